What follows belongs to an exercise in optimizing a design on an open flow for small area, a short achievable clock period and few clock cycles; a production flow would make more cautious choices.
RTL that was checked went through simulation tests only; none was proved equivalent to the original.
Order is by start time. A run may have started before the one above it ended, and the first run may already hold edits.
Not every run is shown, and edits may drop behaviour that the tests do not exercise.
The RTL of runs 5, 7, 9, 15, 20, 22 and 23 was laid out without a check of its function.
No activity file was given, so power comes from the tool's default toggle rates.

==> run.sh <==
#!/bin/bash
# synth_recipe.tcl (not shown) runs the flow's synth.tcl, then flattens the netlist and writes it again
# the make line also repeats each setting of config.mk as NAME=value (left out here)
make -C /OpenROAD-flow-scripts/flow DESIGN_CONFIG=/design/flow/config.mk WORK_HOME=/design/flow/orfs CLKGATE_MAP_FILE= SYNTH_SCRIPT=/design/flow/synth_recipe.tcl finish
==> constraint.sdc <==
create_clock -name core_clock -period 8.0 [get_ports {clk}]
set_input_delay 1.6000 -clock core_clock [delete_from_list [all_inputs] [get_ports {clk}]]
set_output_delay 1.6000 -clock core_clock [all_outputs]
set_load 0.01 [all_outputs]
==> design.v <==
module sdio_host_seq (
    input  wire        clk,
    input  wire        rst,           
    input  wire        gpio_irq,      
    input  wire        req_valid,
    output wire        req_ready,
    input  wire [3:0]  req_op,
    input  wire [31:0] req_arg0,
    input  wire [31:0] req_arg1,
    output wire        rsp_valid,
    output reg  [2:0]  rsp_code,
    output reg  [31:0] rsp_value,
    output wire        cmd_valid,
    input  wire        cmd_ready,
    output reg         cmd_kind,      
    output reg  [31:0] cmd_arg,
    output reg         cmd_reg,       
    output reg  [31:0] cmd_off,       
    output reg  [31:0] cmd_wdata,     
    input  wire        bus_rsp_valid,
    input  wire        bus_rsp_fail,
    input  wire [7:0]  bus_rsp_data,
    input  wire [31:0] bus_rsp_word
);
    localparam [3:0] OP_INIT    = 4'd0,  OP_DEINIT  = 4'd1,  OP_RDREG  = 4'd2,
                     OP_WRREG   = 4'd3,  OP_BLKRD   = 4'd4,  OP_BLKWR  = 4'd5,
                     OP_STATUS  = 4'd6,  OP_CLEAR   = 4'd7,  OP_PEND   = 4'd8,
                     OP_SYNC    = 4'd9,
                     OP_RESET   = 4'd12, OP_ISINIT  = 4'd13, OP_SUSP   = 4'd14,
                     OP_RESUME  = 4'd15;
    localparam [2:0] RC_OK = 3'd0, RC_TRANSPORT = 3'd1, RC_NOT_READY = 3'd2,
                     RC_UNSUPPORTED = 3'd3, RC_TOO_MANY = 3'd4, RC_REFUSED = 3'd5;
    localparam [1:0] VAR_UNKNOWN = 2'd0, VAR_A = 2'd1, VAR_B = 2'd2;
    localparam [16:0] WIN_EN_REG  = 17'h100, F0_BLKSZ_LO = 17'h10,  F0_BLKSZ_HI = 17'h11,
                      IO_EN_REG   = 17'h02,  IO_RDY_REG  = 17'h03,  F1_BLKSZ_LO = 17'h110,
                      F1_BLKSZ_HI = 17'h111, INT_EN_REG  = 17'h04,  RESET_REG   = 17'h06,
                      WIN_ADDR0   = 17'h10C, WIN_DATA    = 17'h10F, DMA_CNT_LO  = 17'h0F2,
                      DMA_CNT_HI  = 17'h0F3, IRQ_FLAGS_A = 17'h0F7, IRQ_FLAGS_B = 17'h0FE,
                      INT_STATUS  = 17'h04,   
                      INT_CLR_A   = 17'h0F8, INT_ACK_B   = 17'h0FE, VMM_CTL_B   = 17'h0F1;
    localparam [7:0]  WIN_EN_VAL = 8'h80, IO_EN_VAL = 8'h02, IO_RDY_MASK = 8'h02,
                      INT_EN_VAL = 8'h03, RESET_VAL = 8'h08;
    localparam [31:0] CHIP_ID_REG  = 32'h1000,   CHIP_ID_MASK = 32'hFFFFF000,
                      CHIP_ID_PAT_A = 32'h00100000, CHIP_ID_PAT_B = 32'h00300000,
                      MISC_REG = 32'h1428, PINMUX_REG = 32'h1408,
                      INTR_EN1_REG = 32'h1A00, INTR_EN2_REG = 32'h1A84;
    localparam [31:0] DIRECT_LO = 32'hF0, DIRECT_HI = 32'hFF;
    localparam [3:0]  MAX_INT_LINES = 4'd8;
    localparam [2:0] S_IDLE = 3'd0, S_START = 3'd1, S_CMD = 3'd2, S_WAIT = 3'd3,
                     S_RESP = 3'd4, S_DONE = 3'd5, S_XSTART = 3'd6;
    localparam [4:0] T_W0     = 5'd0,  T_W1     = 5'd1,  T_W2     = 5'd2,
                     T_SBRD   = 5'd3,  T_SBWR   = 5'd4,  T_REGRD  = 5'd5,
                     T_REGWR  = 5'd6,  T_XA     = 5'd7,  T_XB     = 5'd8,
                     T_N1     = 5'd9,  T_N2LO   = 5'd10, T_N2HI   = 5'd11,
                     T_N3     = 5'd12, T_POLL   = 5'd13, T_N5LO   = 5'd14,
                     T_N5HI   = 5'd15, T_N6     = 5'd16, T_C0     = 5'd17,
                     T_C1     = 5'd18, T_FLG    = 5'd19, T_STS    = 5'd20,
                     T_CLA    = 5'd21, T_CLB0   = 5'd22, T_CLB1   = 5'd23,
                     T_RST    = 5'd24;
    reg [2:0]  state;
    reg [4:0]  step;         
    reg [4:0]  after_win;    
    reg        h_bs_set;     
    reg [1:0]  h_variant;
    reg        h_gpio;
    reg [3:0]  h_nint;
    reg        h_init;
    reg [3:0]  op;
    reg [31:0] arg0;
    reg [31:0] arg1;
    reg [31:0] wa;           
    reg [31:0] word;         
    reg [23:0] nblk;         
    reg [8:0]  nleft;        
    reg [31:0] cur;          
    reg [1:0]  polls;
    reg [7:0]  cnt_lo;
    reg [7:0]  cnt_hi;
    reg        in_sync;      
    reg [3:0]  sync_n;
    reg [2:0]  rmw_k;        
    reg        r_fail;
    reg [7:0]  r_data;
    reg [31:0] r_word;
    assign req_ready = (state == S_IDLE);
    assign cmd_valid = (state == S_CMD);
    assign rsp_valid = (state == S_DONE);
    function [31:0] sb_word(input rw, input [2:0] fn, input raw, input [16:0] addr,
                            input [7:0] data);
        sb_word = {rw, fn, raw, 1'b0, addr, 1'b0, data};
    endfunction
    function [31:0] blk_word(input rw, input [2:0] fn, input bm, input [16:0] addr,
                             input [8:0] count);
        blk_word = {rw, fn, bm, 1'b1, addr, count};
    endfunction
    function [31:0] rmw_addr(input [2:0] k);
        case (k)
            3'd0:    rmw_addr = MISC_REG;
            3'd1:    rmw_addr = PINMUX_REG;
            3'd2:    rmw_addr = INTR_EN1_REG;
            default: rmw_addr = INTR_EN2_REG;
        endcase
    endfunction
    function [31:0] en1_bits(input [3:0] n);
        integer i;
        begin
            en1_bits = 32'd0;
            for (i = 0; i < 5; i = i + 1)
                if (i < n) en1_bits[27 + i] = 1'b1;
        end
    endfunction
    function [31:0] en2_bits(input [3:0] n);
        integer j;
        begin
            en2_bits = 32'd0;
            for (j = 0; j < 3; j = j + 1)
                if (j + 5 < n) en2_bits[j] = 1'b1;
        end
    endfunction
    function rmw_needed(input [2:0] k, input [1:0] variant, input gpio, input [3:0] n);
        case (k)
            3'd0:    rmw_needed = (variant == VAR_B);
            3'd1:    rmw_needed = gpio;
            3'd2:    rmw_needed = gpio;
            3'd3:    rmw_needed = gpio && (n > 4'd5);
            default: rmw_needed = 1'b0;
        endcase
    endfunction
    function [2:0] rmw_next(input [2:0] k, input [1:0] variant, input gpio, input [3:0] n);
        integer i;
        reg found;
        begin
            rmw_next = 3'd4;
            found = 1'b0;
            for (i = 0; i < 4; i = i + 1)
                if (!found && i >= k && rmw_needed(i[2:0], variant, gpio, n)) begin
                    rmw_next = i[2:0];
                    found = 1'b1;
                end
        end
    endfunction
    wire        xfer_direct = (arg0 == 32'd0);
    wire        xfer_wr     = (op == OP_BLKWR);
    wire [32:0] xfer_sz     = {1'b0, arg1} + 33'd3;    
    wire [7:0]  clr_val_a = (h_gpio ? (arg0[7:0] & 8'h1F) : 8'h00) |
                            {arg0[7], arg0[6], arg0[5], 5'b0};
    wire [7:0]  clr_ack_b = arg0[7:0] & 8'h1F;
    wire [7:0]  clr_vmm_b = {5'b0, arg0[7], arg0[6], arg0[5]};
    wire [4:0]  sts_flags = {r_data[5], r_data[4], r_data[3], r_data[2], r_data[0]};
    wire [4:0]  gpio_flags = (h_variant == VAR_A) ? (r_data[4:0] & 5'h1F)
                                                  : (r_data[4:0] & 5'h0F);
    reg [31:0] rmw_clr, rmw_set;
    always @(*) begin
        rmw_clr = 32'd0;
        rmw_set = 32'd0;
        case (rmw_k)
            3'd0: rmw_clr = 32'd1 << 8;
            3'd1: rmw_set = 32'd1 << 8;
            3'd2: rmw_set = en1_bits(sync_n);
            default: rmw_set = en2_bits(sync_n);
        endcase
    end
    always @(*) begin
        cmd_kind  = 1'b0;
        cmd_arg   = 32'd0;
        cmd_reg   = 1'b0;
        cmd_off   = 32'd0;
        cmd_wdata = 32'd0;
        case (step)
            T_W0:    cmd_arg = sb_word(1'b1, 3'd0, 1'b0, WIN_ADDR0,         wa[7:0]);
            T_W1:    cmd_arg = sb_word(1'b1, 3'd0, 1'b0, WIN_ADDR0 + 17'd1, wa[15:8]);
            T_W2:    cmd_arg = sb_word(1'b1, 3'd0, 1'b0, WIN_ADDR0 + 17'd2, wa[23:16]);
            T_SBRD:  cmd_arg = sb_word(1'b0, 3'd0, 1'b0, wa[16:0], 8'h00);
            T_SBWR:  cmd_arg = sb_word(1'b1, 3'd0, 1'b0, wa[16:0], word[7:0]);
            T_REGRD: begin
                cmd_kind = 1'b1;
                cmd_reg  = 1'b1;
                cmd_arg  = blk_word(1'b0, 3'd0, 1'b0, WIN_DATA, 9'd4);
            end
            T_REGWR: begin
                cmd_kind  = 1'b1;
                cmd_reg   = 1'b1;
                cmd_arg   = blk_word(1'b1, 3'd0, 1'b0, WIN_DATA, 9'd4);
                cmd_wdata = word;
            end
            T_XA: begin
                cmd_kind = 1'b1;
                cmd_arg  = blk_word(xfer_wr, xfer_direct ? 3'd1 : 3'd0, 1'b1,
                                    xfer_direct ? 17'd0 : WIN_DATA, nblk[8:0]);
                cmd_off  = 32'd0;
            end
            T_XB: begin
                cmd_kind = 1'b1;
                cmd_arg  = blk_word(xfer_wr, xfer_direct ? 3'd1 : 3'd0, 1'b0,
                                    xfer_direct ? 17'd0 : WIN_DATA, nleft);
                cmd_off  = cur;
            end
            T_N1:    cmd_arg = sb_word(1'b1, 3'd0, 1'b0, WIN_EN_REG,  WIN_EN_VAL);
            T_N2LO:  cmd_arg = sb_word(1'b1, 3'd0, 1'b0, F0_BLKSZ_LO, 8'h00);
            T_N2HI:  cmd_arg = sb_word(1'b1, 3'd0, 1'b0, F0_BLKSZ_HI, 8'h02);
            T_N3:    cmd_arg = sb_word(1'b1, 3'd0, 1'b0, IO_EN_REG,   IO_EN_VAL);
            T_POLL:  cmd_arg = sb_word(1'b0, 3'd0, 1'b0, IO_RDY_REG,  8'h00);
            T_N5LO:  cmd_arg = sb_word(1'b1, 3'd0, 1'b0, F1_BLKSZ_LO, 8'h00);
            T_N5HI:  cmd_arg = sb_word(1'b1, 3'd0, 1'b0, F1_BLKSZ_HI, 8'h02);
            T_N6:    cmd_arg = sb_word(1'b1, 3'd0, 1'b0, INT_EN_REG,  INT_EN_VAL);
            T_C0:    cmd_arg = sb_word(1'b0, 3'd0, 1'b0, DMA_CNT_LO,  8'h00);
            T_C1:    cmd_arg = sb_word(1'b0, 3'd0, 1'b0, DMA_CNT_HI,  8'h00);
            T_FLG:   cmd_arg = sb_word(1'b0, 3'd0, 1'b0,
                                       (h_variant == VAR_A) ? IRQ_FLAGS_A : IRQ_FLAGS_B, 8'h00);
            T_STS:   cmd_arg = sb_word(1'b0, 3'd1, 1'b0, INT_STATUS,  8'h00);
            T_CLA:   cmd_arg = sb_word(1'b1, 3'd0, 1'b0, INT_CLR_A,   clr_val_a);
            T_CLB0:  cmd_arg = sb_word(1'b1, 3'd0, 1'b0, INT_ACK_B,   clr_ack_b);
            T_CLB1:  cmd_arg = sb_word(1'b1, 3'd0, 1'b0, VMM_CTL_B,   clr_vmm_b);
            T_RST:   cmd_arg = sb_word(1'b1, 3'd0, 1'b1, RESET_REG,   RESET_VAL);
            default: cmd_arg = 32'd0;
        endcase
    end
    task go;
        input [4:0] t;
        begin
            step  <= t;
            state <= S_CMD;
        end
    endtask
    task go_window;
        input [4:0] t;
        begin
            after_win <= t;
            go(T_W0);
        end
    endtask
    task done_op;
        input [2:0]  code;
        input [31:0] value;
        begin
            rsp_code  <= code;
            rsp_value <= value;
            state     <= S_DONE;
        end
    endtask
    task start_rmw;
        input [2:0] k;
        begin
            if (k == 3'd4) begin
                done_op(RC_OK, 32'd0);
            end else begin
                rmw_k  <= k;
                wa     <= rmw_addr(k);
                go_window(T_REGRD);
            end
        end
    endtask
    task start_phase_a;
        begin
            if (nblk > 24'd511)           
                done_op(RC_TRANSPORT, 32'd0);
            else
                go(T_XA);
        end
    endtask
    task start_phase_b;
        begin
            if (nleft == 9'd0)
                done_op(RC_OK, 32'd0);
            else if (xfer_direct)
                go(T_XB);
            else
                go_window(T_XB);
        end
    endtask
    task init_commit;
        begin
            h_bs_set <= 1'b1;
            h_init   <= 1'b1;
            if (op == OP_RESUME) begin
                in_sync <= 1'b1;
                sync_n  <= h_nint;
                start_rmw(rmw_next(3'd0, h_variant, h_gpio, h_nint));
            end else begin
                done_op(RC_OK, 32'd0);
            end
        end
    endtask
    always @(posedge clk) begin
        if (rst) begin
            state     <= S_IDLE;
            step      <= T_W0;
            after_win <= T_W0;
            h_bs_set  <= 1'b0;
            h_variant <= VAR_UNKNOWN;
            h_gpio    <= gpio_irq;
            h_nint    <= 4'd0;
            h_init    <= 1'b0;
            rsp_code  <= RC_OK;
            rsp_value <= 32'd0;
            in_sync   <= 1'b0;
        end else begin
            case (state)
                S_IDLE: begin
                    if (req_valid) begin
                        op      <= req_op;
                        arg0    <= req_arg0;
                        arg1    <= req_arg1;
                        in_sync <= 1'b0;
                        state   <= S_START;
                    end
                end
                S_START: begin
                    case (op)
                        OP_INIT, OP_RESUME: begin
                            h_init <= 1'b0;
                            polls  <= 2'd0;
                            go(T_N1);
                        end
                        OP_DEINIT: begin
                            h_init <= 1'b0;
                            done_op(RC_OK, 32'd0);
                        end
                        OP_RDREG: begin
                            wa <= arg0;
                            if ((arg0 >= DIRECT_LO) && (arg0 <= DIRECT_HI))
                                go(T_SBRD);
                            else
                                go_window(T_REGRD);
                        end
                        OP_WRREG: begin
                            wa   <= arg0;
                            word <= arg1;
                            if ((arg0 >= DIRECT_LO) && (arg0 <= DIRECT_HI))
                                go(T_SBWR);
                            else
                                go_window(T_REGWR);
                        end
                        OP_BLKRD, OP_BLKWR: begin
                            wa    <= arg0;
                            nblk  <= xfer_sz[32:9];
                            nleft <= {xfer_sz[8:2], 2'b00};
                            cur   <= 32'd0;
                            if (!h_bs_set)
                                done_op(RC_TRANSPORT, 32'd0);
                            else
                                state <= S_XSTART;
                        end
                        OP_STATUS: begin
                            if (h_gpio && h_variant == VAR_UNKNOWN)
                                done_op(RC_REFUSED, 32'd0);
                            else
                                go(T_C0);
                        end
                        OP_PEND: go(T_C0);
                        OP_CLEAR: begin
                            if (h_variant == VAR_A) begin
                                if (clr_val_a != 8'd0) go(T_CLA);
                                else done_op(RC_OK, 32'd0);
                            end else if (h_variant == VAR_B) begin
                                if (h_gpio && clr_ack_b != 8'd0) go(T_CLB0);
                                else if (clr_vmm_b != 8'd0) go(T_CLB1);
                                else done_op(RC_OK, 32'd0);
                            end else begin
                                done_op(RC_REFUSED, 32'd0);
                            end
                        end
                        OP_SYNC: begin
                            if (arg0 > {28'd0, MAX_INT_LINES}) begin
                                done_op(RC_TOO_MANY, 32'd0);
                            end else if (h_variant == VAR_UNKNOWN) begin
                                done_op(RC_REFUSED, 32'd0);
                            end else begin
                                h_nint  <= arg0[3:0];
                                sync_n  <= arg0[3:0];
                                in_sync <= 1'b1;
                                start_rmw(rmw_next(3'd0, h_variant, h_gpio, arg0[3:0]));
                            end
                        end
                        OP_RESET, OP_SUSP: go(T_RST);
                        OP_ISINIT: done_op(RC_OK, {31'd0, h_init});
                        default: done_op(RC_REFUSED, 32'd0);    
                    endcase
                end
                S_CMD: begin
                    if (cmd_ready)
                        state <= S_WAIT;
                end
                S_WAIT: begin
                    if (bus_rsp_valid) begin
                        r_fail <= bus_rsp_fail;
                        r_data <= bus_rsp_data;
                        r_word <= bus_rsp_word;
                        state  <= S_RESP;
                    end
                end
                S_XSTART: begin
                    if (nblk != 24'd0) begin
                        if (xfer_direct) start_phase_a;
                        else             go_window(T_XA);
                    end else begin
                        start_phase_b;
                    end
                end
                S_RESP: begin
                    if (r_fail) begin
                        if (step == T_RST) h_init <= 1'b0;
                        done_op(RC_TRANSPORT, 32'd0);
                    end else begin
                        case (step)
                            T_W0: go(T_W1);
                            T_W1: go(T_W2);
                            T_W2: begin
                                if (after_win == T_XA) start_phase_a;
                                else                   go(after_win);
                            end
                            T_SBRD:  done_op(RC_OK, {24'd0, r_data});
                            T_SBWR:  done_op(RC_OK, 32'd0);
                            T_REGRD: begin
                                if (op == OP_RDREG) begin
                                    done_op(RC_OK, r_word);
                                end else if (in_sync) begin
                                    word   <= (r_word & ~rmw_clr) | rmw_set;
                                    go_window(T_REGWR);
                                end else begin
                                    if ((r_word & CHIP_ID_MASK) == CHIP_ID_PAT_A) begin
                                        h_variant <= VAR_A;
                                        init_commit;
                                    end else if ((r_word & CHIP_ID_MASK) == CHIP_ID_PAT_B) begin
                                        h_variant <= VAR_B;
                                        init_commit;
                                    end else begin
                                        done_op(RC_UNSUPPORTED, 32'd0);
                                    end
                                end
                            end
                            T_REGWR: begin
                                if (in_sync)
                                    start_rmw(rmw_next(rmw_k + 3'd1, h_variant, h_gpio, sync_n));
                                else
                                    done_op(RC_OK, 32'd0);
                            end
                            T_XA: begin
                                cur <= {nblk[22:0], 9'd0};
                                wa  <= wa + {nblk[22:0], 9'd0};
                                start_phase_b;
                            end
                            T_XB: done_op(RC_OK, 32'd0);
                            T_N1:   go(T_N2LO);
                            T_N2LO: go(T_N2HI);
                            T_N2HI: go(T_N3);
                            T_N3:   go(T_POLL);
                            T_POLL: begin
                                polls <= polls + 2'd1;
                                if ((r_data & IO_RDY_MASK) != 8'd0)
                                    go(T_N5LO);
                                else if (polls == 2'd2)
                                    done_op(RC_NOT_READY, 32'd0);
                                else
                                    go(T_POLL);
                            end
                            T_N5LO: go(T_N5HI);
                            T_N5HI: go(T_N6);
                            T_N6: begin
                                if (op == OP_INIT && !arg0[0]) begin
                                    wa <= CHIP_ID_REG;
                                    go_window(T_REGRD);
                                end else if (h_variant == VAR_UNKNOWN) begin
                                    done_op(RC_UNSUPPORTED, 32'd0);
                                end else begin
                                    init_commit;
                                end
                            end
                            T_C0: begin
                                cnt_lo <= r_data;
                                go(T_C1);
                            end
                            T_C1: begin
                                cnt_hi <= r_data;
                                if (op == OP_PEND)
                                    done_op(RC_OK, {16'd0, r_data, cnt_lo});
                                else if (h_gpio)
                                    go(T_FLG);
                                else
                                    go(T_STS);
                            end
                            T_FLG: done_op(RC_OK, {11'd0, gpio_flags, cnt_hi, cnt_lo});
                            T_STS: done_op(RC_OK, {11'd0, sts_flags, cnt_hi, cnt_lo});
                            T_CLA: done_op(RC_OK, 32'd0);
                            T_CLB0: begin
                                if (clr_vmm_b != 8'd0) go(T_CLB1);
                                else done_op(RC_OK, 32'd0);
                            end
                            T_CLB1: done_op(RC_OK, 32'd0);
                            T_RST: begin
                                h_init <= 1'b0;
                                done_op(RC_OK, 32'd0);
                            end
                            default: done_op(RC_REFUSED, 32'd0);
                        endcase
                    end
                end
                S_DONE: state <= S_IDLE;
                default: state <= S_IDLE;
            endcase
        end
    end
endmodule
==> config.mk <==
export PLATFORM = sky130hd
export DESIGN_NAME = sdio_host_seq
export DESIGN_NICKNAME = sdio_host_seq
export VERILOG_FILES = /design/flow/design.v
export SDC_FILE = /design/flow/constraint.sdc
export NUM_CORES = 4
export LEC_CHECK = 0
export CAP_MARGIN = 20
export CORE_MARGIN = 2
export CORE_UTILIZATION = 40
export SLEW_MARGIN = 20
==> results of run 1 <==
-- layout make-up --
type                       count  area, µm²  area share (%)
sequential                   302       8500            42.3
multi-input combinational   1137       7000            34.8
timing repair buffer         279       2690            13.4
clock buffer                  46        937            4.67
tap                          525        657            3.27
clock inverter                17        210            1.05
inverter                      25       93.8           0.467
antenna                        1       2.50          0.0125
-- registers in the layout (all words and copies together) (netlist names), 7 cells and up --
name       cells
nleft          7
r_word        32
arg1          32
word          32
cur           23
arg0          32
cnt_hi         8
rsp_value     32
cnt_lo         8
wa            24
r_data         8
nblk          24
-- worst min-delay path by stage --
stage | from | slack, ns | cells after the start | end
CTS | rsp_value[30] | 0.48 | 1 | rsp_value[30]
global placement | rsp_value[23] | 0.45 | 1 | rsp_value[23]
detailed placement | rsp_value[19] | 0.45 | 1 | rsp_value[19]
global route | rsp_value[19] | 0.49 | 1 | rsp_value[19]
floorplan | h_init | 0.45 | 2 | h_init
finish | rsp_value[19] | 0.47 | 1 | rsp_value[19]
-- worst max-delay path, cell delays in order (launching register included) --
cell and delay (ns):
edfxtp_1 0.42, nor4_1 0.41, nand4_1 0.43, nor4_4 0.32, buf_4 0.27, o21ai_0 0.10, a21oi_1 0.17, o32ai_1 0.11
or3_1 0.39, clkdlybuf4s50_1 0.48
-- kinds of logic after synthesis --
| family | count (synthesis) |
|---|---|
| other | 1 |
| DFF | 302 |
| AOI/OAI and AO/OA | 406 |
| and+or+nand+nor | 642 |
| xor gates and xnor gates | 44 |
| muxes | 10 |
| buffers and inverters | 135 |
| adders and majority gates | 24 |
-- stage by stage --
step / hold slack (ns) / std cells / cell area, µm² / util [%] / setup slack, ns
floorplan: 0.450 / 1574 / 16000 / - / 2.65
global placement: 0.454 / 2267 / 18900 / 47.8 / 3.21
detailed placement: 0.451 / 2267 / 18900 / 47.9 / 3.15
CTS: 0.477 / 2330 / 20100 / 50.8 / 2.55
global route: 0.485 / 2331 / 20100 / 50.8 / 2.55
finish: 0.473 / 2332 / 20100 / 50.8 / 2.75
-- power by group through the flow --
stage                     Combinational (µW)  Clock [µW]  Sequential, µW
final                                   1720        1620            2020
after global routing                    1840        1720            2030
after CTS                               1690        1650            2010
after detailed placement                1680           0            2050
after global placement                  1680           0            2040
after floorplan                          976           0            1990
-- placed cells by master (no fill, tap or decap), types with 23 or more instances in the layout --
master,instances
xnor2_1,30
buf_4,39
nor2_1,114
dfxtp_1,57
nand2_1,185
o2bb2ai_1,24
inv_1,25
edfxtp_1,245
a222oi_1,23
clkbuf_16,35
nand3_1,46
clkdlybuf4s50_1,239
nor3_1,39
a21oi_1,91
and2_1,61
and3_1,49
o21ai_0,76
ha_1,23
nand4_1,25
-- metal layers --
metal	vias up	wire, µm	global-route usage (%)	share of wire, %
met5	-	13	0	0.022
met4	2	2260	11.3	3.8
met3	127	6490	6.23	11
met2	864	25900	42.5	43
met1	6778	25100	40.4	42
li1	6366	-	-	-
==> flow_metrics.tcl, run 1 <==
set metrics [dict create \
    synth_top_area_share_pct 46.2 \
    synthFlopType "edfxtp_1" \
    critical_path_class "reg2out" \
    endpoint_kind "output port" \
    worst_slew_pin_slew_ns 1.21 \
    critPathArrivalTime_ns 3.65 \
    synth_common_cells "edfxtp_1 (245), nand2_1 (185), nor2_1 (115), a21oi_1 (91), clkbuf_1 (81)" \
    synthesis.area_um2 15900 \
    place.gp.congestion 0.962 \
    fmax_mhz 191 \
    power_uw 5360 \
    grt_pass1_vias 13538 \
    synthAdderAreaFrac_pct 1.93 \
    p_seq_share_pct 37.7 \
    worstReg2RegStart "step[0]" \
    synth_comb_area_leader "simple AND/OR/NAND/NOR gates" \
    first_iter_violations 1794 \
    clock-sinks 302 \
    post-dp-hpwl_um 44200 \
    leakagePower_uw 0.00695 \
    synth_compound_area_share_pct 17.7 \
    synth_mux_area_share_pct 0.652 \
    synth_xor_area_share_pct 2.42 \
    antenna_left 0 \
    fp.dieArea_um2 41400 \
    yosysTopAreaCell "edfxtp_1" \
    areaGrowthSynthToFinish_pct 26.1 \
    status "complete, no violations" \
    core_um2 39500 \
    timing.rr.end "rsp_value[4]" \
    drv_cap 0 \
    first_pass_iters 6 \
    yosysMostFrequentCell "edfxtp_1" \
    fin_crit_sh_pct 65.6 \
    endpoint "cmd_arg[11]" \
    synthTopCellsByArea "edfxtp_1 (46%), dfxtp_1 (7.2%), nand2_1 (4.4%)" \
    setup_violations 0 \
    worstPathRequired_ns 6.40 \
    ys_warn_count 1 \
    slew_headroom_pct 18.9 \
    cts_root_buf "clkbuf_16" \
    num_vias 14137 \
    switchingPower_uw 1850 \
    clk_pin_slew_worst_paths_ns 0.06 \
    fin_tns_setup_ns 0 \
    start_util_pct 40.3 \
    crit_start "arg0[8]" \
    sw_frac_of_total_pct 34.5 \
    critPathLaunchType "flop" \
    yosysUniqueCellTypes 82 \
    cts_tree "built" \
    rrSetupSlack_ns 3.98 \
    post_cts_buffers 0 \
    slew_viol_final 0 \
    drive_above_1_share_pct 6.98 \
    clock_tree.buffer_depth 3 \
    avgSynthCellArea_um2 10.2 \
    cts_resized 0 \
    port_buffers 239 \
    die_x_um 204 \
    htreeDepth 2 \
    grt_max_degree 69 \
    critical_path.max_fanout 14 \
    rsz0062_at_grt "false" \
    combPwrFrac_pct 32.0 \
    chipHeight_um 204 \
    power_density_nw_per_um2 267 \
    cts_made_buffers 35 \
    clkPwrFrac_pct 30.3 \
    internal_power_uw 3510 \
    antenna_found_initial 2 \
    ys_seq_area_share_pct 53.3 \
    reg2reg_depth 9 \
    rows 73 \
    period_needed_ns 5.25 \
    syn_inst 1564 \
    grt_util_all_layers_pct 28.5 \
    hold_violations 0 \
    insertion_delay_ns 0.56 \
    routed_via_density 6.06 \
    grt_first_pass_wirelength_um 87800 \
    wl_per_cell_um 25.6 \
    async_flop_share_pct 0 \
    synth_edf_count 245 \
    peakVddDrop_mv 0.121 \
    io-pin-count 251 \
    nFillCells 3608 \
    hold_path.class "reg2reg" \
    holdBufCountCts 0 \
    nNetsFinal 1919 \
    drc 0 \
    synth-simple-area-share_pct 20.4 \
    synth-seq-cells 302 \
    wirelength_um 59800 \
    grt_overflow_total 0 \
    finClkSkew_ns 0.0260 \
]
Testbench counts, summed over its fixed seeds: cycles 40,233.
==> inputs of run 2 (changes only) <==
==> design.v (replaced) <==
module sdio_host_seq (
    input  wire        clk,
    input  wire        rst,           
    input  wire        gpio_irq,      
    input  wire        req_valid,
    output wire        req_ready,
    input  wire [3:0]  req_op,
    input  wire [31:0] req_arg0,
    input  wire [31:0] req_arg1,
    output wire        rsp_valid,
    output wire [2:0]  rsp_code,
    output reg  [31:0] rsp_value,
    output wire        cmd_valid,
    input  wire        cmd_ready,
    output reg         cmd_kind,      
    output reg  [31:0] cmd_arg,
    output reg         cmd_reg,       
    output wire [31:0] cmd_off,       
    output wire [31:0] cmd_wdata,     
    input  wire        bus_rsp_valid,
    input  wire        bus_rsp_fail,
    input  wire [7:0]  bus_rsp_data,
    input  wire [31:0] bus_rsp_word
);
    localparam [3:0] OP_INIT    = 4'd0,  OP_DEINIT  = 4'd1,  OP_RDREG  = 4'd2,
                     OP_WRREG   = 4'd3,  OP_BLKRD   = 4'd4,  OP_BLKWR  = 4'd5,
                     OP_STATUS  = 4'd6,  OP_CLEAR   = 4'd7,  OP_PEND   = 4'd8,
                     OP_SYNC    = 4'd9,
                     OP_RESET   = 4'd12, OP_ISINIT  = 4'd13, OP_SUSP   = 4'd14,
                     OP_RESUME  = 4'd15;
    localparam [2:0] RC_OK = 3'd0, RC_TRANSPORT = 3'd1, RC_NOT_READY = 3'd2,
                     RC_UNSUPPORTED = 3'd3, RC_TOO_MANY = 3'd4, RC_REFUSED = 3'd5;
    localparam [1:0] VAR_UNKNOWN = 2'd0, VAR_A = 2'd1, VAR_B = 2'd2;
    localparam [31:0] CHIP_ID_MASK = 32'hFFFFF000,
                      CHIP_ID_PAT_A = 32'h00100000, CHIP_ID_PAT_B = 32'h00300000;
    localparam [4:0] T_W0     = 5'd0,  T_W1     = 5'd1,  T_W2     = 5'd2,
                     T_SBRD   = 5'd3,  T_SBWR   = 5'd4,  T_REGRD  = 5'd5,
                     T_REGWR  = 5'd6,  T_XA     = 5'd7,  T_XB     = 5'd8,
                     T_N1     = 5'd9,  T_N2LO   = 5'd10, T_N2HI   = 5'd11,
                     T_N3     = 5'd12, T_POLL   = 5'd13, T_N5LO   = 5'd14,
                     T_N5HI   = 5'd15, T_N6     = 5'd16, T_C0     = 5'd17,
                     T_C1     = 5'd18, T_FLG    = 5'd19, T_STS    = 5'd20,
                     T_CLA    = 5'd21, T_CLB0   = 5'd22, T_CLB1   = 5'd23,
                     T_RST    = 5'd24;
    localparam [1:0] AW_REGRD = 2'd0, AW_REGWR = 2'd1, AW_XA = 2'd2, AW_XB = 2'd3;
    localparam [1:0] CAP_NONE = 2'd0, CAP_LO = 2'd1, CAP_HI = 2'd2, CAP_RMW = 2'd3;
    reg        pend;         
    reg        wc;           
    reg        wf;           
    reg        wd;           
    reg        dn;           
    reg [2:0]  code;
    reg [4:0]  step;         
    reg [1:0]  aw;           
    reg [1:0]  cap;
    reg        h_bs_set;     
    reg [1:0]  h_variant;
    reg        h_gpio;
    reg [3:0]  h_nint;
    reg        h_init;
    reg [3:0]  op;
    reg        rs;           
    reg        dir;          
    reg        ovf;          
    reg [8:0]  nblk;         
    reg [6:0]  nleft;        
    reg [1:0]  k;            
    reg [1:0]  polls;
    reg [23:0] a;            
    reg [31:0] word;         
    wire v    = bus_rsp_valid;
    wire f    = bus_rsp_fail;
    wire wt   = wc | wf | wd;
    wire fin  = v & (wf | (f & (wc | wd)));         
    assign cmd_valid = pend | (wc & v & ~f);
    assign rsp_valid = dn | fin;
    assign req_ready = ~(pend | wt) | fin;
    assign rsp_code  = {code[2:1], code[0] | (wt & f)};
    wire take = cmd_valid & cmd_ready;
    wire acc  = req_valid & req_ready;
    function [31:0] sb_word(input rw, input [2:0] fn, input raw, input [16:0] addr,
                            input [7:0] data);
        sb_word = {rw, fn, raw, 1'b0, addr, 1'b0, data};
    endfunction
    function [31:0] blk_word(input rw, input [2:0] fn, input bm, input [16:0] addr,
                             input [8:0] count);
        blk_word = {rw, fn, bm, 1'b1, addr, count};
    endfunction
    function [23:0] rmw_addr(input [1:0] kk);
        case (kk)
            2'd0:    rmw_addr = 24'h1428;
            2'd1:    rmw_addr = 24'h1408;
            2'd2:    rmw_addr = 24'h1A00;
            default: rmw_addr = 24'h1A84;
        endcase
    endfunction
    function [2:0] rmw_first(input [1:0] variant, input gpio);
        if (variant == VAR_B)  rmw_first = {1'b1, 2'd0};
        else if (gpio)         rmw_first = {1'b1, 2'd1};
        else                   rmw_first = {1'b0, 2'd0};
    endfunction
    function [2:0] rmw_after(input [1:0] kk, input gpio, input [3:0] n);
        case (kk)
            2'd0:    rmw_after = {gpio, 2'd1};
            2'd1:    rmw_after = {1'b1, 2'd2};
            2'd2:    rmw_after = {(n > 4'd5), 2'd3};
            default: rmw_after = {1'b0, 2'd0};
        endcase
    endfunction
    function [31:0] rmw_val(input [1:0] kk, input [3:0] n, input [31:0] w);
        integer i;
        begin
            rmw_val = w;
            case (kk)
                2'd0: rmw_val[8] = 1'b0;
                2'd1: rmw_val[8] = 1'b1;
                2'd2: for (i = 0; i < 5; i = i + 1)
                          if (i < n) rmw_val[27 + i] = 1'b1;
                default: for (i = 0; i < 3; i = i + 1)
                          if (i + 5 < n) rmw_val[i] = 1'b1;
            endcase
        end
    endfunction
    wire [2:0] xfn   = dir ? 3'd1 : 3'd0;
    wire [16:0] xadr = dir ? 17'd0 : 17'h10F;
    wire [7:0] clr_a = {word[7:5], h_gpio ? word[4:0] : 5'd0};
    assign cmd_wdata = word;
    assign cmd_off   = {14'd0, (step == T_XB) ? nblk : 9'd0, 9'd0};
    always @(*) begin
        cmd_kind  = 1'b0;
        cmd_reg   = 1'b0;
        case (step)
            T_W0:    cmd_arg = sb_word(1'b1, 3'd0, 1'b0, 17'h10C, a[7:0]);
            T_W1:    cmd_arg = sb_word(1'b1, 3'd0, 1'b0, 17'h10D, a[15:8]);
            T_W2:    cmd_arg = sb_word(1'b1, 3'd0, 1'b0, 17'h10E, a[23:16]);
            T_SBRD:  cmd_arg = sb_word(1'b0, 3'd0, 1'b0, {13'h000F, a[3:0]}, 8'h00);
            T_SBWR:  cmd_arg = sb_word(1'b1, 3'd0, 1'b0, {13'h000F, a[3:0]}, word[7:0]);
            T_REGRD: begin
                cmd_kind = 1'b1;
                cmd_reg  = 1'b1;
                cmd_arg  = blk_word(1'b0, 3'd0, 1'b0, 17'h10F, 9'd4);
            end
            T_REGWR: begin
                cmd_kind = 1'b1;
                cmd_reg  = 1'b1;
                cmd_arg  = blk_word(1'b1, 3'd0, 1'b0, 17'h10F, 9'd4);
            end
            T_XA: begin
                cmd_kind = 1'b1;
                cmd_arg  = blk_word(op[0], xfn, 1'b1, xadr, nblk);
            end
            T_XB: begin
                cmd_kind = 1'b1;
                cmd_arg  = blk_word(op[0], xfn, 1'b0, xadr, {nleft, 2'b00});
            end
            T_N1:    cmd_arg = sb_word(1'b1, 3'd0, 1'b0, 17'h100, 8'h80);
            T_N2LO:  cmd_arg = sb_word(1'b1, 3'd0, 1'b0, 17'h010, 8'h00);
            T_N2HI:  cmd_arg = sb_word(1'b1, 3'd0, 1'b0, 17'h011, 8'h02);
            T_N3:    cmd_arg = sb_word(1'b1, 3'd0, 1'b0, 17'h002, 8'h02);
            T_POLL:  cmd_arg = sb_word(1'b0, 3'd0, 1'b0, 17'h003, 8'h00);
            T_N5LO:  cmd_arg = sb_word(1'b1, 3'd0, 1'b0, 17'h110, 8'h00);
            T_N5HI:  cmd_arg = sb_word(1'b1, 3'd0, 1'b0, 17'h111, 8'h02);
            T_N6:    cmd_arg = sb_word(1'b1, 3'd0, 1'b0, 17'h004, 8'h03);
            T_C0:    cmd_arg = sb_word(1'b0, 3'd0, 1'b0, 17'h0F2, 8'h00);
            T_C1:    cmd_arg = sb_word(1'b0, 3'd0, 1'b0, 17'h0F3, 8'h00);
            T_FLG:   cmd_arg = sb_word(1'b0, 3'd0, 1'b0,
                                       (h_variant == VAR_A) ? 17'h0F7 : 17'h0FE, 8'h00);
            T_STS:   cmd_arg = sb_word(1'b0, 3'd1, 1'b0, 17'h004, 8'h00);
            T_CLA:   cmd_arg = sb_word(1'b1, 3'd0, 1'b0, 17'h0F8, clr_a);
            T_CLB0:  cmd_arg = sb_word(1'b1, 3'd0, 1'b0, 17'h0FE, {3'd0, word[4:0]});
            T_CLB1:  cmd_arg = sb_word(1'b1, 3'd0, 1'b0, 17'h0F1, {5'd0, word[7:5]});
            T_RST:   cmd_arg = sb_word(1'b1, 3'd0, 1'b1, 17'h006, 8'h08);
            default: cmd_arg = 32'd0;
        endcase
    end
    wire [7:0] d = bus_rsp_data;
    wire [4:0] flags = h_gpio ? ((h_variant == VAR_A) ? d[4:0] : {1'b0, d[3:0]})
                              : {d[5], d[4], d[3], d[2], d[0]};
    always @(*) begin
        case (op)
            OP_RDREG:  rsp_value = dir ? {24'd0, d} : bus_rsp_word;
            OP_STATUS: rsp_value = {11'd0, flags, word[15:0]};
            OP_PEND:   rsp_value = {16'd0, d, word[7:0]};
            default:   rsp_value = {31'd0, h_init};
        endcase
    end
    wire        q_dir_reg = (req_arg0[31:4] == 28'h000000F);
    wire        q_dir_x   = (req_arg0 == 32'd0);
    wire        q_up      = (req_arg1[1:0] != 2'd0);            
    wire [15:0] q_sz      = req_arg1[17:2] + {15'd0, q_up};     
    wire        q_hi      = (req_arg1[31:18] != 14'd0) || (q_up && (&req_arg1[17:2]));
    wire        q_ovf     = q_hi;                               
    wire        q_hasa    = q_hi || (q_sz[15:7] != 9'd0);       
    wire        q_hasb    = (q_sz[6:0] != 7'd0);                
    wire [4:0]  q_mlo     = req_arg0[4:0];
    wire [2:0]  q_mhi     = req_arg0[7:5];
    wire [2:0]  q_rmw0    = rmw_first(h_variant, h_gpio);
    wire [2:0]  r_rmw0    = rmw_first(h_variant, h_gpio);
    wire [2:0]  r_rmwn    = rmw_after(k, h_gpio, h_nint);
    wire [31:0] chip      = bus_rsp_word & CHIP_ID_MASK;
    always @(posedge clk) begin
        if (rst) begin
            pend      <= 1'b0;
            wc        <= 1'b0;
            wf        <= 1'b0;
            wd        <= 1'b0;
            dn        <= 1'b0;
            h_bs_set  <= 1'b0;
            h_variant <= VAR_UNKNOWN;
            h_gpio    <= gpio_irq;
            h_nint    <= 4'd0;
            h_init    <= 1'b0;
        end else begin
            dn <= 1'b0;
            if (wt && v) begin
                wc <= 1'b0;
                wf <= 1'b0;
                wd <= 1'b0;
                if (wc && !f) pend <= 1'b1;    
                case (cap)
                    CAP_LO:  word[7:0]  <= d;
                    CAP_HI:  word[15:8] <= d;
                    CAP_RMW: word       <= rmw_val(k, h_nint, bus_rsp_word);
                    default: ;
                endcase
                if (wd && !f) begin
                    case (step)
                        T_POLL: begin
                            polls <= polls + 2'd1;
                            if (d[1]) begin
                                step <= T_N5LO;
                                pend <= 1'b1;
                            end else if (polls == 2'd2) begin
                                code <= RC_NOT_READY;
                                dn   <= 1'b1;
                            end else begin
                                pend <= 1'b1;
                            end
                        end
                        T_N6: begin    
                            if (h_variant == VAR_UNKNOWN) begin
                                code <= RC_UNSUPPORTED;
                                dn   <= 1'b1;
                            end else begin
                                h_bs_set <= 1'b1;
                                h_init   <= 1'b1;
                                if (op == OP_RESUME && r_rmw0[2]) begin
                                    k    <= r_rmw0[1:0];
                                    a    <= rmw_addr(r_rmw0[1:0]);
                                    aw   <= AW_REGRD;
                                    step <= T_W0;
                                    pend <= 1'b1;
                                end else begin
                                    code <= RC_OK;
                                    dn   <= 1'b1;
                                end
                            end
                        end
                        default: begin    
                            dn <= 1'b1;
                            if (chip == CHIP_ID_PAT_A || chip == CHIP_ID_PAT_B) begin
                                h_variant <= (chip == CHIP_ID_PAT_A) ? VAR_A : VAR_B;
                                h_bs_set  <= 1'b1;
                                h_init    <= 1'b1;
                                code      <= RC_OK;
                            end else begin
                                code      <= RC_UNSUPPORTED;
                            end
                        end
                    endcase
                end
            end
            if (take) begin
                pend <= 1'b0;
                code <= RC_OK;
                cap  <= CAP_NONE;
                wc   <= 1'b1;
                case (step)
                    T_W0: step <= T_W1;
                    T_W1: step <= T_W2;
                    T_W2: begin
                        case (aw)
                            AW_REGRD: step <= T_REGRD;
                            AW_REGWR: step <= T_REGWR;
                            AW_XA: begin
                                if (ovf) begin
                                    wc   <= 1'b0;
                                    wf   <= 1'b1;
                                    code <= RC_TRANSPORT;
                                end else begin
                                    step <= T_XA;
                                end
                            end
                            default: step <= T_XB;
                        endcase
                    end
                    T_REGRD: begin
                        if (op == OP_RDREG) begin
                            wc <= 1'b0;
                            wf <= 1'b1;
                        end else if (op == OP_INIT) begin
                            wc <= 1'b0;
                            wd <= 1'b1;
                        end else begin
                            cap  <= CAP_RMW;
                            aw   <= AW_REGWR;
                            step <= T_W0;
                        end
                    end
                    T_REGWR: begin
                        if (op == OP_WRREG || !r_rmwn[2]) begin
                            wc <= 1'b0;
                            wf <= 1'b1;
                        end else begin
                            k    <= r_rmwn[1:0];
                            a    <= rmw_addr(r_rmwn[1:0]);
                            aw   <= AW_REGRD;
                            step <= T_W0;
                        end
                    end
                    T_XA: begin
                        if (nleft == 7'd0) begin
                            wc <= 1'b0;
                            wf <= 1'b1;
                        end else if (dir) begin
                            step <= T_XB;
                        end else begin
                            a[23:9] <= a[23:9] + {6'd0, nblk};
                            aw      <= AW_XB;
                            step    <= T_W0;
                        end
                    end
                    T_N1:   step <= T_N2LO;
                    T_N2LO: step <= T_N2HI;
                    T_N2HI: step <= T_N3;
                    T_N3:   step <= T_POLL;
                    T_POLL: begin
                        wc <= 1'b0;
                        wd <= 1'b1;
                    end
                    T_N5LO: step <= T_N5HI;
                    T_N5HI: step <= T_N6;
                    T_N6: begin
                        if (rs) begin
                            wc <= 1'b0;
                            wd <= 1'b1;
                        end else begin
                            aw   <= AW_REGRD;
                            step <= T_W0;
                        end
                    end
                    T_C0: begin
                        cap  <= CAP_LO;
                        step <= T_C1;
                    end
                    T_C1: begin
                        if (op == OP_PEND) begin
                            wc <= 1'b0;
                            wf <= 1'b1;
                        end else begin
                            cap  <= CAP_HI;
                            step <= h_gpio ? T_FLG : T_STS;
                        end
                    end
                    T_CLB0: begin
                        if (word[7:5] != 3'd0) begin
                            step <= T_CLB1;
                        end else begin
                            wc <= 1'b0;
                            wf <= 1'b1;
                        end
                    end
                    default: begin    
                        wc <= 1'b0;
                        wf <= 1'b1;
                    end
                endcase
            end
            if (acc) begin
                op <= req_op;
                case (req_op)
                    OP_INIT, OP_RESUME: begin
                        h_init <= 1'b0;
                        polls  <= 2'd0;
                        rs     <= (req_op == OP_RESUME) | req_arg0[0];
                        a      <= 24'h001000;
                        step   <= T_N1;
                        pend   <= 1'b1;
                    end
                    OP_DEINIT: begin
                        h_init <= 1'b0;
                        code   <= RC_OK;
                        dn     <= 1'b1;
                    end
                    OP_RDREG, OP_WRREG: begin
                        a    <= req_arg0[23:0];
                        word <= req_arg1;
                        dir  <= q_dir_reg;
                        aw   <= req_op[0] ? AW_REGWR : AW_REGRD;
                        step <= q_dir_reg ? (req_op[0] ? T_SBWR : T_SBRD) : T_W0;
                        pend <= 1'b1;
                    end
                    OP_BLKRD, OP_BLKWR: begin
                        a     <= req_arg0[23:0];
                        dir   <= q_dir_x;
                        ovf   <= q_ovf;
                        nblk  <= q_sz[15:7];
                        nleft <= q_sz[6:0];
                        aw    <= q_hasa ? AW_XA : AW_XB;
                        if (!h_bs_set) begin
                            code <= RC_TRANSPORT;
                            dn   <= 1'b1;
                        end else if (!q_hasa && !q_hasb) begin
                            code <= RC_OK;
                            dn   <= 1'b1;
                        end else if (!q_dir_x) begin
                            step <= T_W0;
                            pend <= 1'b1;
                        end else if (q_hasa && q_ovf) begin
                            code <= RC_TRANSPORT;
                            dn   <= 1'b1;
                        end else begin
                            step <= q_hasa ? T_XA : T_XB;
                            pend <= 1'b1;
                        end
                    end
                    OP_STATUS, OP_PEND: begin
                        if (!req_op[3] && h_gpio && h_variant == VAR_UNKNOWN) begin
                            code <= RC_REFUSED;
                            dn   <= 1'b1;
                        end else begin
                            step <= T_C0;
                            pend <= 1'b1;
                        end
                    end
                    OP_CLEAR: begin
                        word[7:0] <= req_arg0[7:0];
                        code      <= RC_OK;
                        if (h_variant == VAR_A) begin
                            if (q_mhi != 3'd0 || (h_gpio && q_mlo != 5'd0)) begin
                                step <= T_CLA;
                                pend <= 1'b1;
                            end else begin
                                dn   <= 1'b1;
                            end
                        end else if (h_variant == VAR_B) begin
                            if (h_gpio && q_mlo != 5'd0) begin
                                step <= T_CLB0;
                                pend <= 1'b1;
                            end else if (q_mhi != 3'd0) begin
                                step <= T_CLB1;
                                pend <= 1'b1;
                            end else begin
                                dn   <= 1'b1;
                            end
                        end else begin
                            code <= RC_REFUSED;
                            dn   <= 1'b1;
                        end
                    end
                    OP_SYNC: begin
                        if (req_arg0[31:4] != 28'd0 || (req_arg0[3] && req_arg0[2:0] != 3'd0)) begin
                            code <= RC_TOO_MANY;
                            dn   <= 1'b1;
                        end else if (h_variant == VAR_UNKNOWN) begin
                            code <= RC_REFUSED;
                            dn   <= 1'b1;
                        end else begin
                            h_nint <= req_arg0[3:0];
                            if (q_rmw0[2]) begin
                                k    <= q_rmw0[1:0];
                                a    <= rmw_addr(q_rmw0[1:0]);
                                aw   <= AW_REGRD;
                                step <= T_W0;
                                pend <= 1'b1;
                            end else begin
                                code <= RC_OK;
                                dn   <= 1'b1;
                            end
                        end
                    end
                    OP_RESET, OP_SUSP: begin
                        h_init <= 1'b0;
                        step   <= T_RST;
                        pend   <= 1'b1;
                    end
                    OP_ISINIT: begin
                        code <= RC_OK;
                        dn   <= 1'b1;
                    end
                    default: begin    
                        code <= RC_REFUSED;
                        dn   <= 1'b1;
                    end
                endcase
            end
        end
    end
endmodule
==> run 2 against run 1 <==
Effect of this change: clock-buffer cell count shrank 36; register-to-register slack gained 0.51 ns; cell count shrank 26%; fmax shrank 0.24%; total power shrank 65%; wire length shrank 30%; utilization grew 0.65 points; flip-flop and latch count shrank 193; sequential share of layout area shrank 17 points; largest power group unchanged.
==> flow_metrics.tcl, run 2 <==
set metrics [dict create \
    nNetsFinal 1537 \
    die_x_um 160 \
    p_seq_share_pct 39.1 \
    worstPathRequired_ns 6.40 \
    synth_common_cells "nand2_1 (147), o21ai_0 (113), nor2_1 (104), edfxtp_1 (96), a21oi_1 (86)" \
    synthTopCellsByArea "edfxtp_1 (30%), o21ai_0 (5.8%), nand2_1 (5.7%)" \
    final_common_cell "clkdlybuf4s50_1" \
    peakVddDrop_mv 0.112 \
    clock_tree.buffer_depth 2 \
    cts_made_buffers 9 \
    combPwrFrac_pct 33.9 \
    rows 57 \
    multiInputGateArea_um2 6080 \
    switchingPower_uw 663 \
    io-pin-count 251 \
    drc 0 \
    fin_crit_sh_pct 65.7 \
    synthFlopType "edfxtp_1" \
    slew_viol_final 0 \
    post-dp-hpwl_um 32500 \
    clk_pin_slew_worst_paths_ns 0.09 \
    setup_violations 0 \
    num_vias 10683 \
    synth-seq-cells 109 \
    final_util_pct 51.4 \
    internal_power_uw 1200 \
    critical_path_class "reg2out" \
    avgSynthCellArea_um2 7.96 \
    clock-sinks 109 \
    grt_pass1_vias 9943 \
    period_needed_ns 5.26 \
    first_iter_violations 1186 \
    critical_path.max_fanout 27 \
    critPathLaunchType "flop" \
    critPathArrivalTime_ns 3.66 \
    syn_inst 1227 \
    yosysUniqueCellTypes 83 \
    first_pass_iters 5 \
    grt_max_degree 53 \
    hold_path.class "reg2reg" \
    status "complete, no violations" \
    power_density_nw_per_um2 150 \
    finClkSkew_ns 0.0173 \
    largest_reg_flops 32 \
    slew_headroom_pct 29.4 \
    routed_via_density 6.18 \
    wirelength_um 42000 \
    slowest_delay_ns 0.92 \
    seqCellArea_um2 3140 \
    drive_above_1_share_pct 4.69 \
    largest_register "word" \
    endpoint_kind "output port" \
    fmax_mhz 190 \
    largest_registers "word (32), a (24), nblk (9)" \
    synth_edf_count 96 \
    antennaDiodeCount 0 \
    insertion_delay_ns 0.37 \
    grt_first_pass_wirelength_um 62800 \
    synth_top_area_share_pct 29.5 \
    mostFrequentLayoutCells "clkdlybuf4s50_1 (217), nand2_1 (147), o21ai_0 (113)" \
    grt_overflow_total 0 \
    ys_warn_count 1 \
    antenna_left 0 \
    cts_root_buf "clkbuf_16" \
    fp.dieArea_um2 25700 \
    leakagePower_uw 0.00447 \
    cts_resized 0 \
    htreeDepth 3 \
    worst-path-buf-inv 1 \
    path_cells "or2_1, nor3_1, a22oi_1, nand3_1, clkdlybuf4s50_1" \
    hold_violations 0 \
    yosysTopAreaCell "edfxtp_1" \
    synthesis.area_um2 9760 \
    critPathTopFamily "simple AND/OR/NAND/NOR gates" \
    drv_cap 0 \
    place.gp.congestion 0.960 \
    rsz0062_at_grt "false" \
    fin_tns_setup_ns 0 \
    async_flop_share_pct 0 \
    ys_seq_area_share_pct 32.2 \
    worst_slew_pin_slew_ns 1.05 \
    wl_per_cell_um 24.3 \
    clkPwrFrac_pct 27.0 \
    areaGrowthSynthToFinish_pct 27.0 \
    port_buffers 217 \
    chipHeight_um 160 \
    power_uw 1860 \
    antenna_found_initial 0 \
    nFillCells 2423 \
    post_cts_buffers 0 \
    start_util_pct 40.5 \
    yosysMostFrequentCell "nand2_1" \
    core_um2 24100 \
    cts_tree "built" \
    sw_frac_of_total_pct 35.6 \
    grt_util_all_layers_pct 31.9 \
    holdBufCountCts 0 \
    slowest_stage "nor3_1" \
]
[run 2: cell count changes after synthesis, sizes merged, moves of 16 or more]
cell / before / now
clkbuf: 81 / 55
buf: 29 / 51
edfxtp: 245 / 96
dfxtp: 57 / 13
o21ai: 77 / 115
and2: 61 / 29
nand2: 185 / 147
xnor2: 30 / 14
o2bb2ai: 25 / 2
and3: 50 / 15
mux2i: 7 / 46
[run 2: kinds of logic (layout without fill, tap and decap cells)]
kind of cell / Yosys count / count (layout) / share of synthesized area [%]
and+or+nand+nor: 489 / 489 / 24.8
AOI/OAI and AO/OA: 392 / 392 / 26.0
buffers and inverters: 142 / 289 / 6.97
DFF: 109 / 109 / 32.2
muxes: 48 / 48 / 4.95
xor gates and xnor gates: 25 / 25 / 2.24
adders and majority gates: 21 / 21 / 2.77
other: 1 / 33 / 0.0384
[run 2: worst paths after layout]
kind | cells past startpoint | slack, ns | from | end
max | 5 | 2.74 | step[0] | cmd_arg[6]
min | 2 | 0.51 | h_bs_set | h_bs_set
max reg2reg | 8 | 4.49 | step[0] | a[20]
min reg2reg | 2 | 0.51 | h_bs_set | h_bs_set
[run 2: final cells by class]
class	count	share of cell area, %
Clock buffer	10	1.85
Clock inverter	6	0.666
Inverter	36	1.11
Multi-Input combinational cell	1008	49.0
Sequential cell	109	25.3
Tap cell	324	3.27
Timing Repair Buffer	237	18.7
[run 2: power groups by stage]
stage                     Combinational (µW)  Clock [µW]  Sequential [µW]
final                                    632         502              729
after global routing                     682         522              735
after CTS                                625         502              728
after detailed placement                 622           0              739
after global placement                   620           0              740
after floorplan                          351           0              721
[run 2: worst reg2reg max path, delay by kind of cell, from the launching register on]
family / cells / cell delay [ns]
compound gates: 4 / 0.62
flops: 1 / 0.74
simple gates: 4 / 1.93
[run 2: through the flow]
stage	cell area, µm²	hold WS [ns]	worst slack, ns	instances
6_report	12400	0.512	2.74	1730
5_1_grt	12400	0.535	2.62	1730
4_1_cts	12400	0.515	2.84	1730
3_5_place_dp	12100	0.500	2.47	1714
3_3_place_gp	12100	0.484	2.24	1713
2_1_floorplan	9880	0.463	3.70	1259
[run 2: per-layer routing]
layer	GRT usage (%)	up-vias	share of wire, %
li1	-	4916	-
met4	10.1	0	3.0
met1	44.6	5081	43
met2	50.8	611	45
met5	0	-	0
met3	5.12	75	8.5
Testbench counts for the RTL of run 2, summed over its fixed seeds: cycles 13,179.
==> inputs of run 3 (changes only) <==
--- a/config.mk
+++ b/config.mk
@@ -8,4 +8,5 @@
 export CAP_MARGIN = 20
 export CORE_MARGIN = 2
 export CORE_UTILIZATION = 40
+export SETUP_SLACK_MARGIN = 4.2
 export SLEW_MARGIN = 20
==> run 3 against run 2 <==
Effect of this change: critical endpoint is now code[2]; clock-buffer cell count up 2; global-route usage grew 2.5 points; clock skew is 0.0036 ns lower; largest cell class unchanged.
==> flow_metrics.tcl, run 3 <==
set metrics [dict create \
    peakVddDrop_mv 0.102 \
    synthFlopType "edfxtp_1" \
    reg2reg_depth 11 \
    crit_start "req_arg1[0]" \
    grt_overflow_total 0 \
    num_vias 11556 \
    cts_root_buf "clkbuf_16" \
    cts_made_buffers 9 \
    slew_viol_final 0 \
    place.gp.congestion 0.969 \
    period_needed_ns 4.03 \
    hold_violations 0 \
    critical_path_class "in2reg" \
    slowest_delay_ns 0.42 \
    wirelength_um 46100 \
    rsz0062_at_grt "true" \
    hold_path.class "reg2reg" \
    drc 0 \
    finClkSkew_ns 0.0138 \
    io-pin-count 251 \
    m1WireLength_um 18500 \
    yosysMostFrequentCell "nand2_1" \
    worstReg2RegStart "step[3]" \
    die_x_um 160 \
    first_pass_iters 7 \
    antennaDiodeCount 0 \
    setup_violations 0 \
    first_iter_violations 1283 \
    avgSynthCellArea_um2 7.96 \
    start_util_pct 40.5 \
    drive_above_1_share_pct 27.2 \
    worst_slew_pin_slew_ns 0.988 \
    holdBufCountCts 0 \
    syn_inst 1227 \
    ys_seq_area_share_pct 32.2 \
    cts_tree "built" \
    slew_headroom_pct 33.9 \
    leakagePower_uw 0.00576 \
    clock-sinks 109 \
    clk_pin_slew_worst_paths_ns 0.08 \
    synthesis.area_um2 9760 \
    status "complete, no violations" \
    htreeDepth 3 \
    largest_register "word" \
    synth_edf_count 96 \
    largest_reg_flops 32 \
    critPathLaunchType "input port" \
    drv_cap 0 \
    grt_pass1_vias 10851 \
    worstPathRequired_ns 8.13 \
    post-dp-hpwl_um 32500 \
    fin_crit_sh_pct 50.4 \
    grt_first_pass_wirelength_um 67400 \
    async_flop_share_pct 0 \
    critPathArrivalTime_ns 4.17 \
    hp-start "h_bs_set" \
    fp.dieArea_um2 25700 \
    rows 57 \
    synthTopCellsByArea "edfxtp_1 (30%), o21ai_0 (5.8%), nand2_1 (5.7%)" \
    ys_warn_count 1 \
    chipHeight_um 160 \
    routed_via_density 6.25 \
    areaGrowthSynthToFinish_pct 44.9 \
    hold_depth 2 \
    slowest_stage "or3_4" \
    largest_registers "word (32), a (24), nblk (9)" \
    critical_path.max_fanout 5 \
    mostFrequentLayoutCells "nand2_1 (135), buf_4 (99), edfxtp_1 (96)" \
    nNetsFinal 1655 \
    port_buffers 217 \
    synth-seq-cells 109 \
    endpoint_kind "flop" \
    routed-wl-met3_um 4530 \
    final_util_pct 58.7 \
    antenna_found_initial 1 \
    fin_tns_setup_ns 0 \
    core_um2 24100 \
    yosysTopAreaCell "edfxtp_1" \
    antenna_left 0 \
    clock_tree.buffer_depth 2 \
    synth_common_cells "nand2_1 (147), o21ai_0 (113), nor2_1 (104), edfxtp_1 (96), a21oi_1 (86)" \
    grt_util_all_layers_pct 34.4 \
    wl_per_cell_um 24.9 \
    power_density_nw_per_um2 145 \
    wl_met2_um 21200 \
    path_cells "buf_8, nor2_4, inv_2, ha_4, ha_4, xor2_2, or3_1, or3_1, or3_4, nor3_4, buf_6, nor3_2, a311oi_2, o21ai_1" \
    synth_top_area_share_pct 29.5 \
    fmax_mhz 248 \
    grt_max_degree 53 \
    top_layer "met5" \
    final_common_cell "nand2_1" \
    yosysUniqueCellTypes 83 \
    insertion_delay_ns 0.38 \
]
run 3: area by class of cell:
class	instances	area, µm²
fill	2326	9950
multi-input combinational	1009	6910
timing repair buffer	353	3230
sequential	109	3140
tap	324	405
clock buffer	12	256
inverter	36	146
clock inverter	4	52.6
timing repair inverter	1	7.51
run 3: per-layer routing:
| layer | track usage (%) | vias to the layer above |
|---|---|---|
| met5 | 0 | - |
| met3 | 7.09 | 118 |
| met2 | 55.8 | 722 |
| met4 | 12.0 | 2 |
| met1 | 45.7 | 5559 |
| li1 | - | 5155 |
run 3: report_power, final:
part           total [µW]  leakage, µW  internal [µW]  switching (µW)
combinational         824      0.00457            375             449
sequential            728      0.00104            675            52.9
clock                 496     0.000154            263             233
total                2050      0.00576           1310             735
run 3: path summary, 6_finish.rpt:
kind / slack [ns] / end
worst max register to register: 4.62 / a[20]
worst max-delay path: 3.97 / code[2]
worst min-delay path: 0.51 / h_bs_set
worst min register to register: 0.51 / h_bs_set
run 3: through the flow:
step | cell area, µm² | setup WS (ns) | hold WS (ns) | instances | power (µW)
floorplan | 9950 | 3.97 | 0.463 | 1259 | 1070
global placement | 12200 | 2.41 | 0.483 | 1716 | 1370
detailed placement | 12200 | 2.34 | 0.496 | 1716 | 1370
CTS | 13700 | 3.91 | 0.515 | 1809 | 1970
global route | 14200 | 3.91 | 0.566 | 1848 | 2120
finish | 14200 | 3.97 | 0.510 | 1848 | 2050
run 3: critical path: cells and delay by family:
kind	cells	cell delay [ns]
AND/OR/NAND/NOR	6	1.43
adder cells (fa/ha/maj)	2	0.34
AO/OA/AOI/OAI	2	0.33
buffers and inverters	3	0.31
XOR/XNOR	1	0.14
run 3: cells by family after synthesis:
logic type	Yosys count	synth area share, %
AO/OA/AOI/OAI	392	26.0
XOR/XNOR	25	2.24
adder cells (fa/ha/maj)	21	2.77
buffers and inverters	142	6.97
flip-flops	109	32.2
multiplexers	48	4.95
other	1	0.0384
AND/OR/NAND/NOR	489	24.8
run 3: timing repair:
item	4_1_cts	5_1_grt
pin swaps	62	57
gates cloned	9	3
setup endpoints to repair	216	96
setup buffers	68	36
resized for setup	554	184
==> inputs of run 4 (changes only) <==
--- a/config.mk
+++ b/config.mk
@@ -8,5 +8,5 @@
 export CAP_MARGIN = 20
 export CORE_MARGIN = 2
 export CORE_UTILIZATION = 40
-export SETUP_SLACK_MARGIN = 4.2
+export SETUP_SLACK_MARGIN = 3.0
 export SLEW_MARGIN = 20
==> run 4 against run 3 <==
Effect of this change: global-route usage fell by 2.5 points; non-clock buffer count fell by 116; critical path depth fell by 10; fmax fell by 18%; final area fell by 12%; utilization fell by 7.1 points; still clean on timing, DRC and antenna; wire length fell by 8.6%; hold slack improved by 0.0026 ns; sequential share of layout area rose by 3.1 points.
==> flow_metrics.tcl, run 4 <==
set metrics [dict create \
    status "complete, no violations" \
    slew_viol_final 0 \
    nNetsFinal 1537 \
    power_density_nw_per_um2 150 \
    pre_cts_slack_ns 2.47 \
    grt_pass1_vias 9943 \
    num_vias 10746 \
    post-dp-hpwl_um 32500 \
    critPathLaunchType "input port" \
    largest_reg_flops 32 \
    peakVddDrop_mv 0.112 \
    insertion_delay_ns 0.37 \
    grt_util_all_layers_pct 31.9 \
    fp.dieArea_um2 25700 \
    fin_crit_sh_pct 61.8 \
    async_flop_share_pct 0 \
    fin_ws_ns 3.06 \
    port_buffers 217 \
    yosysMostFrequentCell "nand2_1" \
    first_iter_violations 1172 \
    cts_tree "built" \
    grt_max_degree 53 \
    synth-seq-cells 109 \
    fin_tns_setup_ns 0 \
    core_um2 24100 \
    syn_inst 1227 \
    first_pass_iters 6 \
    mostFrequentLayoutCells "clkdlybuf4s50_1 (216), nand2_1 (147), o21ai_0 (113)" \
    synthesis.area_um2 9760 \
    cts_root_buf "clkbuf_16" \
    fmax_mhz 202 \
    worst_slew_pin_slew_ns 1.00 \
    avgSynthCellArea_um2 7.96 \
    yosysUniqueCellTypes 83 \
    synthTopCellsByArea "edfxtp_1 (30%), o21ai_0 (5.8%), nand2_1 (5.7%)" \
    hold_violations 0 \
    final_common_cell "clkdlybuf4s50_1" \
    post_dp_cell_area_um2 12100 \
    fin_area_um2 12400 \
    rows 57 \
    period_needed_ns 4.94 \
    clock_tree.buffer_depth 2 \
    endpoint_kind "output port" \
    slew_headroom_pct 32.5 \
    routed_via_density 6.21 \
    yosysTopAreaCell "edfxtp_1" \
    largest_registers "word (32), a (24), nblk (9)" \
    setup_violations 0 \
    chipHeight_um 160 \
    holdBufCountCts 0 \
    drv_cap 0 \
    hold_path.class "reg2reg" \
    final_util_pct 51.6 \
    leakagePower_uw 0.00449 \
    drive_above_1_share_pct 4.98 \
    antenna_found_initial 0 \
    rsz0062_at_grt "true" \
    clock-sinks 109 \
    worstPathRequired_ns 6.40 \
    grt_first_pass_wirelength_um 62800 \
    areaGrowthSynthToFinish_pct 27.3 \
    die_x_um 160 \
    finClkSkew_ns 0.0167 \
    wirelength_um 42100 \
    whs_ns 0.512 \
    grt_overflow_total 0 \
    ys_seq_area_share_pct 32.2 \
    io-pin-count 251 \
    largest_register "word" \
    cts_made_buffers 9 \
    antennaDiodeCount 0 \
    critical_path.max_fanout 2 \
    synthFlopType "edfxtp_1" \
    synth_top_area_share_pct 29.5 \
    htreeDepth 3 \
    nFillCells 2421 \
    ys_warn_count 1 \
    start_util_pct 40.5 \
    critPathArrivalTime_ns 3.34 \
    drc 0 \
    synth_common_cells "nand2_1 (147), o21ai_0 (113), nor2_1 (104), edfxtp_1 (96), a21oi_1 (86)" \
    wl_per_cell_um 24.3 \
    synth_edf_count 96 \
    critical_path_class "in2out" \
    place.gp.congestion 0.960 \
    clk_pin_slew_worst_paths_ns 0.09 \
    antenna_left 0 \
]
## run 4: repair_timing
item	in CTS	in global routing
gates resized for setup	5	3
setup buffers	0	0
pin swaps	1	0
endpoints found under the setup margin	20	11
## run 4: path summary, 6_finish.rpt
kind | from | to | slack [ns] | cells after the start
hold reg to reg | h_bs_set | h_bs_set | 0.51 | 2
setup / recovery | bus_rsp_word[27] | rsp_value[27] | 3.06 | 4
setup reg to reg | step[0] | a[20] | 4.46 | 8
hold / removal | h_bs_set | h_bs_set | 0.51 | 2
## run 4: cell type report
type	count	area, µm²	share of cell area (%)
tap	324	405	3.26
timing repair buffer	237	2320	18.7
sequential	109	3140	25.3
multi-input combinational	1008	6110	49.2
clock buffer	10	229	1.84
clock inverter	6	82.6	0.664
inverter	36	138	1.11
## run 4: cell families (layout without fill, tap and decap cells)
family / count (synthesis) / count (layout) / synth area share (%)
and+or+nand+nor: 489 / 489 / 24.8
AOI/OAI and AO/OA: 392 / 392 / 26.0
buffers and inverters: 142 / 289 / 6.97
DFF: 109 / 109 / 32.2
muxes: 48 / 48 / 4.95
xor gates and xnor gates: 25 / 25 / 2.24
adders and majority gates: 21 / 21 / 2.77
other: 1 / 33 / 0.0384
## run 4: per-layer routing
metal	up-vias	part of all wire (%)	track usage, %
met4	0	3.3	10.1
met3	87	8.6	5.12
met1	5134	43	44.6
met2	615	45	50.8
met5	-	0	0
li1	4910	-	-
## run 4: per-stage QoR
stage                     total power [µW]  instances
after floorplan                       1070       1259
after global placement                1360       1713
after detailed placement              1360       1714
after CTS                             1860       1730
after global routing                  1940       1730
final                                 1870       1730
## run 4: worst max-delay path, cell delays in order
cell and delay [ns]:
clkdlybuf4s50_1 0.52, inv_1 0.07, nor3_1 0.49, clkdlybuf4s50_1 0.66
## run 4: report_power, final
part	switching [µW]	leakage, µW	internal [µW]
logic	359	0.00331	275
clock network	251	0.000148	251
registers	54.7	0.00104	675
total	665	0.00449	1200
==> inputs of run 5 (changes only) <==
--- a/design.v
+++ b/design.v
@@ -43,7 +43,7 @@
                      T_CLA    = 5'd21, T_CLB0   = 5'd22, T_CLB1   = 5'd23,
                      T_RST    = 5'd24;
     localparam [1:0] AW_REGRD = 2'd0, AW_REGWR = 2'd1, AW_XA = 2'd2, AW_XB = 2'd3;
-    localparam [1:0] CAP_NONE = 2'd0, CAP_LO = 2'd1, CAP_HI = 2'd2, CAP_RMW = 2'd3;
+    localparam [1:0] CAP_NONE = 2'd0, CAP_BYTE = 2'd1, CAP_RMW = 2'd3;
     reg        pend;         
     reg        wc;           
     reg        wf;           
@@ -53,6 +53,7 @@
     reg [4:0]  step;         
     reg [1:0]  aw;           
     reg [1:0]  cap;
+    reg        cw;           
     reg        h_bs_set;     
     reg [1:0]  h_variant;
     reg        h_gpio;
@@ -62,12 +63,12 @@
     reg        rs;           
     reg        dir;          
     reg        ovf;          
-    reg [8:0]  nblk;         
-    reg [6:0]  nleft;        
     reg [1:0]  k;            
     reg [1:0]  polls;
     reg [23:0] a;            
     reg [31:0] word;         
+    wire [8:0] nblk  = word[17:9];    
+    wire [6:0] nleft = word[8:2];     
     wire v    = bus_rsp_valid;
     wire f    = bus_rsp_fail;
     wire wt   = wc | wf | wd;
@@ -86,12 +87,13 @@
                              input [8:0] count);
         blk_word = {rw, fn, bm, 1'b1, addr, count};
     endfunction
-    function [23:0] rmw_addr(input [1:0] kk);
-        case (kk)
-            2'd0:    rmw_addr = 24'h1428;
-            2'd1:    rmw_addr = 24'h1408;
-            2'd2:    rmw_addr = 24'h1A00;
-            default: rmw_addr = 24'h1A84;
+    function [15:0] fix_addr(input chipid, input [1:0] kk);
+        if (chipid) fix_addr = 16'h1000;
+        else case (kk)
+            2'd0:    fix_addr = 16'h1428;
+            2'd1:    fix_addr = 16'h1408;
+            2'd2:    fix_addr = 16'h1A00;
+            default: fix_addr = 16'h1A84;
         endcase
     endfunction
     function [2:0] rmw_first(input [1:0] variant, input gpio);
@@ -123,16 +125,18 @@
     endfunction
     wire [2:0] xfn   = dir ? 3'd1 : 3'd0;
     wire [16:0] xadr = dir ? 17'd0 : 17'h10F;
-    wire [7:0] clr_a = {word[7:5], h_gpio ? word[4:0] : 5'd0};
+    wire [7:0]  clr_a = {a[7:5], h_gpio ? a[4:0] : 5'd0};
+    wire [15:0] fa    = fix_addr(op == OP_INIT, k);
+    wire [23:0] wa    = cw ? {8'd0, fa} : a;
     assign cmd_wdata = word;
     assign cmd_off   = {14'd0, (step == T_XB) ? nblk : 9'd0, 9'd0};
     always @(*) begin
         cmd_kind  = 1'b0;
         cmd_reg   = 1'b0;
         case (step)
-            T_W0:    cmd_arg = sb_word(1'b1, 3'd0, 1'b0, 17'h10C, a[7:0]);
-            T_W1:    cmd_arg = sb_word(1'b1, 3'd0, 1'b0, 17'h10D, a[15:8]);
-            T_W2:    cmd_arg = sb_word(1'b1, 3'd0, 1'b0, 17'h10E, a[23:16]);
+            T_W0:    cmd_arg = sb_word(1'b1, 3'd0, 1'b0, 17'h10C, wa[7:0]);
+            T_W1:    cmd_arg = sb_word(1'b1, 3'd0, 1'b0, 17'h10D, wa[15:8]);
+            T_W2:    cmd_arg = sb_word(1'b1, 3'd0, 1'b0, 17'h10E, wa[23:16]);
             T_SBRD:  cmd_arg = sb_word(1'b0, 3'd0, 1'b0, {13'h000F, a[3:0]}, 8'h00);
             T_SBWR:  cmd_arg = sb_word(1'b1, 3'd0, 1'b0, {13'h000F, a[3:0]}, word[7:0]);
             T_REGRD: begin
@@ -167,8 +171,8 @@
                                        (h_variant == VAR_A) ? 17'h0F7 : 17'h0FE, 8'h00);
             T_STS:   cmd_arg = sb_word(1'b0, 3'd1, 1'b0, 17'h004, 8'h00);
             T_CLA:   cmd_arg = sb_word(1'b1, 3'd0, 1'b0, 17'h0F8, clr_a);
-            T_CLB0:  cmd_arg = sb_word(1'b1, 3'd0, 1'b0, 17'h0FE, {3'd0, word[4:0]});
-            T_CLB1:  cmd_arg = sb_word(1'b1, 3'd0, 1'b0, 17'h0F1, {5'd0, word[7:5]});
+            T_CLB0:  cmd_arg = sb_word(1'b1, 3'd0, 1'b0, 17'h0FE, {3'd0, a[4:0]});
+            T_CLB1:  cmd_arg = sb_word(1'b1, 3'd0, 1'b0, 17'h0F1, {5'd0, a[7:5]});
             T_RST:   cmd_arg = sb_word(1'b1, 3'd0, 1'b1, 17'h006, 8'h08);
             default: cmd_arg = 32'd0;
         endcase
@@ -179,7 +183,7 @@
     always @(*) begin
         case (op)
             OP_RDREG:  rsp_value = dir ? {24'd0, d} : bus_rsp_word;
-            OP_STATUS: rsp_value = {11'd0, flags, word[15:0]};
+            OP_STATUS: rsp_value = {11'd0, flags, word[7:0], word[15:8]};
             OP_PEND:   rsp_value = {16'd0, d, word[7:0]};
             default:   rsp_value = {31'd0, h_init};
         endcase
@@ -187,7 +191,9 @@
     wire        q_dir_reg = (req_arg0[31:4] == 28'h000000F);
     wire        q_dir_x   = (req_arg0 == 32'd0);
     wire        q_up      = (req_arg1[1:0] != 2'd0);            
-    wire [15:0] q_sz      = req_arg1[17:2] + {15'd0, q_up};     
+    wire        q_xfer    = (req_op[3:1] == 3'b010);
+    wire [15:0] q_sz      = req_arg1[17:2] + {15'd0, q_up & q_xfer};   
+    wire [29:0] q_word    = {req_arg1[31:18], q_sz};            
     wire        q_hi      = (req_arg1[31:18] != 14'd0) || (q_up && (&req_arg1[17:2]));
     wire        q_ovf     = q_hi;                               
     wire        q_hasa    = q_hi || (q_sz[15:7] != 9'd0);       
@@ -218,8 +224,7 @@
                 wd <= 1'b0;
                 if (wc && !f) pend <= 1'b1;    
                 case (cap)
-                    CAP_LO:  word[7:0]  <= d;
-                    CAP_HI:  word[15:8] <= d;
+                    CAP_BYTE: word[15:0] <= {word[7:0], d};
                     CAP_RMW: word       <= rmw_val(k, h_nint, bus_rsp_word);
                     default: ;
                 endcase
@@ -246,7 +251,7 @@
                                 h_init   <= 1'b1;
                                 if (op == OP_RESUME && r_rmw0[2]) begin
                                     k    <= r_rmw0[1:0];
-                                    a    <= rmw_addr(r_rmw0[1:0]);
+                                    cw   <= 1'b1;
                                     aw   <= AW_REGRD;
                                     step <= T_W0;
                                     pend <= 1'b1;
@@ -313,7 +318,7 @@
                             wf <= 1'b1;
                         end else begin
                             k    <= r_rmwn[1:0];
-                            a    <= rmw_addr(r_rmwn[1:0]);
+                            cw   <= 1'b1;
                             aw   <= AW_REGRD;
                             step <= T_W0;
                         end
@@ -350,7 +355,7 @@
                         end
                     end
                     T_C0: begin
-                        cap  <= CAP_LO;
+                        cap  <= CAP_BYTE;
                         step <= T_C1;
                     end
                     T_C1: begin
@@ -358,12 +363,12 @@
                             wc <= 1'b0;
                             wf <= 1'b1;
                         end else begin
-                            cap  <= CAP_HI;
+                            cap  <= CAP_BYTE;
                             step <= h_gpio ? T_FLG : T_STS;
                         end
                     end
                     T_CLB0: begin
-                        if (word[7:5] != 3'd0) begin
+                        if (a[7:5] != 3'd0) begin
                             step <= T_CLB1;
                         end else begin
                             wc <= 1'b0;
@@ -383,7 +388,7 @@
                         h_init <= 1'b0;
                         polls  <= 2'd0;
                         rs     <= (req_op == OP_RESUME) | req_arg0[0];
-                        a      <= 24'h001000;
+                        cw     <= 1'b1;
                         step   <= T_N1;
                         pend   <= 1'b1;
                     end
@@ -394,7 +399,8 @@
                     end
                     OP_RDREG, OP_WRREG: begin
                         a    <= req_arg0[23:0];
-                        word <= req_arg1;
+                        cw   <= 1'b0;
+                        word <= {q_word, req_arg1[1:0]};
                         dir  <= q_dir_reg;
                         aw   <= req_op[0] ? AW_REGWR : AW_REGRD;
                         step <= q_dir_reg ? (req_op[0] ? T_SBWR : T_SBRD) : T_W0;
@@ -402,10 +408,10 @@
                     end
                     OP_BLKRD, OP_BLKWR: begin
                         a     <= req_arg0[23:0];
+                        cw    <= 1'b0;
                         dir   <= q_dir_x;
                         ovf   <= q_ovf;
-                        nblk  <= q_sz[15:7];
-                        nleft <= q_sz[6:0];
+                        word  <= {q_word, req_arg1[1:0]};
                         aw    <= q_hasa ? AW_XA : AW_XB;
                         if (!h_bs_set) begin
                             code <= RC_TRANSPORT;
@@ -434,7 +440,7 @@
                         end
                     end
                     OP_CLEAR: begin
-                        word[7:0] <= req_arg0[7:0];
+                        a[7:0]    <= req_arg0[7:0];
                         code      <= RC_OK;
                         if (h_variant == VAR_A) begin
                             if (q_mhi != 3'd0 || (h_gpio && q_mlo != 5'd0)) begin
@@ -469,7 +475,7 @@
                             h_nint <= req_arg0[3:0];
                             if (q_rmw0[2]) begin
                                 k    <= q_rmw0[1:0];
-                                a    <= rmw_addr(q_rmw0[1:0]);
+                                cw   <= 1'b1;
                                 aw   <= AW_REGRD;
                                 step <= T_W0;
                                 pend <= 1'b1;
==> flow/run.sh (new file) <==
#!/bin/bash
# Standard layout, with the port buffers made from the smallest plain buffer cell.
set -euo pipefail
export BUFFER_PORTS_ARGS="-buffer_cell sky130_fd_sc_hd__buf_1"
bash standard.sh > standard.log 2>&1
==> standard.sh (new file) <==
#!/bin/bash
# synth_recipe.tcl (not shown) runs the flow's synth.tcl, then flattens the netlist and writes it again
# the make line also repeats each setting of config.mk as NAME=value (left out here)
make -C /OpenROAD-flow-scripts/flow DESIGN_CONFIG=/design/flow/config.mk WORK_HOME=/design/flow/orfs CLKGATE_MAP_FILE= SYNTH_SCRIPT=/design/flow/synth_recipe.tcl "${@:-finish}"
--- a/config.mk
+++ b/config.mk
@@ -8,5 +8,5 @@
 export CAP_MARGIN = 20
 export CORE_MARGIN = 2
 export CORE_UTILIZATION = 40
-export SETUP_SLACK_MARGIN = 3.0
+export SETUP_SLACK_MARGIN = 3.5
 export SLEW_MARGIN = 20
removed: run.sh
==> run 5 against run 4 <==
Effect of this change: still clean; die area decreased by 6.4%; synthesized cell count is 6.8% lower; hold slack improved by 0.020 ns; wire length down 9.5%; global-route usage is 1.2 points lower; combinational power is 27% lower; via count shrank 5.1%; utilization decreased by 5.5 points; clock skew is 0.00059 ns higher; critical endpoint is now step[2]; largest cell class unchanged; largest power group unchanged.
==> flow_metrics.tcl, run 5 <==
set metrics [dict create \
    worstPathRequired_ns 8.11 \
    largest_reg_flops 32 \
    endpoint_kind "flop" \
    cts_tree "built" \
    core_um2 22500 \
    die_x_um 155 \
    combPwrFrac_pct 29.8 \
    peakVddDrop_mv 0.108 \
    yosysMostFrequentCell "nand2_1" \
    grt_pass1_vias 9189 \
    htreeDepth 3 \
    fp.dieArea_um2 24000 \
    grt_overflow_total 0 \
    port_buffers 217 \
    ys_warn_count 1 \
    critPathArrivalTime_ns 4.47 \
    cts_root_buf "clkbuf_16" \
    critPathLaunchType "input port" \
    insertion_delay_ns 0.37 \
    post-dp-hpwl_um 29000 \
    hold_path.class "reg2reg" \
    holdBufCountCts 0 \
    fmax_mhz 229 \
    setup_violations 0 \
    mostFrequentLayoutCells "buf_1 (214), nand2_1 (116), nor2_1 (112)" \
    cts_made_buffers 9 \
    period_needed_ns 4.36 \
    synth_edf_count 81 \
    synthTopCellsByArea "edfxtp_1 (27%), o21ai_0 (5.0%), a21oi_1 (4.8%)" \
    synth_top_area_share_pct 26.7 \
    first_pass_iters 9 \
    dp.cells 1582 \
    nNetsFinal 1449 \
    yosysUniqueCellTypes 97 \
    leakagePower_uw 0.00365 \
    io-pin-count 251 \
    routed_via_density 6.36 \
    synth_common_cells "nand2_1 (117), nor2_1 (116), o21ai_0 (91), a21oi_1 (88), edfxtp_1 (81)" \
    slew_viol_final 0 \
    wirelength_um 38100 \
    grt_first_pass_wirelength_um 56400 \
    synthesis.area_um2 9120 \
    place.gp.congestion 0.936 \
    clock-sinks 94 \
    rsz0062_at_grt "false" \
    fin_crit_sh_pct 54.5 \
    grt_max_degree 81 \
    areaGrowthSynthToFinish_pct 13.6 \
    rrSetupSlack_ns 4.73 \
    clock_tree.buffer_depth 2 \
    critical_path.max_fanout 16 \
    fin_tns_setup_ns 0 \
    chipHeight_um 155 \
    largest_registers "word (32), a (24), step (5)" \
    stdcell_count 1603 \
    wl_per_cell_um 23.8 \
    avgSynthCellArea_um2 7.97 \
    ys_seq_area_share_pct 29.5 \
    fin_ws_ns 3.64 \
    drv_cap 0 \
    final_common_cell "buf_1" \
    finClkSkew_ns 0.0173 \
    rows 55 \
    nFillCells 2330 \
    whs_ns 0.532 \
    worst_slew_pin_slew_ns 1.08 \
    clkPwrFrac_pct 29.5 \
    syn_inst 1144 \
    pre_cts_slack_ns 2.58 \
    p_seq_share_pct 40.7 \
    clk_pin_slew_worst_paths_ns 0.07 \
    async_flop_share_pct 0 \
    synth-seq-cells 94 \
    switchingPower_uw 578 \
    status "complete, no violations" \
    drive_above_1_share_pct 7.74 \
    antenna_left 0 \
    first_iter_violations 1218 \
    start_util_pct 40.5 \
    hold_violations 0 \
    num_vias 10193 \
    power_uw 1560 \
    synthFlopType "edfxtp_1" \
    slew_headroom_pct 27.7 \
    antenna_found_initial 0 \
    power_density_nw_per_um2 150 \
    sw_frac_of_total_pct 37.2 \
    yosysTopAreaCell "edfxtp_1" \
    largest_register "word" \
    drc 0 \
    critical_path_class "in2reg" \
    grt_util_all_layers_pct 30.8 \
    antennaDiodeCount 0 \
    internal_power_uw 978 \
]
run 5: cell count changes in the layout (fill, tap and decap cells not counted), moves of 6 or more:
| cell | previous run | this run |
|---|---|---|
| and3_1 | 15 | 3 |
| nand2_1 | 147 | 116 |
| o31ai_1 | 13 | 4 |
| o21a_1 | 12 | 3 |
| buf_1 | 0 | 214 |
| mux2i_1 | 46 | 40 |
| edfxtp_1 | 96 | 81 |
| o21ai_0 | 113 | 91 |
| nand4_1 | 11 | 17 |
| clkdlybuf4s50_1 | 216 | 0 |
| a22oi_1 | 31 | 13 |
| nor2_1 | 103 | 112 |
| and2_1 | 28 | 22 |
| a211oi_1 | 12 | 22 |
run 5: final timing paths:
check | start | to | cells past startpoint
worst min register to register | h_variant[0] | h_variant[0] | 2
worst max-delay path | req_op[2] | step[2] | 14
worst max register to register | step[0] | code[0] | 9
worst min-delay path | h_variant[0] | h_variant[0] | 2
run 5: metrics by stage:
step	cell area [µm²]	util [%]
finish	10400	46.1
global route	10400	46.1
CTS	10300	45.6
detailed placement	9940	44.2
global placement	9940	44.2
floorplan	9240	-
run 5: area by class of cell:
| cell class | count | area [µm²] | area share (%) |
|---|---|---|---|
| multi-input cells | 936 | 5920 | 57.1 |
| well taps | 285 | 357 | 3.44 |
| clock inverters | 6 | 67.6 | 0.652 |
| clock buffers | 10 | 229 | 2.21 |
| repair buffers | 237 | 971 | 9.37 |
| flip-flops and latches | 94 | 2690 | 26.0 |
| inverters | 35 | 131 | 1.27 |
run 5: what timing repair did:
item                       in CTS  in global routing
pin swaps                       1                  4
setup endpoints to repair      32                 12
resized for setup               9                 14
setup buffers                   0                  5
run 5: cells by family (layout without fill, tap and decap cells):
family | count (synthesis) | in the layout | share of synthesized area [%]
and+or+nand+nor | 458 | 458 | 26.0
adders and majority gates | 21 | 21 | 2.96
other | 1 | 33 | 0.0411
buffers and inverters | 146 | 288 | 8.04
xor gates and xnor gates | 29 | 29 | 2.78
DFF | 94 | 94 | 29.5
muxes | 43 | 43 | 4.76
AOI/OAI and AO/OA | 352 | 352 | 25.9
run 5: worst max-delay path, cell delays in order:
cell and delay [ns]:
buf_4 0.18, nor2b_4 0.26, nand2b_4 0.11, nor2_1 0.12, ha_2 0.22, ha_4 0.17, nand4_1 0.19, nor4_4 0.30
and4b_1 0.28, o2111ai_2 0.14, nor3_2 0.29, o22a_2 0.21, a32oi_1 0.10, a211o_1 0.29
run 5: routing by layer:
metal / GRT usage [%] / share of wire, %
met2: 47.6 / 45
met3: 6.52 / 11
met5: 0 / 0
met1: 42.9 / 41
met4: 9.61 / 3.2
run 5: power by group through the flow:
stage | logic (µW) | clock network [µW] | registers (µW)
after floorplan | 305 | 0 | 618
after global placement | 445 | 0 | 641
after detailed placement | 445 | 0 | 641
after CTS | 449 | 458 | 630
after global routing | 504 | 482 | 636
final | 463 | 460 | 634
==> inputs of run 6 (changes only) <==
--- a/design.v
+++ b/design.v
@@ -196,8 +196,11 @@
     wire [29:0] q_word    = {req_arg1[31:18], q_sz};            
     wire        q_hi      = (req_arg1[31:18] != 14'd0) || (q_up && (&req_arg1[17:2]));
     wire        q_ovf     = q_hi;                               
-    wire        q_hasa    = q_hi || (q_sz[15:7] != 9'd0);       
-    wire        q_hasb    = (q_sz[6:0] != 7'd0);                
+    wire        q_lo1     = &req_arg1[8:2];
+    wire        q_lo0     = ~|req_arg1[8:2];
+    wire        q_hasa    = (req_arg1[31:9] != 23'd0) || (q_lo1 && q_up);    
+    wire        q_hasb    = !((q_lo0 && !q_up) || (q_lo1 && q_up));          
+    wire        q_zero    = (req_arg1 == 32'd0);                            
     wire [4:0]  q_mlo     = req_arg0[4:0];
     wire [2:0]  q_mhi     = req_arg0[7:5];
     wire [2:0]  q_rmw0    = rmw_first(h_variant, h_gpio);
@@ -416,7 +419,7 @@
                         if (!h_bs_set) begin
                             code <= RC_TRANSPORT;
                             dn   <= 1'b1;
-                        end else if (!q_hasa && !q_hasb) begin
+                        end else if (q_zero) begin
                             code <= RC_OK;
                             dn   <= 1'b1;
                         end else if (!q_dir_x) begin
--- a/config.mk
+++ b/config.mk
@@ -8,5 +8,5 @@
 export CAP_MARGIN = 20
 export CORE_MARGIN = 2
 export CORE_UTILIZATION = 40
-export SETUP_SLACK_MARGIN = 3.5
+export SETUP_SLACK_MARGIN = 4.4
 export SLEW_MARGIN = 20
==> run 6 against run 5 <==
Effect of this change: first-iteration DRC count rose by 11%; total power is 14% higher; combinational power grew 51%; via count rose by 4.2%; cell count increased by 6.6%; wire length grew 10%; die area decreased by 2.2%; register-to-register slack improved by 0.14 ns; clock skew down 0.0046 ns; sequential power barely moved.
==> flow_metrics.tcl, run 6 <==
set metrics [dict create \
    status "complete, no violations" \
    switchingPower_uw 678 \
    worstReg2RegStart "step[0]" \
    clk_pin_slew_worst_paths_ns 0.07 \
    drv_cap 0 \
    internal_power_uw 1090 \
    synth_top_area_share_pct 27.3 \
    fmax_mhz 253 \
    final_util_pct 55.3 \
    cts_tree "built" \
    fp.dieArea_um2 23500 \
    largest_reg_flops 32 \
    hold_violations 0 \
    finClkSkew_ns 0.0127 \
    antenna_found_initial 1 \
    wirelength_um 42100 \
    p_seq_share_pct 35.9 \
    clock_tree.buffer_depth 2 \
    slowest_delay_ns 0.46 \
    drc 0 \
    peakVddDrop_mv 0.0975 \
    synthFlopType "edfxtp_1" \
    m1WireLength_um 17600 \
    largest_register "word" \
    wl_per_cell_um 24.6 \
    antenna_left 0 \
    grt_max_degree 87 \
    largest_registers "word (32), a (24), step (5)" \
    critPathTopFamily "compound AO/OA/AOI/OAI gates" \
    grt_util_all_layers_pct 34.4 \
    power_density_nw_per_um2 147 \
    yosysTopAreaCell "edfxtp_1" \
    die_x_um 153 \
    slew_viol_final 0 \
    clock-sinks 94 \
    synth_common_cells "nor2_1 (144), nand2_1 (112), o21ai_0 (103), a21oi_1 (92), edfxtp_1 (81)" \
    core_um2 21800 \
    fin_tns_setup_ns 0 \
    setup_violations 0 \
    sw_frac_of_total_pct 38.3 \
    hp-start "h_variant[0]" \
    combPwrFrac_pct 39.4 \
    post-dp-hpwl_um 30200 \
    areaGrowthSynthToFinish_pct 35.2 \
    ys_warn_count 1 \
    rsz0062_at_grt "true" \
    worst_slew_pin_slew_ns 0.975 \
    num_vias 10623 \
    fin_crit_sh_pct 49.4 \
    critPathArrivalTime_ns 2.35 \
    hold_path.class "reg2reg" \
    chipHeight_um 153 \
    htreeDepth 3 \
    cts_root_buf "clkbuf_16" \
    critical_path_class "reg2out" \
    critical_path.max_fanout 6 \
    avgSynthCellArea_um2 7.75 \
    worst-path-buf-inv 3 \
    start_util_pct 40.9 \
    mostFrequentLayoutCells "buf_1 (136), nor2_1 (129), nand2_1 (104)" \
    clkPwrFrac_pct 24.7 \
    leakagePower_uw 0.00487 \
    rrSetupSlack_ns 4.87 \
    wl_met2_um 17600 \
    synthTopCellsByArea "edfxtp_1 (27%), nor2_1 (6.1%), o21ai_0 (5.8%)" \
    grt_first_pass_wirelength_um 61500 \
    path_cells "buf_12, buf_8, nand2b_4, nor2_4, a222oi_1, nor2_1, a221oi_2, o221ai_1, buf_2" \
    ys_seq_area_share_pct 30.2 \
    first_pass_iters 7 \
    io-pin-count 251 \
    insertion_delay_ns 0.36 \
    critPathLaunchType "flop" \
    place.gp.congestion 0.967 \
    period_needed_ns 3.95 \
    slowest_stage "edfxtp_1" \
    top_layer "met5" \
    power_uw 1770 \
    first_iter_violations 1350 \
    synthesis.area_um2 8920 \
    antennaDiodeCount 0 \
    drive_above_1_share_pct 23.5 \
    crit_start "step[1]" \
    nNetsFinal 1563 \
    async_flop_share_pct 0 \
    cts_made_buffers 9 \
    yosysMostFrequentCell "nor2_1" \
    routed_via_density 6.22 \
    routed-wl-met3_um 5050 \
    syn_inst 1150 \
    yosysUniqueCellTypes 77 \
    synth_edf_count 81 \
    rows 54 \
    grt_overflow_total 0 \
    slew_headroom_pct 35.0 \
    synth-seq-cells 94 \
    port_buffers 217 \
    grt_pass1_vias 9683 \
    worstPathRequired_ns 6.40 \
    endpoint_kind "output port" \
    final_common_cell "buf_1" \
]
-- run 6: cell families after synthesis --
| logic type | share of synthesized area (%) |
|---|---|
| and+or+nand+nor | 25.6 |
| AOI/OAI and AO/OA | 25.7 |
| buffers and inverters | 7.35 |
| DFF | 30.2 |
| muxes | 4.94 |
| xor gates and xnor gates | 2.65 |
| adders and majority gates | 3.59 |
| other | 0.0421 |
-- run 6: worst reg2reg max path: stages (launching register included) --
cell      delay [ns]
edfxtp_1        0.43
buf_4           0.16
buf_6           0.13
buf_16          0.14
nor3b_1         0.40
buf_4           0.25
nand3b_1        0.25
nor2_1          0.32
nand2_1         0.20
a221o_1         0.33
o21ai_0         0.14
o22ai_1         0.14
-- run 6: area by class of cell --
| cell class | instances | area (µm²) |
|---|---|---|
| Fill cell | 2137 | 9760 |
| Multi-Input combinational cell | 953 | 6280 |
| Sequential cell | 94 | 2690 |
| Timing Repair Buffer | 330 | 2290 |
| Tap cell | 280 | 350 |
| Clock buffer | 9 | 225 |
| Inverter | 35 | 150 |
| Clock inverter | 7 | 66.3 |
-- run 6: metal layers --
metal,vias up,global-route usage [%]
met4,2,12.9
li1,4791,-
met5,-,0
met1,4986,49.6
met3,111,8.87
met2,733,49.1
-- run 6: stage by stage --
| step | cells | hold slack (ns) | area [µm²] | setup slack (ns) |
|---|---|---|---|---|
| 2_1_floorplan | 1182 | 0.482 | 9050 | 4.27 |
| 3_3_place_gp | 1595 | 0.509 | 9830 | 3.68 |
| 3_5_place_dp | 1595 | 0.528 | 9830 | 3.68 |
| 4_1_cts | 1691 | 0.542 | 11700 | 4.05 |
| 5_1_grt | 1708 | 0.559 | 12100 | 4.00 |
| 6_report | 1708 | 0.533 | 12100 | 4.05 |
-- run 6: repair_timing --
action | 4_1_cts | 5_1_grt
pin swaps | 51 | 36
setup endpoints to repair | 130 | 111
gates resized for setup | 252 | 82
cloned | 6 | 0
hold buffers | 0 | 0
setup buffers | 74 | 17
-- run 6: worst paths after layout --
path / to / cells past startpoint
worst max-delay path: cmd_arg[1] / 9
worst min-delay path: h_variant[0] / 2
worst max register to register: aw[0] / 11
worst min register to register: h_variant[0] / 2
-- run 6: power groups by stage --
stage	Clock [µW]	Sequential, µW	Combinational (µW)
3_3_place_gp	0	645	489
2_1_floorplan	0	621	329
3_5_place_dp	0	645	488
4_1_cts	441	632	647
5_1_grt	460	639	738
6_report	438	637	697
Testbench counts for the RTL of run 6, summed over its fixed seeds: cycles 13,179.
==> inputs of run 7 (changes only) <==
--- a/design.v
+++ b/design.v
@@ -43,7 +43,6 @@
                      T_CLA    = 5'd21, T_CLB0   = 5'd22, T_CLB1   = 5'd23,
                      T_RST    = 5'd24;
     localparam [1:0] AW_REGRD = 2'd0, AW_REGWR = 2'd1, AW_XA = 2'd2, AW_XB = 2'd3;
-    localparam [1:0] CAP_NONE = 2'd0, CAP_BYTE = 2'd1, CAP_RMW = 2'd3;
     reg        pend;         
     reg        wc;           
     reg        wf;           
@@ -52,7 +51,6 @@
     reg [2:0]  code;
     reg [4:0]  step;         
     reg [1:0]  aw;           
-    reg [1:0]  cap;
     reg        cw;           
     reg        h_bs_set;     
     reg [1:0]  h_variant;
@@ -60,11 +58,11 @@
     reg [3:0]  h_nint;
     reg        h_init;
     reg [3:0]  op;
-    reg        rs;           
     reg        dir;          
-    reg        ovf;          
     reg [1:0]  k;            
-    reg [1:0]  polls;
+    wire       rs  = dir;    
+    wire       ovf = k[0];
+    wire [1:0] polls = k;
     reg [23:0] a;            
     reg [31:0] word;         
     wire [8:0] nblk  = word[17:9];    
@@ -127,7 +125,8 @@
     wire [16:0] xadr = dir ? 17'd0 : 17'h10F;
     wire [7:0]  clr_a = {a[7:5], h_gpio ? a[4:0] : 5'd0};
     wire [15:0] fa    = fix_addr(op == OP_INIT, k);
-    wire [23:0] wa    = cw ? {8'd0, fa} : a;
+    wire [14:0] ab    = a[23:9] + ((aw == AW_XB) ? {6'd0, nblk} : 15'd0);
+    wire [23:0] wa    = cw ? {8'd0, fa} : {ab, a[8:0]};
     assign cmd_wdata = word;
     assign cmd_off   = {14'd0, (step == T_XB) ? nblk : 9'd0, 9'd0};
     always @(*) begin
@@ -226,15 +225,16 @@
                 wf <= 1'b0;
                 wd <= 1'b0;
                 if (wc && !f) pend <= 1'b1;    
-                case (cap)
-                    CAP_BYTE: word[15:0] <= {word[7:0], d};
-                    CAP_RMW: word       <= rmw_val(k, h_nint, bus_rsp_word);
+                case ({step == T_W0 && aw == AW_REGWR && cw,
+                       step == T_C1 || step == T_FLG || step == T_STS})
+                    2'b01:   word[15:0] <= {word[7:0], d};
+                    2'b10:   word       <= rmw_val(k, h_nint, bus_rsp_word);
                     default: ;
                 endcase
                 if (wd && !f) begin
                     case (step)
                         T_POLL: begin
-                            polls <= polls + 2'd1;
+                            k <= polls + 2'd1;
                             if (d[1]) begin
                                 step <= T_N5LO;
                                 pend <= 1'b1;
@@ -281,7 +281,6 @@
             if (take) begin
                 pend <= 1'b0;
                 code <= RC_OK;
-                cap  <= CAP_NONE;
                 wc   <= 1'b1;
                 case (step)
                     T_W0: step <= T_W1;
@@ -310,7 +309,6 @@
                             wc <= 1'b0;
                             wd <= 1'b1;
                         end else begin
-                            cap  <= CAP_RMW;
                             aw   <= AW_REGWR;
                             step <= T_W0;
                         end
@@ -333,7 +331,6 @@
                         end else if (dir) begin
                             step <= T_XB;
                         end else begin
-                            a[23:9] <= a[23:9] + {6'd0, nblk};
                             aw      <= AW_XB;
                             step    <= T_W0;
                         end
@@ -358,7 +355,6 @@
                         end
                     end
                     T_C0: begin
-                        cap  <= CAP_BYTE;
                         step <= T_C1;
                     end
                     T_C1: begin
@@ -366,7 +362,6 @@
                             wc <= 1'b0;
                             wf <= 1'b1;
                         end else begin
-                            cap  <= CAP_BYTE;
                             step <= h_gpio ? T_FLG : T_STS;
                         end
                     end
@@ -389,8 +384,8 @@
                 case (req_op)
                     OP_INIT, OP_RESUME: begin
                         h_init <= 1'b0;
-                        polls  <= 2'd0;
-                        rs     <= (req_op == OP_RESUME) | req_arg0[0];
+                        k      <= 2'd0;
+                        dir    <= (req_op == OP_RESUME) | req_arg0[0];
                         cw     <= 1'b1;
                         step   <= T_N1;
                         pend   <= 1'b1;
@@ -413,7 +408,7 @@
                         a     <= req_arg0[23:0];
                         cw    <= 1'b0;
                         dir   <= q_dir_x;
-                        ovf   <= q_ovf;
+                        k[0]  <= q_ovf;
                         word  <= {q_word, req_arg1[1:0]};
                         aw    <= q_hasa ? AW_XA : AW_XB;
                         if (!h_bs_set) begin
--- a/config.mk
+++ b/config.mk
@@ -8,5 +8,5 @@
 export CAP_MARGIN = 20
 export CORE_MARGIN = 2
 export CORE_UTILIZATION = 40
-export SETUP_SLACK_MARGIN = 4.4
+export SETUP_SLACK_MARGIN = 4.0
 export SLEW_MARGIN = 20
==> run 7 against run 6 <==
Effect of this change: utilization fell by 6.5 points; clock power decreased by 1%; flip-flop and latch count decreased by 6; hold slack worse by 0.023 ns; global-route usage fell by 3.9 points; clock skew shrank 0.00069 ns; via count decreased by 6.8%; wire length fell by 14%; cell count is 6.9% lower; sequential power shrank 9.9%; synthesized cell count down 3.0%; largest cell class unchanged; highest routed layer is now met4.
==> flow_metrics.tcl, run 7 <==
set metrics [dict create \
    post_dp_cell_area_um2 9480 \
    reg2reg_depth 9 \
    slew_headroom_pct 22.4 \
    grt_overflow_total 0 \
    fin_ws_ns 3.64 \
    yosysMostFrequentCell "nand2_1" \
    worstPathRequired_ns 6.40 \
    grt_util_all_layers_pct 30.5 \
    synth_edf_count 75 \
    mostFrequentLayoutCells "buf_1 (193), nand2_1 (130), nor2_1 (85)" \
    start_util_pct 40.9 \
    synthFlopType "edfxtp_1" \
    clock_tree.buffer_depth 2 \
    synth-seq-cells 88 \
    grt_max_degree 46 \
    worst_slew_pin_slew_ns 1.15 \
    routed_via_density 6.23 \
    power_density_nw_per_um2 146 \
    insertion_delay_ns 0.36 \
    clk_pin_slew_worst_paths_ns 0.08 \
    antennaDiodeCount 0 \
    critPathLaunchType "flop" \
    yosysUniqueCellTypes 81 \
    htreeDepth 3 \
    largest_register "word" \
    final_util_pct 48.7 \
    endpoint "cmd_arg[6]" \
    fin_tns_setup_ns 0 \
    drv_cap 0 \
    grt_first_pass_wirelength_um 52600 \
    cts_made_buffers 9 \
    wirelength_um 36400 \
    cts_root_buf "clkbuf_16" \
    antenna_left 0 \
    nNetsFinal 1447 \
    port_buffers 217 \
    ys_seq_area_share_pct 29.1 \
    leakagePower_uw 0.00370 \
    syn_inst 1116 \
    setup_violations 0 \
    critical_path.max_fanout 5 \
    post-dp-hpwl_um 27000 \
    timing.rr.end "word[30]" \
    num_vias 9898 \
    ys_warn_count 1 \
    largest_reg_flops 32 \
    grt_pass1_vias 8754 \
    yosysTopAreaCell "edfxtp_1" \
    worstReg2RegStart "step[1]" \
    largest_registers "word (32), a (24), step (5)" \
    critPathArrivalTime_ns 2.76 \
    synth_common_cells "nand2_1 (131), nor2_1 (94), edfxtp_1 (75), a21oi_1 (67), o21ai_0 (63)" \
    first_iter_violations 1262 \
    pre_cts_slack_ns 3.57 \
    core_um2 21100 \
    fp.dieArea_um2 22800 \
    hold_violations 0 \
    async_flop_share_pct 0 \
    areaGrowthSynthToFinish_pct 19.1 \
    io-pin-count 251 \
    antenna_found_initial 0 \
    period_needed_ns 4.36 \
    crit_start "aw[1]" \
    rrSetupSlack_ns 4.39 \
    first_pass_iters 6 \
    drc 0 \
    fin_area_um2 10300 \
    rsz0062_at_grt "true" \
    status "complete, no violations" \
    finClkSkew_ns 0.0120 \
    clock-sinks 88 \
    critical_path_class "reg2out" \
    nFillCells 2129 \
    fmax_mhz 229 \
    slew_viol_final 0 \
    fin_crit_sh_pct 54.6 \
    wl_per_cell_um 22.9 \
    final_common_cell "buf_1" \
    peakVddDrop_mv 0.0891 \
    synth_top_area_share_pct 26.1 \
    drive_above_1_share_pct 10.6 \
    holdBufCountCts 0 \
    avgSynthCellArea_um2 7.73 \
    endpoint_kind "output port" \
    place.gp.congestion 1.00 \
    rows 53 \
    chipHeight_um 151 \
    synthesis.area_um2 8630 \
    cts_tree "built" \
    die_x_um 151 \
    hold_path.class "reg2reg" \
    synthTopCellsByArea "edfxtp_1 (26%), nand2_1 (5.7%), nor2_1 (4.1%)" \
    whs_ns 0.510 \
]
[run 7: changes by cell type after synthesis, moves of 13 or more]
cell,before,now
nor2_1,144,94
o21ai_0,103,63
o21ai_1,3,41
a21oi_1,92,67
nand2_1,112,131
o211ai_1,9,25
mux2i_1,44,29
a211oi_1,22,8
a22oi_1,8,21
nor3_1,42,29
[run 7: worst min-delay path by stage]
| stage | start | endpoint | slack, ns | depth (start not counted) |
|---|---|---|---|---|
| floorplan | wf | wf | 0.45 | 2 |
| global placement | wf | wf | 0.48 | 2 |
| detailed placement | wf | wf | 0.48 | 2 |
| CTS | wf | wf | 0.50 | 2 |
| global route | wf | wf | 0.52 | 2 |
| finish | wf | wf | 0.51 | 2 |
[run 7: stage by stage]
step                      total power, µW  instances
final                                1500       1590
after global routing                 1560       1590
after CTS                            1470       1578
after detailed placement             1020       1546
after global placement               1030       1546
after floorplan                       868       1148
[run 7: layer usage]
metal  track usage (%)  vias to the layer above  share of wire, %
li1                  -                     4505                 -
met1              41.8                     4703                41
met2              49.5                      601                47
met3              4.73                       89               9.1
met4              9.53                        0               3.3
met5                 0                        -                 0
[run 7: logic make-up after synthesis]
group	after synthesis	synth area share [%]
mux	29	3.36
compound gates	368	28.6
buf+inv	148	8.26
simple gates	434	24.7
other cells	1	0.0435
fa+ha+maj	22	3.28
flops	88	29.1
xor+xnor	26	2.64
[run 7: final cells by class]
| cell class | count | area (µm²) | area share, % |
|---|---|---|---|
| flip-flops and latches | 88 | 2510 | 24.4 |
| well taps | 275 | 344 | 3.35 |
| inverters | 40 | 158 | 1.53 |
| repair buffers | 259 | 1210 | 11.7 |
| multi-input cells | 912 | 5760 | 56.0 |
| clock inverters | 7 | 73.8 | 0.718 |
| clock buffers | 9 | 225 | 2.19 |
[run 7: power by group]
part           internal (µW)  switching, µW
Combinational            172            319
Sequential               534           39.4
Clock                    221            212
Total                    928            571
[run 7: what timing repair did]
item,CTS,global route
gates resized for setup,44,47
setup endpoints to repair,55,73
hold endpoints to repair,0,0
pin swaps,6,6
gates cloned,0,0
setup buffers,16,12
[run 7: worst max-delay path, cell delays in order (launching register included)]
cell	delay, ns
edfxtp_1	0.48
buf_4	0.19
and3_1	0.17
ha_2	0.20
or3_1	0.46
o21bai_4	0.19
o21a_1	0.19
mux2i_1	0.25
o211ai_1	0.12
buf_2	0.17
==> inputs of run 8 (changes only) <==
==> design.v: back to that of run 6 <==
==> run 8 against run 7 <==
Effect of this change: area after synthesis rose by 3.3%; first-iteration DRC count rose by 12%; sequential power rose by 11%; total power rose by 12%.
==> flow_metrics.tcl, run 8 <==
set metrics [dict create \
    status "complete, no violations" \
    fp.dieArea_um2 23500 \
    slew_headroom_pct 22.8 \
    critPathLaunchType "flop" \
    critical_path_class "reg2out" \
    antennaDiodeCount 0 \
    nFillCells 2234 \
    hold_path.class "reg2reg" \
    worstPathRequired_ns 6.40 \
    clk_pin_slew_worst_paths_ns 0.07 \
    core_um2 21800 \
    critical_path.max_fanout 5 \
    largest_reg_flops 32 \
    pre_cts_slack_ns 3.37 \
    fmax_mhz 249 \
    rsz0062_at_grt "true" \
    clock_tree.buffer_depth 2 \
    ys_seq_area_share_pct 30.2 \
    period_needed_ns 4.01 \
    final_util_pct 48.8 \
    wirelength_um 40600 \
    yosysTopAreaCell "edfxtp_1" \
    power_density_nw_per_um2 158 \
    setup_violations 0 \
    antenna_found_initial 1 \
    largest_registers "word (32), a (24), step (5)" \
    endpoint_kind "output port" \
    grt_first_pass_wirelength_um 58300 \
    largest_register "word" \
    place.gp.congestion 1.00 \
    wl_per_cell_um 24.9 \
    fin_crit_sh_pct 50.2 \
    mostFrequentLayoutCells "buf_1 (197), nor2_1 (137), nand2_1 (109)" \
    num_vias 10240 \
    reg2reg_depth 10 \
    drv_cap 0 \
    yosysMostFrequentCell "nor2_1" \
    first_pass_iters 9 \
    chipHeight_um 153 \
    synth_top_area_share_pct 27.3 \
    synthesis.area_um2 8920 \
    port_buffers 217 \
    synth_common_cells "nor2_1 (144), nand2_1 (112), o21ai_0 (103), a21oi_1 (92), edfxtp_1 (81)" \
    slew_viol_final 0 \
    leakagePower_uw 0.00408 \
    synth-seq-cells 94 \
    finClkSkew_ns 0.0117 \
    grt_overflow_total 0 \
    insertion_delay_ns 0.36 \
    async_flop_share_pct 0 \
    cts_made_buffers 9 \
    post-dp-hpwl_um 30200 \
    die_x_um 153 \
    areaGrowthSynthToFinish_pct 19.5 \
    final_common_cell "buf_1" \
    routed_via_density 6.27 \
    synthTopCellsByArea "edfxtp_1 (27%), nor2_1 (6.1%), o21ai_0 (5.8%)" \
    critPathArrivalTime_ns 2.41 \
    hold_violations 0 \
    synthFlopType "edfxtp_1" \
    dp.cells 1597 \
    drc 0 \
    holdBufCountCts 0 \
    grt_max_degree 64 \
    stdcell_count 1634 \
    antenna_left 0 \
    fin_tns_setup_ns 0 \
    syn_inst 1150 \
    htreeDepth 3 \
    synth_edf_count 81 \
    start_util_pct 40.9 \
    fin_ws_ns 3.99 \
    worst_slew_pin_slew_ns 1.16 \
    ys_warn_count 1 \
    power_uw 1680 \
    grt_util_all_layers_pct 32.7 \
    drive_above_1_share_pct 9.53 \
    rows 54 \
    io-pin-count 251 \
    first_iter_violations 1416 \
    avgSynthCellArea_um2 7.75 \
    cts_tree "built" \
    clock-sinks 94 \
    nNetsFinal 1489 \
    hold_depth 2 \
    yosysUniqueCellTypes 77 \
    grt_pass1_vias 9246 \
    cts_root_buf "clkbuf_16" \
    peakVddDrop_mv 0.147 \
]
## run 8: worst paths after layout
kind / startpoint / endpoint / slack [ns]
setup / recovery: step[0] / cmd_arg[1] / 3.99
hold / removal: h_variant[0] / h_variant[0] / 0.54
setup reg to reg: step[0] / aw[0] / 4.84
hold reg to reg: h_variant[0] / h_variant[0] / 0.54
## run 8: critical path, stage by stage (launching register included)
cell      delay [ns]
edfxtp_1        0.51
buf_6           0.19
or3_4           0.19
nor2_4          0.07
a222oi_1        0.33
nor2_1          0.09
a221oi_2        0.33
o221ai_1        0.19
clkbuf_2        0.16
## run 8: where the power goes
group	internal, µW	switching (µW)	leakage [µW]
Combinational	204	362	0.00305
Sequential	579	59.6	0.000885
Clock	251	222	0.000152
Total	1030	645	0.00408
## run 8: final cells by class
type                    instances  area, µm²  share of cell area (%)
well taps                     280        350                    3.29
multi-input cells             955       5880                    55.2
flip-flops and latches         94       2690                    25.3
inverters                      35        143                    1.34
clock buffers                   9        225                    2.11
clock inverters                 7       88.8                   0.834
repair buffers                254       1270                    12.0
## run 8: cell families after synthesis
family	share of synthesized area [%]
xor+xnor	2.65
simple gates	25.6
fa+ha+maj	3.59
mux	4.94
other cells	0.0421
compound gates	25.7
buf+inv	7.35
flops	30.2
## run 8: through the flow
| step | hold WS (ns) | cell area [µm²] |
|---|---|---|
| CTS | 0.538 | 10400 |
| global route | 0.574 | 10700 |
| finish | 0.538 | 10700 |
| detailed placement | 0.526 | 9830 |
| global placement | 0.510 | 9830 |
| floorplan | 0.482 | 9040 |
## run 8: routing by layer
metal / global-route usage, % / vias to the layer above / part of all wire (%)
met5: 0 / - / 0.025
met1: 46.0 / 4853 / 42
met2: 47.0 / 655 / 42
li1: - / 4634 / -
met3: 9.81 / 96 / 12
met4: 12.7 / 2 / 4.3
## run 8: what timing repair did
action	CTS	global route
setup buffers	7	9
endpoints found under the setup margin	67	49
pin swaps	3	8
gates resized for setup	46	61
gates cloned	1	4
Testbench counts for the RTL of run 8, summed over its fixed seeds: cycles 13,179.
==> inputs of run 9 (changes only) <==
--- a/design.v
+++ b/design.v
@@ -43,7 +43,6 @@
                      T_CLA    = 5'd21, T_CLB0   = 5'd22, T_CLB1   = 5'd23,
                      T_RST    = 5'd24;
     localparam [1:0] AW_REGRD = 2'd0, AW_REGWR = 2'd1, AW_XA = 2'd2, AW_XB = 2'd3;
-    localparam [1:0] CAP_NONE = 2'd0, CAP_BYTE = 2'd1, CAP_RMW = 2'd3;
     reg        pend;         
     reg        wc;           
     reg        wf;           
@@ -52,7 +51,6 @@
     reg [2:0]  code;
     reg [4:0]  step;         
     reg [1:0]  aw;           
-    reg [1:0]  cap;
     reg        cw;           
     reg        h_bs_set;     
     reg [1:0]  h_variant;
@@ -60,11 +58,11 @@
     reg [3:0]  h_nint;
     reg        h_init;
     reg [3:0]  op;
-    reg        rs;           
     reg        dir;          
-    reg        ovf;          
     reg [1:0]  k;            
-    reg [1:0]  polls;
+    wire       rs  = dir;    
+    wire       ovf = k[0];
+    wire [1:0] polls = k;
     reg [23:0] a;            
     reg [31:0] word;         
     wire [8:0] nblk  = word[17:9];    
@@ -226,15 +224,16 @@
                 wf <= 1'b0;
                 wd <= 1'b0;
                 if (wc && !f) pend <= 1'b1;    
-                case (cap)
-                    CAP_BYTE: word[15:0] <= {word[7:0], d};
-                    CAP_RMW: word       <= rmw_val(k, h_nint, bus_rsp_word);
+                case ({step == T_W0 && aw == AW_REGWR && cw,
+                       step == T_C1 || step == T_FLG || step == T_STS})
+                    2'b01:   word[15:0] <= {word[7:0], d};
+                    2'b10:   word       <= rmw_val(k, h_nint, bus_rsp_word);
                     default: ;
                 endcase
                 if (wd && !f) begin
                     case (step)
                         T_POLL: begin
-                            polls <= polls + 2'd1;
+                            k <= polls + 2'd1;
                             if (d[1]) begin
                                 step <= T_N5LO;
                                 pend <= 1'b1;
@@ -281,7 +280,6 @@
             if (take) begin
                 pend <= 1'b0;
                 code <= RC_OK;
-                cap  <= CAP_NONE;
                 wc   <= 1'b1;
                 case (step)
                     T_W0: step <= T_W1;
@@ -310,7 +308,6 @@
                             wc <= 1'b0;
                             wd <= 1'b1;
                         end else begin
-                            cap  <= CAP_RMW;
                             aw   <= AW_REGWR;
                             step <= T_W0;
                         end
@@ -358,7 +355,6 @@
                         end
                     end
                     T_C0: begin
-                        cap  <= CAP_BYTE;
                         step <= T_C1;
                     end
                     T_C1: begin
@@ -366,7 +362,6 @@
                             wc <= 1'b0;
                             wf <= 1'b1;
                         end else begin
-                            cap  <= CAP_BYTE;
                             step <= h_gpio ? T_FLG : T_STS;
                         end
                     end
@@ -389,8 +384,8 @@
                 case (req_op)
                     OP_INIT, OP_RESUME: begin
                         h_init <= 1'b0;
-                        polls  <= 2'd0;
-                        rs     <= (req_op == OP_RESUME) | req_arg0[0];
+                        k      <= 2'd0;
+                        dir    <= (req_op == OP_RESUME) | req_arg0[0];
                         cw     <= 1'b1;
                         step   <= T_N1;
                         pend   <= 1'b1;
@@ -413,7 +408,7 @@
                         a     <= req_arg0[23:0];
                         cw    <= 1'b0;
                         dir   <= q_dir_x;
-                        ovf   <= q_ovf;
+                        k[0]  <= q_ovf;
                         word  <= {q_word, req_arg1[1:0]};
                         aw    <= q_hasa ? AW_XA : AW_XB;
                         if (!h_bs_set) begin
==> run 9 against run 8 <==
Effect of this change: final area rose by 4.5%; wire length fell by 3.5%; total power fell by 0.58%; via count rose by 1.8%; die area rose by 2.3%; register-to-register slack got worse by 0.37 ns; critical path type unchanged.
==> flow_metrics.tcl, run 9 <==
set metrics [dict create \
    fin_crit_sh_pct 50.4 \
    antennaDiodeCount 0 \
    power_uw 1670 \
    hold_path.class "reg2reg" \
    whs_ns 0.508 \
    fp.dieArea_um2 24000 \
    core_um2 22500 \
    rrSetupSlack_ns 4.47 \
    chipHeight_um 155 \
    peakVddDrop_mv 0.121 \
    endpoint_kind "output port" \
    areaGrowthSynthToFinish_pct 22.0 \
    setup_violations 0 \
    nFillCells 2300 \
    slew_viol_final 0 \
    synthTopCellsByArea "edfxtp_1 (25%), nand2_1 (6.3%), o21ai_0 (6.0%)" \
    synth_comb_area_leader "simple AND/OR/NAND/NOR gates" \
    drc 0 \
    stdcell_count 1673 \
    antenna_left 0 \
    largest_register "word" \
    pre_cts_slack_ns 3.28 \
    cts_root_buf "clkbuf_16" \
    largest_registers "word (32), a (24), step (5)" \
    critPathArrivalTime_ns 2.43 \
    mostFrequentLayoutCells "buf_1 (192), nand2_1 (152), o21ai_0 (101)" \
    async_flop_share_pct 0 \
    leakagePower_uw 0.00415 \
    grt_first_pass_wirelength_um 57500 \
    port_buffers 217 \
    insertion_delay_ns 0.36 \
    grt_pass1_vias 9371 \
    clk_pin_slew_worst_paths_ns 0.07 \
    final_common_cell "buf_1" \
    place.gp.congestion 1.00 \
    holdBufCountCts 0 \
    synth_compound_area_share_pct 26.2 \
    yosysTopAreaCell "edfxtp_1" \
    grt_max_degree 67 \
    clock-sinks 88 \
    power_density_nw_per_um2 150 \
    num_vias 10426 \
    fmax_mhz 248 \
    synth-seq-cells 88 \
    cts_made_buffers 9 \
    synthesis.area_um2 9130 \
    htreeDepth 3 \
    period_needed_ns 4.03 \
    first_pass_iters 6 \
    fin_tns_setup_ns 0 \
    status "complete, no violations" \
    grt_util_all_layers_pct 31.5 \
    cts_tree "built" \
    finClkSkew_ns 0.0151 \
    avgSynthCellArea_um2 7.79 \
    hold_violations 0 \
    syn_inst 1172 \
    die_x_um 155 \
    critPathLaunchType "flop" \
    yosysUniqueCellTypes 101 \
    nNetsFinal 1520 \
    drv_cap 0 \
    synth_xor_area_share_pct 2.78 \
    io-pin-count 251 \
    critical_path.max_fanout 22 \
    synth-simple-area-share_pct 28.1 \
    ys_seq_area_share_pct 27.5 \
    first_iter_violations 1182 \
    worst_slew_pin_slew_ns 0.969 \
    grt_overflow_total 0 \
    dp.cells 1611 \
    largest_reg_flops 32 \
    synthFlopType "edfxtp_1" \
    synth_edf_count 75 \
    synthAdderAreaFrac_pct 3.10 \
    wl_per_cell_um 23.4 \
    synth_top_area_share_pct 24.7 \
    worstPathRequired_ns 6.40 \
    ys_warn_count 1 \
    fin_ws_ns 3.97 \
    drive_above_1_share_pct 13.9 \
    antenna_found_initial 0 \
    critical_path_class "reg2out" \
    routed_via_density 6.23 \
    yosysMostFrequentCell "nand2_1" \
    rsz0062_at_grt "true" \
    rows 55 \
    synth_mux_area_share_pct 4.07 \
    post-dp-hpwl_um 28600 \
    wirelength_um 39200 \
    synth_common_cells "nand2_1 (153), o21ai_0 (110), nor2_1 (102), edfxtp_1 (75), a21oi_1 (70)" \
    start_util_pct 40.6 \
    clock_tree.buffer_depth 2 \
    slew_headroom_pct 35.4 \
]
## run 9: cell count changes in the layout (fill, tap and decap cells not counted), moves of 14 or more
cell     change
buf_4       +25
nor3_1      -14
nand2_1     +43
nor2_1      -42
a21oi_1     -26
a22oi_1     +16
## run 9: critical path: stages (launching register included)
cell,delay (ns)
edfxtp_1,0.43
buf_12,0.19
or3_4,0.40
or3_4,0.43
o21ai_4,0.17
buf_6,0.13
a221oi_2,0.05
o221ai_1,0.09
buf_2,0.17
## run 9: kinds of logic (layout without fill, tap and decap cells)
kind of cell             after synthesis  in the layout
AO/OA/AOI/OAI                        361            361
XOR/XNOR                              29             29
adder cells (fa/ha/maj)               22             22
buffers and inverters                151            335
flip-flops                            88             88
multiplexers                          37             37
other                                  1             33
AND/OR/NAND/NOR                      483            483
## run 9: final timing paths
check	endpoint	depth (start not counted)	from
setup / recovery	cmd_arg[1]	8	step[2]
hold / removal	h_bs_set	2	h_bs_set
setup reg to reg	word[17]	12	step[2]
hold reg to reg	h_bs_set	2	h_bs_set
## run 9: final cells by class
type / count / area (µm²) / share of cell area (%)
well taps: 285 / 357 / 3.20
flip-flops and latches: 88 / 2510 / 22.6
repair buffers: 281 / 1570 / 14.1
inverters: 38 / 146 / 1.31
clock buffers: 9 / 225 / 2.02
clock inverters: 7 / 100 / 0.899
multi-input cells: 965 / 6220 / 55.9
## run 9: what timing repair did
| action | CTS | global route |
|---|---|---|
| setup buffers | 19 | 21 |
| setup endpoints to repair | 62 | 38 |
| resized for setup | 56 | 64 |
| gates cloned | 5 | 1 |
| hold endpoints to repair | 0 | 0 |
| pin swaps | 6 | 17 |
## run 9: stage by stage
stage,cell area (µm²),utilization (%)
floorplan,9250,-
global placement,9970,44.3
detailed placement,9980,44.4
CTS,10800,47.9
global route,11100,49.5
finish,11100,49.5
## run 9: power by group
group | switching (µW) | total (µW) | internal [µW] | leakage (µW)
Sequential | 51.4 | 596 | 544 | 0.000836
Combinational | 360 | 590 | 230 | 0.00315
Clock | 206 | 483 | 278 | 0.000161
Total | 617 | 1670 | 1050 | 0.00415
## run 9: per-layer routing
layer	up-vias	global-route usage, %	wire [µm]	part of all wire (%)
met5	-	0	0	0
met4	0	11.8	1570	4.0
met3	102	6.21	3830	9.8
met2	643	49.9	17800	45
met1	4969	42.7	16000	41
li1	4712	-	-	-
==> inputs of run 10 (changes only) <==
==> design.v: back to that of run 6 <==
--- a/config.mk
+++ b/config.mk
@@ -8,5 +8,8 @@
 export CAP_MARGIN = 20
 export CORE_MARGIN = 2
 export CORE_UTILIZATION = 40
+export CTS_BUF_LIST = sky130_fd_sc_hd__clkbuf_8
+export CTS_CLUSTER_DIAMETER = 60
+export CTS_CLUSTER_SIZE = 30
 export SETUP_SLACK_MARGIN = 4.0
 export SLEW_MARGIN = 20
==> run 10 against run 9 <==
Effect of this change: wire length rose by 4.3%; hold slack improved by 0.031 ns; critical path depth fell by 2; area after synthesis fell by 2.3%; total power fell by 5.1%; register-to-register slack improved by 0.25 ns; cell count fell by 1.7%; final area fell by 4.1%; critical path type unchanged; critical endpoint is now cmd_arg[7].
==> flow_metrics.tcl, run 10 <==
set metrics [dict create \
    wl_per_cell_um 24.9 \
    gr-usage-met3_pct 7.91 \
    grt_overflow_total 0 \
    worstPathRequired_ns 6.40 \
    peakVddDrop_mv 0.125 \
    post-dp-hpwl_um 30200 \
    finClkSkew_ns 0.0223 \
    fin_crit_sh_pct 50.2 \
    synth_compound_area_share_pct 25.7 \
    synth_xor_area_share_pct 2.65 \
    yosysUniqueCellTypes 77 \
    grt_first_pass_wirelength_um 58500 \
    drv_cap 0 \
    hold_path.class "reg2reg" \
    largest_register "word" \
    grt_max_degree 64 \
    fmax_mhz 249 \
    num_vias 10300 \
    critical_path_class "reg2out" \
    use_met2_pct 47.5 \
    synth_common_cells "nor2_1 (144), nand2_1 (112), o21ai_0 (103), a21oi_1 (92), edfxtp_1 (81)" \
    clock-sinks 94 \
    ys_warn_count 1 \
    path_cells "buf_12, or2_4, nor3_4, a22oi_1, o221ai_1, buf_1" \
    largest_reg_flops 32 \
    die_x_um 153 \
    seqCellArea_um2 2690 \
    io-pin-count 251 \
    synthTopCellsByArea "edfxtp_1 (27%), nor2_1 (6.1%), o21ai_0 (5.8%)" \
    rsz0062_at_grt "true" \
    cts_root_buf "clkbuf_8" \
    clock_tree.buffer_depth 2 \
    whs_ns 0.539 \
    wirelength_um 40900 \
    antenna_left 0 \
    grt_use_met1_pct 47.3 \
    critical_path.max_fanout 19 \
    antenna_found_initial 1 \
    slowest_delay_ns 0.47 \
    synth_top_area_share_pct 27.3 \
    nFillCells 2232 \
    start_util_pct 40.9 \
    avgSynthCellArea_um2 7.75 \
    slew_viol_final 0 \
    critPathLaunchType "flop" \
    cts_tree "built" \
    chipHeight_um 153 \
    drc 0 \
    port_buffers 217 \
    multiInputGateArea_um2 5890 \
    grt_util_all_layers_pct 32.8 \
    nNetsFinal 1500 \
    place.gp.congestion 1.00 \
    synthFlopType "edfxtp_1" \
    synth_comb_area_leader "compound AO/OA/AOI/OAI gates" \
    critPathArrivalTime_ns 2.42 \
    areaGrowthSynthToFinish_pct 19.7 \
    endpoint_kind "output port" \
    syn_inst 1150 \
    insertion_delay_ns 0.40 \
    clk_pin_slew_worst_paths_ns 0.11 \
    final_common_cell "buf_1" \
    period_needed_ns 4.02 \
    cts_made_buffers 9 \
    core_um2 21800 \
    leakagePower_uw 0.00410 \
    synth-seq-cells 94 \
    largest_registers "word (32), a (24), step (5)" \
    holdBufCountCts 0 \
    slowest_stage "edfxtp_1" \
    setup_violations 0 \
    htreeDepth 3 \
    power_uw 1580 \
    yosysMostFrequentCell "nor2_1" \
    grt_pass1_vias 9200 \
    first_iter_violations 1473 \
    synthesis.area_um2 8920 \
    ys_seq_area_share_pct 30.2 \
    worst-path-buf-inv 2 \
    status "complete, no violations" \
    synthAdderAreaFrac_pct 3.59 \
    critPathTopFamily "simple AND/OR/NAND/NOR gates" \
    hold_violations 0 \
    routed_via_density 6.26 \
    fp.dieArea_um2 23500 \
    antennaDiodeCount 0 \
    fin_tns_setup_ns 0 \
    async_flop_share_pct 0 \
    busiest_layer "met2" \
    first_pass_iters 6 \
    rows 54 \
    drive_above_1_share_pct 10.2 \
    yosysTopAreaCell "edfxtp_1" \
    slew_headroom_pct 23.3 \
    synth_edf_count 81 \
    worst_slew_pin_slew_ns 1.15 \
    synth_mux_area_share_pct 4.94 \
    power_density_nw_per_um2 148 \
    synth-simple-area-share_pct 25.6 \
    mostFrequentLayoutCells "buf_1 (199), nor2_1 (137), nand2_1 (109)" \
]
[run 10: cell count changes after synthesis, moves of 11 or more]
cell      previous run  this run
nor2_1             102       144
nand2_1            153       112
a21oi_1             70        92
a22oi_1             24         8
nor3_1              27        42
a211oi_1            11        22
buf_2               16         5
[run 10: worst paths after layout]
check        cells past startpoint           end  slack [ns]    startpoint
max                              6    cmd_arg[7]        3.98       step[1]
min                              2  h_variant[0]        0.54  h_variant[0]
max reg2reg                     11         aw[0]        4.72       step[2]
min reg2reg                      2  h_variant[0]        0.54  h_variant[0]
[run 10: metrics by stage]
stage	setup slack, ns	util (%)	area, µm²	instances
2_1_floorplan	4.25	-	9040	1182
3_3_place_gp	3.50	45.1	9830	1597
3_5_place_dp	3.37	45.1	9830	1597
4_1_cts	3.97	47.4	10400	1625
5_1_grt	3.92	48.9	10700	1645
6_report	3.98	48.9	10700	1645
[run 10: worst reg2reg max path: stages, from the launching register on]
cell and delay, ns:
edfxtp_1 0.46, buf_4 0.17, buf_4 0.13, bufbuf_16 0.29
nor3b_1 0.41, buf_4 0.24, nand3b_1 0.24, nor2_1 0.31
nand2_1 0.18, a221o_1 0.31, o21ai_0 0.15, o22ai_1 0.15
[run 10: routing by layer]
layer | up-vias | wire (µm)
met3 | 82 | 4840
met2 | 687 | 17200
met5 | - | 10
met4 | 2 | 1590
met1 | 4871 | 17300
li1 | 4658 | -
[run 10: power breakdown]
part	internal [µW]	leakage, µW	total (µW)	switching, µW
Combinational	215	0.00311	582	367
Clock	153	0.000106	364	211
Sequential	579	0.000885	639	59.4
[run 10: logic make-up after synthesis]
| logic type | after synthesis |
|---|---|
| simple gates | 468 |
| buf+inv | 135 |
| xor+xnor | 27 |
| compound gates | 356 |
| other cells | 1 |
| flops | 94 |
| mux | 44 |
| fa+ha+maj | 25 |
[run 10: repair_timing]
item | 4_1_cts | 5_1_grt
cloned | 2 | 4
resized for setup | 55 | 49
setup endpoints to repair | 55 | 54
pin swaps | 4 | 9
setup buffers | 10 | 16
[run 10: layout make-up]
class / instances / share of cell area [%]
multi-input combinational: 955 / 55.2
sequential: 94 / 25.2
timing repair buffer: 265 / 13.0
tap: 280 / 3.28
inverter: 35 / 1.34
clock buffer: 9 / 1.16
clock inverter: 7 / 0.832
Testbench counts for the RTL of run 10, summed over its fixed seeds: cycles 13,179.
==> inputs of run 11 (changes only) <==
--- a/design.v
+++ b/design.v
@@ -65,6 +65,10 @@
     reg        ovf;          
     reg [1:0]  k;            
     reg [1:0]  polls;
+    reg        vs_w;         
+    reg        vs_d;         
+    reg        vs_p;         
+    reg        vs_s;         
     reg [23:0] a;            
     reg [31:0] word;         
     wire [8:0] nblk  = word[17:9];    
@@ -178,15 +182,21 @@
         endcase
     end
     wire [7:0] d = bus_rsp_data;
-    wire [4:0] flags = h_gpio ? ((h_variant == VAR_A) ? d[4:0] : {1'b0, d[3:0]})
-                              : {d[5], d[4], d[3], d[2], d[0]};
+    wire       fs_g  = vs_s & h_gpio;
+    wire       fs_a  = fs_g & (h_variant == VAR_A);
+    wire       fs_s  = vs_s & ~h_gpio;
+    wire [4:0] flags = {(fs_a & d[4]) | (fs_s & d[5]),
+                        (fs_g & d[3]) | (fs_s & d[4]),
+                        (fs_g & d[2]) | (fs_s & d[3]),
+                        (fs_g & d[1]) | (fs_s & d[2]),
+                        vs_s & d[0]};
+    wire [15:0] held = vs_s ? {word[7:0], word[15:8]} :
+                       vs_p ? {8'd0, word[7:0]} :
+                       (vs_w | vs_d) ? 16'd0 : {15'd0, h_init};
     always @(*) begin
-        case (op)
-            OP_RDREG:  rsp_value = dir ? {24'd0, d} : bus_rsp_word;
-            OP_STATUS: rsp_value = {11'd0, flags, word[7:0], word[15:8]};
-            OP_PEND:   rsp_value = {16'd0, d, word[7:0]};
-            default:   rsp_value = {31'd0, h_init};
-        endcase
+        rsp_value = ({32{vs_w}} & bus_rsp_word) |
+                    {11'd0, flags, ({8{vs_p}} & d), ({8{vs_d}} & d)} |
+                    {16'd0, held};
     end
     wire        q_dir_reg = (req_arg0[31:4] == 28'h000000F);
     wire        q_dir_x   = (req_arg0 == 32'd0);
@@ -385,13 +395,22 @@
                 endcase
             end
             if (acc) begin
-                op <= req_op;
+                op   <= req_op;
+                vs_w <= (req_op == OP_RDREG) & ~q_dir_reg;
+                vs_d <= (req_op == OP_RDREG) & q_dir_reg;
+                vs_p <= (req_op == OP_PEND);
+                vs_s <= (req_op == OP_STATUS);
+                a    <= req_arg0[23:0];
+                word <= {q_word, req_arg1[1:0]};
+                ovf  <= q_ovf;
+                rs   <= req_op[3] | req_arg0[0];               
+                polls <= 2'd0;
+                cw   <= (req_op == OP_INIT) | (req_op == OP_RESUME) | (req_op == OP_SYNC);
+                dir  <= q_xfer ? q_dir_x : q_dir_reg;
+                aw   <= {q_xfer, q_xfer ? ~q_hasa : (req_op[0] & ~req_op[3])};
                 case (req_op)
                     OP_INIT, OP_RESUME: begin
                         h_init <= 1'b0;
-                        polls  <= 2'd0;
-                        rs     <= (req_op == OP_RESUME) | req_arg0[0];
-                        cw     <= 1'b1;
                         step   <= T_N1;
                         pend   <= 1'b1;
                     end
@@ -401,21 +420,10 @@
                         dn     <= 1'b1;
                     end
                     OP_RDREG, OP_WRREG: begin
-                        a    <= req_arg0[23:0];
-                        cw   <= 1'b0;
-                        word <= {q_word, req_arg1[1:0]};
-                        dir  <= q_dir_reg;
-                        aw   <= req_op[0] ? AW_REGWR : AW_REGRD;
                         step <= q_dir_reg ? (req_op[0] ? T_SBWR : T_SBRD) : T_W0;
                         pend <= 1'b1;
                     end
                     OP_BLKRD, OP_BLKWR: begin
-                        a     <= req_arg0[23:0];
-                        cw    <= 1'b0;
-                        dir   <= q_dir_x;
-                        ovf   <= q_ovf;
-                        word  <= {q_word, req_arg1[1:0]};
-                        aw    <= q_hasa ? AW_XA : AW_XB;
                         if (!h_bs_set) begin
                             code <= RC_TRANSPORT;
                             dn   <= 1'b1;
@@ -443,7 +451,6 @@
                         end
                     end
                     OP_CLEAR: begin
-                        a[7:0]    <= req_arg0[7:0];
                         code      <= RC_OK;
                         if (h_variant == VAR_A) begin
                             if (q_mhi != 3'd0 || (h_gpio && q_mlo != 5'd0)) begin
@@ -478,8 +485,6 @@
                             h_nint <= req_arg0[3:0];
                             if (q_rmw0[2]) begin
                                 k    <= q_rmw0[1:0];
-                                cw   <= 1'b1;
-                                aw   <= AW_REGRD;
                                 step <= T_W0;
                                 pend <= 1'b1;
                             end else begin
--- a/config.mk
+++ b/config.mk
@@ -8,8 +8,6 @@
 export CAP_MARGIN = 20
 export CORE_MARGIN = 2
 export CORE_UTILIZATION = 40
-export CTS_BUF_LIST = sky130_fd_sc_hd__clkbuf_8
-export CTS_CLUSTER_DIAMETER = 60
-export CTS_CLUSTER_SIZE = 30
 export SETUP_SLACK_MARGIN = 4.0
 export SLEW_MARGIN = 20
+export TNS_END_PERCENT = 0
==> run 11 against run 10 <==
Effect of this change: cell count decreased by 7.9%; final area decreased by 8.9%; clock power increased by 18%; total power decreased by 0.98%; worst setup slack got worse by 0.042 ns; die area decreased by 5.4%; critical path type is now in2out; largest cell class unchanged; largest power group unchanged.
==> flow_metrics.tcl, run 11 <==
set metrics [dict create \
    first_iter_violations 1124 \
    worst_slew_pin_slew_ns 1.19 \
    fin_tns_setup_ns 0 \
    post-dp-hpwl_um 25500 \
    drive_above_1_share_pct 5.65 \
    synthFlopType "edfxtp_1" \
    slowest_stage "a222oi_1" \
    nNetsFinal 1374 \
    slowest_delay_ns 0.39 \
    endpoint_kind "output port" \
    synthTopCellsByArea "edfxtp_1 (30%), nand2_1 (6.4%), o21ai_0 (4.7%)" \
    wirelength_um 33100 \
    syn_inst 1053 \
    drc 0 \
    slew_viol_final 0 \
    chipHeight_um 149 \
    worst-path-buf-inv 2 \
    path_cells "buf_2, a222oi_1, nand2_1, buf_1" \
    clock_tree.buffer_depth 2 \
    drv_cap 0 \
    ys_warn_count 1 \
    leakagePower_uw 0.00347 \
    final_common_cell "buf_1" \
    peakVddDrop_mv 0.111 \
    critPathTopFamily "compound AO/OA/AOI/OAI gates" \
    cts_made_buffers 9 \
    ys_seq_area_share_pct 33.4 \
    finClkSkew_ns 0.0105 \
    cts_tree "built" \
    clk_pin_slew_worst_paths_ns 0.08 \
    critical_path.max_fanout 6 \
    synthesis.area_um2 8420 \
    antenna_found_initial 0 \
    start_util_pct 40.4 \
    antenna_left 0 \
    rsz0062_at_grt "true" \
    synth_top_area_share_pct 30.3 \
    areaGrowthSynthToFinish_pct 15.5 \
    whs_ns 0.506 \
    fp.dieArea_um2 22200 \
    grt_util_all_layers_pct 29.3 \
    period_needed_ns 4.06 \
    htreeDepth 3 \
    fin_area_um2 9730 \
    grt_max_degree 72 \
    largest_reg_flops 32 \
    first_pass_iters 8 \
    port_buffers 217 \
    post_dp_cell_area_um2 9320 \
    async_flop_share_pct 0 \
    synth_edf_count 85 \
    holdBufCountCts 0 \
    io-pin-count 251 \
    hold_violations 0 \
    grt_pass1_vias 8384 \
    yosysTopAreaCell "edfxtp_1" \
    clock-sinks 98 \
    largest_registers "word (32), a (24), step (5)" \
    setup_violations 0 \
    critical_path_class "in2out" \
    mostFrequentLayoutCells "buf_1 (215), nand2_1 (141), nor2_1 (97)" \
    fin_crit_sh_pct 50.8 \
    place.gp.congestion 1.02 \
    yosysMostFrequentCell "nand2_1" \
    hold_path.class "reg2reg" \
    yosysUniqueCellTypes 79 \
    final_util_pct 46.7 \
    insertion_delay_ns 0.36 \
    cts_root_buf "clkbuf_16" \
    largest_register "word" \
    critPathLaunchType "input port" \
    grt_first_pass_wirelength_um 49500 \
    nFillCells 2193 \
    routed_via_density 6.02 \
    worstPathRequired_ns 6.40 \
    critPathArrivalTime_ns 2.46 \
    num_vias 9114 \
    avgSynthCellArea_um2 8.00 \
    core_um2 20800 \
    wl_per_cell_um 21.8 \
    slew_headroom_pct 20.7 \
    synth-seq-cells 98 \
    power_density_nw_per_um2 161 \
    rows 53 \
    status "complete, no violations" \
    fmax_mhz 246 \
    grt_overflow_total 0 \
    die_x_um 149 \
    synth_common_cells "nand2_1 (143), nor2_1 (100), edfxtp_1 (85), o21ai_0 (79), a21oi_1 (65)" \
]
-- run 11: logic make-up (layout without fill, tap and decap cells) --
| family | Yosys count | in the layout | synth area share (%) |
|---|---|---|---|
| simple gates | 453 | 453 | 26.5 |
| compound gates | 291 | 291 | 22.8 |
| buf+inv | 134 | 288 | 7.65 |
| flops | 98 | 98 | 33.4 |
| xor+xnor | 27 | 27 | 2.81 |
| fa+ha+maj | 25 | 25 | 3.80 |
| mux | 24 | 24 | 2.93 |
| other cells | 1 | 34 | 0.0445 |
-- run 11: worst min-delay path, cell delays in order, from the launching register on --
cell and delay (ns):
dfxtp_1 0.34, nand2_1 0.06, a21oi_1 0.06
-- run 11: path summary, 6_finish.rpt --
check / to / start / cells past startpoint / slack [ns]
worst max register to register: step[0] / wc / 8 / 4.87
worst min-delay path: wf / wf / 2 / 0.51
worst max-delay path: rsp_value[1] / bus_rsp_data[1] / 4 / 3.94
worst min register to register: wf / wf / 2 / 0.51
-- run 11: report_power, final --
group	switching [µW]	internal, µW
sequential	48.1	605
combinational	320	165
clock	214	217
-- run 11: area by class of cell --
class / instances / area [µm²] / share of cell area (%)
clock inverter: 7 / 58.8 / 0.605
sequential: 98 / 2810 / 28.9
tap: 275 / 344 / 3.54
clock buffer: 9 / 225 / 2.32
antenna: 1 / 2.50 / 0.0257
inverter: 43 / 163 / 1.67
multi-input combinational: 853 / 5190 / 53.4
timing repair buffer: 229 / 931 / 9.57
-- run 11: what timing repair did --
| item | 4_1_cts | 5_1_grt |
|---|---|---|
| resized for setup | 11 | 19 |
| cloned | 0 | 0 |
| pin swaps | 1 | 3 |
| setup buffers | 0 | 1 |
| endpoints found under the setup margin | 27 | 41 |
| hold endpoints to repair | 0 | 0 |
-- run 11: routing by layer --
layer / vias up / global-route usage, % / part of all wire (%)
li1: 4215 / - / -
met1: 4336 / 41.5 / 43
met2: 501 / 46.0 / 46
met3: 62 / 4.56 / 8.2
met4: 0 / 9.48 / 2.6
met5: - / 0 / 0
-- run 11: through the flow --
step | std cells | power [µW] | worst slack [ns]
6_report | 1515 | 1570 | 3.94
3_5_place_dp | 1497 | 1120 | 3.74
5_1_grt | 1514 | 1640 | 3.90
2_1_floorplan | 1085 | 959 | 4.21
4_1_cts | 1513 | 1560 | 3.92
3_3_place_gp | 1497 | 1120 | 3.65
Testbench counts for the RTL of run 11, summed over its fixed seeds: cycles 13,179.
==> inputs of run 12 (changes only) <==
--- a/config.mk
+++ b/config.mk
@@ -7,7 +7,7 @@
 export LEC_CHECK = 0
 export CAP_MARGIN = 20
 export CORE_MARGIN = 2
-export CORE_UTILIZATION = 40
+export CORE_UTILIZATION = 60
+export PLACE_DENSITY = 0.75
 export SETUP_SLACK_MARGIN = 4.0
 export SLEW_MARGIN = 20
-export TNS_END_PERCENT = 0
==> run 12 against run 11 <==
Effect of this change: global-route usage up 11 points; sequential power about the same; final area up 1.2%; first-iteration DRC count up 27%; clock power up 2%; utilization up 25 points; hold slack better by 0.0042 ns; largest cell class unchanged; largest power group unchanged.
==> flow_metrics.tcl, run 12 <==
set metrics [dict create \
    first_pass_iters 10 \
    fmax_mhz 251 \
    holdBufCountCts 0 \
    endpoint_kind "output port" \
    antennaDiodeCount 0 \
    clock_tree.buffer_depth 2 \
    grt_first_pass_wirelength_um 46100 \
    post-dp-hpwl_um 23100 \
    largest_register "word" \
    busiest_layer "met2" \
    slew_headroom_pct 27.0 \
    grt_overflow_total 0 \
    worst-path-buf-inv 3 \
    synth-seq-cells 98 \
    place.gp.congestion 1.10 \
    grt_util_all_layers_pct 40.7 \
    nNetsFinal 1393 \
    worstPathRequired_ns 6.40 \
    drv_cap 0 \
    clock-sinks 98 \
    grt_pass1_vias 8256 \
    peakVddDrop_mv 0.161 \
    final_common_cell "buf_1" \
    gr-usage-met3_pct 8.46 \
    cts_made_buffers 9 \
    core_um2 13800 \
    grt_max_degree 72 \
    areaGrowthSynthToFinish_pct 16.9 \
    ys_warn_count 1 \
    io-pin-count 251 \
    critical_path_class "reg2out" \
    htreeDepth 3 \
    first_iter_violations 1433 \
    ys_seq_area_share_pct 33.4 \
    mostFrequentLayoutCells "buf_1 (203), nand2_1 (141), nor2_1 (97)" \
    fp.dieArea_um2 15000 \
    antenna_left 0 \
    grt_use_met1_pct 57.7 \
    chipHeight_um 122 \
    synthTopCellsByArea "edfxtp_1 (30%), nand2_1 (6.4%), o21ai_0 (4.7%)" \
    clk_pin_slew_worst_paths_ns 0.08 \
    hold_path.class "reg2reg" \
    num_vias 9603 \
    start_util_pct 61.1 \
    async_flop_share_pct 0 \
    power_density_nw_per_um2 163 \
    status "complete, no violations" \
    yosysTopAreaCell "edfxtp_1" \
    wl_per_cell_um 21.7 \
    cp_common_cell "buf_4" \
    syn_inst 1053 \
    antenna_found_initial 0 \
    cts_tree "built" \
    final_util_pct 71.5 \
    die_x_um 122 \
    yosysMostFrequentCell "nand2_1" \
    drc 0 \
    synth_edf_count 85 \
    avgSynthCellArea_um2 8.00 \
    largest_reg_flops 32 \
    critPathTopFamily "simple AND/OR/NAND/NOR gates" \
    wirelength_um 31300 \
    critical_path.max_fanout 8 \
    path_cells "buf_4, or2_4, or3_4, nor2_4, buf_4, a21oi_1, nand3_1, buf_1" \
    synth_top_area_share_pct 30.3 \
    rows 43 \
    fin_crit_sh_pct 49.9 \
    port_buffers 217 \
    hold_violations 0 \
    synth_common_cells "nand2_1 (143), nor2_1 (100), edfxtp_1 (85), o21ai_0 (79), a21oi_1 (65)" \
    synthFlopType "edfxtp_1" \
    cts_root_buf "clkbuf_16" \
    largest_registers "word (32), a (24), step (5)" \
    slew_viol_final 0 \
    worst_slew_pin_slew_ns 1.09 \
    slowest_stage "edfxtp_1" \
    drive_above_1_share_pct 8.03 \
    use_met2_pct 61.5 \
    pre_cts_slack_ns 3.61 \
    fin_tns_setup_ns 0 \
    critPathLaunchType "flop" \
    rsz0062_at_grt "true" \
    fin_ws_ns 4.01 \
    synthesis.area_um2 8420 \
    yosysUniqueCellTypes 79 \
    slowest_delay_ns 0.44 \
    routed_via_density 6.68 \
    whs_ns 0.510 \
    leakagePower_uw 0.00361 \
    critPathArrivalTime_ns 2.39 \
    insertion_delay_ns 0.36 \
    finClkSkew_ns 0.0143 \
    setup_violations 0 \
    period_needed_ns 3.99 \
]
[run 12: cell count changes in the layout (fill, tap and decap cells not counted), moves of 2 or more]
cell,delta
clkbuf_2,+6
buf_2,+2
clkinv_2,-2
clkinvlp_4,+3
buf_4,+16
buf_6,+4
buf_1,-12
[run 12: per-layer routing]
layer	part of all wire [%]	vias up
met5	0	-
met4	4.3	0
met3	14	123
met2	44	808
met1	38	4410
li1	-	4262
[run 12: logic make-up after synthesis]
logic type	share of synthesized area (%)
and+or+nand+nor	26.5
buffers and inverters	7.65
adders and majority gates	3.80
AOI/OAI and AO/OA	22.8
muxes	2.93
other	0.0445
DFF	33.4
xor gates and xnor gates	2.81
[run 12: power by group]
part           switching (µW)  internal (µW)  leakage [µW]
Clock                     222            218      0.000134
Combinational             323            184       0.00257
Sequential               49.3            605      0.000911
Total                     594           1010       0.00361
[run 12: layout make-up]
cell class,instances,area [µm²]
sequential,98,2810
multi-input combinational,853,5200
tap,180,225
clock buffer,10,229
inverter,43,169
clock inverter,6,55.1
fill,1195,3930
timing repair buffer,248,1150
[run 12: final timing paths]
path         startpoint         end  slack, ns  cells after the start
max             step[0]  cmd_arg[2]       4.01                      8
min reg2reg          wf          wf       0.51                      2
max reg2reg     step[3]     step[4]       4.62                      9
min                  wf          wf       0.51                      2
[run 12: worst min-delay path: cells and delay by family, from the launching register on]
kind	cells	cell delay (ns)
AO/OA/AOI/OAI	1	0.05
flip-flops	1	0.35
AND/OR/NAND/NOR	1	0.07
[run 12: metrics by stage]
| step | power (µW) | std cells | instance area [µm²] |
|---|---|---|---|
| after global placement | 1100 | 1400 | 9180 |
| after detailed placement | 1110 | 1400 | 9180 |
| after global routing | 1660 | 1438 | 9840 |
| final | 1600 | 1438 | 9840 |
| after CTS | 1560 | 1426 | 9610 |
| after floorplan | 959 | 1085 | 8540 |
[run 12: repair_timing]
action                     in CTS  in global routing
pin swaps                       3                 13
cloned                          0                  1
setup buffers                  10                 11
resized for setup              17                 45
setup endpoints to repair      31                 51
==> inputs of run 13 (changes only) <==
--- a/config.mk
+++ b/config.mk
@@ -7,7 +7,6 @@
 export LEC_CHECK = 0
 export CAP_MARGIN = 20
 export CORE_MARGIN = 2
-export CORE_UTILIZATION = 60
-export PLACE_DENSITY = 0.75
+export CORE_UTILIZATION = 40
 export SETUP_SLACK_MARGIN = 4.0
 export SLEW_MARGIN = 20
==> run 13 against run 12 <==
Effect of this change: still clean on timing, DRC and antenna; flip-flop and latch count stayed put; sequential power hardly changed; synthesized cell count stayed put; worst setup slack better by 0.018 ns; total power is 0.83% lower; largest power group unchanged.
==> flow_metrics.tcl, run 13 <==
set metrics [dict create \
    start_util_pct 40.4 \
    synth_top_area_share_pct 30.3 \
    insertion_delay_ns 0.36 \
    endpoint_kind "output port" \
    status "complete, no violations" \
    critPathArrivalTime_ns 2.37 \
    synthesis.area_um2 8420 \
    slew_viol_final 0 \
    cts_tree "built" \
    nNetsFinal 1382 \
    seqCellArea_um2 2810 \
    slew_headroom_pct 31.9 \
    antenna_found_initial 0 \
    cts_root_buf "clkbuf_16" \
    core_um2 20800 \
    fmax_mhz 252 \
    largest_reg_flops 32 \
    largest_register "word" \
    multiInputGateArea_um2 5190 \
    whs_ns 0.501 \
    port_buffers 217 \
    htreeDepth 3 \
    post-dp-hpwl_um 25500 \
    critPathLaunchType "input port" \
    peakVddDrop_mv 0.111 \
    first_pass_iters 10 \
    drc 0 \
    clock_tree.buffer_depth 2 \
    synth_edf_count 85 \
    synthTopCellsByArea "edfxtp_1 (30%), nand2_1 (6.4%), o21ai_0 (4.7%)" \
    clk_pin_slew_worst_paths_ns 0.08 \
    nFillCells 2179 \
    grt_first_pass_wirelength_um 49700 \
    io-pin-count 251 \
    hold_path.class "reg2reg" \
    yosysUniqueCellTypes 79 \
    wl_per_cell_um 22.1 \
    cts_made_buffers 9 \
    pre_cts_slack_ns 3.74 \
    ys_warn_count 1 \
    largest_registers "word (32), a (24), step (5)" \
    synthFlopType "edfxtp_1" \
    power_uw 1590 \
    fin_ws_ns 4.03 \
    yosysMostFrequentCell "nand2_1" \
    avgSynthCellArea_um2 8.00 \
    synth-seq-cells 98 \
    num_vias 9164 \
    routed_via_density 6.02 \
    rsz0062_at_grt "true" \
    final_util_pct 47.5 \
    power_density_nw_per_um2 161 \
    die_x_um 149 \
    yosysTopAreaCell "edfxtp_1" \
    fp.dieArea_um2 22200 \
    period_needed_ns 3.97 \
    drv_cap 0 \
    grt_overflow_total 0 \
    areaGrowthSynthToFinish_pct 17.4 \
    grt_util_all_layers_pct 29.4 \
    setup_violations 0 \
    place.gp.congestion 1.02 \
    fin_crit_sh_pct 49.7 \
    grt_pass1_vias 8430 \
    antenna_left 0 \
    clock-sinks 98 \
    drive_above_1_share_pct 7.38 \
    chipHeight_um 149 \
    synth_common_cells "nand2_1 (143), nor2_1 (100), edfxtp_1 (85), o21ai_0 (79), a21oi_1 (65)" \
    hold_violations 0 \
    worstPathRequired_ns 6.40 \
    grt_max_degree 72 \
    final_common_cell "buf_1" \
    wirelength_um 33600 \
    syn_inst 1053 \
    worst_slew_pin_slew_ns 1.01 \
    mostFrequentLayoutCells "buf_1 (201), nand2_1 (141), nor2_1 (97)" \
    rows 53 \
    async_flop_share_pct 0 \
    fin_tns_setup_ns 0 \
    critical_path_class "in2out" \
    first_iter_violations 1078 \
    finClkSkew_ns 0.00996 \
    critical_path.max_fanout 2 \
    leakagePower_uw 0.00358 \
    ys_seq_area_share_pct 33.4 \
]
run 13: cell types whose count changed in the layout (fill, tap and decap cells not counted), moves of 2 or more:
cell        change
buf_1           -2
clkinv_2        +2
clkinvlp_4      -3
buf_2           +3
buf_4          -14
run 13: critical path, cell delays in order:
cell      delay (ns)
buf_1           0.09
a222oi_1        0.45
nand2_1         0.08
buf_2           0.15
run 13: cells by family after synthesis:
group | after synthesis | synth area share, %
adders and majority gates | 25 | 3.80
and+or+nand+nor | 453 | 26.5
muxes | 24 | 2.93
AOI/OAI and AO/OA | 291 | 22.8
buffers and inverters | 134 | 7.65
other | 1 | 0.0445
xor gates and xnor gates | 27 | 2.81
DFF | 98 | 33.4
run 13: per-layer routing:
layer / up-vias / GRT usage, % / share of wire (%)
li1: 4239 / - / -
met1: 4333 / 41.9 / 43
met4: 0 / 9.62 / 2.6
met5: - / 0 / 0
met3: 65 / 4.37 / 9.0
met2: 527 / 46.0 / 45
run 13: what timing repair did:
item                                    4_1_cts  5_1_grt
cloned                                        0        2
gates resized for setup                      20       39
hold endpoints to repair                      0        0
pin swaps                                     3       13
setup buffers                                 1        6
hold buffers                                  0        0
endpoints found under the setup margin       27       29
run 13: final timing paths:
path,from,slack [ns],endpoint,cells after the start
worst max-delay path,bus_rsp_word[5],4.03,rsp_value[5],4
worst min-delay path,wf,0.50,wf,2
worst max register to register,step[1],4.93,step[1],7
worst min register to register,wf,0.50,wf,2
run 13: power breakdown:
part / internal [µW] / leakage (µW) / switching [µW]
clock: 217 / 0.000139 / 214
sequential: 605 / 0.000911 / 47.0
combinational: 178 / 0.00253 / 327
run 13: final cells by class:
type,count,area share [%]
Multi-Input combinational cell,853,52.5
Sequential cell,98,28.4
Timing Repair Buffer,237,11.0
Tap cell,275,3.48
Clock buffer,9,2.28
Inverter,43,1.65
Clock inverter,7,0.595
Antenna cell,1,0.0253
run 13: metrics by stage:
stage                     cells  area (µm²)
after floorplan            1085        8540
after global placement     1497        9320
after detailed placement   1497        9320
after CTS                  1514        9690
after global routing       1522        9880
final                      1523        9890
==> inputs of run 14 (changes only) <==
==> flow/run.sh (replaced) <==
#!/bin/bash
# Standard layout, with the port buffers made from the smallest plain buffer cell
# and one tie cell for all constant outputs.
set -euo pipefail
export BUFFER_PORTS_ARGS="-buffer_cell sky130_fd_sc_hd__buf_1"
export SKIP_REPAIR_TIE_FANOUT=1
bash standard.sh > standard.log 2>&1
--- a/config.mk
+++ b/config.mk
@@ -8,5 +8,7 @@
 export CAP_MARGIN = 20
 export CORE_MARGIN = 2
 export CORE_UTILIZATION = 40
+export CTS_CLUSTER_DIAMETER = 100
+export CTS_CLUSTER_SIZE = 50
 export SETUP_SLACK_MARGIN = 4.0
 export SLEW_MARGIN = 20
==> run 14 against run 13 <==
Effect of this change: clock power up 7.7%; flip-flop and latch count unchanged; cell count is 1.4% lower; worst setup slack got worse by 0.013 ns; combinational power rose by 2%; first-iteration DRC count increased by 13%; utilization increased by 0.25 points; critical path depth up 3; clock-buffer cell count is the same; register-to-register slack worse by 0.10 ns; total power rose by 2.8%; synthesized cell count unchanged; still clean on timing, DRC and antenna; critical path type is now reg2out.
==> flow_metrics.tcl, run 14 <==
set metrics [dict create \
    fin_crit_sh_pct 49.8 \
    yosysTopAreaCell "edfxtp_1" \
    critPathLaunchType "flop" \
    cts_root_buf "clkbuf_16" \
    synth-seq-cells 98 \
    ys_seq_area_share_pct 33.4 \
    port_buffers 217 \
    gr-usage-met3_pct 5.90 \
    largest_reg_flops 32 \
    grt_max_degree 72 \
    yosysUniqueCellTypes 79 \
    ys_warn_count 1 \
    internal_power_uw 1040 \
    hold_path.class "reg2reg" \
    fin_tns_setup_ns 0 \
    critPathArrivalTime_ns 2.39 \
    first_iter_violations 1223 \
    synth_compound_area_share_pct 22.8 \
    synth_common_cells "nand2_1 (143), nor2_1 (100), edfxtp_1 (85), o21ai_0 (79), a21oi_1 (65)" \
    start_util_pct 40.4 \
    synth_mux_area_share_pct 2.93 \
    post-dp-hpwl_um 25000 \
    drc 0 \
    place.gp.congestion 0.993 \
    clock_tree.buffer_depth 2 \
    use_met2_pct 46.5 \
    final_common_cell "buf_1" \
    peakVddDrop_mv 0.100 \
    fmax_mhz 251 \
    grt_first_pass_wirelength_um 49500 \
    antennaDiodeCount 0 \
    endpoint "cmd_arg[7]" \
    num_vias 9136 \
    sw_frac_of_total_pct 36.0 \
    first_pass_iters 10 \
    async_flop_share_pct 0 \
    switchingPower_uw 588 \
    grt_util_all_layers_pct 29.3 \
    nNetsFinal 1362 \
    combPwrFrac_pct 31.6 \
    critical_path.max_fanout 13 \
    insertion_delay_ns 0.36 \
    synthesis.area_um2 8420 \
    slew_headroom_pct 35.0 \
    avgSynthCellArea_um2 8.00 \
    io-pin-count 251 \
    drive_above_1_share_pct 8.23 \
    antenna_found_initial 0 \
    synthFlopType "edfxtp_1" \
    chipHeight_um 149 \
    hold_violations 0 \
    reg2reg_depth 9 \
    crit_start "step[3]" \
    yosysMostFrequentCell "nand2_1" \
    setup_violations 0 \
    syn_inst 1053 \
    clkPwrFrac_pct 28.4 \
    holdBufCountCts 0 \
    synth_edf_count 85 \
    p_seq_share_pct 40.0 \
    antenna_left 0 \
    endpoint_kind "output port" \
    synthTopCellsByArea "edfxtp_1 (30%), nand2_1 (6.4%), o21ai_0 (4.7%)" \
    cts_tree "built" \
    synth-simple-area-share_pct 26.5 \
    rsz0062_at_grt "true" \
    grt_pass1_vias 8306 \
    routed_via_density 6.08 \
    drv_cap 0 \
    clock-sinks 98 \
    htreeDepth 3 \
    die_x_um 149 \
    status "complete, no violations" \
    whs_ns 0.498 \
    power_density_nw_per_um2 164 \
    grt_use_met1_pct 41.1 \
    wl_per_cell_um 22.3 \
    fp.dieArea_um2 22200 \
    slew_viol_final 0 \
    cts_made_buffers 9 \
    timing.rr.end "step[4]" \
    worstPathRequired_ns 6.40 \
    clk_pin_slew_worst_paths_ns 0.07 \
    core_um2 20800 \
    busiest_layer "met2" \
    areaGrowthSynthToFinish_pct 18.0 \
    leakagePower_uw 0.00357 \
    synth_xor_area_share_pct 2.81 \
    largest_register "word" \
    critical_path_class "reg2out" \
    grt_overflow_total 0 \
    rows 53 \
    worst_slew_pin_slew_ns 0.966 \
    rrSetupSlack_ns 4.83 \
    finClkSkew_ns 0.0154 \
    synthAdderAreaFrac_pct 3.80 \
    hold_depth 2 \
    wirelength_um 33500 \
    period_needed_ns 3.99 \
    worstReg2RegStart "step[3]" \
    largest_registers "word (32), a (24), step (5)" \
    synth_top_area_share_pct 30.3 \
    synth_comb_area_leader "simple AND/OR/NAND/NOR gates" \
    power_uw 1630 \
    mostFrequentLayoutCells "buf_1 (201), nand2_1 (141), nor2_1 (98)" \
]
run 14: cell counts after synthesis:
No cell type changed its count.
run 14: power groups by stage:
stage	registers, µW	clock network (µW)	logic (µW)
2_1_floorplan	641	0	318
3_3_place_gp	667	0	454
3_5_place_dp	667	0	454
4_1_cts	651	471	488
5_1_grt	655	489	563
6_report	653	464	516
run 14: layer usage:
layer	share of wire, %	wire, µm	vias to the layer above
met3	9.8	3290	56
met1	42	14100	4302
met4	1.9	620	0
met2	46	15500	551
li1	-	-	4227
met5	0	0	-
run 14: stage by stage:
step / area [µm²] / cells / utilization [%] / setup WS [ns]
after global routing: 9940 / 1502 / 47.7 / 3.96
final: 9940 / 1502 / 47.7 / 4.01
after global placement: 9200 / 1466 / 44.2 / 3.63
after detailed placement: 9200 / 1466 / 44.2 / 3.63
after CTS: 9730 / 1492 / 46.7 / 3.96
after floorplan: 8420 / 1053 / - / 4.21
run 14: layout make-up:
| class | instances | area, µm² |
|---|---|---|
| clock inverter | 7 | 85.1 |
| sequential | 98 | 2810 |
| inverter | 43 | 161 |
| timing repair buffer | 249 | 1250 |
| multi-input combinational | 821 | 5060 |
| tap | 275 | 344 |
| fill | 2137 | 10900 |
| clock buffer | 9 | 225 |
run 14: critical path, stage by stage (launching register included):
cell,delay (ns)
edfxtp_1,0.33
buf_4,0.19
buf_4,0.16
and3b_1,0.20
and2_2,0.31
a222oi_1,0.47
o211ai_1,0.19
buf_2,0.18
run 14: what timing repair did:
action,CTS,global route
pin swaps,5,13
gates cloned,2,0
endpoints found under the setup margin,33,30
resized for setup,22,51
setup buffers,8,10
run 14: cells by family after synthesis:
family          Yosys count
simple gates            453
compound gates          291
buf+inv                 134
flops                    98
xor+xnor                 27
fa+ha+maj                25
mux                      24
other cells               1
run 14: worst min path at each step:
| stage | startpoint | slack [ns] | to |
|---|---|---|---|
| after global routing | wf | 0.51 | wf |
| final | wf | 0.50 | wf |
| after CTS | wf | 0.49 | wf |
| after detailed placement | wf | 0.48 | wf |
| after floorplan | wf | 0.45 | wf |
| after global placement | wf | 0.48 | wf |
==> inputs of run 15 (changes only) <==
--- a/design.v
+++ b/design.v
@@ -35,7 +35,7 @@
                       CHIP_ID_PAT_A = 32'h00100000, CHIP_ID_PAT_B = 32'h00300000;
     localparam [4:0] T_W0     = 5'd0,  T_W1     = 5'd1,  T_W2     = 5'd2,
                      T_SBRD   = 5'd3,  T_SBWR   = 5'd4,  T_REGRD  = 5'd5,
-                     T_REGWR  = 5'd6,  T_XA     = 5'd7,  T_XB     = 5'd8,
+                     T_REGWR  = 5'd6,  T_X      = 5'd7,   
                      T_N1     = 5'd9,  T_N2LO   = 5'd10, T_N2HI   = 5'd11,
                      T_N3     = 5'd12, T_POLL   = 5'd13, T_N5LO   = 5'd14,
                      T_N5HI   = 5'd15, T_N6     = 5'd16, T_C0     = 5'd17,
@@ -133,7 +133,7 @@
     wire [15:0] fa    = fix_addr(op == OP_INIT, k);
     wire [23:0] wa    = cw ? {8'd0, fa} : a;
     assign cmd_wdata = word;
-    assign cmd_off   = {14'd0, (step == T_XB) ? nblk : 9'd0, 9'd0};
+    assign cmd_off   = {14'd0, aw[0] ? nblk : 9'd0, 9'd0};
     always @(*) begin
         cmd_kind  = 1'b0;
         cmd_reg   = 1'b0;
@@ -153,13 +153,9 @@
                 cmd_reg  = 1'b1;
                 cmd_arg  = blk_word(1'b1, 3'd0, 1'b0, 17'h10F, 9'd4);
             end
-            T_XA: begin
+            T_X: begin
                 cmd_kind = 1'b1;
-                cmd_arg  = blk_word(op[0], xfn, 1'b1, xadr, nblk);
-            end
-            T_XB: begin
-                cmd_kind = 1'b1;
-                cmd_arg  = blk_word(op[0], xfn, 1'b0, xadr, {nleft, 2'b00});
+                cmd_arg  = blk_word(op[0], xfn, ~aw[0], xadr, aw[0] ? {nleft, 2'b00} : nblk);
             end
             T_N1:    cmd_arg = sb_word(1'b1, 3'd0, 1'b0, 17'h100, 8'h80);
             T_N2LO:  cmd_arg = sb_word(1'b1, 3'd0, 1'b0, 17'h010, 8'h00);
@@ -306,10 +302,10 @@
                                     wf   <= 1'b1;
                                     code <= RC_TRANSPORT;
                                 end else begin
-                                    step <= T_XA;
+                                    step <= T_X;
                                 end
                             end
-                            default: step <= T_XB;
+                            default: step <= T_X;
                         endcase
                     end
                     T_REGRD: begin
@@ -336,12 +332,12 @@
                             step <= T_W0;
                         end
                     end
-                    T_XA: begin
-                        if (nleft == 7'd0) begin
+                    T_X: begin
+                        if (aw[0] || nleft == 7'd0) begin
                             wc <= 1'b0;
                             wf <= 1'b1;
                         end else if (dir) begin
-                            step <= T_XB;
+                            aw <= AW_XB;
                         end else begin
                             a[23:9] <= a[23:9] + {6'd0, nblk};
                             aw      <= AW_XB;
@@ -437,7 +433,7 @@
                             code <= RC_TRANSPORT;
                             dn   <= 1'b1;
                         end else begin
-                            step <= q_hasa ? T_XA : T_XB;
+                            step <= T_X;
                             pend <= 1'b1;
                         end
                     end
==> flow/run.sh (replaced) <==
#!/bin/bash
# Standard layout, with the port buffers made from the smallest plain buffer cell.
set -euo pipefail
export BUFFER_PORTS_ARGS="-buffer_cell sky130_fd_sc_hd__buf_1"
bash standard.sh > standard.log 2>&1
--- a/config.mk
+++ b/config.mk
@@ -8,7 +8,5 @@
 export CAP_MARGIN = 20
 export CORE_MARGIN = 2
 export CORE_UTILIZATION = 40
-export CTS_CLUSTER_DIAMETER = 100
-export CTS_CLUSTER_SIZE = 50
 export SETUP_SLACK_MARGIN = 4.0
 export SLEW_MARGIN = 20
==> run 15 against run 14 <==
Effect of this change: global-route usage fell by 0.29 points; area after synthesis rose by 0.94%; sequential power barely moved; utilization fell by 0.31 points; clock skew fell by 0.0061 ns.
==> flow_metrics.tcl, run 15 <==
set metrics [dict create \
    slowest_delay_ns 0.26 \
    slew_viol_final 0 \
    worstPathRequired_ns 6.40 \
    clock_tree.buffer_depth 2 \
    grt_util_all_layers_pct 29.0 \
    synthTopCellsByArea "edfxtp_1 (30%), nand2_1 (5.5%), nor2_1 (5.0%)" \
    peakVddDrop_mv 0.0996 \
    critPathArrivalTime_ns 2.44 \
    synthFlopType "edfxtp_1" \
    die_x_um 150 \
    fp.dieArea_um2 22400 \
    cts_tree "built" \
    sw_frac_of_total_pct 34.5 \
    setup_violations 0 \
    critPathTopFamily "buffers and inverters" \
    grt_max_degree 47 \
    hold_end "h_variant[0]" \
    hold_violations 0 \
    cts_made_buffers 9 \
    timing.rr.end "a[18]" \
    first_pass_iters 8 \
    synth_compound_area_share_pct 23.7 \
    largest_reg_flops 32 \
    fin_ws_ns 3.96 \
    grt_overflow_total 0 \
    worst-path-buf-inv 3 \
    endpoint_kind "output port" \
    period_needed_ns 4.04 \
    core_um2 21000 \
    fmax_mhz 248 \
    critPathLaunchType "input port" \
    mostFrequentLayoutCells "buf_1 (207), nand2_1 (124), nor2_1 (107)" \
    hp-start "h_variant[0]" \
    fin_area_um2 9940 \
    num_vias 9361 \
    ys_warn_count 1 \
    io-pin-count 251 \
    status "complete, no violations" \
    wl_per_cell_um 21.9 \
    ys_seq_area_share_pct 33.1 \
    drv_cap 0 \
    port_buffers 217 \
    antenna_left 0 \
    synth-seq-cells 98 \
    fin_crit_sh_pct 50.5 \
    largest_register "word" \
    drc 0 \
    worst_slew_pin_slew_ns 1.05 \
    hold_depth 2 \
    nFillCells 2209 \
    clkPwrFrac_pct 29.9 \
    insertion_delay_ns 0.35 \
    place.gp.congestion 0.938 \
    synth_edf_count 85 \
    areaGrowthSynthToFinish_pct 16.9 \
    slew_headroom_pct 29.7 \
    synth_mux_area_share_pct 2.90 \
    rrSetupSlack_ns 5.18 \
    power_uw 1620 \
    post_dp_cell_area_um2 9390 \
    routed_via_density 6.11 \
    post-dp-hpwl_um 25300 \
    synth_xor_area_share_pct 2.88 \
    synth_comb_area_leader "simple AND/OR/NAND/NOR gates" \
    grt_first_pass_wirelength_um 49800 \
    first_iter_violations 1027 \
    syn_inst 1063 \
    hold_path.class "reg2reg" \
    internal_power_uw 1060 \
    whs_ns 0.523 \
    largest_registers "word (32), a (24), step (5)" \
    path_cells "buf_1, buf_6, mux2_4, a22o_1, buf_2" \
    nNetsFinal 1392 \
    start_util_pct 40.6 \
    synth_top_area_share_pct 30.0 \
    slowest_stage "mux2_4" \
    yosysUniqueCellTypes 75 \
    reg2reg_depth 6 \
    async_flop_share_pct 0 \
    p_seq_share_pct 40.2 \
    cts_root_buf "clkbuf_16" \
    switchingPower_uw 558 \
    antennaDiodeCount 0 \
    critical_path_class "in2out" \
    htreeDepth 3 \
    crit_cells 5 \
    synth_common_cells "nand2_1 (124), nor2_1 (113), edfxtp_1 (85), a21oi_1 (83), o21ai_0 (61)" \
    fin_tns_setup_ns 0 \
    wirelength_um 33500 \
    yosysTopAreaCell "edfxtp_1" \
    avgSynthCellArea_um2 8.00 \
    rsz0062_at_grt "true" \
    worstReg2RegStart "wc" \
    combPwrFrac_pct 29.9 \
    synthesis.area_um2 8500 \
    grt_pass1_vias 8581 \
    final_common_cell "buf_1" \
    synth-simple-area-share_pct 26.1 \
    power_density_nw_per_um2 163 \
    pre_cts_slack_ns 3.65 \
    rows 53 \
    critical_path.max_fanout 4 \
    leakagePower_uw 0.00362 \
    chipHeight_um 150 \
    antenna_found_initial 0 \
    clk_pin_slew_worst_paths_ns 0.07 \
    drive_above_1_share_pct 7.55 \
    yosysMostFrequentCell "nand2_1" \
    clock-sinks 98 \
    synthAdderAreaFrac_pct 3.62 \
    finClkSkew_ns 0.00937 \
]
[run 15: cells by family (layout without fill, tap and decap cells)]
family,Yosys count,after routing
compound gates,307,307
xor+xnor,28,28
fa+ha+maj,24,24
buf+inv,135,298
flops,98,98
mux,24,24
other cells,1,33
simple gates,446,446
[run 15: through the flow]
stage,cells,utilization (%)
floorplan,1095,-
CTS,1529,46.9
detailed placement,1505,44.8
global placement,1505,44.8
finish,1533,47.4
global route,1533,47.4
[run 15: per-layer routing]
layer | global-route usage (%) | vias up | routed length, µm
li1 | - | 4259 | -
met2 | 47.1 | 597 | 15400
met5 | 0 | - | 0
met1 | 39.7 | 4433 | 13800
met4 | 9.58 | 0 | 985
met3 | 4.27 | 72 | 3320
[run 15: cell type report]
| class | count | area, µm² | area share, % |
|---|---|---|---|
| multi-input cells | 862 | 5250 | 52.9 |
| well taps | 275 | 344 | 3.46 |
| clock inverters | 5 | 85.1 | 0.856 |
| repair buffers | 242 | 1050 | 10.6 |
| flip-flops and latches | 98 | 2810 | 28.3 |
| inverters | 40 | 150 | 1.51 |
| clock buffers | 11 | 243 | 2.44 |
[run 15: worst max-delay path by stage]
stage	endpoint	from	slack, ns
2_1_floorplan	a[10]	bus_rsp_fail	4.08
3_3_place_gp	step[3]	req_arg0[5]	3.61
3_5_place_dp	step[3]	req_arg0[5]	3.65
4_1_cts	cmd_arg[5]	step[3]	3.96
5_1_grt	rsp_value[5]	bus_rsp_word[5]	3.95
6_report	rsp_value[17]	bus_rsp_data[1]	3.96
[run 15: timing repair]
action	CTS	global route
setup endpoints to repair	21	20
setup buffers	8	4
pin swaps	0	3
hold buffers	0	0
gates resized for setup	15	25
[run 15: worst min-delay path: cells and delay by family (launching register included)]
kind            cells  cell delay, ns
simple gates        1            0.10
flops               1            0.33
compound gates      1            0.05
[run 15: power groups by stage]
| stage | logic (µW) | clock network [µW] | registers (µW) |
|---|---|---|---|
| 2_1_floorplan | 316 | 0 | 641 |
| 3_3_place_gp | 449 | 0 | 664 |
| 3_5_place_dp | 449 | 0 | 664 |
| 4_1_cts | 466 | 487 | 649 |
| 5_1_grt | 527 | 507 | 653 |
| 6_report | 483 | 484 | 651 |
==> inputs of run 16 (changes only) <==
==> design.v: back to that of run 11 <==
--- a/config.mk
+++ b/config.mk
@@ -8,5 +8,5 @@
 export CAP_MARGIN = 20
 export CORE_MARGIN = 2
 export CORE_UTILIZATION = 40
-export SETUP_SLACK_MARGIN = 4.0
+export SETUP_SLACK_MARGIN = 3.9
 export SLEW_MARGIN = 20
==> run 16 against run 15 <==
Effect of this change: still clean on timing, DRC and antenna; clock-buffer cell count shrank 2; area after synthesis fell by 0.93%; first-iteration DRC count increased by 14%; final area is 2.3% lower; largest cell class unchanged.
==> flow_metrics.tcl, run 16 <==
set metrics [dict create \
    period_needed_ns 4.08 \
    stdcell_count 1514 \
    first_pass_iters 8 \
    worstPathRequired_ns 6.40 \
    ys_warn_count 1 \
    rrSetupSlack_ns 4.82 \
    wl_per_cell_um 21.9 \
    avgSynthCellArea_um2 8.00 \
    critical_path.max_fanout 6 \
    hold_violations 0 \
    finClkSkew_ns 0.00977 \
    die_x_um 149 \
    post_cts_buffers 0 \
    grt_overflow_total 0 \
    critPathLaunchType "input port" \
    drive_above_1_share_pct 5.33 \
    largest_registers "word (32), a (24), step (5)" \
    slowest_delay_ns 0.40 \
    power_uw 1570 \
    synth-seq-cells 98 \
    place.gp.congestion 1.02 \
    fin_area_um2 9710 \
    grt_max_degree 72 \
    hp-start "wf" \
    endpoint_kind "output port" \
    hold_end "wf" \
    sw_frac_of_total_pct 37.2 \
    critPathTopFamily "compound AO/OA/AOI/OAI gates" \
    port_buffers 217 \
    insertion_delay_ns 0.36 \
    slew_headroom_pct 19.7 \
    grt_util_all_layers_pct 29.3 \
    cts_tree "built" \
    synth_top_area_share_pct 30.3 \
    hold_depth 2 \
    leakagePower_uw 0.00347 \
    async_flop_share_pct 0 \
    clock_tree.buffer_depth 2 \
    nNetsFinal 1373 \
    num_vias 9090 \
    largest_register "word" \
    worst_slew_pin_slew_ns 1.21 \
    p_seq_share_pct 41.6 \
    grt_first_pass_wirelength_um 49500 \
    syn_inst 1053 \
    hold_path.class "reg2reg" \
    final_common_cell "buf_1" \
    synthTopCellsByArea "edfxtp_1 (30%), nand2_1 (6.4%), o21ai_0 (4.7%)" \
    ys_seq_area_share_pct 33.4 \
    first_iter_violations 1170 \
    antenna_left 0 \
    clkPwrFrac_pct 27.6 \
    status "complete, no violations" \
    cts_made_buffers 9 \
    io-pin-count 251 \
    core_um2 20800 \
    htreeDepth 3 \
    slew_viol_final 0 \
    clock-sinks 98 \
    peakVddDrop_mv 0.110 \
    internal_power_uw 986 \
    fin_tns_setup_ns 0 \
    path_cells "buf_2, a222oi_1, nand2_1, buf_1" \
    combPwrFrac_pct 30.8 \
    slowest_stage "a222oi_1" \
    antenna_found_initial 0 \
    mostFrequentLayoutCells "buf_1 (215), nand2_1 (142), nor2_1 (97)" \
    worst-path-buf-inv 2 \
    synthFlopType "edfxtp_1" \
    synthesis.area_um2 8420 \
    drv_cap 0 \
    fmax_mhz 245 \
    start_util_pct 40.4 \
    routed_via_density 6.00 \
    reg2reg_depth 7 \
    power_density_nw_per_um2 162 \
    synth_common_cells "nand2_1 (143), nor2_1 (100), edfxtp_1 (85), o21ai_0 (79), a21oi_1 (65)" \
    yosysMostFrequentCell "nand2_1" \
    areaGrowthSynthToFinish_pct 15.3 \
    fin_crit_sh_pct 51.0 \
    switchingPower_uw 584 \
    timing.rr.end "step[1]" \
    yosysUniqueCellTypes 79 \
    post_dp_cell_area_um2 9320 \
    chipHeight_um 149 \
    setup_violations 0 \
    rows 53 \
    drc 0 \
    largest_reg_flops 32 \
    cts_root_buf "clkbuf_16" \
    worstReg2RegStart "step[2]" \
    clk_pin_slew_worst_paths_ns 0.08 \
    critPathArrivalTime_ns 2.48 \
    synth_edf_count 85 \
    critical_path_class "in2out" \
    dp.cells 1497 \
    post-dp-hpwl_um 25500 \
    wirelength_um 33100 \
    grt_pass1_vias 8384 \
    fp.dieArea_um2 22200 \
    yosysTopAreaCell "edfxtp_1" \
    rsz0062_at_grt "true" \
]
[run 16: cell types whose count changed in the layout (fill, tap and decap cells not counted), sizes merged, moves of 6 or more]
cell / delta
nand2: +19
a21oi: -18
nor2: -13
o21ai: +11
buf: -10
a21o: -7
nand2b: -7
or3: +7
or4: +7
clkbuf: -6
[run 16: cells by family after synthesis]
group	Yosys count	share of synthesized area (%)
AND/OR/NAND/NOR	453	26.5
AO/OA/AOI/OAI	291	22.8
buffers and inverters	134	7.65
flip-flops	98	33.4
XOR/XNOR	27	2.81
adder cells (fa/ha/maj)	25	3.80
multiplexers	24	2.93
other	1	0.0445
[run 16: final cells by class]
| type | instances | area [µm²] |
|---|---|---|
| tap | 275 | 344 |
| clock inverter | 7 | 58.8 |
| clock buffer | 9 | 225 |
| multi-input combinational | 853 | 5180 |
| fill | 2191 | 11100 |
| antenna | 1 | 2.50 |
| sequential | 98 | 2810 |
| timing repair buffer | 228 | 923 |
| inverter | 43 | 163 |
[run 16: tightest hold or removal path, cell delays in order (launching register included)]
cell     delay (ns)
dfxtp_1        0.34
nand2_1        0.06
a21oi_1        0.06
[run 16: per-stage QoR]
stage                     hold slack (ns)  worst slack (ns)  util, %
after global routing                0.524              3.83     46.6
after detailed placement            0.488              3.74     44.7
after CTS                           0.503              3.92     46.3
final                               0.506              3.92     46.6
after global placement              0.489              3.65     44.7
after floorplan                     0.453              4.21        -
[run 16: power groups by stage]
stage	registers, µW	clock network (µW)	logic, µW
3_5_place_dp	662	0	462
5_1_grt	656	454	532
4_1_cts	651	437	468
3_3_place_gp	662	0	462
2_1_floorplan	641	0	318
6_report	653	433	483
[run 16: what timing repair did]
item	CTS	global route
endpoints found under the setup margin	22	21
resized for setup	11	16
pin swaps	1	3
hold buffers	0	0
[run 16: worst max path at each step]
stage	from	endpoint	cells past startpoint
2_1_floorplan	req_arg0[12]	code[1]	7
3_3_place_gp	bus_rsp_valid	step[0]	9
3_5_place_dp	bus_rsp_valid	step[0]	9
4_1_cts	step[1]	cmd_arg[5]	6
5_1_grt	step[4]	cmd_arg[1]	9
6_report	bus_rsp_data[1]	rsp_value[1]	4
[run 16: layer usage]
metal	share of wire, %	track usage [%]
met1	43	41.5
met2	45	46.0
met3	8.7	4.56
met4	2.4	9.48
met5	0	0
Testbench counts for the RTL of run 16, summed over its fixed seeds: cycles 13,179.
==> inputs of run 17 (changes only) <==
--- a/config.mk
+++ b/config.mk
@@ -8,5 +8,5 @@
 export CAP_MARGIN = 20
 export CORE_MARGIN = 2
 export CORE_UTILIZATION = 40
-export SETUP_SLACK_MARGIN = 3.9
+export SETUP_SLACK_MARGIN = 4.1
 export SLEW_MARGIN = 20
==> run 17 against run 16 <==
Effect of this change: still clean; wire length up 2.3%; clock skew increased by 0.00085 ns; fmax grew 2.6%; combinational power up about 10%; non-clock buffer count grew 21; register-to-register slack hardly changed; synthesized cell count did not move; sequential power about the same; utilization increased by 2.4 points; highest routed layer unchanged.
==> flow_metrics.tcl, run 17 <==
set metrics [dict create \
    hold_violations 0 \
    largest_reg_flops 32 \
    reg2reg_depth 9 \
    largest_registers "word (32), a (24), step (5)" \
    hp-start "wf" \
    seqCellArea_um2 2810 \
    final_common_cell "buf_1" \
    async_flop_share_pct 0 \
    leakagePower_uw 0.00377 \
    clock-sinks 98 \
    critPathLaunchType "input port" \
    first_iter_violations 1257 \
    grt_first_pass_wirelength_um 50200 \
    antenna_found_initial 0 \
    fin_tns_setup_ns 0 \
    nFillCells 2137 \
    place.gp.congestion 1.02 \
    routed_via_density 6.01 \
    hold_path.class "reg2reg" \
    drv_cap 0 \
    htreeDepth 3 \
    critical_path_class "in2out" \
    yosysMostFrequentCell "nand2_1" \
    die_x_um 149 \
    rsz0062_at_grt "true" \
    endpoint_kind "output port" \
    avgSynthCellArea_um2 8.00 \
    largest_register "word" \
    yosysTopAreaCell "edfxtp_1" \
    rows 53 \
    drive_above_1_share_pct 10.3 \
    grt_util_all_layers_pct 29.7 \
    rrSetupSlack_ns 4.81 \
    slew_viol_final 0 \
    post_dp_cell_area_um2 9320 \
    grt_overflow_total 0 \
    fin_area_um2 10200 \
    drc 0 \
    critPathArrivalTime_ns 2.38 \
    timing.rr.end "step[0]" \
    areaGrowthSynthToFinish_pct 21.2 \
    synthTopCellsByArea "edfxtp_1 (30%), nand2_1 (6.4%), o21ai_0 (4.7%)" \
    ys_seq_area_share_pct 33.4 \
    synth-seq-cells 98 \
    chipHeight_um 149 \
    yosysUniqueCellTypes 79 \
    worstReg2RegStart "step[0]" \
    finClkSkew_ns 0.0106 \
    fin_crit_sh_pct 49.7 \
    cts_tree "built" \
    worstPathRequired_ns 6.40 \
    cts_root_buf "clkbuf_16" \
    synthFlopType "edfxtp_1" \
    first_pass_iters 8 \
    hold_depth 2 \
    cts_made_buffers 9 \
    wirelength_um 33900 \
    antenna_left 0 \
    fp.dieArea_um2 22200 \
    nNetsFinal 1394 \
    ys_warn_count 1 \
    wl_per_cell_um 22.1 \
    post-dp-hpwl_um 25500 \
    status "complete, no violations" \
    synth_edf_count 85 \
    start_util_pct 40.4 \
    synthesis.area_um2 8420 \
    clock_tree.buffer_depth 2 \
    grt_max_degree 72 \
    hold_end "wf" \
    worst_slew_pin_slew_ns 1.02 \
    critical_path.max_fanout 2 \
    peakVddDrop_mv 0.112 \
    mostFrequentLayoutCells "buf_1 (184), nand2_1 (139), nor2_1 (96)" \
    slew_headroom_pct 31.9 \
    grt_pass1_vias 8513 \
    synth_top_area_share_pct 30.3 \
    num_vias 9230 \
    syn_inst 1053 \
    power_uw 1620 \
    port_buffers 217 \
    period_needed_ns 3.98 \
    synth_common_cells "nand2_1 (143), nor2_1 (100), edfxtp_1 (85), o21ai_0 (79), a21oi_1 (65)" \
    core_um2 20800 \
    insertion_delay_ns 0.36 \
    clk_pin_slew_worst_paths_ns 0.08 \
    setup_violations 0 \
    fmax_mhz 251 \
    io-pin-count 251 \
    multiInputGateArea_um2 5260 \
    power_density_nw_per_um2 158 \
]
## run 17: cell counts after synthesis
No cell type changed its count.
## run 17: per-stage QoR
step / hold WS (ns) / std cells / setup WS [ns] / utilization [%]
after global placement: 0.489 / 1497 / 3.65 / 44.7
after global routing: 0.524 / 1534 / 4.00 / 49.0
after detailed placement: 0.488 / 1497 / 3.74 / 44.7
final: 0.500 / 1535 / 4.02 / 49.0
after floorplan: 0.453 / 1085 / 4.21 / -
after CTS: 0.503 / 1524 / 4.02 / 47.8
## run 17: logic make-up after synthesis
logic type,count (synthesis),share of synthesized area (%)
AOI/OAI and AO/OA,291,22.8
xor gates and xnor gates,27,2.81
adders and majority gates,25,3.80
buffers and inverters,134,7.65
DFF,98,33.4
muxes,24,2.93
other,1,0.0445
and+or+nand+nor,453,26.5
## run 17: worst max-delay path by stage
| stage | depth (start not counted) | slack [ns] | endpoint | startpoint |
|---|---|---|---|---|
| 6_report | 4 | 4.02 | rsp_value[4] | bus_rsp_word[4] |
| 5_1_grt | 4 | 4.00 | rsp_value[4] | bus_rsp_word[4] |
| 4_1_cts | 4 | 4.02 | rsp_value[1] | bus_rsp_data[1] |
| 3_5_place_dp | 9 | 3.74 | step[0] | bus_rsp_valid |
| 3_3_place_gp | 9 | 3.65 | step[0] | bus_rsp_valid |
| 2_1_floorplan | 7 | 4.21 | code[1] | req_arg0[12] |
## run 17: cell type report
class                           instances  area share [%]
Clock buffer                            9            2.21
Inverter                               43            1.64
Tap cell                              275            3.37
Sequential cell                        98            27.5
Antenna cell                            1          0.0245
Clock inverter                          7           0.576
Multi-Input combinational cell        853            51.5
Timing Repair Buffer                  249            13.1
## run 17: power breakdown
group / total (µW) / internal (µW) / leakage, µW / switching [µW]
combinational: 532 / 200 / 0.00272 / 333
clock: 432 / 217 / 0.000139 / 215
sequential: 653 / 605 / 0.000911 / 47.9
total: 1620 / 1020 / 0.00377 / 596
## run 17: worst max-delay path: stages
cell and delay (ns):
buf_6 0.09, a222oi_1 0.44, nand2_1 0.09, buf_2 0.16
## run 17: repair_timing
action                     in CTS  in global routing
hold buffers                    0                  0
pin swaps                      15                 23
resized for setup              69                 61
setup endpoints to repair      39                 44
setup buffers                  10                  9
cloned                          1                  1
## run 17: metal layers
metal	part of all wire [%]	GRT usage [%]	vias up
met5	0	0	-
met1	44	42.2	4373
met2	45	46.7	533
li1	-	-	4262
met3	8.5	4.37	62
met4	2.6	9.48	0
==> inputs of run 18 (changes only) <==
==> flow/run.sh (replaced) <==
#!/bin/bash
# Standard layout with two changes:
#  - the port buffers are made from the smallest plain buffer cell;
#  - the synthesis maps the logic with an area-oriented ABC script (flow/abc_area_deep.script)
#    in place of ORFS's speed script. Everything else in the synthesis is the standard flow's own script
#    (synth_recipe.tcl), so the registers and their names are those of the standard synthesis.
set -euo pipefail
here=$(pwd)
export BUFFER_PORTS_ARGS="-buffer_cell sky130_fd_sc_hd__buf_1"
export MY_ABC_SCRIPT="$here/flow/abc_area_deep.script"
{
  cat <<'EOT'
proc abc {args} {
  set i [lsearch -exact $args -script]
  if {$i >= 0} { lset args [expr {$i + 1}] $::env(MY_ABC_SCRIPT) }
  yosys abc {*}$args
}
EOT
  cat "$here/synth_recipe.tcl"
} > "$here/my_synth.tcl"
sed "s#$here/synth_recipe.tcl#$here/my_synth.tcl#g" standard.sh > my_standard.sh
grep -q my_synth.tcl my_standard.sh
bash my_standard.sh > standard.log 2>&1
==> flow/abc_area_deep.script (new file) <==
strash
&get -n
&st
&syn2
&dch -f
&nf -R 1000
&put
--- a/config.mk
+++ b/config.mk
@@ -8,5 +8,5 @@
 export CAP_MARGIN = 20
 export CORE_MARGIN = 2
 export CORE_UTILIZATION = 40
-export SETUP_SLACK_MARGIN = 4.1
+export SETUP_SLACK_MARGIN = 4.0
 export SLEW_MARGIN = 20
==> run 18 against run 17 <==
Effect of this change: non-clock buffer count is 1 lower; critical path type is now reg2out; via count increased by 1.0%; critical endpoint is now cmd_arg[2]; still clean; register-to-register slack got worse by 0.34 ns; hold slack improved by 0.034 ns; largest cell class unchanged.
==> flow_metrics.tcl, run 18 <==
set metrics [dict create \
    fp.dieArea_um2 21100 \
    synthesis.area_um2 7980 \
    core_um2 19500 \
    fin_crit_sh_pct 49.9 \
    cts_tree "built" \
    grt_max_degree 77 \
    synth_common_cells "nor2_1 (157), nand2_1 (152), edfxtp_1 (85), a21oi_1 (77), o21ai_0 (75)" \
    drv_cap 0 \
    async_flop_share_pct 0 \
    hold_path.class "reg2reg" \
    clk_pin_slew_worst_paths_ns 0.07 \
    whs_ns 0.534 \
    internal_power_uw 1020 \
    critPathTopFamily "simple AND/OR/NAND/NOR gates" \
    grt_overflow_total 0 \
    first_iter_violations 1329 \
    largest_register "word" \
    clock-sinks 98 \
    critPathArrivalTime_ns 2.39 \
    slowest_delay_ns 0.55 \
    rsz0062_at_grt "true" \
    synth_top_area_share_pct 32.0 \
    synth-seq-cells 98 \
    grt_util_all_layers_pct 29.1 \
    ys_seq_area_share_pct 35.2 \
    slowest_stage "edfxtp_1" \
    ys_warn_count 1 \
    die_x_um 145 \
    largest_registers "word (32), a (24), step (5)" \
    finClkSkew_ns 0.00707 \
    worstPathRequired_ns 6.40 \
    power_uw 1660 \
    yosysTopAreaCell "edfxtp_1" \
    cts_root_buf "clkbuf_16" \
    worst_slew_pin_slew_ns 1.01 \
    switchingPower_uw 631 \
    drive_above_1_share_pct 8.37 \
    syn_inst 1018 \
    worst-path-buf-inv 2 \
    areaGrowthSynthToFinish_pct 22.2 \
    post-dp-hpwl_um 24300 \
    cp_common_cell "nand2_1" \
    critPathLaunchType "flop" \
    io-pin-count 251 \
    critical_path.max_fanout 7 \
    wl_per_cell_um 21.1 \
    mostFrequentLayoutCells "buf_1 (202), nand2_1 (150), nor2_1 (143)" \
    pre_cts_slack_ns 3.26 \
    combPwrFrac_pct 33.5 \
    synthTopCellsByArea "edfxtp_1 (32%), nor2_1 (7.4%), nand2_1 (7.1%)" \
    p_seq_share_pct 40.5 \
    clock_tree.buffer_depth 2 \
    start_util_pct 40.9 \
    drc 0 \
    rows 51 \
    synth_edf_count 85 \
    port_buffers 217 \
    yosysUniqueCellTypes 58 \
    largest_reg_flops 32 \
    avgSynthCellArea_um2 7.84 \
    final_util_pct 49.9 \
    leakagePower_uw 0.00348 \
    insertion_delay_ns 0.36 \
    routed_via_density 6.04 \
    nNetsFinal 1413 \
    holdBufCountCts 0 \
    yosysMostFrequentCell "nor2_1" \
    setup_violations 0 \
    antenna_left 0 \
    fin_tns_setup_ns 0 \
    antenna_found_initial 0 \
    period_needed_ns 3.99 \
    fmax_mhz 251 \
    path_cells "buf_4, nand2_1, nor3_1, nand2_1, nand3_1, nand2_1, nand4_1, a221o_1, buf_1" \
    critical_path_class "reg2out" \
    wirelength_um 32500 \
    hold_violations 0 \
    place.gp.congestion 0.997 \
    grt_first_pass_wirelength_um 48100 \
    endpoint_kind "output port" \
    slew_viol_final 0 \
    power_density_nw_per_um2 170 \
    chipHeight_um 145 \
    first_pass_iters 7 \
    final_common_cell "buf_1" \
    slew_headroom_pct 32.7 \
    synthFlopType "edfxtp_1" \
    grt_pass1_vias 8308 \
    num_vias 9326 \
    htreeDepth 3 \
    status "complete, no violations" \
    sw_frac_of_total_pct 38.1 \
    peakVddDrop_mv 0.118 \
    clkPwrFrac_pct 26.0 \
    antennaDiodeCount 0 \
    cts_made_buffers 9 \
    fin_ws_ns 4.01 \
]
[run 18: changes by cell type in the layout (fill, tap and decap cells not counted), moves of 12 or more]
cell and change:
and2_1 -24, clkinv_1 +26, buf_1 +18, and3_1 +13, mux2i_1 -12, inv_1 -41
nor2_1 +47, and2_0 +14
[run 18: kinds of logic after synthesis]
| family | after synthesis | synth area share, % |
|---|---|---|
| and+or+nand+nor | 523 | 30.5 |
| adders and majority gates | 25 | 4.01 |
| muxes | 8 | 1.02 |
| xor gates and xnor gates | 23 | 2.52 |
| AOI/OAI and AO/OA | 275 | 21.9 |
| DFF | 98 | 35.2 |
| other | 1 | 0.0470 |
| buffers and inverters | 65 | 4.80 |
[run 18: path summary, 6_finish.rpt]
path                 from           end  slack, ns  cells after the start
min          h_variant[0]  h_variant[0]       0.53                      2
max               step[0]    cmd_arg[2]       4.01                      9
min reg2reg  h_variant[0]  h_variant[0]       0.53                      2
max reg2reg       step[2]       step[0]       4.47                     14
[run 18: metal layers]
layer	vias to the layer above	wire (µm)	global-route usage, %
met5	-	0	0
met3	79	3380	5.50
li1	4273	-	-
met4	0	1000	10.0
met1	4349	13700	40.9
met2	625	14400	44.9
[run 18: stage by stage]
stage                     instance area [µm²]  instances
after floorplan                          8130       1050
after global placement                   9030       1500
after detailed placement                 9030       1500
after CTS                                9470       1529
after global routing                     9750       1543
final                                    9750       1543
[run 18: power by group through the flow]
stage	clock, µW	sequential, µW	combinational (µW)
floorplan	0	674	314
global placement	0	689	484
detailed placement	0	688	485
CTS	434	668	518
global route	449	674	600
finish	431	670	554
[run 18: timing repair]
action                                  4_1_cts  5_1_grt
setup buffers                                12       13
gates resized for setup                      27       62
cloned                                        1        0
pin swaps                                     2        7
endpoints found under the setup margin       72       72
[run 18: worst register-to-register path, stage by stage, from the launching register on]
cell      delay [ns]
edfxtp_1        0.54
buf_4           0.22
or3_1           0.41
or2_0           0.39
nand2_1         0.22
nand2_1         0.08
or3_1           0.39
nand2_1         0.12
a311oi_1        0.09
nor2_1          0.11
a21oi_1         0.05
a31oi_2         0.27
a221oi_1        0.13
nor3_1          0.20
a21oi_1         0.06
[run 18: cell type report]
class	count	area (µm²)
clock buffers	10	229
clock inverters	6	51.3
fillers	1991	9780
inverters	28	105
multi-input cells	888	5100
flip-flops and latches	98	2810
well taps	265	332
repair buffers	248	1120
==> inputs of run 19 (changes only) <==
==> flow/abc_area_deep.script (replaced) <==
strash
&get -n
&st
&dc2
&dch -f
&nf -a -R 1000
&st
&dc2
&dch -f
&nf -a -R 1000
&put
==> run 19 against run 18 <==
Effect of this change: still clean; final area is 1.6% lower; clock-buffer cell count shrank 1; non-clock buffer count increased by 12; combinational power decreased by 14%; area after synthesis down 4.5%; fmax down 1.5%; critical endpoint is now cmd_arg[4].
==> flow_metrics.tcl, run 19 <==
set metrics [dict create \
    crit_cells 8 \
    fin_tns_setup_ns 0 \
    critical_path_class "reg2out" \
    leakagePower_uw 0.00349 \
    synthTopCellsByArea "edfxtp_1 (34%), nand2_1 (7.5%), a21oi_1 (5.4%)" \
    largest_registers "word (32), a (24), step (5)" \
    hold_path.class "reg2reg" \
    fp.dieArea_um2 20200 \
    mostFrequentLayoutCells "buf_1 (206), nand2_1 (139), nor2_1 (86)" \
    final_util_pct 51.3 \
    ys_seq_area_share_pct 36.9 \
    fmax_mhz 247 \
    rsz0062_at_grt "true" \
    drive_above_1_share_pct 11.2 \
    final_common_cell "buf_1" \
    synth-seq-cells 98 \
    yosysMostFrequentCell "nand2_1" \
    clock_tree.buffer_depth 2 \
    grt_util_all_layers_pct 32.2 \
    drc 0 \
    fin_crit_sh_pct 50.7 \
    slowest_delay_ns 0.57 \
    core_um2 18700 \
    whs_ns 0.496 \
    syn_inst 941 \
    hold_violations 0 \
    clock-sinks 98 \
    largest_register "word" \
    grt_max_degree 56 \
    critPathArrivalTime_ns 2.45 \
    chipHeight_um 142 \
    use_met2_pct 51.0 \
    busiest_layer "met2" \
    cts_root_buf "clkbuf_16" \
    worstPathRequired_ns 6.40 \
    finClkSkew_ns 0.00811 \
    ys_warn_count 1 \
    status "complete, no violations" \
    path_cells "buf_6, nand2_8, nor2_4, o211ai_1, o21ai_4, a222oi_1, nand3_1, buf_2" \
    yosysTopAreaCell "edfxtp_1" \
    gr-usage-met3_pct 4.64 \
    antenna_left 0 \
    slew_headroom_pct 44.3 \
    slew_viol_final 0 \
    yosysUniqueCellTypes 55 \
    critPathTopFamily "compound AO/OA/AOI/OAI gates" \
    cts_made_buffers 9 \
    port_buffers 217 \
    io-pin-count 251 \
    largest_reg_flops 32 \
    worst-path-buf-inv 2 \
    die_x_um 142 \
    critPathLaunchType "flop" \
    start_util_pct 40.7 \
    nNetsFinal 1347 \
    worst_slew_pin_slew_ns 0.829 \
    first_iter_violations 1123 \
    grt_first_pass_wirelength_um 49000 \
    hold_depth 2 \
    async_flop_share_pct 0 \
    holdBufCountCts 0 \
    nFillCells 1897 \
    place.gp.congestion 0.944 \
    endpoint_kind "output port" \
    post-dp-hpwl_um 25500 \
    areaGrowthSynthToFinish_pct 26.0 \
    htreeDepth 3 \
    grt_use_met1_pct 45.5 \
    clk_pin_slew_worst_paths_ns 0.08 \
    synth_edf_count 85 \
    period_needed_ns 4.05 \
    critical_path.max_fanout 6 \
    synthFlopType "edfxtp_1" \
    first_pass_iters 8 \
    grt_pass1_vias 8103 \
    rows 50 \
    power_density_nw_per_um2 163 \
    wirelength_um 33600 \
    avgSynthCellArea_um2 8.10 \
    drv_cap 0 \
    setup_violations 0 \
    reg2reg_depth 13 \
    antenna_found_initial 0 \
    routed_via_density 6.19 \
    cts_tree "built" \
    num_vias 8959 \
    insertion_delay_ns 0.37 \
    synth_common_cells "nand2_1 (153), nor2_1 (101), edfxtp_1 (85), a21oi_1 (82), o21ai_0 (64)" \
    synthesis.area_um2 7620 \
    peakVddDrop_mv 0.108 \
    synth_top_area_share_pct 33.5 \
    rrSetupSlack_ns 4.18 \
    wl_per_cell_um 23.2 \
    slowest_stage "edfxtp_1" \
    grt_overflow_total 0 \
]
==> run 19: cell types whose count changed after synthesis, sizes merged, moves of 6 or more <==
cell / before / now
xnor2: 10 / 4
nand2b: 15 / 7
a31oi: 21 / 13
o21ai: 75 / 64
a32oi: 0 / 7
nor2: 157 / 101
clkinv: 28 / 41
nor2b: 18 / 9
==> run 19: metrics by stage <==
step           worst slack (ns)  instance area [µm²]  std cells  total power [µW]
2_1_floorplan              4.05                 7760        973               905
3_3_place_gp               3.15                 8640       1394              1070
3_5_place_dp               3.10                 8640       1394              1070
4_1_cts                    3.94                 9220       1428              1520
5_1_grt                    3.81                 9600       1446              1630
6_report                   3.95                 9600       1447              1560
==> run 19: layer usage <==
metal,vias up,routed length [µm]
met5,-,0
met4,0,1050
met3,87,3170
met2,594,15200
met1,4227,14200
li1,4051,-
==> run 19: kinds of logic (layout without fill, tap and decap cells) <==
family                   after synthesis  in the layout  share of synthesized area (%)
flip-flops                            98             98                           36.9
AND/OR/NAND/NOR                      447            447                           27.6
XOR/XNOR                              17             17                           1.95
other                                  1             34                         0.0492
adder cells (fa/ha/maj)               25             25                           4.20
multiplexers                           2              2                          0.263
AO/OA/AOI/OAI                        273            273                           23.4
buffers and inverters                 78            317                           5.67
==> run 19: area by class of cell <==
class,count,area [µm²],area share [%]
tap,234,293,3.05
antenna,1,2.50,0.0261
multi-input combinational,797,4880,50.8
timing repair buffer,260,1180,12.3
clock buffer,9,225,2.35
sequential,98,2810,29.3
inverter,41,156,1.63
clock inverter,7,53.8,0.560
==> run 19: where the power goes <==
part           leakage (µW)  internal (µW)  total [µW]  switching [µW]
registers          0.000904            605         655            50.0
logic               0.00245            166         475             309
clock network      0.000134            214         434             220
total               0.00349            985        1560             579
==> run 19: path summary, 6_finish.rpt <==
path / end / from
min reg2reg: wd / wd
max reg2reg: step[4] / step[4]
max: cmd_arg[4] / step[4]
min: wd / wd
==> run 19: worst reg2reg max path: stages, from the launching register on <==
cell and delay (ns):
edfxtp_1 0.59, buf_6 0.22, nor2_1 0.10, and2_0 0.23
nand2_1 0.12, nand2_1 0.08, nor4b_1 0.42, nor3b_1 0.38
a41o_2 0.38, a21oi_1 0.08, a21oi_1 0.37, a32oi_1 0.16
a2111oi_0 0.36, a21oi_1 0.07
==> run 19: repair_timing <==
item                                    in CTS  in global routing
cloned                                       0                  1
setup buffers                               18                 17
endpoints found under the setup margin      54                 83
pin swaps                                   10                 13
gates resized for setup                     47                 76
==> inputs of run 20 (changes only) <==
--- a/design.v
+++ b/design.v
@@ -35,7 +35,7 @@
                       CHIP_ID_PAT_A = 32'h00100000, CHIP_ID_PAT_B = 32'h00300000;
     localparam [4:0] T_W0     = 5'd0,  T_W1     = 5'd1,  T_W2     = 5'd2,
                      T_SBRD   = 5'd3,  T_SBWR   = 5'd4,  T_REGRD  = 5'd5,
-                     T_REGWR  = 5'd6,  T_XA     = 5'd7,  T_XB     = 5'd8,
+                     T_REGWR  = 5'd6,  T_X      = 5'd7,   
                      T_N1     = 5'd9,  T_N2LO   = 5'd10, T_N2HI   = 5'd11,
                      T_N3     = 5'd12, T_POLL   = 5'd13, T_N5LO   = 5'd14,
                      T_N5HI   = 5'd15, T_N6     = 5'd16, T_C0     = 5'd17,
@@ -65,10 +65,6 @@
     reg        ovf;          
     reg [1:0]  k;            
     reg [1:0]  polls;
-    reg        vs_w;         
-    reg        vs_d;         
-    reg        vs_p;         
-    reg        vs_s;         
     reg [23:0] a;            
     reg [31:0] word;         
     wire [8:0] nblk  = word[17:9];    
@@ -133,7 +129,7 @@
     wire [15:0] fa    = fix_addr(op == OP_INIT, k);
     wire [23:0] wa    = cw ? {8'd0, fa} : a;
     assign cmd_wdata = word;
-    assign cmd_off   = {14'd0, (step == T_XB) ? nblk : 9'd0, 9'd0};
+    assign cmd_off   = {14'd0, aw[0] ? nblk : 9'd0, 9'd0};
     always @(*) begin
         cmd_kind  = 1'b0;
         cmd_reg   = 1'b0;
@@ -153,13 +149,9 @@
                 cmd_reg  = 1'b1;
                 cmd_arg  = blk_word(1'b1, 3'd0, 1'b0, 17'h10F, 9'd4);
             end
-            T_XA: begin
+            T_X: begin
                 cmd_kind = 1'b1;
-                cmd_arg  = blk_word(op[0], xfn, 1'b1, xadr, nblk);
-            end
-            T_XB: begin
-                cmd_kind = 1'b1;
-                cmd_arg  = blk_word(op[0], xfn, 1'b0, xadr, {nleft, 2'b00});
+                cmd_arg  = blk_word(op[0], xfn, ~aw[0], xadr, aw[0] ? {nleft, 2'b00} : nblk);
             end
             T_N1:    cmd_arg = sb_word(1'b1, 3'd0, 1'b0, 17'h100, 8'h80);
             T_N2LO:  cmd_arg = sb_word(1'b1, 3'd0, 1'b0, 17'h010, 8'h00);
@@ -182,6 +174,10 @@
         endcase
     end
     wire [7:0] d = bus_rsp_data;
+    wire       vs_w  = (op == OP_RDREG) & ~dir;    
+    wire       vs_d  = (op == OP_RDREG) & dir;     
+    wire       vs_p  = (op == OP_PEND);            
+    wire       vs_s  = (op == OP_STATUS);          
     wire       fs_g  = vs_s & h_gpio;
     wire       fs_a  = fs_g & (h_variant == VAR_A);
     wire       fs_s  = vs_s & ~h_gpio;
@@ -306,10 +302,10 @@
                                     wf   <= 1'b1;
                                     code <= RC_TRANSPORT;
                                 end else begin
-                                    step <= T_XA;
+                                    step <= T_X;
                                 end
                             end
-                            default: step <= T_XB;
+                            default: step <= T_X;
                         endcase
                     end
                     T_REGRD: begin
@@ -336,12 +332,12 @@
                             step <= T_W0;
                         end
                     end
-                    T_XA: begin
-                        if (nleft == 7'd0) begin
+                    T_X: begin
+                        if (aw[0] || nleft == 7'd0) begin
                             wc <= 1'b0;
                             wf <= 1'b1;
                         end else if (dir) begin
-                            step <= T_XB;
+                            aw <= AW_XB;
                         end else begin
                             a[23:9] <= a[23:9] + {6'd0, nblk};
                             aw      <= AW_XB;
@@ -396,10 +392,6 @@
             end
             if (acc) begin
                 op   <= req_op;
-                vs_w <= (req_op == OP_RDREG) & ~q_dir_reg;
-                vs_d <= (req_op == OP_RDREG) & q_dir_reg;
-                vs_p <= (req_op == OP_PEND);
-                vs_s <= (req_op == OP_STATUS);
                 a    <= req_arg0[23:0];
                 word <= {q_word, req_arg1[1:0]};
                 ovf  <= q_ovf;
@@ -437,7 +429,7 @@
                             code <= RC_TRANSPORT;
                             dn   <= 1'b1;
                         end else begin
-                            step <= q_hasa ? T_XA : T_XB;
+                            step <= T_X;
                             pend <= 1'b1;
                         end
                     end
==> run 20 against run 19 <==
Effect of this change: largest power group unchanged; highest routed layer unchanged; clock skew up 0.0068 ns; final area down 2.2%; sequential share of layout area down 0.63 points; still clean on timing, DRC and antenna; synthesized cell count down 2.8%; critical endpoint is now cmd_arg[1]; clock power up 4.8%; wire length down 6.4%; flip-flop and latch count down 4; via count down 1.7%; hold slack better by 0.0077 ns; worst setup slack better by 0.041 ns; fmax up 1.0%.
==> flow_metrics.tcl, run 20 <==
set metrics [dict create \
    status "complete, no violations" \
    drc 0 \
    yosysMostFrequentCell "nand2_1" \
    grt_first_pass_wirelength_um 46500 \
    grt_max_degree 58 \
    timing.rr.end "step[1]" \
    htreeDepth 3 \
    areaGrowthSynthToFinish_pct 27.1 \
    grt_use_met1_pct 40.6 \
    ys_seq_area_share_pct 36.4 \
    io-pin-count 251 \
    routed_via_density 6.21 \
    slew_viol_final 0 \
    first_pass_iters 8 \
    drv_cap 0 \
    hp-start "wf" \
    chipHeight_um 140 \
    critPathArrivalTime_ns 2.41 \
    reg2reg_depth 15 \
    yosysTopAreaCell "edfxtp_1" \
    busiest_layer "met2" \
    power_uw 1480 \
    wirelength_um 31500 \
    ys_warn_count 1 \
    rows 49 \
    hold_path.class "reg2reg" \
    place.gp.congestion 0.951 \
    fin_tns_setup_ns 0 \
    clock-sinks 94 \
    rrSetupSlack_ns 4.13 \
    crit_start "step[2]" \
    port_buffers 217 \
    mostFrequentLayoutCells "buf_1 (203), nand2_1 (129), nor2_1 (90)" \
    worstPathRequired_ns 6.40 \
    post-dp-hpwl_um 23300 \
    hold_end "wf" \
    cts_root_buf "clkbuf_16" \
    gr-usage-met3_pct 5.57 \
    avgSynthCellArea_um2 8.07 \
    fmax_mhz 249 \
    rsz0062_at_grt "true" \
    nFillCells 1827 \
    largest_reg_flops 32 \
    critPathTopFamily "simple AND/OR/NAND/NOR gates" \
    critical_path_class "reg2out" \
    critPathLaunchType "flop" \
    worst_slew_pin_slew_ns 1.06 \
    endpoint_kind "output port" \
    critical_path.max_fanout 8 \
    core_um2 18000 \
    clock_tree.buffer_depth 2 \
    power_density_nw_per_um2 157 \
    synth_common_cells "nand2_1 (138), nor2_1 (99), edfxtp_1 (81), a21oi_1 (68), o21ai_0 (52)" \
    antenna_found_initial 0 \
    synthFlopType "edfxtp_1" \
    hold_violations 0 \
    grt_overflow_total 0 \
    final_common_cell "buf_1" \
    die_x_um 140 \
    grt_util_all_layers_pct 30.6 \
    leakagePower_uw 0.00341 \
    synth-seq-cells 94 \
    holdBufCountCts 0 \
    antenna_left 0 \
    finClkSkew_ns 0.0149 \
    largest_register "word" \
    start_util_pct 41.0 \
    whs_ns 0.504 \
    grt_pass1_vias 8055 \
    clk_pin_slew_worst_paths_ns 0.06 \
    period_needed_ns 4.01 \
    synth_edf_count 81 \
    insertion_delay_ns 0.36 \
    synth_top_area_share_pct 32.9 \
    syn_inst 915 \
    cts_made_buffers 9 \
    slew_headroom_pct 29.2 \
    slowest_delay_ns 0.46 \
    use_met2_pct 49.8 \
    worst-path-buf-inv 3 \
    synthTopCellsByArea "edfxtp_1 (33%), nand2_1 (7.0%), nor2_1 (5.0%)" \
    synthesis.area_um2 7390 \
    slowest_stage "edfxtp_1" \
    fin_crit_sh_pct 50.2 \
    nNetsFinal 1320 \
    yosysUniqueCellTypes 56 \
    peakVddDrop_mv 0.111 \
    async_flop_share_pct 0 \
    hold_depth 2 \
    path_cells "buf_4, buf_4, nand2_1, nor2_1, o21ai_1, nand3_1, a221oi_1, nand3_1, buf_1" \
    worstReg2RegStart "k[0]" \
    wl_per_cell_um 22.2 \
    num_vias 8803 \
    fp.dieArea_um2 19600 \
    antennaDiodeCount 0 \
    setup_violations 0 \
    first_iter_violations 1033 \
    largest_registers "word (32), a (24), step (5)" \
    drive_above_1_share_pct 11.2 \
    cts_tree "built" \
]
[run 20: per-stage QoR]
step	util [%]	instances	cell area, µm²	setup slack (ns)
after global routing	52.1	1418	9390	3.92
after CTS	50.0	1399	9010	4.00
after floorplan	-	947	7520	3.75
after detailed placement	47.0	1366	8460	3.38
final	52.1	1418	9390	3.99
after global placement	46.9	1366	8460	3.43
[run 20: kinds of logic after synthesis]
group | count (synthesis) | synth area share [%]
other | 1 | 0.0508
AND/OR/NAND/NOR | 444 | 28.8
adder cells (fa/ha/maj) | 21 | 3.66
buffers and inverters | 80 | 5.94
XOR/XNOR | 13 | 1.54
flip-flops | 94 | 36.4
multiplexers | 1 | 0.135
AO/OA/AOI/OAI | 261 | 23.4
[run 20: tightest hold or removal path, stage by stage (launching register included)]
cell,delay (ns)
dfxtp_1,0.33
nand2_1,0.06
o21ai_0,0.06
[run 20: how the worst max path moves through the flow]
stage                  to  slack (ns)  cells after the start
3_3_place_gp      step[4]        3.43                     11
6_report       cmd_arg[1]        3.99                      9
5_1_grt        cmd_arg[1]        3.92                      9
4_1_cts        cmd_arg[7]        4.00                      7
3_5_place_dp      step[4]        3.38                     11
2_1_floorplan     word[0]        3.75                      4
[run 20: timing repair]
item,4_1_cts,5_1_grt
resized for setup,36,82
pin swaps,3,17
setup buffers,16,19
endpoints found under the setup margin,61,37
cloned,1,0
[run 20: where the power goes]
group / switching, µW / internal [µW] / leakage [µW]
combinational: 258 / 145 / 0.00240
sequential: 42.8 / 576 / 0.000871
clock: 211 / 243 / 0.000142
[run 20: routing by layer]
metal / up-vias / wire length (µm)
li1: 3977 / -
met1: 4138 / 12700
met2: 592 / 14600
met3: 96 / 3020
met4: 0 / 1170
met5: - / 0
[run 20: cell type report]
class                      count  area [µm²]  share of cell area (%)
clock inverter                 7        72.6                   0.773
inverter                      43         164                    1.75
clock buffer                   9         225                    2.40
tap                          229         287                    3.05
timing repair buffer         262        1250                    13.3
multi-input combinational    774        4700                    50.0
sequential                    94        2690                    28.7
==> inputs of run 21 (changes only) <==
--- a/design.v
+++ b/design.v
@@ -60,11 +60,11 @@
     reg [3:0]  h_nint;
     reg        h_init;
     reg [3:0]  op;
-    reg        rs;           
     reg        dir;          
-    reg        ovf;          
     reg [1:0]  k;            
-    reg [1:0]  polls;
+    wire       ovf   = k[0];
+    wire [1:0] polls = k;
+    wire       rs    = dir;  
     reg [23:0] a;            
     reg [31:0] word;         
     wire [8:0] nblk  = word[17:9];    
@@ -240,7 +240,7 @@
                 if (wd && !f) begin
                     case (step)
                         T_POLL: begin
-                            polls <= polls + 2'd1;
+                            k <= polls + 2'd1;
                             if (d[1]) begin
                                 step <= T_N5LO;
                                 pend <= 1'b1;
@@ -394,11 +394,11 @@
                 op   <= req_op;
                 a    <= req_arg0[23:0];
                 word <= {q_word, req_arg1[1:0]};
-                ovf  <= q_ovf;
-                rs   <= req_op[3] | req_arg0[0];               
-                polls <= 2'd0;
+                k    <= (req_op == OP_SYNC) ? q_rmw0[1:0] : {1'b0, q_xfer & q_ovf};
                 cw   <= (req_op == OP_INIT) | (req_op == OP_RESUME) | (req_op == OP_SYNC);
-                dir  <= q_xfer ? q_dir_x : q_dir_reg;
+                dir  <= q_xfer ? q_dir_x :
+                        (req_op == OP_INIT || req_op == OP_RESUME) ? (req_op[3] | req_arg0[0]) :
+                        q_dir_reg;
                 aw   <= {q_xfer, q_xfer ? ~q_hasa : (req_op[0] & ~req_op[3])};
                 case (req_op)
                     OP_INIT, OP_RESUME: begin
@@ -476,7 +476,6 @@
                         end else begin
                             h_nint <= req_arg0[3:0];
                             if (q_rmw0[2]) begin
-                                k    <= q_rmw0[1:0];
                                 step <= T_W0;
                                 pend <= 1'b1;
                             end else begin
==> run 21 against run 20 <==
Effect of this change: clock skew grew 0.0013 ns; register-to-register slack is essentially flat; die area shrank 1.5%; clock power grew 1%; critical endpoint is now rsp_value[10].
==> flow_metrics.tcl, run 21 <==
set metrics [dict create \
    yosysTopAreaCell "edfxtp_1" \
    synthesis.area_um2 7270 \
    io-pin-count 251 \
    grt_overflow_total 0 \
    cts_tree "built" \
    leakagePower_uw 0.00317 \
    synth_edf_count 77 \
    synthTopCellsByArea "edfxtp_1 (32%), nand2_1 (6.7%), nor2_1 (5.2%)" \
    timing.rr.end "step[0]" \
    worst_slew_pin_slew_ns 0.865 \
    reg2reg_depth 16 \
    routed-wl-met3_um 3160 \
    grt_first_pass_wirelength_um 44900 \
    hold_violations 0 \
    routed_via_density 6.13 \
    synth_common_cells "nand2_1 (129), nor2_1 (100), edfxtp_1 (77), a21oi_1 (71), o21ai_0 (62)" \
    cts_made_buffers 9 \
    drive_above_1_share_pct 8.49 \
    ys_seq_area_share_pct 35.4 \
    grt_pass1_vias 7834 \
    synth_top_area_share_pct 31.8 \
    worstPathRequired_ns 6.40 \
    m1WireLength_um 12100 \
    yosysUniqueCellTypes 61 \
    first_pass_iters 5 \
    holdBufCountCts 0 \
    final_common_cell "buf_1" \
    peakVddDrop_mv 0.111 \
    syn_inst 906 \
    htreeDepth 3 \
    wl_per_cell_um 21.5 \
    hold_depth 2 \
    yosysMostFrequentCell "nand2_1" \
    mostFrequentLayoutCells "buf_1 (206), nand2_1 (126), nor2_1 (89)" \
    hold_path.class "reg2reg" \
    rsz0062_at_grt "true" \
    avgSynthCellArea_um2 8.03 \
    slew_headroom_pct 42.4 \
    core_um2 17900 \
    port_buffers 217 \
    fin_tns_setup_ns 0 \
    clk_pin_slew_worst_paths_ns 0.08 \
    whs_ns 0.532 \
    hp-start "h_variant[0]" \
    hold_end "h_variant[0]" \
    largest_registers "word (32), a (24), step (5)" \
    clock-sinks 90 \
    antenna_found_initial 0 \
    period_needed_ns 4.03 \
    cts_root_buf "clkbuf_16" \
    grt_util_all_layers_pct 29.6 \
    rrSetupSlack_ns 4.14 \
    async_flop_share_pct 0 \
    insertion_delay_ns 0.37 \
    top_layer "met4" \
    finClkSkew_ns 0.0162 \
    die_x_um 139 \
    fmax_mhz 248 \
    first_iter_violations 886 \
    grt_max_degree 46 \
    largest_register "word" \
    critical_path_class "in2out" \
    wirelength_um 30000 \
    critPathLaunchType "input port" \
    slew_viol_final 0 \
    rows 49 \
    power_density_nw_per_um2 160 \
    num_vias 8548 \
    nNetsFinal 1296 \
    antennaDiodeCount 0 \
    fin_crit_sh_pct 50.3 \
    worstReg2RegStart "k[0]" \
    place.gp.congestion 0.959 \
    status "complete, no violations" \
    start_util_pct 40.6 \
    synth-seq-cells 90 \
    critical_path.max_fanout 5 \
    endpoint_kind "output port" \
    antenna_left 0 \
    drc 0 \
    synthFlopType "edfxtp_1" \
    setup_violations 0 \
    ys_warn_count 1 \
    clock_tree.buffer_depth 2 \
    areaGrowthSynthToFinish_pct 24.0 \
    largest_reg_flops 32 \
    chipHeight_um 139 \
    critPathArrivalTime_ns 2.43 \
    post-dp-hpwl_um 22800 \
    drv_cap 0 \
    wl_met2_um 13700 \
    fp.dieArea_um2 19300 \
]
[run 21: worst max-delay path by stage]
stage / startpoint / end / cells past startpoint
global placement: req_arg0[20] / step[0] / 11
CTS: step[3] / cmd_arg[3] / 10
detailed placement: bus_rsp_fail / step[0] / 14
global route: bus_rsp_fail / step[0] / 14
floorplan: bus_rsp_fail / step[0] / 13
finish: bus_rsp_data[2] / rsp_value[10] / 4
[run 21: critical path: stages]
cell and delay [ns]:
buf_2 0.16, a222oi_1 0.39, clkinv_1 0.13, buf_1 0.14
[run 21: logic make-up (layout without fill, tap and decap cells)]
logic type	count (synthesis)	after routing	synth area share, %
muxes	2	2	0.275
other	1	33	0.0516
AOI/OAI and AO/OA	271	271	24.3
xor gates and xnor gates	18	18	2.17
adders and majority gates	20	20	3.55
buffers and inverters	72	300	5.63
DFF	90	90	35.4
and+or+nand+nor	432	432	28.7
[run 21: final cells by class]
cell class	instances	area, µm²
tap	229	287
clock inverter	6	60.1
sequential	90	2570
inverter	35	135
multi-input combinational	776	4630
fill	1830	8890
timing repair buffer	249	1080
clock buffer	10	250
[run 21: report_power, final]
group / switching [µW] / internal [µW]
Sequential: 40.3 / 552
Clock: 223 / 238
Combinational: 255 / 138
[run 21: per-layer routing]
| layer | up-vias | GRT usage (%) |
|---|---|---|
| li1 | 3905 | - |
| met4 | 0 | 10.9 |
| met2 | 565 | 46.9 |
| met3 | 78 | 6.39 |
| met5 | - | 0 |
| met1 | 4000 | 39.9 |
[run 21: timing repair]
action                     in CTS  in global routing
pin swaps                       5                  7
gates cloned                    0                  0
setup buffers                  16                  7
setup endpoints to repair      76                 50
gates resized for setup        29                 36
[run 21: stage by stage]
| step | util (%) | total power (µW) | instance area, µm² | std cells | setup WS, ns |
|---|---|---|---|---|---|
| floorplan | - | 815 | 7410 | 938 | 4.03 |
| finish | 50.4 | 1450 | 9020 | 1395 | 3.97 |
| detailed placement | 46.5 | 954 | 8320 | 1356 | 3.36 |
| CTS | 49.4 | 1420 | 8830 | 1388 | 3.97 |
| global placement | 46.5 | 955 | 8320 | 1356 | 3.43 |
| global route | 50.4 | 1500 | 9020 | 1395 | 3.80 |
Testbench counts for the RTL of run 21, summed over its fixed seeds: cycles 13,179.
==> inputs of run 22 (changes only) <==
--- a/design.v
+++ b/design.v
@@ -43,7 +43,6 @@
                      T_CLA    = 5'd21, T_CLB0   = 5'd22, T_CLB1   = 5'd23,
                      T_RST    = 5'd24;
     localparam [1:0] AW_REGRD = 2'd0, AW_REGWR = 2'd1, AW_XA = 2'd2, AW_XB = 2'd3;
-    localparam [1:0] CAP_NONE = 2'd0, CAP_BYTE = 2'd1, CAP_RMW = 2'd3;
     reg        pend;         
     reg        wc;           
     reg        wf;           
@@ -52,8 +51,6 @@
     reg [2:0]  code;
     reg [4:0]  step;         
     reg [1:0]  aw;           
-    reg [1:0]  cap;
-    reg        cw;           
     reg        h_bs_set;     
     reg [1:0]  h_variant;
     reg        h_gpio;
@@ -127,6 +124,7 @@
     wire [16:0] xadr = dir ? 17'd0 : 17'h10F;
     wire [7:0]  clr_a = {a[7:5], h_gpio ? a[4:0] : 5'd0};
     wire [15:0] fa    = fix_addr(op == OP_INIT, k);
+    wire        cw    = (op == OP_INIT) | (op == OP_RESUME) | (op == OP_SYNC);
     wire [23:0] wa    = cw ? {8'd0, fa} : a;
     assign cmd_wdata = word;
     assign cmd_off   = {14'd0, aw[0] ? nblk : 9'd0, 9'd0};
@@ -232,9 +230,10 @@
                 wf <= 1'b0;
                 wd <= 1'b0;
                 if (wc && !f) pend <= 1'b1;    
-                case (cap)
-                    CAP_BYTE: word[15:0] <= {word[7:0], d};
-                    CAP_RMW: word       <= rmw_val(k, h_nint, bus_rsp_word);
+                case ({step == T_W0 && aw == AW_REGWR && cw,
+                       step == T_C1 || step == T_FLG || step == T_STS})
+                    2'b01:   word[15:0] <= {word[7:0], d};
+                    2'b10:   word       <= rmw_val(k, h_nint, bus_rsp_word);
                     default: ;
                 endcase
                 if (wd && !f) begin
@@ -260,7 +259,6 @@
                                 h_init   <= 1'b1;
                                 if (op == OP_RESUME && r_rmw0[2]) begin
                                     k    <= r_rmw0[1:0];
-                                    cw   <= 1'b1;
                                     aw   <= AW_REGRD;
                                     step <= T_W0;
                                     pend <= 1'b1;
@@ -287,7 +285,6 @@
             if (take) begin
                 pend <= 1'b0;
                 code <= RC_OK;
-                cap  <= CAP_NONE;
                 wc   <= 1'b1;
                 case (step)
                     T_W0: step <= T_W1;
@@ -316,7 +313,6 @@
                             wc <= 1'b0;
                             wd <= 1'b1;
                         end else begin
-                            cap  <= CAP_RMW;
                             aw   <= AW_REGWR;
                             step <= T_W0;
                         end
@@ -327,7 +323,6 @@
                             wf <= 1'b1;
                         end else begin
                             k    <= r_rmwn[1:0];
-                            cw   <= 1'b1;
                             aw   <= AW_REGRD;
                             step <= T_W0;
                         end
@@ -364,7 +359,6 @@
                         end
                     end
                     T_C0: begin
-                        cap  <= CAP_BYTE;
                         step <= T_C1;
                     end
                     T_C1: begin
@@ -372,7 +366,6 @@
                             wc <= 1'b0;
                             wf <= 1'b1;
                         end else begin
-                            cap  <= CAP_BYTE;
                             step <= h_gpio ? T_FLG : T_STS;
                         end
                     end
@@ -395,7 +388,6 @@
                 a    <= req_arg0[23:0];
                 word <= {q_word, req_arg1[1:0]};
                 k    <= (req_op == OP_SYNC) ? q_rmw0[1:0] : {1'b0, q_xfer & q_ovf};
-                cw   <= (req_op == OP_INIT) | (req_op == OP_RESUME) | (req_op == OP_SYNC);
                 dir  <= q_xfer ? q_dir_x :
                         (req_op == OP_INIT || req_op == OP_RESUME) ? (req_op[3] | req_arg0[0]) :
                         q_dir_reg;
==> run 22 against run 21 <==
Effect of this change: still clean on timing, DRC and antenna; combinational power about the same; utilization up 1.7 points; non-clock buffer count up 8; flip-flop and latch count down 3; die area down 1.5%; final area up 0.60%; via count up 2.1%; clock-buffer cell count down 1; worst setup slack better by 0.020 ns; hold slack worse by 0.0085 ns; first-iteration DRC count up 29%; sequential power down 4.2%; largest power group unchanged.
==> flow_metrics.tcl, run 22 <==
set metrics [dict create \
    status "complete, no violations" \
    crit_start "step[4]" \
    slowest_delay_ns 0.47 \
    num_vias 8730 \
    worstReg2RegStart "step[3]" \
    nFillCells 1768 \
    die_x_um 138 \
    worst_slew_pin_slew_ns 0.907 \
    core_um2 17400 \
    yosysUniqueCellTypes 56 \
    seqCellArea_um2 2480 \
    critical_path_class "reg2out" \
    grt_pass1_vias 7668 \
    power_uw 1400 \
    clock-sinks 87 \
    final_common_cell "buf_1" \
    leakagePower_uw 0.00325 \
    grt_max_degree 57 \
    critPathArrivalTime_ns 2.41 \
    critical_path.max_fanout 7 \
    largest_register "word" \
    areaGrowthSynthToFinish_pct 26.7 \
    fin_crit_sh_pct 50.1 \
    largest_registers "word (32), a (24), step (5)" \
    rrSetupSlack_ns 4.34 \
    synthAdderAreaFrac_pct 3.60 \
    drc 0 \
    synthFlopType "edfxtp_1" \
    antennaDiodeCount 0 \
    largest_reg_flops 32 \
    synthTopCellsByArea "edfxtp_1 (31%), nand2_1 (7.7%), a21oi_1 (5.2%)" \
    insertion_delay_ns 0.36 \
    wirelength_um 31200 \
    wl_per_cell_um 22.4 \
    synth_top_area_share_pct 31.0 \
    nNetsFinal 1300 \
    timing.rr.end "step[0]" \
    peakVddDrop_mv 0.111 \
    yosysTopAreaCell "edfxtp_1" \
    period_needed_ns 4.01 \
    fin_ws_ns 3.99 \
    synth-seq-cells 87 \
    async_flop_share_pct 0 \
    fp.dieArea_um2 19000 \
    grt_util_all_layers_pct 32.2 \
    synth_common_cells "nand2_1 (146), nor2_1 (90), a21oi_1 (74), edfxtp_1 (74), o21ai_0 (50)" \
    chipHeight_um 138 \
    endpoint_kind "output port" \
    cts_made_buffers 9 \
    synth_mux_area_share_pct 0 \
    grt_overflow_total 0 \
    first_iter_violations 1145 \
    synth_compound_area_share_pct 23.8 \
    finClkSkew_ns 0.0151 \
    first_pass_iters 6 \
    antenna_found_initial 0 \
    slew_viol_final 0 \
    worstPathRequired_ns 6.40 \
    io-pin-count 251 \
    port_buffers 217 \
    ys_warn_count 1 \
    clk_pin_slew_worst_paths_ns 0.06 \
    yosysMostFrequentCell "nand2_1" \
    synth_xor_area_share_pct 2.69 \
    hold_path.class "reg2reg" \
    drv_cap 0 \
    slew_headroom_pct 39.5 \
    rows 48 \
    cts_root_buf "clkbuf_16" \
    cts_tree "built" \
    post-dp-hpwl_um 23400 \
    slowest_stage "edfxtp_1" \
    fin_tns_setup_ns 0 \
    synth-simple-area-share_pct 29.4 \
    avgSynthCellArea_um2 7.94 \
    synthesis.area_um2 7160 \
    clock_tree.buffer_depth 2 \
    ys_seq_area_share_pct 34.7 \
    hold_violations 0 \
    endpoint "cmd_arg[1]" \
    drive_above_1_share_pct 10.3 \
    routed_via_density 6.26 \
    start_util_pct 41.1 \
    synth_edf_count 74 \
    mostFrequentLayoutCells "buf_1 (205), nand2_1 (140), nor2_1 (79)" \
    antenna_left 0 \
    grt_first_pass_wirelength_um 45400 \
    power_density_nw_per_um2 155 \
    critPathLaunchType "flop" \
    multiInputGateArea_um2 4680 \
    place.gp.congestion 0.966 \
    fmax_mhz 250 \
    path_cells "buf_6, buf_4, and2_2, nand2_1, nor2_1, o21a_1, a21o_1, a21oi_2, nand3_1, buf_1" \
    setup_violations 0 \
    syn_inst 902 \
    rsz0062_at_grt "true" \
    htreeDepth 3 \
    pre_cts_slack_ns 3.38 \
    reg2reg_depth 13 \
    synth_comb_area_leader "simple AND/OR/NAND/NOR gates" \
]
## run 22: cell count changes after synthesis, sizes merged, moves of 4 or more
cell,before,now
o22ai,14,21
a22oi,26,8
nand3,37,41
xnor2,6,12
o21ai,62,50
or2,3,8
nor2,100,90
nand2,129,146
nor3,33,23
a222oi,11,18
## run 22: final cells by class
| class | count | area share (%) |
|---|---|---|
| Sequential cell | 87 | 27.4 |
| Multi-Input combinational cell | 773 | 51.6 |
| Timing Repair Buffer | 257 | 13.1 |
| Inverter | 37 | 1.55 |
| Clock inverter | 7 | 0.814 |
| Clock buffer | 9 | 2.48 |
| Tap cell | 225 | 3.10 |
## run 22: critical path, delay by kind of cell (launching register included)
| kind | cells | cell delay (ns) |
|---|---|---|
| compound gates | 3 | 0.55 |
| buf+inv | 3 | 0.52 |
| flops | 1 | 0.47 |
| simple gates | 4 | 0.53 |
## run 22: where the power goes
part / internal (µW) / switching [µW] / leakage, µW
sequential: 530 / 36.9 / 0.000798
clock: 221 / 219 / 0.000140
combinational: 140 / 256 / 0.00231
total: 890 / 512 / 0.00325
## run 22: per-layer routing
metal	global-route usage, %	up-vias	wire, µm
li1	-	3896	-
met1	43.9	4020	12200
met2	49.4	707	13600
met3	6.95	107	4180
met4	13.7	0	1240
met5	0	-	0
## run 22: worst min-delay path by stage
stage / cells past startpoint / slack (ns) / endpoint / startpoint
after global placement: 2 / 0.51 / h_variant[1] / h_variant[1]
after floorplan: 2 / 0.46 / h_variant[1] / h_variant[1]
after detailed placement: 2 / 0.51 / h_variant[1] / h_variant[1]
after CTS: 2 / 0.52 / h_variant[1] / h_variant[1]
after global routing: 2 / 0.55 / h_variant[1] / h_variant[1]
final: 2 / 0.52 / h_variant[1] / h_variant[1]
## run 22: logic make-up (layout without fill, tap and decap cells)
logic type                 count (synthesis)  in the layout
AOI/OAI and AO/OA                        260            260
adders and majority gates                 20             20
other                                      1             33
and+or+nand+nor                          438            438
buffers and inverters                     74            310
xor gates and xnor gates                  22             22
DFF                                       87             87
## run 22: through the flow
| stage | std cells | util, % | area [µm²] | hold slack [ns] |
|---|---|---|---|---|
| global placement | 1344 | 46.8 | 8160 | 0.506 |
| global route | 1395 | 52.1 | 9070 | 0.545 |
| finish | 1395 | 52.1 | 9070 | 0.523 |
| floorplan | 934 | - | 7290 | 0.456 |
| detailed placement | 1345 | 46.9 | 8170 | 0.506 |
| CTS | 1384 | 50.4 | 8770 | 0.517 |
## run 22: what timing repair did
action	CTS	global route
setup endpoints to repair	43	91
hold buffers	0	0
pin swaps	6	9
hold endpoints to repair	0	0
setup buffers	23	11
resized for setup	36	70
==> inputs of run 23 (changes only) <==
--- a/flow/run.sh
+++ b/flow/run.sh
@@ -1,12 +1,14 @@
 #!/bin/bash
 # Standard layout with two changes:
 #  - the port buffers are made from the smallest plain buffer cell;
+#  - one tie cell drives all constant outputs;
 #  - the synthesis maps the logic with an area-oriented ABC script (flow/abc_area_deep.script)
 #    in place of ORFS's speed script. Everything else in the synthesis is the standard flow's own script
 #    (synth_recipe.tcl), so the registers and their names are those of the standard synthesis.
 set -euo pipefail
 here=$(pwd)
 export BUFFER_PORTS_ARGS="-buffer_cell sky130_fd_sc_hd__buf_1"
+export SKIP_REPAIR_TIE_FANOUT=1
 export MY_ABC_SCRIPT="$here/flow/abc_area_deep.script"
 {
   cat <<'EOT'
==> run 23 against run 22 <==
Effect of this change: sequential share of layout area rose by 0.20 points; via count fell by 1.5%; flip-flop and latch count did not move; first-iteration DRC count rose by 15%; critical path depth fell by 1; clock-buffer cell count did not move; hold slack got worse by 0.026 ns; global-route usage fell by 0.65 points; sequential power barely moved; total power rose by 5.5%; wire length fell by 0.15%; largest cell class unchanged.
==> flow_metrics.tcl, run 23 <==
set metrics [dict create \
    status "complete, no violations" \
    syn_inst 902 \
    antennaDiodeCount 0 \
    wl_per_cell_um 22.8 \
    cts_tree "built" \
    drv_cap 0 \
    period_needed_ns 4.06 \
    yosysUniqueCellTypes 56 \
    power_uw 1480 \
    fin_tns_setup_ns 0 \
    internal_power_uw 981 \
    yosysMostFrequentCell "nand2_1" \
    fin_crit_sh_pct 50.7 \
    synthTopCellsByArea "edfxtp_1 (31%), nand2_1 (7.7%), a21oi_1 (5.2%)" \
    p_seq_share_pct 38.4 \
    yosysTopAreaCell "edfxtp_1" \
    ys_warn_count 1 \
    insertion_delay_ns 0.36 \
    critPathLaunchType "flop" \
    mostFrequentLayoutCells "buf_1 (201), nand2_1 (138), nor2_1 (79)" \
    cts_made_buffers 9 \
    critical_path.max_fanout 5 \
    chipHeight_um 138 \
    synthFlopType "edfxtp_1" \
    sw_frac_of_total_pct 33.7 \
    routed_via_density 6.28 \
    grt_overflow_total 0 \
    holdBufCountCts 0 \
    hold_path.class "reg2reg" \
    clk_pin_slew_worst_paths_ns 0.07 \
    fmax_mhz 247 \
    critPathArrivalTime_ns 2.46 \
    rsz0062_at_grt "true" \
    hp-start "h_variant[1]" \
    first_iter_violations 1312 \
    cts_root_buf "clkbuf_16" \
    nFillCells 1759 \
    combPwrFrac_pct 26.6 \
    final_common_cell "buf_1" \
    place.gp.congestion 0.968 \
    worst_slew_pin_slew_ns 0.884 \
    grt_max_degree 57 \
    io-pin-count 251 \
    largest_registers "word (32), a (24), step (5)" \
    worstPathRequired_ns 6.40 \
    hold_violations 0 \
    antenna_left 0 \
    grt_util_all_layers_pct 31.6 \
    peakVddDrop_mv 0.108 \
    core_um2 17400 \
    synth_edf_count 74 \
    num_vias 8600 \
    grt_pass1_vias 7503 \
    crit_start "step[2]" \
    first_pass_iters 8 \
    nNetsFinal 1274 \
    setup_violations 0 \
    die_x_um 138 \
    start_util_pct 41.1 \
    rows 48 \
    grt_first_pass_wirelength_um 44400 \
    fp.dieArea_um2 19000 \
    port_buffers 217 \
    critical_path_class "reg2out" \
    synth_common_cells "nand2_1 (146), nor2_1 (90), a21oi_1 (74), edfxtp_1 (74), o21ai_0 (50)" \
    switchingPower_uw 498 \
    areaGrowthSynthToFinish_pct 25.8 \
    synthesis.area_um2 7160 \
    slew_headroom_pct 40.1 \
    synth-seq-cells 87 \
    leakagePower_uw 0.00320 \
    async_flop_share_pct 0 \
    clock-sinks 87 \
    antenna_found_initial 0 \
    slew_viol_final 0 \
    endpoint_kind "output port" \
    largest_reg_flops 32 \
    wirelength_um 31200 \
    clock_tree.buffer_depth 2 \
    drc 0 \
    synth_top_area_share_pct 31.0 \
    drive_above_1_share_pct 11.0 \
    post-dp-hpwl_um 23300 \
    finClkSkew_ns 0.00732 \
    power_density_nw_per_um2 164 \
    htreeDepth 3 \
    largest_register "word" \
    ys_seq_area_share_pct 34.7 \
    clkPwrFrac_pct 35.1 \
    avgSynthCellArea_um2 7.94 \
    worstReg2RegStart "step[3]" \
]
==> run 23: cell counts after synthesis <==
Identical to the previous run, type by type.
==> run 23: path summary, 6_finish.rpt <==
| check | endpoint | slack (ns) | cells past startpoint |
|---|---|---|---|
| worst max register to register | step[0] | 4.32 | 14 |
| worst min register to register | h_variant[1] | 0.50 | 2 |
| worst max-delay path | cmd_arg[1] | 3.94 | 9 |
| worst min-delay path | h_variant[1] | 0.50 | 2 |
==> run 23: through the flow <==
| stage | area (µm²) | hold WS [ns] | util (%) | instances | setup WS, ns |
|---|---|---|---|---|---|
| after floorplan | 7170 | 0.456 | - | 902 | 3.89 |
| after global placement | 8060 | 0.500 | 46.3 | 1315 | 3.49 |
| after detailed placement | 8060 | 0.494 | 46.3 | 1315 | 3.45 |
| after CTS | 8680 | 0.503 | 49.8 | 1352 | 3.94 |
| after global routing | 9000 | 0.537 | 51.7 | 1369 | 3.90 |
| final | 9000 | 0.497 | 51.7 | 1369 | 3.94 |
==> run 23: final cells by class <==
type	instances	area [µm²]	share of cell area [%]
multi-input combinational	741	4530	50.3
sequential	87	2480	27.6
timing repair buffer	263	1220	13.5
tap	225	282	3.13
clock buffer	9	225	2.50
inverter	37	141	1.57
clock inverter	7	128	1.42
==> run 23: logic make-up (layout without fill, tap and decap cells) <==
group / Yosys count / after routing / synth area share, %
buffers and inverters: 74 / 316 / 5.82
flip-flops: 87 / 87 / 34.7
XOR/XNOR: 22 / 22 / 2.69
other: 1 / 1 / 0.0524
adder cells (fa/ha/maj): 20 / 20 / 3.60
AND/OR/NAND/NOR: 438 / 438 / 29.4
AO/OA/AOI/OAI: 260 / 260 / 23.8
==> run 23: critical path, stage by stage (launching register included) <==
cell      delay, ns
edfxtp_1       0.49
buf_6          0.17
or3_4          0.40
nor3_2         0.12
buf_4          0.15
nor2b_4        0.19
a21o_1         0.20
a21oi_1        0.09
nand3_1        0.13
clkbuf_2       0.15
==> run 23: repair_timing <==
item | 4_1_cts | 5_1_grt
hold endpoints to repair | 0 | 0
gates resized for setup | 33 | 73
pin swaps | 2 | 14
endpoints found under the setup margin | 44 | 102
setup buffers | 21 | 17
==> run 23: routing by layer <==
| metal | vias up | GRT usage, % | part of all wire [%] |
|---|---|---|---|
| met5 | - | 0 | 0 |
| met3 | 79 | 3.83 | 11 |
| li1 | 3876 | - | - |
| met2 | 594 | 49.9 | 45 |
| met4 | 0 | 11.7 | 3.1 |
| met1 | 4051 | 44.3 | 40 |
==> run 23: power by group through the flow <==
stage | Clock (µW) | Sequential (µW) | Combinational, µW
after CTS | 519 | 565 | 359
after detailed placement | 0 | 580 | 334
final | 519 | 568 | 393
after floorplan | 0 | 564 | 215
after global placement | 0 | 580 | 334
after global routing | 532 | 569 | 427
==> inputs of run 24 (changes only) <==
==> design.v: back to that of run 21 <==
--- a/flow/run.sh
+++ b/flow/run.sh
@@ -1,14 +1,12 @@
 #!/bin/bash
 # Standard layout with two changes:
 #  - the port buffers are made from the smallest plain buffer cell;
-#  - one tie cell drives all constant outputs;
 #  - the synthesis maps the logic with an area-oriented ABC script (flow/abc_area_deep.script)
 #    in place of ORFS's speed script. Everything else in the synthesis is the standard flow's own script
 #    (synth_recipe.tcl), so the registers and their names are those of the standard synthesis.
 set -euo pipefail
 here=$(pwd)
 export BUFFER_PORTS_ARGS="-buffer_cell sky130_fd_sc_hd__buf_1"
-export SKIP_REPAIR_TIE_FANOUT=1
 export MY_ABC_SCRIPT="$here/flow/abc_area_deep.script"
 {
   cat <<'EOT'
--- a/config.mk
+++ b/config.mk
@@ -8,5 +8,5 @@
 export CAP_MARGIN = 20
 export CORE_MARGIN = 2
 export CORE_UTILIZATION = 40
-export SETUP_SLACK_MARGIN = 4.0
+export SETUP_SLACK_MARGIN = 3.8
 export SLEW_MARGIN = 20
==> run 24 against run 23 <==
Effect of this change: hold slack improved by 0.031 ns; final area fell by 1.7%; still clean; via count fell by 0.10%; largest power group unchanged; non-clock buffer count fell by 25; area after synthesis rose by 1.5%; worst setup slack got worse by 0.17 ns.
==> flow_metrics.tcl, run 24 <==
set metrics [dict create \
    clock_tree.buffer_depth 2 \
    antenna_left 0 \
    fin_crit_sh_pct 52.8 \
    synth_common_cells "nand2_1 (129), nor2_1 (100), edfxtp_1 (77), a21oi_1 (71), o21ai_0 (62)" \
    num_vias 8591 \
    rows 49 \
    critPathArrivalTime_ns 2.62 \
    syn_inst 906 \
    synthesis.area_um2 7270 \
    worst-path-buf-inv 2 \
    setup_violations 0 \
    critical_path_class "reg2out" \
    drv_cap 0 \
    largest_registers "word (32), a (24), step (5)" \
    slowest_stage "edfxtp_1" \
    clkPwrFrac_pct 31.7 \
    dp.cells 1354 \
    die_x_um 139 \
    grt_first_pass_wirelength_um 44400 \
    internal_power_uw 918 \
    synth_top_area_share_pct 31.8 \
    wirelength_um 29800 \
    fmax_mhz 237 \
    finClkSkew_ns 0.0122 \
    async_flop_share_pct 0 \
    yosysMostFrequentCell "nand2_1" \
    peakVddDrop_mv 0.105 \
    fin_area_um2 8850 \
    fp.dieArea_um2 19300 \
    slew_viol_final 0 \
    status "complete, no violations" \
    ys_seq_area_share_pct 35.4 \
    core_um2 17900 \
    mostFrequentLayoutCells "buf_1 (216), nand2_1 (127), nor2_1 (93)" \
    largest_reg_flops 32 \
    grt_overflow_total 0 \
    critPathLaunchType "flop" \
    clk_pin_slew_worst_paths_ns 0.08 \
    period_needed_ns 4.22 \
    antennaDiodeCount 0 \
    fin_tns_setup_ns 0 \
    worstPathRequired_ns 6.40 \
    cp_common_cell "nor2_1" \
    chipHeight_um 139 \
    critical_path.max_fanout 7 \
    post_dp_cell_area_um2 8310 \
    place.gp.congestion 0.974 \
    worst_slew_pin_slew_ns 1.04 \
    first_pass_iters 8 \
    holdBufCountCts 0 \
    nNetsFinal 1286 \
    final_common_cell "buf_1" \
    routed_via_density 6.20 \
    avgSynthCellArea_um2 8.03 \
    antenna_found_initial 0 \
    combPwrFrac_pct 26.5 \
    drc 0 \
    grt_pass1_vias 7736 \
    cts_root_buf "clkbuf_16" \
    path_cells "buf_4, nor2_1, nand2_1, nor2_1, o211ai_1, o21ai_0, nand3b_1, buf_1" \
    drive_above_1_share_pct 5.10 \
    yosysTopAreaCell "edfxtp_1" \
    synth_edf_count 77 \
    grt_max_degree 46 \
    leakagePower_uw 0.00309 \
    whs_ns 0.529 \
    hold_violations 0 \
    endpoint_kind "output port" \
    wl_per_cell_um 21.5 \
    start_util_pct 40.6 \
    clock-sinks 90 \
    port_buffers 217 \
    synth-seq-cells 90 \
    p_seq_share_pct 41.9 \
    cts_made_buffers 9 \
    stdcell_count 1385 \
    first_iter_violations 911 \
    yosysUniqueCellTypes 61 \
    htreeDepth 3 \
    slowest_delay_ns 0.47 \
    post-dp-hpwl_um 22700 \
    power_density_nw_per_um2 161 \
    critPathTopFamily "simple AND/OR/NAND/NOR gates" \
    switchingPower_uw 503 \
    rsz0062_at_grt "true" \
    ys_warn_count 1 \
    hold_path.class "reg2reg" \
    synthTopCellsByArea "edfxtp_1 (32%), nand2_1 (6.7%), nor2_1 (5.2%)" \
    largest_register "word" \
    slew_headroom_pct 30.1 \
    io-pin-count 251 \
    insertion_delay_ns 0.36 \
    synthFlopType "edfxtp_1" \
    areaGrowthSynthToFinish_pct 21.8 \
    grt_util_all_layers_pct 29.5 \
    sw_frac_of_total_pct 35.4 \
    cts_tree "built" \
]
==> run 24: cell count changes in the layout (fill, tap and decap cells not counted), moves of 8 or more <==
cell,delta
a22oi_1,+19
buf_1,+15
buf_4,-24
conb_1,+32
nand2_1,-11
nor2_1,+14
nor3_1,+14
o21ai_0,+13
o22ai_1,-8
==> run 24: routing by layer <==
metal	wire (µm)	vias up	global-route usage, %
li1	-	3891	-
met1	11900	4009	39.5
met2	13600	607	47.0
met3	3120	84	6.18
met4	1080	0	11.5
met5	0	-	0
==> run 24: repair_timing <==
item                       4_1_cts  5_1_grt
resized for setup                9       19
gates cloned                     1        0
setup buffers                   13        1
hold endpoints to repair         0        0
setup endpoints to repair       45       34
pin swaps                        1        4
==> run 24: per-stage QoR <==
| step | setup slack [ns] | util, % | total power, µW |
|---|---|---|---|
| 3_3_place_gp | 3.42 | 46.4 | 954 |
| 3_5_place_dp | 3.36 | 46.4 | 953 |
| 5_1_grt | 3.75 | 49.4 | 1480 |
| 4_1_cts | 3.77 | 48.9 | 1410 |
| 6_report | 3.78 | 49.4 | 1420 |
| 2_1_floorplan | 3.84 | - | 815 |
==> run 24: layout make-up <==
type | count | area [µm²]
Multi-Input combinational cell | 777 | 4570
Sequential cell | 90 | 2570
Tap cell | 229 | 287
Clock inverter | 6 | 57.6
Timing Repair Buffer | 238 | 986
Inverter | 35 | 131
Clock buffer | 10 | 250
Fill cell | 1778 | 9050
==> run 24: cells by family (layout without fill, tap and decap cells) <==
kind of cell / count (synthesis) / in the layout / synth area share [%]
other cells: 1 / 33 / 0.0516
fa+ha+maj: 20 / 20 / 3.55
compound gates: 271 / 271 / 24.3
buf+inv: 72 / 289 / 5.63
flops: 90 / 90 / 35.4
xor+xnor: 18 / 18 / 2.17
mux: 2 / 2 / 0.275
simple gates: 432 / 433 / 28.7
==> run 24: power groups by stage <==
stage / clock, µW / combinational [µW] / sequential [µW]
2_1_floorplan: 0 / 221 / 594
3_3_place_gp: 0 / 342 / 612
3_5_place_dp: 0 / 341 / 611
4_1_cts: 452 / 364 / 593
5_1_grt: 470 / 409 / 598
6_report: 450 / 376 / 595
==> run 24: path summary, 6_finish.rpt <==
| kind | slack (ns) | to | from | cells past startpoint |
|---|---|---|---|---|
| worst min register to register | 0.53 | h_variant[0] | h_variant[0] | 2 |
| worst max register to register | 4.09 | step[0] | k[0] | 16 |
| worst max-delay path | 3.78 | cmd_arg[3] | step[3] | 8 |
| worst min-delay path | 0.53 | h_variant[0] | h_variant[0] | 2 |
==> run 24: tightest hold or removal path: cells and delay by family, from the launching register on <==
| kind | cells | cell delay, ns |
|---|---|---|
| flops | 1 | 0.33 |
| simple gates | 1 | 0.10 |
| compound gates | 1 | 0.05 |
Testbench counts for the RTL of run 24, summed over its fixed seeds: cycles 13,179.
==> inputs of run 25 (changes only) <==
--- a/config.mk
+++ b/config.mk
@@ -8,5 +8,5 @@
 export CAP_MARGIN = 20
 export CORE_MARGIN = 2
 export CORE_UTILIZATION = 40
-export SETUP_SLACK_MARGIN = 3.8
+export SETUP_SLACK_MARGIN = 4.2
 export SLEW_MARGIN = 20
==> run 25 against run 24 <==
Effect of this change: still clean on timing, DRC and antenna; flip-flop and latch count unchanged; via count up 3.3%; non-clock buffer count up 60; register-to-register slack better by 0.26 ns; clock skew up 0.00059 ns; critical path type is now in2out; critical endpoint is now rsp_value[17].
==> flow_metrics.tcl, run 25 <==
set metrics [dict create \
    core_um2 17900 \
    hold_violations 0 \
    switchingPower_uw 519 \
    ys_seq_area_share_pct 35.4 \
    wl_per_cell_um 21.7 \
    yosysMostFrequentCell "nand2_1" \
    status "complete, no violations" \
    wirelength_um 31400 \
    antenna_left 0 \
    synth_top_area_share_pct 31.8 \
    nNetsFinal 1346 \
    areaGrowthSynthToFinish_pct 35.6 \
    chipHeight_um 139 \
    leakagePower_uw 0.00366 \
    finClkSkew_ns 0.0127 \
    internal_power_uw 984 \
    first_pass_iters 7 \
    cts_tree "built" \
    worstPathRequired_ns 6.40 \
    largest_reg_flops 32 \
    slowest_delay_ns 0.18 \
    post-dp-hpwl_um 22700 \
    grt_overflow_total 0 \
    worst_slew_pin_slew_ns 0.989 \
    holdBufCountCts 0 \
    synth-seq-cells 90 \
    rrSetupSlack_ns 4.35 \
    rows 49 \
    slowest_stage "a32oi_1" \
    io-pin-count 251 \
    worstReg2RegStart "k[0]" \
    setup_violations 0 \
    place.gp.congestion 1.07 \
    clock-sinks 90 \
    yosysUniqueCellTypes 61 \
    clkPwrFrac_pct 31.0 \
    async_flop_share_pct 0 \
    slew_headroom_pct 34.0 \
    grt_first_pass_wirelength_um 46400 \
    slew_viol_final 0 \
    port_buffers 217 \
    largest_register "word" \
    routed_via_density 6.14 \
    fp.dieArea_um2 19300 \
    fin_crit_sh_pct 49.3 \
    critPathLaunchType "input port" \
    reg2reg_depth 17 \
    mostFrequentLayoutCells "buf_1 (174), nand2_1 (123), nor2_1 (82)" \
    start_util_pct 40.6 \
    yosysTopAreaCell "edfxtp_1" \
    cts_root_buf "clkbuf_16" \
    final_common_cell "buf_1" \
    peakVddDrop_mv 0.107 \
    synth_edf_count 77 \
    nFillCells 1714 \
    synthesis.area_um2 7270 \
    critPathArrivalTime_ns 2.35 \
    cts_made_buffers 9 \
    ys_warn_count 1 \
    fin_tns_setup_ns 0 \
    power_density_nw_per_um2 152 \
    clk_pin_slew_worst_paths_ns 0.07 \
    synth_common_cells "nand2_1 (129), nor2_1 (100), edfxtp_1 (77), a21oi_1 (71), o21ai_0 (62)" \
    avgSynthCellArea_um2 8.03 \
    rsz0062_at_grt "true" \
    fmax_mhz 253 \
    hold_path.class "reg2reg" \
    combPwrFrac_pct 29.4 \
    grt_max_degree 61 \
    final_util_pct 55.1 \
    num_vias 8876 \
    die_x_um 139 \
    endpoint_kind "output port" \
    critical_path.max_fanout 4 \
    critical_path_class "in2out" \
    synthTopCellsByArea "edfxtp_1 (32%), nand2_1 (6.7%), nor2_1 (5.2%)" \
    grt_pass1_vias 7970 \
    htreeDepth 3 \
    sw_frac_of_total_pct 34.5 \
    synthFlopType "edfxtp_1" \
    timing.rr.end "step[0]" \
    path_cells "buf_12, buf_4, buf_8, a32oi_1, nand2_1, buf_2" \
    grt_util_all_layers_pct 30.7 \
    insertion_delay_ns 0.36 \
    clock_tree.buffer_depth 2 \
    first_iter_violations 1070 \
    p_seq_share_pct 39.5 \
    drv_cap 0 \
    endpoint "rsp_value[17]" \
    drive_above_1_share_pct 18.0 \
    antenna_found_initial 1 \
    crit_start "bus_rsp_data[1]" \
    period_needed_ns 3.95 \
    drc 0 \
    syn_inst 906 \
    largest_registers "word (32), a (24), step (5)" \
]
[run 25: cell counts after synthesis]
Identical to the previous run, type by type.
[run 25: kinds of logic after synthesis]
kind of cell / after synthesis / share of synthesized area, %
simple gates: 432 / 28.7
other cells: 1 / 0.0516
xor+xnor: 18 / 2.17
mux: 2 / 0.275
compound gates: 271 / 24.3
flops: 90 / 35.4
fa+ha+maj: 20 / 3.55
buf+inv: 72 / 5.63
[run 25: area by class of cell]
| class | instances | area [µm²] | share of cell area, % |
|---|---|---|---|
| Tap cell | 229 | 287 | 2.91 |
| Timing Repair Buffer | 298 | 1660 | 16.8 |
| Clock inverter | 4 | 36.3 | 0.368 |
| Sequential cell | 90 | 2570 | 26.1 |
| Multi-Input combinational cell | 777 | 4880 | 49.5 |
| Antenna cell | 1 | 2.50 | 0.0254 |
| Inverter | 35 | 138 | 1.40 |
| Clock buffer | 12 | 289 | 2.93 |
[run 25: timing repair]
action                     CTS  global route
gates cloned                 1             0
pin swaps                   27            25
setup buffers               47            29
setup endpoints to repair   71            63
resized for setup          118            75
[run 25: worst min path at each step]
stage,cells after the start,from,slack (ns),endpoint
6_report,2,h_variant[0],0.53,h_variant[0]
5_1_grt,2,h_variant[0],0.55,h_variant[0]
4_1_cts,2,h_variant[0],0.53,h_variant[0]
3_5_place_dp,1,wf,0.50,wf
3_3_place_gp,2,wd,0.51,wd
2_1_floorplan,2,h_init,0.46,h_init
[run 25: critical path, delay by kind of cell]
family	cells	cell delay, ns
AO/OA/AOI/OAI	1	0.18
buffers and inverters	4	0.49
AND/OR/NAND/NOR	1	0.06
[run 25: power by group through the flow]
stage / Sequential, µW / Combinational (µW) / Clock [µW]
after floorplan: 594 / 222 / 0
after global placement: 611 / 345 / 0
after detailed placement: 611 / 342 / 0
after CTS: 593 / 399 / 471
after global routing: 596 / 477 / 489
final: 594 / 442 / 466
[run 25: through the flow]
stage / cell area (µm²) / worst slack, ns / cells / hold WS (ns) / power, µW
after floorplan: 7440 / 4.15 / 938 / 0.456 / 816
after global placement: 8320 / 3.67 / 1352 / 0.515 / 956
after detailed placement: 8320 / 3.58 / 1352 / 0.505 / 953
after CTS: 9390 / 4.07 / 1416 / 0.526 / 1460
after global routing: 9860 / 3.99 / 1445 / 0.547 / 1560
final: 9860 / 4.05 / 1446 / 0.531 / 1500
[run 25: metal layers]
metal	track usage, %	vias to the layer above	wire length, µm	part of all wire, %
li1	-	4010	-	-
met1	41.3	4113	12000	38
met2	49.4	638	14500	46
met3	5.15	115	3480	11
met4	12.5	0	1380	4.4
met5	0	-	0	0
==> inputs of run 26 (changes only) <==
==> flow/abc_area_deep.script (replaced) <==
strash
&get -n
&st
&dc2
&dch -f
&nf -a -R 1000
&st
&dc2
&dch -f
&nf -a -R 1000
&st
&dc2
&dch -f
&nf -a -R 1000
&put
--- a/config.mk
+++ b/config.mk
@@ -8,5 +8,5 @@
 export CAP_MARGIN = 20
 export CORE_MARGIN = 2
 export CORE_UTILIZATION = 40
-export SETUP_SLACK_MARGIN = 4.2
+export SETUP_SLACK_MARGIN = 4.0
 export SLEW_MARGIN = 20
==> run 26 against run 25 <==
Effect of this change: critical path depth down 2; wire length shrank 2.6%; final area decreased by 8.3%; sequential power hardly changed; global-route usage is 0.58 points lower; synthesized cell count is 0.99% higher; fmax shrank 3.2%; via count shrank 3.7%; utilization is 4.6 points lower.
==> flow_metrics.tcl, run 26 <==
set metrics [dict create \
    status "complete, no violations" \
    grt_util_all_layers_pct 30.2 \
    yosysUniqueCellTypes 56 \
    num_vias 8552 \
    synth_common_cells "nand2_1 (148), nor2_1 (105), edfxtp_1 (77), a21oi_1 (67), o21ai_0 (55)" \
    start_util_pct 40.5 \
    yosysTopAreaCell "edfxtp_1" \
    avgSynthCellArea_um2 7.93 \
    peakVddDrop_mv 0.103 \
    post-dp-hpwl_um 23200 \
    multiInputGateArea_um2 4620 \
    leakagePower_uw 0.00322 \
    synthTopCellsByArea "edfxtp_1 (32%), nand2_1 (7.7%), nor2_1 (5.4%)" \
    async_flop_share_pct 0 \
    worst-path-buf-inv 3 \
    power_density_nw_per_um2 155 \
    grt_first_pass_wirelength_um 45200 \
    worstPathRequired_ns 6.40 \
    fin_tns_setup_ns 0 \
    wirelength_um 30500 \
    fmax_mhz 245 \
    rsz0062_at_grt "true" \
    slowest_delay_ns 0.49 \
    first_iter_violations 1071 \
    rows 49 \
    largest_reg_flops 32 \
    synthFlopType "edfxtp_1" \
    seqCellArea_um2 2570 \
    hold_violations 0 \
    largest_register "word" \
    stdcell_count 1408 \
    wl_per_cell_um 21.7 \
    areaGrowthSynthToFinish_pct 24.7 \
    antennaDiodeCount 0 \
    slew_viol_final 0 \
    slowest_stage "a222oi_1" \
    io-pin-count 251 \
    largest_registers "word (32), a (24), step (5)" \
    antenna_found_initial 0 \
    rrSetupSlack_ns 4.47 \
    htreeDepth 3 \
    drv_cap 0 \
    antenna_left 0 \
    endpoint_kind "output port" \
    fin_area_um2 9040 \
    syn_inst 915 \
    post_dp_cell_area_um2 8300 \
    fp.dieArea_um2 19200 \
    dp.cells 1364 \
    fin_crit_sh_pct 51.0 \
    ys_warn_count 1 \
    period_needed_ns 4.08 \
    yosysMostFrequentCell "nand2_1" \
    hold_path.class "reg2reg" \
    die_x_um 139 \
    slew_headroom_pct 34.5 \
    cts_tree "built" \
    synth_edf_count 77 \
    critPathLaunchType "input port" \
    nFillCells 1902 \
    first_pass_iters 9 \
    chipHeight_um 139 \
    worst_slew_pin_slew_ns 0.983 \
    nNetsFinal 1309 \
    drc 0 \
    core_um2 17900 \
    grt_max_degree 62 \
    ys_seq_area_share_pct 35.5 \
    insertion_delay_ns 0.36 \
    setup_violations 0 \
    holdBufCountCts 0 \
    critPathTopFamily "compound AO/OA/AOI/OAI gates" \
    clk_pin_slew_worst_paths_ns 0.07 \
    finClkSkew_ns 0.0146 \
    clock_tree.buffer_depth 2 \
    grt_pass1_vias 7850 \
    port_buffers 217 \
    critical_path_class "in2out" \
    critical_path.max_fanout 2 \
    routed_via_density 6.07 \
    synth-seq-cells 90 \
    whs_ns 0.486 \
    mostFrequentLayoutCells "buf_1 (202), nand2_1 (143), nor2_1 (91)" \
    clock-sinks 90 \
    grt_overflow_total 0 \
    cts_made_buffers 9 \
    synthesis.area_um2 7250 \
    final_util_pct 50.5 \
    synth_top_area_share_pct 31.9 \
    path_cells "buf_8, a222oi_1, clkinv_1, buf_2" \
    place.gp.congestion 0.959 \
    critPathArrivalTime_ns 2.48 \
    drive_above_1_share_pct 9.16 \
    cts_root_buf "clkbuf_16" \
    final_common_cell "buf_1" \
]
## run 26: cell types whose count changed after synthesis, sizes merged, moves of 5 or more
cell	change
nor3	+7
nand2	+19
nor2	+5
o21ai	-7
a22oi	-5
## run 26: path summary, 6_finish.rpt
check / startpoint / depth (start not counted) / to
min reg2reg: h_bs_set / 2 / h_bs_set
max reg2reg: k[0] / 12 / step[4]
min: h_bs_set / 2 / h_bs_set
max: bus_rsp_word[8] / 4 / rsp_value[8]
## run 26: cell type report
type	instances	area share (%)
Multi-Input combinational cell	783	51.1
Clock buffer	9	2.49
Clock inverter	7	0.581
Timing Repair Buffer	253	12.7
Tap cell	229	3.17
Sequential cell	90	28.5
Inverter	37	1.54
## run 26: what timing repair did
action                                  in CTS  in global routing
hold endpoints to repair                     0                  0
pin swaps                                    4                 10
setup buffers                               14                 14
gates resized for setup                     35                 50
endpoints found under the setup margin      55                 59
## run 26: cell families after synthesis
logic type                 after synthesis  share of synthesized area [%]
AOI/OAI and AO/OA                      251                           22.6
xor gates and xnor gates                18                           2.17
adders and majority gates               20                           3.55
buffers and inverters                   74                           5.75
DFF                                     90                           35.5
muxes                                    2                          0.276
other                                    1                         0.0517
and+or+nand+nor                        459                           30.1
## run 26: report_power, final
part / leakage [µW] / internal [µW] / switching [µW] / total [µW]
registers: 0.000836 / 552 / 41.8 / 594
clock network: 0.000133 / 213 / 204 / 417
logic: 0.00225 / 137 / 255 / 392
## run 26: through the flow
step | setup WS [ns] | power (µW)
floorplan | 4.01 | 814
global placement | 3.39 | 958
detailed placement | 3.37 | 956
CTS | 3.92 | 1380
global route | 3.86 | 1460
finish | 3.92 | 1400
## run 26: worst reg2reg max path, stage by stage, from the launching register on
cell	delay (ns)
edfxtp_1	0.41
clkinv_1	0.14
ha_1	0.37
nor2b_1	0.33
o21ai_0	0.22
a21oi_1	0.16
o31ai_1	0.16
nand3_1	0.19
nand2_1	0.09
or4_1	0.48
or3b_1	0.38
a32oi_1	0.26
o22ai_1	0.11
## run 26: routing by layer
| metal | share of wire [%] | routed length (µm) | global-route usage [%] |
|---|---|---|---|
| met5 | 0 | 0 | 0 |
| met4 | 2.7 | 820 | 9.20 |
| met3 | 10 | 3080 | 5.25 |
| met2 | 46 | 14000 | 49.3 |
| met1 | 41 | 12600 | 41.1 |

## port drivers added, routing unchanged
The results above use ideal ports. As a check the final layouts listed here were re-extracted and re-timed, cells and wires unchanged. Step 1: set_driving_cell puts a clkbuf_16 on clk and a buf_2 on each other input, an assumption about the parent block. Step 2 adds t to the input delays and takes it off the output delays; t is the mean of the earliest and latest rising clock arrival at the registers after step 1. Input paths then give back, and output paths get back, about the clock's delay inside the block. Slacks: ideal / step 1 / step 2; pairs: ideal / step 1.
run	t, ns	slack for setup (ns)	worst register clock-pin slew, ns
run 1	0.601	2.753 / 2.698 / 3.299	0.06 / 0.06
run 2	0.411	2.741 / 2.691 / 2.492	0.09 / 0.09
run 3	0.424	3.967 / 3.932 / 3.551	0.08 / 0.08
run 4	0.412	3.059 / 3.032 / 2.766	0.09 / 0.09
run 5	0.405	3.640 / 3.633 / 3.255	0.08 / 0.08
run 6	0.398	4.046 / 3.991 / 3.991	0.08 / 0.08
run 7	0.404	3.635 / 3.589 / 3.781	0.08 / 0.08
run 8	0.404	3.987 / 3.941 / 3.749	0.08 / 0.08
run 9	0.398	3.966 / 3.919 / 3.769	0.08 / 0.08
run 10	0.431	3.980 / 3.937 / 3.727	0.12 / 0.12
run 11	0.400	3.938 / 3.912 / 3.705	0.08 / 0.08
run 12	0.402	4.008 / 3.964 / 3.746	0.08 / 0.08
run 13	0.399	4.026 / 4.003 / 3.805	0.08 / 0.08
run 14	0.401	4.013 / 3.966 / 3.787	0.08 / 0.08
run 15	0.399	3.963 / 3.940 / 3.873	0.07 / 0.07
run 16	0.398	3.919 / 3.899 / 3.715	0.08 / 0.08
run 17	0.401	4.022 / 3.990 / 3.798	0.08 / 0.08
run 18	0.398	4.008 / 3.966 / 3.684	0.08 / 0.08
run 19	0.410	3.946 / 3.899 / 3.719	0.08 / 0.08
run 20	0.402	3.987 / 3.941 / 3.615	0.08 / 0.08
run 21	0.409	3.975 / 3.955 / 3.678	0.08 / 0.08
run 22	0.399	3.995 / 3.952 / 3.661	0.08 / 0.08
run 23	0.395	3.944 / 3.902 / 3.646	0.07 / 0.07
run 24	0.402	3.778 / 3.731 / 3.622	0.08 / 0.08
run 25	0.405	4.052 / 4.005 / 3.869	0.08 / 0.08
run 26	0.397	3.920 / 3.879 / 3.665	0.08 / 0.08
After both steps setup and hold are still met in every run listed. The setup slack of run 3, which loses most, moves by -0.035 ns with the drivers and by -0.416 ns with both steps.
